Background: an optimization exercise with open tools, aiming at small area. Do not read the settings as production practice. Where RTL was checked, it was by simulation tests only, not by an equivalence proof against the original. Order is by start time. A run may have started before the one above it ended, and the first run may already hold edits. The series may have gaps, and a smaller design here may also do less where the tests do not look. No functional check of the RTL was part of runs 1 to 3. The flow treats the clock pin as an ideal source, which a real chip does not have. Power and IR drop assume default switching activity.

`flow/constraint.sdc`:
```
create_clock -name core_clock -period 10.0 [get_ports {clk}]
set_input_delay 2.0000 -clock core_clock [delete_from_list [all_inputs] [get_ports {clk}]]
set_output_delay 2.0000 -clock core_clock [all_outputs]
set_load 0.01 [all_outputs]
```
`flow/run.sh`:
```
#!/bin/bash
# synth_recipe.tcl (not shown) runs the flow's synth.tcl, then flattens the netlist and writes it again
# the make line also repeats each setting of config.mk as NAME=value (left out here)
make -C /OpenROAD-flow-scripts/flow DESIGN_CONFIG=/design/flow/config.mk WORK_HOME=/design/flow/orfs CLKGATE_MAP_FILE= SYNTH_SCRIPT=/design/flow/synth_recipe.tcl finish
```
`flow/config.mk`:
```
export PLATFORM = sky130hd
export DESIGN_NAME = tws_step
export DESIGN_NICKNAME = tws_step
export VERILOG_FILES = /design/flow/design.v
export SDC_FILE = /design/flow/constraint.sdc
export NUM_CORES = 4
export LEC_CHECK = 0
export CAP_MARGIN = 20
export CORE_MARGIN = 2
export CORE_UTILIZATION = 40
export PLACE_DENSITY = 0.6
export SLEW_MARGIN = 20
```
`flow/design.v`:
```
module tws_bus #(
    parameter [6:0] DEV_ADDR = 7'h2C,
    parameter [7:0] SBR_INIT = 8'h10
) (
    input  wire       clk,
    input  wire       rst,
    input  wire       scl,          
    input  wire       sda,          
    input  wire       bus_active,   
    output reg  [7:0] sbr,
    output wire       scl_dl,
    output wire       sda_dl
);
    localparam [2:0] P_CHECK_ADDRESS = 3'd0,
                     P_DATA_READ     = 3'd1,
                     P_DATA_READ_ACK = 3'd2,
                     P_DATA_SEND     = 3'd3,
                     P_DATA_SEND_ACK = 3'd4,
                     P_DONE          = 3'd5;
    reg       p_scl, p_sda;
    reg       ss;
    reg [2:0] pstate;
    reg       bb_en;
    reg       ovf;
    reg [3:0] cnt;
    reg [7:0] shreg;
    reg       dout;
    reg       oe;
    reg       n_ss;
    reg [2:0] n_pstate;
    reg       n_bb_en;
    reg       n_ovf;
    reg [3:0] n_cnt;
    reg [7:0] n_shreg;
    reg       n_dout;
    reg       n_oe;
    reg [7:0] n_sbr;
    wire rise  = ~p_scl & scl;
    wire fall  = p_scl & ~scl;
    wire start = p_scl & scl & p_sda & ~sda;
    wire stop  = p_scl & scl & ~p_sda & sda;
    wire [6:0] addr  = shreg[7:1];
    wire       match = (addr == DEV_ADDR) || (addr == 7'd0);
    always @* begin
        n_ss     = ss;
        n_pstate = pstate;
        n_bb_en  = bb_en;
        n_ovf    = ovf;
        n_cnt    = cnt;
        n_shreg  = shreg;
        n_oe     = oe;
        n_sbr    = sbr;
        if (bb_en && !ovf) begin
            if (rise)
                n_shreg = {shreg[6:0], sda};
            if (rise || fall) begin
                if (cnt == 4'd15) begin
                    n_cnt = 4'd0;
                    n_ovf = 1'b1;
                end else begin
                    n_cnt = cnt + 4'd1;
                end
            end
        end
        if (ovf && bb_en) begin
            case (pstate)
                P_CHECK_ADDRESS: begin
                    n_ovf = 1'b0;
                    if (match) begin
                        n_shreg  = 8'h00;
                        n_oe     = 1'b1;
                        n_cnt    = 4'd14;
                        n_pstate = shreg[0] ? P_DATA_SEND : P_DATA_READ;
                    end else begin
                        n_bb_en = 1'b0;
                        n_oe    = 1'b0;
                    end
                end
                P_DATA_READ: begin
                    n_ovf    = 1'b0;
                    n_oe     = 1'b0;
                    n_cnt    = 4'd0;
                    n_pstate = P_DATA_READ_ACK;
                end
                P_DATA_READ_ACK: begin
                    n_ovf    = 1'b0;
                    n_sbr    = shreg;
                    n_shreg  = 8'h00;
                    n_oe     = 1'b1;
                    n_cnt    = 4'd14;
                    n_pstate = P_DONE;
                end
                P_DATA_SEND: begin
                    n_ovf    = 1'b0;
                    n_shreg  = sbr;
                    n_oe     = 1'b1;
                    n_cnt    = 4'd0;
                    n_pstate = P_DATA_SEND_ACK;
                end
                P_DATA_SEND_ACK: begin
                    n_ovf    = 1'b0;
                    n_oe     = 1'b0;
                    n_cnt    = 4'd14;
                    n_pstate = P_DONE;
                end
                P_DONE: begin
                    n_ovf   = 1'b0;
                    n_oe    = 1'b0;
                    n_bb_en = 1'b0;
                end
                default: ;
            endcase
        end
        if (start) begin
            n_pstate = P_CHECK_ADDRESS;
            n_bb_en  = 1'b0;
            n_ovf    = 1'b0;
            n_oe     = 1'b0;
            n_ss     = 1'b1;
        end else if (stop) begin
            n_bb_en = 1'b0;
            n_ovf   = 1'b0;
            n_oe    = 1'b0;
            n_ss    = 1'b0;
        end else if (ss && !scl) begin
            n_cnt   = 4'd0;
            n_ovf   = 1'b0;
            n_bb_en = 1'b1;
            n_ss    = 1'b0;
        end
        n_dout = scl ? dout : n_shreg[7];
    end
    always @(posedge clk) begin
        p_scl <= scl;
        p_sda <= sda;
        if (rst) begin
            ss     <= 1'b0;
            pstate <= P_CHECK_ADDRESS;
            bb_en  <= 1'b0;
            ovf    <= 1'b0;
            cnt    <= 4'd0;
            shreg  <= 8'h00;
            dout   <= 1'b1;
            oe     <= 1'b0;
            sbr    <= SBR_INIT;
        end else if (!bus_active) begin
            ss     <= 1'b0;
            pstate <= P_CHECK_ADDRESS;
            bb_en  <= 1'b0;
            ovf    <= 1'b0;
            cnt    <= 4'd0;
            shreg  <= 8'h00;
            dout   <= 1'b1;
            oe     <= 1'b0;
        end else begin
            ss     <= n_ss;
            pstate <= n_pstate;
            bb_en  <= n_bb_en;
            ovf    <= n_ovf;
            cnt    <= n_cnt;
            shreg  <= n_shreg;
            dout   <= n_dout;
            oe     <= n_oe;
            sbr    <= n_sbr;
        end
    end
    assign scl_dl = ovf;
    assign sda_dl = oe & ~dout;
endmodule
module tws_motion #(
    parameter [7:0]  SCALE                   = 8'd5,
    parameter [31:0] MAX_UP_HOMING_BACKOFF   = 32'd24,
    parameter [31:0] MAX_HOMING_STEPS        = 32'd1800,
    parameter [31:0] MAX_BACKOFF_STEPS       = 32'd40,
    parameter [31:0] EXTRA_BACKOFF_STEPS     = 32'd4,
    parameter [31:0] HP_P1                   = 32'd2,
    parameter [31:0] HP_P2                   = 32'd1,
    parameter [31:0] HP_P3                   = 32'd3,
    parameter [31:0] HP_P4                   = 32'd2,
    parameter [31:0] HP_CRUISE               = 32'd2,
    parameter [31:0] SETTLE_CYCLES           = 32'd6,
    parameter        UP_ACTIVE_LEVEL         = 1'b0,
    parameter        DN_ACTIVE_LEVEL         = 1'b1,
    parameter        DIR_UP_LEVEL            = 1'b1,
    parameter        FAULT_ACTIVE_LEVEL      = 1'b0,
    parameter        BOTH_LIMITS_HALT        = 1'b1,
    parameter        BUS_ACTIVE_DURING_HOMING = 1'b1,
    parameter        BUS_ACTIVE_DURING_HALT  = 1'b0
) (
    input  wire       clk,
    input  wire       rst,
    input  wire       lim_up_pin,
    input  wire       lim_dn_pin,
    input  wire [7:0] sbr,
    output wire       bus_active,
    output wire       step_out,
    output wire       dir_out,
    output wire       fault_out,
    output wire       hb_out
);
    localparam [3:0] H1_CHECK  = 4'd0,  H1_MOVE  = 4'd1,  H1_SETTLE = 4'd2,
                     H2_START  = 4'd3,  H2_MOVE  = 4'd4,  H2_SETTLE = 4'd5,
                     H3_START  = 4'd6,  H3_MOVE  = 4'd7,  H3_SETTLE = 4'd8,
                     H4_START  = 4'd9,  H4_MOVE  = 4'd10, H4_SETTLE = 4'd11,
                     L_COMPUTE = 4'd12, L_MOVE   = 4'd13, L_TARGET  = 4'd14,
                     HALT      = 4'd15;
    localparam [1:0] SQ_IDLE = 2'd0, SQ_HIGH = 2'd1, SQ_LOW = 2'd2;
    localparam       DIR_DOWN = 1'b0, DIR_UP = 1'b1;
    reg        lim_up, lim_dn, changed;
    reg [1:0]  sq_phase;
    reg [31:0] sq_timer, sq_max, sq_taken, sq_hp;
    reg        last_dir;
    reg [3:0]  cstate;
    reg [31:0] hacc, stimer;
    reg signed [31:0] position, target;
    reg        homed;
    reg        hb;
    wire up_n      = (lim_up_pin == UP_ACTIVE_LEVEL);
    wire dn_n      = (lim_dn_pin == DN_ACTIVE_LEVEL);
    wire set_c     = (up_n != lim_up) || (dn_n != lim_dn);
    wire changed_m = changed | set_c;
    wire idle = (sq_phase == SQ_IDLE);
    reg        issue;
    reg        mv_dir;
    reg [31:0] mv_n;
    reg [31:0] mv_hp;
    reg        do_halt;
    reg [3:0]  n_cstate;
    reg [31:0] n_hacc, n_stimer;
    reg signed [31:0] n_position, n_target;
    reg        n_homed, n_hb;
    wire signed [31:0] d = target - position;
    always @* begin
        issue      = 1'b0;
        mv_dir     = DIR_DOWN;
        mv_n       = 32'd0;
        mv_hp      = HP_CRUISE;
        do_halt    = 1'b0;
        n_cstate   = cstate;
        n_hacc     = hacc;
        n_stimer   = stimer;
        n_position = position;
        n_target   = target;
        n_homed    = homed;
        n_hb       = hb;
        if (cstate != HALT && BOTH_LIMITS_HALT && up_n && dn_n) begin
            do_halt = 1'b1;
        end else begin
            case (cstate)
                H1_CHECK:
                    if (up_n && hacc < MAX_UP_HOMING_BACKOFF) begin
                        issue    = 1'b1;
                        mv_dir   = DIR_DOWN;
                        mv_n     = MAX_UP_HOMING_BACKOFF - hacc;
                        mv_hp    = HP_P1;
                        n_cstate = H1_MOVE;
                    end else begin
                        n_stimer = SETTLE_CYCLES;
                        n_cstate = H1_SETTLE;
                    end
                H1_MOVE:
                    if (idle) begin
                        n_hacc   = hacc + sq_taken;
                        n_cstate = H1_CHECK;
                    end
                H1_SETTLE:
                    if (stimer != 32'd0)
                        n_stimer = stimer - 32'd1;
                    else if (hacc >= MAX_UP_HOMING_BACKOFF)
                        do_halt = 1'b1;
                    else if (up_n)
                        do_halt = 1'b1;
                    else begin
                        n_hacc   = 32'd0;
                        n_cstate = H2_START;
                    end
                H2_START:
                    if (!dn_n) begin
                        issue    = 1'b1;
                        mv_dir   = DIR_DOWN;
                        mv_n     = MAX_HOMING_STEPS;
                        mv_hp    = HP_P2;
                        n_cstate = H2_MOVE;
                    end else begin
                        n_hacc   = 32'd0;
                        n_stimer = SETTLE_CYCLES;
                        n_cstate = H2_SETTLE;
                    end
                H2_MOVE:
                    if (idle) begin
                        n_hacc   = sq_taken;
                        n_stimer = SETTLE_CYCLES;
                        n_cstate = H2_SETTLE;
                    end
                H2_SETTLE:
                    if (stimer != 32'd0)
                        n_stimer = stimer - 32'd1;
                    else if (hacc >= MAX_HOMING_STEPS)
                        do_halt = 1'b1;
                    else if (!dn_n)
                        do_halt = 1'b1;
                    else begin
                        n_hacc   = 32'd0;
                        n_cstate = H3_START;
                    end
                H3_START: begin
                    issue    = 1'b1;
                    mv_dir   = DIR_UP;
                    mv_n     = MAX_BACKOFF_STEPS;
                    mv_hp    = HP_P3;
                    n_cstate = H3_MOVE;
                end
                H3_MOVE:
                    if (idle) begin
                        n_hacc   = sq_taken;
                        n_stimer = SETTLE_CYCLES;
                        n_cstate = H3_SETTLE;
                    end
                H3_SETTLE:
                    if (stimer != 32'd0)
                        n_stimer = stimer - 32'd1;
                    else if (hacc >= MAX_BACKOFF_STEPS)
                        do_halt = 1'b1;
                    else if (dn_n)
                        do_halt = 1'b1;
                    else begin
                        n_hacc   = 32'd0;
                        n_cstate = H4_START;
                    end
                H4_START: begin
                    issue    = 1'b1;
                    mv_dir   = DIR_UP;
                    mv_n     = EXTRA_BACKOFF_STEPS;
                    mv_hp    = HP_P4;
                    n_cstate = H4_MOVE;
                end
                H4_MOVE:
                    if (idle) begin
                        n_stimer = SETTLE_CYCLES;
                        n_cstate = H4_SETTLE;
                    end
                H4_SETTLE:
                    if (stimer != 32'd0)
                        n_stimer = stimer - 32'd1;
                    else begin
                        n_position = 32'sd0;
                        n_homed    = 1'b1;
                        n_cstate   = L_COMPUTE;
                    end
                L_COMPUTE:
                    if (d > 32'sd0) begin
                        issue    = 1'b1;
                        mv_dir   = DIR_UP;
                        mv_n     = d;
                        mv_hp    = HP_CRUISE;
                        n_cstate = L_MOVE;
                    end else if (d < 32'sd0) begin
                        issue    = 1'b1;
                        mv_dir   = DIR_DOWN;
                        mv_n     = -d;
                        mv_hp    = HP_CRUISE;
                        n_cstate = L_MOVE;
                    end else begin
                        n_cstate = L_TARGET;
                    end
                L_MOVE:
                    if (idle) begin
                        if (last_dir == DIR_UP)
                            n_position = position + sq_taken;
                        else
                            n_position = position - sq_taken;
                        n_cstate = L_TARGET;
                    end
                L_TARGET: begin
                    n_target = {24'd0, sbr} * {24'd0, SCALE};
                    n_hb     = ~hb;
                    n_cstate = L_COMPUTE;
                end
                default: ;  
            endcase
        end
        if (do_halt)
            n_cstate = HALT;
    end
    reg [1:0]  n_sq_phase;
    reg [31:0] n_sq_timer, n_sq_max, n_sq_taken, n_sq_hp;
    reg        n_last_dir;
    reg        n_changed;
    reg [31:0] taken;
    always @* begin
        n_sq_phase = sq_phase;
        n_sq_timer = sq_timer;
        n_sq_max   = sq_max;
        n_sq_taken = sq_taken;
        n_sq_hp    = sq_hp;
        n_last_dir = last_dir;
        n_changed  = changed_m;
        taken      = sq_taken + 32'd1;
        if (do_halt) begin
            n_sq_phase = SQ_IDLE;
        end else begin
            case (sq_phase)
                SQ_IDLE:
                    if (issue) begin
                        n_last_dir = mv_dir;
                        n_changed  = set_c;
                        n_sq_taken = 32'd0;
                        n_sq_max   = mv_n;
                        n_sq_hp    = mv_hp;
                        if (mv_n != 32'd0) begin
                            n_sq_phase = SQ_HIGH;
                            n_sq_timer = mv_hp - 32'd1;
                        end
                    end
                SQ_HIGH:
                    if (sq_timer != 32'd0) begin
                        n_sq_timer = sq_timer - 32'd1;
                    end else begin
                        n_sq_phase = SQ_LOW;
                        n_sq_timer = sq_hp - 32'd1;
                    end
                SQ_LOW:
                    if (sq_timer != 32'd0) begin
                        n_sq_timer = sq_timer - 32'd1;
                    end else begin
                        n_sq_taken = taken;
                        n_changed  = 1'b0;
                        if (changed_m || taken >= sq_max) begin
                            n_sq_phase = SQ_IDLE;
                        end else begin
                            n_sq_phase = SQ_HIGH;
                            n_sq_timer = sq_hp - 32'd1;
                        end
                    end
                default: ;
            endcase
        end
    end
    always @(posedge clk) begin
        if (rst) begin
            lim_up   <= up_n;
            lim_dn   <= dn_n;
            changed  <= 1'b0;
            sq_phase <= SQ_IDLE;
            sq_timer <= 32'd0;
            sq_max   <= 32'd0;
            sq_taken <= 32'd0;
            sq_hp    <= 32'd1;
            last_dir <= DIR_DOWN;
            cstate   <= H1_CHECK;
            hacc     <= 32'd0;
            stimer   <= 32'd0;
            position <= 32'sd0;
            target   <= 32'sd0;
            homed    <= 1'b0;
            hb       <= 1'b0;
        end else begin
            lim_up   <= up_n;
            lim_dn   <= dn_n;
            changed  <= n_changed;
            sq_phase <= n_sq_phase;
            sq_timer <= n_sq_timer;
            sq_max   <= n_sq_max;
            sq_taken <= n_sq_taken;
            sq_hp    <= n_sq_hp;
            last_dir <= n_last_dir;
            cstate   <= n_cstate;
            hacc     <= n_hacc;
            stimer   <= n_stimer;
            position <= n_position;
            target   <= n_target;
            homed    <= n_homed;
            hb       <= n_hb;
        end
    end
    wire homing = (cstate <= H4_SETTLE);
    assign bus_active = !(homing && !BUS_ACTIVE_DURING_HOMING) &&
                        !(cstate == HALT && !BUS_ACTIVE_DURING_HALT);
    assign step_out  = (sq_phase == SQ_HIGH);
    assign dir_out   = (last_dir == DIR_UP) ? DIR_UP_LEVEL : ~DIR_UP_LEVEL;
    assign fault_out = (cstate == HALT) ? FAULT_ACTIVE_LEVEL : ~FAULT_ACTIVE_LEVEL;
    assign hb_out    = hb;
endmodule
module tws_step (
    input  wire clk,
    input  wire rst,
    input  wire scl_in,
    input  wire sda_in,
    input  wire lim_up_pin,
    input  wire lim_dn_pin,
    output wire scl_dl,
    output wire sda_dl,
    output wire step_out,
    output wire dir_out,
    output wire fault_out,
    output wire hb_out
);
    wire [7:0] sbr;
    wire       bus_active;
    tws_bus #(
        .DEV_ADDR (7'h2C),
        .SBR_INIT (8'h10)
    ) u_bus (
        .clk        (clk),
        .rst        (rst),
        .scl        (scl_in),
        .sda        (sda_in),
        .bus_active (bus_active),
        .sbr        (sbr),
        .scl_dl     (scl_dl),
        .sda_dl     (sda_dl)
    );
    tws_motion #(
        .SCALE                    (8'd5),
        .MAX_UP_HOMING_BACKOFF    (32'd24),
        .MAX_HOMING_STEPS         (32'd1800),
        .MAX_BACKOFF_STEPS        (32'd40),
        .EXTRA_BACKOFF_STEPS      (32'd4),
        .HP_P1                    (32'd2),
        .HP_P2                    (32'd1),
        .HP_P3                    (32'd3),
        .HP_P4                    (32'd2),
        .HP_CRUISE                (32'd2),
        .SETTLE_CYCLES            (32'd6),
        .UP_ACTIVE_LEVEL          (1'b0),
        .DN_ACTIVE_LEVEL          (1'b1),
        .DIR_UP_LEVEL             (1'b1),
        .FAULT_ACTIVE_LEVEL       (1'b0),
        .BOTH_LIMITS_HALT         (1'b1),
        .BUS_ACTIVE_DURING_HOMING (1'b1),
        .BUS_ACTIVE_DURING_HALT   (1'b0)
    ) u_motion (
        .clk        (clk),
        .rst        (rst),
        .lim_up_pin (lim_up_pin),
        .lim_dn_pin (lim_dn_pin),
        .sbr        (sbr),
        .bus_active (bus_active),
        .step_out   (step_out),
        .dir_out    (dir_out),
        .fault_out  (fault_out),
        .hb_out     (hb_out)
    );
endmodule
```
==> summary.md, run 1 <==
| Metric | Value |
|---|---|
| Status | no timing/DRC/antenna violations |
| Max Fclk | 156.2 MHz |
| Syn_area_per_cell | 7.534 um^2 |
| Clock latency (worst-skew pair) | 0.57 ns |
| CTS H-tree depth | 1 |
| Placer Congestion | 0.9116 |
| Critical path startpoint | u_motion.sq_taken[0] |
| Static leakage | 8.185 nW |
| Worst-path clk slew | 0.06 ns |
| Initial antenna violation count | 1 |
| Top_reg_cell synth | dfxtp_1 |
| Crit Reg-Reg Endpoint | u_motion.sq_timer[8] |
| DRC | 0 |
| Levels on crit path | 22 |
| Met2 WL | 24380 um |
| Routed WL | 53410 um |
| Cts repair resizes | 0 |
| GRT Total Usage | 21.30% |
| Cell Pwr Density | 186.8 mW/mm^2 |
| Vias | 17690 |
| Row count | 79 |
| Worst EP arrival | 6.85 ns |
| Hold crit path type | reg2reg |
| Setup CP Type | reg2reg |
| Setup_tns | 0 ns |
| Routed wl met3 | 2082 um |
| Fin cells | 3043 |
| Total grt overflow | 0 |
| CP Max Fanout | 10 |
| Met1 WL | 24580 um |
| Relative slew margins | 32.15% |
| Inserted Clock Buffers | 29 |
| Clk sinks | 246 |
| Final-report hold violation count | 0 |
| Dpl cells | 2997 |
| Core Util, Final | 43.38% |
| First-pass GRT wire length | 87750 um |
| ANT cells | 0 |
| Layout area overhead | 7.198% |
| Nets | 2561 |
| CTS tree | built |
| Die width | 221.0 um |
| Seq/Total Area, Yosys | 26.14% |
| Worst path top cell family by delay | simple AND/OR/NAND/NOR gates |
| Worst path bufs/invs | 0 |
| Placed Area | 0.01930 mm^2 |
| Final slew viol count | 0 |
| Seq cells post-synth | 246 |
| Dpl hpwl | 39350 um |
| CP Capture Type | register |
| Setup repair bufs after CTS | 0 |
| Slew @ Worst Pin | 1.013 ns |
| Pre-antenna DRT Iters | 5 |
| RR Startpoint | u_motion.sq_taken[0] |
| Unrepaired setup endpoints after global routing | no |
| Share of cells above drive strength 1 | 5.008% |
| Final instance area | 0.02020 mm^2 |
| Cells after Synth | 2501 |
| # hold bufs at CTS | 0 |
| CP peak stage delay | 0.71 ns |
| Full die area | 0.04886 mm^2 |
| Port bufs | 11 |
| Reg2Reg Setup Slack | 3.60 ns |
| Post-route ant nets | 0 |
| Min Tclk post-route | 6.401 ns |
| Worst path cell trace | ha_1, and3_1, and3_1, and3_1, nand3_1, nor2_1, nand3_1, or2_2, nor3_1, nand4_1, xnor2_1, ha_1, and4_1, a211oi_1, o211ai_1, a21oi_1, o21ai_0, a21oi_1, o21ai_0, a211oi_2, nand2_1, a311o_1 |
| Maximum vdd drop | 132.7 uV |
| Pin count of the biggest net entering global routing | 72 |
| Drt initial violations | 1226 |
| Max layer used | met4 |
| Worst EP required | 10.45 ns |
| IO Pins | 12 |
| Fin worst setup slack | 3.599 ns |
| Final setup vio count | 0 |
| Initial core utilization | 40.47% |
| Core area | 0.04656 mm^2 |
| Clk_skew | 0.02039 ns |
| Most frequent CP cell | and3_1 |
| Critical path launch point type | register |
| Synth unique cells | 99 |
| CTS max path bufs | 3 |
| Avg WL per Cell | 17.55 um |
| Vias in the first global route | 16740 |
| Slowest CP cell | a211oi_2 |
| Register-to-Register Path Depth | 22 |
| Post-synth ARST share | 0% |
| Root Buffer | clkbuf_16 |
| Fin crit share | 64.01% |
| Total of max-cap violations | 0 |
| Die Span Y | 221.0 um |
| Post-DR vias/cell | 5.814 |
| Synthesized Nets | 2641 |
| Netlist Area Pre-Place | 0.01884 mm^2 |
| Post-synth EDFFs | 0 |
| Synthesis warning total | 2 |
| Post-Place Worst Slack | 3.704 ns |
| Worst Setup EP | u_motion.sq_timer[8] |
-- routing by layer --
metal | vias to the layer above | GRT usage [%]
li1 | 8851 | -
met1 | 8382 | 28.46
met2 | 373 | 35.21
met3 | 87 | 2.018
met4 | 0 | 8.703
met5 | - | 0
-- how the worst min path moves through the flow --
stage                     depth (start not counted)                  end  slack [ns]                 from
after global routing                              2  u_motion.sq_max[23]        0.48  u_motion.sq_max[23]
after global placement                            2   u_motion.target[0]        0.45   u_motion.target[0]
final                                             2   u_motion.target[7]        0.46   u_motion.target[7]
after floorplan                                   2  u_motion.sq_max[31]        0.43  u_motion.sq_max[31]
after detailed placement                          2  u_motion.sq_max[19]        0.45  u_motion.sq_max[19]
after CTS                                         2  u_motion.sq_max[19]        0.46  u_motion.sq_max[19]
-- tightest hold or removal path: stages (launching register included) --
cell and delay (ns):
dfxtp_1 0.31, nand2_1 0.05, a21oi_1 0.05
-- through the flow --
stage | power [mW] | hold slack, ns
4_1_cts | 3.790 | 0.4566
6_report | 3.774 | 0.4576
3_3_place_gp | 2.693 | 0.4458
3_5_place_dp | 2.725 | 0.4480
2_1_floorplan | 2.369 | 0.4319
5_1_grt | 4.035 | 0.4779
-- cells in the mapped netlist (23+ instances only) --
master / instances / share of area (%)
a211oi_1: 49 / 2.0
a21o_1: 47 / 1.9
a21oi_1: 239 / 6.3
a22oi_1: 38 / 1.5
clkbuf_1: 116 / 2.3
dfxtp_1: 246 / 26
ha_1: 130 / 8.6
inv_1: 96 / 1.9
mux2i_1: 28 / 1.5
nand2_1: 237 / 4.7
nand2b_1: 27 / 0.90
nand3_1: 68 / 1.8
nand4_1: 23 / 0.76
nor2_1: 295 / 5.9
nor2b_1: 32 / 1.1
nor3_1: 86 / 2.3
nor4_1: 38 / 1.3
o21a_1: 28 / 1.1
o21ai_0: 107 / 2.8
or3_1: 31 / 1.0
xnor2_1: 111 / 5.2
xor2_1: 80 / 3.7
-- kinds of logic after synthesis --
kind of cell | share of synthesized area, %
adder cells (fa/ha/maj) | 9.058
multiplexers | 1.727
XOR/XNOR | 8.878
flip-flops | 26.14
AND/OR/NAND/NOR | 24.95
buffers and inverters | 5.014
AO/OA/AOI/OAI | 24.24
-- final cells by class --
| class | count | area [um^2] |
|---|---|---|
| Clock buffer | 37 | 775.7 |
| Timing Repair Buffer | 28 | 239.0 |
| Inverter | 99 | 371.6 |
| Tap cell | 607 | 759.5 |
| Clock inverter | 9 | 120.1 |
| Multi-Input combinational cell | 2017 | 13010 |
| Sequential cell | 246 | 4925 |
| Fill cell | 4782 | 26360 |
-- flip-flops by register name, indices dropped and copies added (netlist names), 3 cells and up --
signal             count
u_bus.cnt              4
u_bus.sbr              8
u_motion.sq_timer     32
u_motion.position     32
u_motion.target       11
u_bus.shreg            8
u_bus.pstate           3
u_motion.sq_max       32
u_motion.hacc         32
u_motion.sq_taken     32
u_motion.cstate        4
u_motion.stimer       32
-- where the power goes --
| group | leakage [nW] | switching (mW) | internal, mW |
|---|---|---|---|
| sequential | 1.99 | 0.154 | 1.12 |
| clock | 0.445 | 0.435 | 0.615 |
| combinational | 5.75 | 0.903 | 0.549 |
| total | 8.18 | 1.49 | 2.28 |
-- placed cells by master (no fill, tap or decap), types with 32 or more instances in the layout --
| master | count |
|---|---|
| nor2_1 | 294 |
| o21ai_0 | 106 |
| ha_1 | 130 |
| a211oi_1 | 49 |
| nor4_1 | 38 |
| a21oi_1 | 238 |
| inv_1 | 96 |
| nand2_1 | 237 |
| nor3_1 | 85 |
| xor2_1 | 80 |
| nor2b_1 | 32 |
| dfxtp_1 | 246 |
| a21o_1 | 47 |
| xnor2_1 | 110 |
| nand3_1 | 68 |
| a22oi_1 | 38 |
==> inputs of run 2 (changes only) <==
==> flow/design.v (replaced) <==
module tws_bus #(
    parameter [6:0] DEV_ADDR = 7'h2C,
    parameter [7:0] SBR_INIT = 8'h10
) (
    input  wire       clk,
    input  wire       rst,
    input  wire       scl,          
    input  wire       sda,          
    input  wire       bus_active,   
    output reg  [7:0] sbr,
    output wire       scl_dl,
    output wire       sda_dl
);
    localparam [2:0] P_CHECK_ADDRESS = 3'd0,
                     P_DATA_READ     = 3'd1,
                     P_DATA_READ_ACK = 3'd2,
                     P_DATA_SEND     = 3'd3,
                     P_DATA_SEND_ACK = 3'd4,
                     P_DONE          = 3'd5;
    reg       p_scl, p_sda;
    reg       ss;
    reg [2:0] pstate;
    reg       bb_en;
    reg       ovf;
    reg [3:0] cnt;
    reg [7:0] shreg;
    reg       dout;
    reg       oe;
    reg       n_ss;
    reg [2:0] n_pstate;
    reg       n_bb_en;
    reg       n_ovf;
    reg [3:0] n_cnt;
    reg [7:0] n_shreg;
    reg       n_dout;
    reg       n_oe;
    reg [7:0] n_sbr;
    wire rise  = ~p_scl & scl;
    wire fall  = p_scl & ~scl;
    wire start = p_scl & scl & p_sda & ~sda;
    wire stop  = p_scl & scl & ~p_sda & sda;
    wire [6:0] addr  = shreg[7:1];
    wire       match = (addr == DEV_ADDR) || (addr == 7'd0);
    always @* begin
        n_ss     = ss;
        n_pstate = pstate;
        n_bb_en  = bb_en;
        n_ovf    = ovf;
        n_cnt    = cnt;
        n_shreg  = shreg;
        n_oe     = oe;
        n_sbr    = sbr;
        if (bb_en && !ovf) begin
            if (rise)
                n_shreg = {shreg[6:0], sda};
            if (rise || fall) begin
                if (cnt == 4'd15) begin
                    n_cnt = 4'd0;
                    n_ovf = 1'b1;
                end else begin
                    n_cnt = cnt + 4'd1;
                end
            end
        end
        if (ovf && bb_en) begin
            case (pstate)
                P_CHECK_ADDRESS: begin
                    n_ovf = 1'b0;
                    if (match) begin
                        n_shreg  = 8'h00;
                        n_oe     = 1'b1;
                        n_cnt    = 4'd14;
                        n_pstate = shreg[0] ? P_DATA_SEND : P_DATA_READ;
                    end else begin
                        n_bb_en = 1'b0;
                        n_oe    = 1'b0;
                    end
                end
                P_DATA_READ: begin
                    n_ovf    = 1'b0;
                    n_oe     = 1'b0;
                    n_cnt    = 4'd0;
                    n_pstate = P_DATA_READ_ACK;
                end
                P_DATA_READ_ACK: begin
                    n_ovf    = 1'b0;
                    n_sbr    = shreg;
                    n_shreg  = 8'h00;
                    n_oe     = 1'b1;
                    n_cnt    = 4'd14;
                    n_pstate = P_DONE;
                end
                P_DATA_SEND: begin
                    n_ovf    = 1'b0;
                    n_shreg  = sbr;
                    n_oe     = 1'b1;
                    n_cnt    = 4'd0;
                    n_pstate = P_DATA_SEND_ACK;
                end
                P_DATA_SEND_ACK: begin
                    n_ovf    = 1'b0;
                    n_oe     = 1'b0;
                    n_cnt    = 4'd14;
                    n_pstate = P_DONE;
                end
                P_DONE: begin
                    n_ovf   = 1'b0;
                    n_oe    = 1'b0;
                    n_bb_en = 1'b0;
                end
                default: ;
            endcase
        end
        if (start) begin
            n_pstate = P_CHECK_ADDRESS;
            n_bb_en  = 1'b0;
            n_ovf    = 1'b0;
            n_oe     = 1'b0;
            n_ss     = 1'b1;
        end else if (stop) begin
            n_bb_en = 1'b0;
            n_ovf   = 1'b0;
            n_oe    = 1'b0;
            n_ss    = 1'b0;
        end else if (ss && !scl) begin
            n_cnt   = 4'd0;
            n_ovf   = 1'b0;
            n_bb_en = 1'b1;
            n_ss    = 1'b0;
        end
        n_dout = scl ? dout : n_shreg[7];
    end
    always @(posedge clk) begin
        p_scl <= scl;
        p_sda <= sda;
        if (rst) begin
            ss     <= 1'b0;
            pstate <= P_CHECK_ADDRESS;
            bb_en  <= 1'b0;
            ovf    <= 1'b0;
            cnt    <= 4'd0;
            shreg  <= 8'h00;
            dout   <= 1'b1;
            oe     <= 1'b0;
            sbr    <= SBR_INIT;
        end else if (!bus_active) begin
            ss     <= 1'b0;
            pstate <= P_CHECK_ADDRESS;
            bb_en  <= 1'b0;
            ovf    <= 1'b0;
            cnt    <= 4'd0;
            shreg  <= 8'h00;
            dout   <= 1'b1;
            oe     <= 1'b0;
        end else begin
            ss     <= n_ss;
            pstate <= n_pstate;
            bb_en  <= n_bb_en;
            ovf    <= n_ovf;
            cnt    <= n_cnt;
            shreg  <= n_shreg;
            dout   <= n_dout;
            oe     <= n_oe;
            sbr    <= n_sbr;
        end
    end
    assign scl_dl = ovf;
    assign sda_dl = oe & ~dout;
endmodule
module tws_motion (
    input  wire       clk,
    input  wire       rst,
    input  wire       lim_up_pin,
    input  wire       lim_dn_pin,
    input  wire [7:0] sbr,
    output wire       bus_active,
    output wire       step_out,
    output wire       dir_out,
    output wire       fault_out,
    output wire       hb_out
);
    localparam [3:0] H1_CHECK  = 4'd0,  H1_MOVE  = 4'd1,  H1_SETTLE = 4'd2,
                     H2_START  = 4'd3,  H2_MOVE  = 4'd4,  H2_SETTLE = 4'd5,
                     H3_START  = 4'd6,  H3_MOVE  = 4'd7,  H3_SETTLE = 4'd8,
                     H4_START  = 4'd9,  H4_MOVE  = 4'd10, H4_SETTLE = 4'd11,
                     L_COMPUTE = 4'd12, L_MOVE   = 4'd13, L_TARGET  = 4'd14,
                     HALT      = 4'd15;
    localparam [1:0] SQ_IDLE = 2'd0, SQ_HIGH = 2'd1, SQ_LOW = 2'd2;
    reg        lim_up, lim_dn, changed;
    reg [1:0]  sq_phase;
    reg [2:0]  tmr;
    reg [8:0]  cq;
    reg [2:0]  cr;
    reg [7:0]  s;
    reg        last_dir;
    reg [3:0]  cstate;
    reg        hb;
    wire up_n      = ~lim_up_pin;
    wire dn_n      = lim_dn_pin;
    wire set_c     = (up_n != lim_up) || (dn_n != lim_dn);
    wire changed_m = changed | set_c;
    wire idle  = (sq_phase == SQ_IDLE);
    wire tz    = (tmr == 3'd0);
    wire at_t  = (cq == {1'b0, s}) && (cr == 3'd0);    
    wire above = (s > cq[7:0]);                        
    wire loop  = (cstate == L_COMPUTE) || (cstate == L_MOVE) || (cstate == L_TARGET);
    reg [1:0] hpm1;
    always @* begin
        case (cstate)
            H2_START, H2_MOVE: hpm1 = 2'd0;
            H3_START, H3_MOVE: hpm1 = 2'd2;
            default:           hpm1 = 2'd1;
        endcase
    end
    reg        issue, mv_dir, do_halt, set6;
    reg [1:0]  c_load;       
    reg [3:0]  n_cstate;
    reg        n_hb, n_s;
    always @* begin
        issue    = 1'b0;
        mv_dir   = 1'b0;
        do_halt  = 1'b0;
        set6     = 1'b0;
        c_load   = 2'd0;
        n_cstate = cstate;
        n_hb     = hb;
        n_s      = 1'b0;
        if (cstate != HALT && up_n && dn_n) begin
            do_halt = 1'b1;
        end else begin
            case (cstate)
                H1_CHECK:
                    if (up_n && !at_t) begin
                        issue    = 1'b1;
                        n_cstate = H1_MOVE;
                    end else begin
                        set6     = 1'b1;
                        n_cstate = H1_SETTLE;
                    end
                H1_MOVE:
                    if (idle) n_cstate = H1_CHECK;
                H1_SETTLE:
                    if (!tz) ;
                    else if (at_t || up_n) do_halt = 1'b1;
                    else begin
                        c_load   = 2'd1;
                        n_cstate = H2_START;
                    end
                H2_START:
                    if (!dn_n) begin
                        issue    = 1'b1;
                        n_cstate = H2_MOVE;
                    end else begin
                        set6     = 1'b1;
                        n_cstate = H2_SETTLE;
                    end
                H2_MOVE:
                    if (idle) begin
                        set6     = 1'b1;
                        n_cstate = H2_SETTLE;
                    end
                H2_SETTLE:
                    if (!tz) ;
                    else if (at_t || !dn_n) do_halt = 1'b1;
                    else begin
                        c_load   = 2'd2;
                        n_cstate = H3_START;
                    end
                H3_START: begin
                    issue    = 1'b1;
                    mv_dir   = 1'b1;
                    n_cstate = H3_MOVE;
                end
                H3_MOVE:
                    if (idle) begin
                        set6     = 1'b1;
                        n_cstate = H3_SETTLE;
                    end
                H3_SETTLE:
                    if (!tz) ;
                    else if (at_t || dn_n) do_halt = 1'b1;
                    else begin
                        c_load   = 2'd3;
                        n_cstate = H4_START;
                    end
                H4_START: begin
                    issue    = 1'b1;
                    mv_dir   = 1'b1;
                    n_cstate = H4_MOVE;
                end
                H4_MOVE:
                    if (idle) begin
                        set6     = 1'b1;
                        n_cstate = H4_SETTLE;
                    end
                H4_SETTLE:
                    if (tz) begin
                        c_load   = 2'd3;
                        n_cstate = L_COMPUTE;
                    end
                L_COMPUTE:
                    if (!at_t) begin
                        issue    = 1'b1;
                        mv_dir   = above;
                        n_cstate = L_MOVE;
                    end else begin
                        n_cstate = L_TARGET;
                    end
                L_MOVE:
                    if (idle) n_cstate = L_TARGET;
                L_TARGET: begin
                    n_s      = 1'b1;
                    n_hb     = ~hb;
                    n_cstate = L_COMPUTE;
                end
                default: ;
            endcase
        end
        if (do_halt)
            n_cstate = HALT;
    end
    reg [1:0] n_sq_phase;
    reg       n_changed, n_last_dir, count;
    reg [2:0] n_tmr;
    always @* begin
        n_sq_phase = sq_phase;
        n_changed  = changed_m;
        n_last_dir = last_dir;
        count      = 1'b0;
        n_tmr      = tz ? tmr : tmr - 3'd1;
        if (do_halt) begin
            n_sq_phase = SQ_IDLE;
        end else begin
            case (sq_phase)
                SQ_IDLE:
                    if (issue) begin
                        n_last_dir = mv_dir;
                        n_changed  = set_c;
                        n_sq_phase = SQ_HIGH;
                        n_tmr      = {1'b0, hpm1};
                    end
                SQ_HIGH:
                    if (tz) begin
                        n_sq_phase = SQ_LOW;
                        n_tmr      = {1'b0, hpm1};
                        count      = 1'b1;
                    end
                SQ_LOW:
                    if (tz) begin
                        n_changed = 1'b0;
                        n_tmr     = {1'b0, hpm1};
                        if (changed_m || at_t)
                            n_sq_phase = SQ_IDLE;
                        else
                            n_sq_phase = SQ_HIGH;
                    end
                default: ;
            endcase
        end
        if (set6)
            n_tmr = 3'd6;
    end
    wire cnt_up = loop && last_dir;
    reg [8:0] n_cq;
    reg [2:0] n_cr;
    always @* begin
        n_cq = cq;
        n_cr = cr;
        case (c_load)
            2'd1: begin n_cq = 9'd360; n_cr = 3'd0; end
            2'd2: begin n_cq = 9'd8;   n_cr = 3'd0; end
            2'd3: begin n_cq = 9'd0;   n_cr = (cstate == H3_SETTLE) ? 3'd4 : 3'd0; end
            default:
                if (count) begin
                    if (cnt_up) begin
                        if (cr == 3'd4) begin n_cr = 3'd0; n_cq = cq + 9'd1; end
                        else n_cr = cr + 3'd1;
                    end else begin
                        if (cr == 3'd0) begin n_cr = 3'd4; n_cq = cq - 9'd1; end
                        else n_cr = cr - 3'd1;
                    end
                end
        endcase
    end
    always @(posedge clk) begin
        lim_up <= up_n;
        lim_dn <= dn_n;
        if (rst) begin
            changed  <= 1'b0;
            sq_phase <= SQ_IDLE;
            tmr      <= 3'd0;
            cq       <= 9'd4;
            cr       <= 3'd4;
            s        <= 8'd0;
            last_dir <= 1'b0;
            cstate   <= H1_CHECK;
            hb       <= 1'b0;
        end else begin
            changed  <= n_changed;
            sq_phase <= n_sq_phase;
            tmr      <= n_tmr;
            cq       <= n_cq;
            cr       <= n_cr;
            if (n_s) s <= sbr;
            last_dir <= n_last_dir;
            cstate   <= n_cstate;
            hb       <= n_hb;
        end
    end
    assign bus_active = (cstate != HALT);
    assign step_out   = (sq_phase == SQ_HIGH);
    assign dir_out    = last_dir;
    assign fault_out  = (cstate != HALT);
    assign hb_out     = hb;
endmodule
module tws_step (
    input  wire clk,
    input  wire rst,
    input  wire scl_in,
    input  wire sda_in,
    input  wire lim_up_pin,
    input  wire lim_dn_pin,
    output wire scl_dl,
    output wire sda_dl,
    output wire step_out,
    output wire dir_out,
    output wire fault_out,
    output wire hb_out
);
    wire [7:0] sbr;
    wire       bus_active;
    tws_bus #(
        .DEV_ADDR (7'h2C),
        .SBR_INIT (8'h10)
    ) u_bus (
        .clk        (clk),
        .rst        (rst),
        .scl        (scl_in),
        .sda        (sda_in),
        .bus_active (bus_active),
        .sbr        (sbr),
        .scl_dl     (scl_dl),
        .sda_dl     (sda_dl)
    );
    tws_motion u_motion (
        .clk        (clk),
        .rst        (rst),
        .lim_up_pin (lim_up_pin),
        .lim_dn_pin (lim_dn_pin),
        .sbr        (sbr),
        .bus_active (bus_active),
        .step_out   (step_out),
        .dir_out    (dir_out),
        .fault_out  (fault_out),
        .hb_out     (hb_out)
    );
endmodule
==> run 2 against run 1 <==
Against the previous run:
- still clean on timing, DRC and antenna
- sequential power down 76%
- register-to-register slack better by 3.0 ns
- clock power down 79%
- die area down 76%
- via count down 78%
- combinational power down 66%
- routed wire length down 80%
- area after synthesis down 77%
==> summary.md, run 2 <==
| Metric | Value |
|---|---|
| Status | no timing/DRC/antenna violations (unchanged) |
| Pin count of the biggest net entering global routing | 41 (was 72) |
| Die width | 108.5 um (was 221.0 um) |
| Root Buffer | clkbuf_8 (was clkbuf_16) |
| Vias | 3934 (was 17690) |
| Layout area overhead | 8.503% (was 7.198%) |
| Worst-path clk slew | 0.07 ns (was 0.06 ns) |
| Fin worst setup slack | 5.290 ns (was 3.599 ns) |
| Clk sinks | 64 (was 246) |
| Static leakage | 1.874 nW (was 8.185 nW) |
| Reg2Reg Setup Slack | 6.56 ns (was 3.60 ns) |
| Unrepaired setup endpoints after global routing | no (unchanged) |
| Hold Crit Depth | 2 (unchanged) |
| Clock latency (worst-skew pair) | 0.35 ns (was 0.57 ns) |
| Setup_tns | 0 ns (unchanged) |
| Vias in the first global route | 3619 (was 16740) |
| Post-Place Worst Slack | 4.942 ns (was 3.704 ns) |
| Startpoint of the worst hold path | u_motion.cr[1] (was u_motion.target[7]) |
| Post-synth EDFFs | 0 (unchanged) |
| Max Fclk | 212.3 MHz (was 156.2 MHz) |
| Critical path launch point type | primary input (was register) |
| CTS max path bufs | 2 (was 3) |
| Core area | 0.01075 mm^2 (was 0.04656 mm^2) |
| Pre-antenna DRT Iters | 6 (was 5) |
| Die Span Y | 108.5 um (was 221.0 um) |
| Netlist Area Pre-Place | 0.004370 mm^2 (was 0.01884 mm^2) |
| Dominant cell by count in the synthesized netlist | nor2_1 (unchanged) |
| Clk_skew | 0.009902 ns (was 0.02039 ns) |
| First-pass GRT wire length | 17550 um (was 87750 um) |
| Synth area leaders | dfxtp_1 (29%), ha_1 (8.9%), mux2i_1 (7.3%) (was dfxtp_1 (26%), ha_1 (8.6%), a21oi_1 (6.3%)) |
| Synthesized Nets | 578 (was 2641) |
| WHS | 0.4702 ns (was 0.4576 ns) |
| RR Startpoint | u_motion.cstate[2] (was u_motion.sq_taken[0]) |
| Cell taking the most area after synthesis | dfxtp_1 (unchanged) |
| Synth cell count leaders | nor2_1 (68), dfxtp_1 (64), a21oi_1 (43) (was nor2_1 (295), dfxtp_1 (246), a21oi_1 (239)) |
| GRT Total Usage | 18.60% (was 21.30%) |
| Final slew viol count | 0 (unchanged) |
| Port bufs | 11 (unchanged) |
| CTS H-tree depth | 3 (was 1) |
| CP Max Fanout | 10 (unchanged) |
| Core Util, Final | 44.13% (was 43.38%) |
| Fin crit share | 47.10% (was 64.01%) |
| Cell Pwr Density | 215.6 mW/mm^2 (was 186.8 mW/mm^2) |
| Slew @ Worst Pin | 1.032 ns (was 1.013 ns) |
| Commonest non-fill, non-tap cell in the layout | nor2_1 (unchanged) |
| Post-synth top area share | 29.32% (was 26.14%) |
| Initial core utilization | 40.67% (was 40.47%) |
| Drt initial violations | 286 (was 1226) |
| CP peak stage delay | 0.63 ns (was 0.71 ns) |
| Total of max-cap violations | 0 (unchanged) |
| GR peak layer | met2 (unchanged) |
| Setup repair bufs after CTS | 0 (unchanged) |
| Register-to-Register Path Depth | 7 (was 22) |
| ANT cells | 0 (unchanged) |
| Synth unique cells | 73 (was 99) |
| CTS tree | built (unchanged) |
| CP Capture Type | register (unchanged) |
| Share of cells above drive strength 1 | 7.011% (was 5.008%) |
| IO Pins | 12 (unchanged) |
| Top_reg_cell synth | dfxtp_1 (unchanged) |
| Post-route ant nets | 0 (unchanged) |
| Seq/Total Area, Yosys | 29.32% (was 26.14%) |
| Hold Path Sink | u_motion.cr[1] (was u_motion.target[7]) |
| Fin cells | 682 (was 3043) |
| Post-DR vias/cell | 5.768 (was 5.814) |
| Synthesis warning total | 2 (unchanged) |
| Dpl hpwl | 7525 um (was 39350 um) |
| Slowest CP cell | clkdlybuf4s50_1 (was a211oi_2) |
| Top reg by flops | u_motion.cq |
| Met3 usage | 3.255% (was 2.018%) |
| Full die area | 0.01178 mm^2 (was 0.04886 mm^2) |
| Worst EP required | 10.24 ns (was 10.45 ns) |
| Final instance area | 0.004742 mm^2 (was 0.02020 mm^2) |
| # hold bufs at CTS | 0 (unchanged) |
| M2 GR Usage | 29.15% (was 35.21%) |
| Inserted Clock Buffers | 9 (was 29) |
| Cells after Synth | 540 (was 2501) |
| Met1 GRT Util | 25.83% (was 28.46%) |
| Initial antenna violation count | 0 (was 1) |
| Placed Area | 0.004554 mm^2 (was 0.01930 mm^2) |
| Avg WL per Cell | 15.35 um (was 17.55 um) |
| Seq cells post-synth | 64 (was 246) |
| Min Tclk post-route | 4.710 ns (was 6.401 ns) |
| Worst EP arrival | 4.95 ns (was 6.85 ns) |
| Final Power | 1.022 mW (was 3.774 mW) |
| Worst path cell trace | clkdlybuf4s50_1, nor2b_1, and2_1, nor3_1, o21ai_0, ha_1, a311o_1, a311o_1 (was ha_1, and3_1, and3_1, and3_1, nand3_1, nor2_1, nand3_1, or2_2, nor3_1, nand4_1, xnor2_1, ha_1, and4_1, a211oi_1, o211ai_1, a21oi_1, o21ai_0, a21oi_1, o21ai_0, a211oi_2, nand2_1, a311o_1) |
| Total grt overflow | 0 (unchanged) |
| Dpl cells | 667 (was 2997) |
| Placer Congestion | 0.9145 (was 0.9116) |
| Syn_area_per_cell | 8.093 um^2 (was 7.534 um^2) |
| Most frequent CP cell | a311o_1 (was and3_1) |
| Relative slew margins | 30.68% (was 32.15%) |
| Routed WL | 10470 um (was 53410 um) |
| Final-report hold violation count | 0 (unchanged) |
| Max FFs per register | 9 |
| Cts repair resizes | 0 (unchanged) |
| Most frequent cells in the layout | nor2_1 (68), dfxtp_1 (64), a21oi_1 (43), nand2_1 (36), mux2i_1 (32) (was nor2_1 (294), dfxtp_1 (246), a21oi_1 (238), nand2_1 (237), ha_1 (130)) |
| Post-synth ARST share | 0% (unchanged) |
| DRC | 0 (unchanged) |
| Crit Reg-Reg Endpoint | u_motion.cq[2] (was u_motion.sq_timer[8]) |
| Maximum vdd drop | 118.3 uV (was 132.7 uV) |
| Nets | 576 (was 2561) |
| Setup CP Type | in2reg (was reg2reg) |
| Final setup vio count | 0 (unchanged) |
| Row count | 38 (was 79) |
| Hold crit path type | reg2reg (unchanged) |
==> run 2: changes by cell type in the layout (fill, tap and decap cells not counted), moves of 99 or more <==
cell,change
dfxtp_1,-182
nor2_1,-226
a21oi_1,-195
ha_1,-99
nand2_1,-201
xnor2_1,-104
==> run 2: how the worst max path moves through the flow <==
stage	depth (start not counted)	startpoint	slack [ns]	to
floorplan	9	lim_dn_pin	5.75	u_motion.cq[2]
detailed placement	8	lim_dn_pin	4.94	u_motion.cq[2]
global placement	8	lim_dn_pin	5.06	u_motion.cq[2]
global route	9	lim_dn_pin	5.12	u_motion.cq[6]
finish	8	lim_dn_pin	5.29	u_motion.cq[2]
CTS	8	lim_dn_pin	5.32	u_motion.cq[2]
==> run 2: worst max-delay path: cells and delay by family <==
family	cells	cell delay [ns]
AOI/OAI and AO/OA	3	1.08
adders and majority gates	1	0.39
buffers and inverters	1	0.63
and+or+nand+nor	3	0.85
==> run 2: area by class of cell <==
class	count	area [um^2]
clock buffer	12	145.1
clock inverter	3	42.54
fill	1098	6003
inverter	30	112.6
multi-input combinational	418	2845
sequential	64	1281
tap	140	175.2
timing repair buffer	15	140.1
==> run 2: power by group <==
| group | switching, mW | internal, mW | total (mW) | leakage, nW |
|---|---|---|---|---|
| combinational | 0.296 | 0.199 | 0.494 | 1.26 |
| sequential | 0.0261 | 0.282 | 0.308 | 0.520 |
| clock | 0.100 | 0.120 | 0.221 | 0.0925 |
==> run 2: metal layers <==
layer | vias to the layer above | wire (um)
li1 | 1949 | -
met1 | 1857 | 5031
met2 | 112 | 4733
met5 | - | 0
met4 | 0 | 171
met3 | 16 | 530
==> run 2: logic make-up after synthesis <==
logic type               after synthesis  synth area share [%]
multiplexers                          34                 7.844
flip-flops                            64                 29.32
AND/OR/NAND/NOR                      196                 22.73
buffers and inverters                 58                 5.697
AO/OA/AOI/OAI                        144                 22.65
XOR/XNOR                              11                 2.204
adder cells (fa/ha/maj)               33                 9.562
==> inputs of run 3 (changes only) <==
--- a/flow/design.v
+++ b/flow/design.v
@@ -1,7 +1,4 @@
-module tws_bus #(
-    parameter [6:0] DEV_ADDR = 7'h2C,
-    parameter [7:0] SBR_INIT = 8'h10
-) (
+module tws_bus (
     input  wire       clk,
     input  wire       rst,
     input  wire       scl,          
@@ -11,157 +8,112 @@
     output wire       scl_dl,
     output wire       sda_dl
 );
-    localparam [2:0] P_CHECK_ADDRESS = 3'd0,
-                     P_DATA_READ     = 3'd1,
-                     P_DATA_READ_ACK = 3'd2,
-                     P_DATA_SEND     = 3'd3,
-                     P_DATA_SEND_ACK = 3'd4,
-                     P_DONE          = 3'd5;
+    localparam [3:0] M_IDLE   = 4'd0,
+                     M_SS     = 4'd1,
+                     M_CHECK  = 4'd2,
+                     M_READ   = 4'd3,
+                     M_RACK   = 4'd4,
+                     M_SEND   = 4'd5,
+                     M_SACK   = 4'd6,
+                     M_DONE_A = 4'd7,
+                     M_DONE_N = 4'd8;
     reg       p_scl, p_sda;
-    reg       ss;
-    reg [2:0] pstate;
-    reg       bb_en;
+    reg [3:0] mode;
     reg       ovf;
     reg [3:0] cnt;
     reg [7:0] shreg;
     reg       dout;
-    reg       oe;
-    reg       n_ss;
-    reg [2:0] n_pstate;
-    reg       n_bb_en;
-    reg       n_ovf;
-    reg [3:0] n_cnt;
-    reg [7:0] n_shreg;
-    reg       n_dout;
-    reg       n_oe;
-    reg [7:0] n_sbr;
     wire rise  = ~p_scl & scl;
     wire fall  = p_scl & ~scl;
     wire start = p_scl & scl & p_sda & ~sda;
     wire stop  = p_scl & scl & ~p_sda & sda;
-    wire [6:0] addr  = shreg[7:1];
-    wire       match = (addr == DEV_ADDR) || (addr == 7'd0);
+    wire counting = (mode != M_IDLE) && (mode != M_SS);
+    wire match    = (shreg[7:1] == 7'h2C) || (shreg[7:1] == 7'd0);
+    wire oe       = (mode == M_READ) || (mode == M_SEND) ||
+                    (mode == M_SACK) || (mode == M_DONE_A);
+    reg [3:0] n_mode;
+    reg       n_ovf;
+    reg [3:0] n_cnt;
+    reg [7:0] n_shreg;
+    reg [7:0] n_sbr;
     always @* begin
-        n_ss     = ss;
-        n_pstate = pstate;
-        n_bb_en  = bb_en;
-        n_ovf    = ovf;
-        n_cnt    = cnt;
-        n_shreg  = shreg;
-        n_oe     = oe;
-        n_sbr    = sbr;
-        if (bb_en && !ovf) begin
+        n_mode  = mode;
+        n_ovf   = ovf;
+        n_cnt   = cnt;
+        n_shreg = shreg;
+        n_sbr   = sbr;
+        if (counting && !ovf) begin
             if (rise)
                 n_shreg = {shreg[6:0], sda};
             if (rise || fall) begin
-                if (cnt == 4'd15) begin
-                    n_cnt = 4'd0;
+                n_cnt = cnt + 4'd1;
+                if (cnt == 4'd15)
                     n_ovf = 1'b1;
-                end else begin
-                    n_cnt = cnt + 4'd1;
-                end
             end
         end
-        if (ovf && bb_en) begin
-            case (pstate)
-                P_CHECK_ADDRESS: begin
-                    n_ovf = 1'b0;
+        if (ovf) begin
+            n_ovf = 1'b0;
+            case (mode)
+                M_CHECK:
                     if (match) begin
-                        n_shreg  = 8'h00;
-                        n_oe     = 1'b1;
-                        n_cnt    = 4'd14;
-                        n_pstate = shreg[0] ? P_DATA_SEND : P_DATA_READ;
+                        n_shreg[7:6] = 2'b00;
+                        n_cnt        = 4'd14;
+                        n_mode       = shreg[0] ? M_SEND : M_READ;
                     end else begin
-                        n_bb_en = 1'b0;
-                        n_oe    = 1'b0;
+                        n_mode = M_IDLE;
                     end
+                M_READ: begin
+                    n_cnt  = 4'd0;
+                    n_mode = M_RACK;
+                end
+                M_RACK: begin
+                    n_sbr        = shreg;
+                    n_shreg[7:6] = 2'b00;
+                    n_cnt        = 4'd14;
+                    n_mode       = M_DONE_A;
+                end
+                M_SEND: begin
+                    n_shreg = sbr;
+                    n_cnt   = 4'd0;
+                    n_mode  = M_SACK;
+                end
+                M_SACK: begin
+                    n_cnt  = 4'd14;
+                    n_mode = M_DONE_N;
                 end
-                P_DATA_READ: begin
-                    n_ovf    = 1'b0;
-                    n_oe     = 1'b0;
-                    n_cnt    = 4'd0;
-                    n_pstate = P_DATA_READ_ACK;
-                end
-                P_DATA_READ_ACK: begin
-                    n_ovf    = 1'b0;
-                    n_sbr    = shreg;
-                    n_shreg  = 8'h00;
-                    n_oe     = 1'b1;
-                    n_cnt    = 4'd14;
-                    n_pstate = P_DONE;
-                end
-                P_DATA_SEND: begin
-                    n_ovf    = 1'b0;
-                    n_shreg  = sbr;
-                    n_oe     = 1'b1;
-                    n_cnt    = 4'd0;
-                    n_pstate = P_DATA_SEND_ACK;
-                end
-                P_DATA_SEND_ACK: begin
-                    n_ovf    = 1'b0;
-                    n_oe     = 1'b0;
-                    n_cnt    = 4'd14;
-                    n_pstate = P_DONE;
-                end
-                P_DONE: begin
-                    n_ovf   = 1'b0;
-                    n_oe    = 1'b0;
-                    n_bb_en = 1'b0;
-                end
-                default: ;
+                default:    
+                    n_mode = M_IDLE;
             endcase
         end
         if (start) begin
-            n_pstate = P_CHECK_ADDRESS;
-            n_bb_en  = 1'b0;
-            n_ovf    = 1'b0;
-            n_oe     = 1'b0;
-            n_ss     = 1'b1;
+            n_mode = M_SS;
+            n_ovf  = 1'b0;
         end else if (stop) begin
-            n_bb_en = 1'b0;
-            n_ovf   = 1'b0;
-            n_oe    = 1'b0;
-            n_ss    = 1'b0;
-        end else if (ss && !scl) begin
-            n_cnt   = 4'd0;
-            n_ovf   = 1'b0;
-            n_bb_en = 1'b1;
-            n_ss    = 1'b0;
+            n_mode = M_IDLE;
+            n_ovf  = 1'b0;
+        end else if (mode == M_SS && !scl) begin
+            n_cnt  = 4'd0;
+            n_mode = M_CHECK;
         end
-        n_dout = scl ? dout : n_shreg[7];
     end
     always @(posedge clk) begin
         p_scl <= scl;
         p_sda <= sda;
+        cnt   <= n_cnt;
+        shreg <= n_shreg;
+        if (!scl)
+            dout <= n_shreg[7];
         if (rst) begin
-            ss     <= 1'b0;
-            pstate <= P_CHECK_ADDRESS;
-            bb_en  <= 1'b0;
-            ovf    <= 1'b0;
-            cnt    <= 4'd0;
-            shreg  <= 8'h00;
-            dout   <= 1'b1;
-            oe     <= 1'b0;
-            sbr    <= SBR_INIT;
+            mode <= M_IDLE;
+            ovf  <= 1'b0;
+            sbr  <= 8'h10;
         end else if (!bus_active) begin
-            ss     <= 1'b0;
-            pstate <= P_CHECK_ADDRESS;
-            bb_en  <= 1'b0;
-            ovf    <= 1'b0;
-            cnt    <= 4'd0;
-            shreg  <= 8'h00;
-            dout   <= 1'b1;
-            oe     <= 1'b0;
+            mode <= M_IDLE;
+            ovf  <= 1'b0;
         end else begin
-            ss     <= n_ss;
-            pstate <= n_pstate;
-            bb_en  <= n_bb_en;
-            ovf    <= n_ovf;
-            cnt    <= n_cnt;
-            shreg  <= n_shreg;
-            dout   <= n_dout;
-            oe     <= n_oe;
-            sbr    <= n_sbr;
+            mode <= n_mode;
+            ovf  <= n_ovf;
+            sbr  <= n_sbr;
         end
     end
     assign scl_dl = ovf;
@@ -189,7 +141,7 @@
     reg        lim_up, lim_dn, changed;
     reg [1:0]  sq_phase;
     reg [2:0]  tmr;
-    reg [8:0]  cq;
+    reg [7:0]  cq;
     reg [2:0]  cr;
     reg [7:0]  s;
     reg        last_dir;
@@ -201,8 +153,8 @@
     wire changed_m = changed | set_c;
     wire idle  = (sq_phase == SQ_IDLE);
     wire tz    = (tmr == 3'd0);
-    wire at_t  = (cq == {1'b0, s}) && (cr == 3'd0);    
-    wire above = (s > cq[7:0]);                        
+    wire at_t  = (cq == s) && (cr == 3'd0);    
+    wire above = (s > cq);                        
     wire loop  = (cstate == L_COMPUTE) || (cstate == L_MOVE) || (cstate == L_TARGET);
     reg [1:0] hpm1;
     always @* begin
@@ -361,27 +313,37 @@
             n_tmr = 3'd6;
     end
     wire cnt_up = loop && last_dir;
-    reg [8:0] n_cq;
+    reg [7:0] n_cq;
     reg [2:0] n_cr;
+    reg       qstep;
     always @* begin
-        n_cq = cq;
-        n_cr = cr;
+        n_cq  = cq;
+        n_cr  = cr;
+        qstep = 1'b0;
         case (c_load)
-            2'd1: begin n_cq = 9'd360; n_cr = 3'd0; end
-            2'd2: begin n_cq = 9'd8;   n_cr = 3'd0; end
-            2'd3: begin n_cq = 9'd0;   n_cr = (cstate == H3_SETTLE) ? 3'd4 : 3'd0; end
+            2'd1: begin n_cq = 8'd225; n_cr = 3'd0; end
+            2'd2: begin n_cq = 8'd5;   n_cr = 3'd0; end
+            2'd3: begin n_cq = 8'd0;   n_cr = (cstate == H3_SETTLE) ? 3'd4 : 3'd0; end
             default:
                 if (count) begin
                     if (cnt_up) begin
-                        if (cr == 3'd4) begin n_cr = 3'd0; n_cq = cq + 9'd1; end
+                        if (cr == 3'd4) begin n_cr = 3'd0; qstep = 1'b1; end
                         else n_cr = cr + 3'd1;
                     end else begin
-                        if (cr == 3'd0) begin n_cr = 3'd4; n_cq = cq - 9'd1; end
+                        if (cr == 3'd0) begin n_cr = loop ? 3'd4 : 3'd7; qstep = 1'b1; end
                         else n_cr = cr - 3'd1;
                     end
                 end
         endcase
     end
+    wire [7:0] qx = cq ^ {8{~cnt_up}};
+    wire [7:0] qt;
+    assign qt[0] = qstep;
+    genvar gi;
+    generate for (gi = 1; gi < 8; gi = gi + 1) begin : g_qt
+        assign qt[gi] = qt[gi-1] & qx[gi-1];
+    end endgenerate
+    wire [7:0] cq_next = n_cq ^ qt;
     always @(posedge clk) begin
         lim_up <= up_n;
         lim_dn <= dn_n;
@@ -389,8 +351,8 @@
             changed  <= 1'b0;
             sq_phase <= SQ_IDLE;
             tmr      <= 3'd0;
-            cq       <= 9'd4;
-            cr       <= 3'd4;
+            cq       <= 8'd3;
+            cr       <= 3'd0;
             s        <= 8'd0;
             last_dir <= 1'b0;
             cstate   <= H1_CHECK;
@@ -399,7 +361,7 @@
             changed  <= n_changed;
             sq_phase <= n_sq_phase;
             tmr      <= n_tmr;
-            cq       <= n_cq;
+            cq       <= cq_next;
             cr       <= n_cr;
             if (n_s) s <= sbr;
             last_dir <= n_last_dir;
@@ -429,10 +391,7 @@
 );
     wire [7:0] sbr;
     wire       bus_active;
-    tws_bus #(
-        .DEV_ADDR (7'h2C),
-        .SBR_INIT (8'h10)
-    ) u_bus (
+    tws_bus u_bus (
         .clk        (clk),
         .rst        (rst),
         .scl        (scl_in),
==> flow/flow/run.sh (new file) <==
#!/bin/bash
# Own layout flow. It runs the standard synthesis unchanged, then maps its
# combinational logic again for area with ABC (the registers stay the same
# instances, names and cells; the new netlist is proven equal to the
# standard one, else the standard one is kept), then the standard layout
# steps with a smaller clock tree and the smallest port buffers.
# Each tool's full output goes to a log file in the work folder.
set -u
W=$PWD
F=$W/flow
R=$W/orfs/results/${FLOW_PLATFORM}/tws_step/base
YOSYS=$FLOW_HOME/../tools/install/yosys/bin/yosys
[ -x "$YOSYS" ] || YOSYS=yosys
LIB=$FLOW_HOME/platforms/$FLOW_PLATFORM/lib/sky130_fd_sc_hd__tt_025C_1v80.lib

bash standard.sh synth > $W/log_1_synth.log 2>&1 || { echo "standard synthesis failed"; exit 1; }
cp $R/1_2_yosys.v $W/std_synth.v

export REMAP_LIB=$LIB
export REMAP_IN=$W/std_synth.v
export REMAP_DONTUSE="$(grep -oE 'cell \("?sky130_fd_sc_hd__(lpflow|probe)[A-Za-z0-9_]*' $LIB | sed -E 's/cell \("?//' | tr '\n' ' ')"

# a few ABC runs (different seeds of the AIG optimisation), in parallel
for s in 1 2 3 4; do
  sed -e "s/@SEED@/$s/" $F/area.abc > $W/remap_$s.abc
  ( export REMAP_OUT=$W/remap_$s.v REMAP_ABC=$W/remap_$s.abc
    $YOSYS -c $F/remap.tcl > $W/log_remap_$s.log 2>&1 &&
    $YOSYS -c $F/eqcheck.tcl > $W/log_eqcheck_$s.log 2>&1 &&
    touch $W/remap_$s.ok ) &
done
wait

best=""
best_area=""
for s in 1 2 3 4; do
  [ -f $W/remap_$s.ok ] || continue
  a=$(grep -m1 "Chip area for module" $W/remap_$s.v.stat | awk '{print $NF}')
  std=$(grep -m1 "Chip area" $W/orfs/reports/$FLOW_PLATFORM/tws_step/base/synth_stat.txt | awk '{print $NF}')
  echo "remap seed $s: $a (standard $std)"
  if [ -z "$best" ] || awk -v a="$a" -v b="$best_area" 'BEGIN{exit !(a<b)}'; then
    best=$s; best_area=$a
  fi
done
if [ -n "$best" ]; then
  echo "using remap seed $best"
  cp $W/remap_$best.v $R/1_2_yosys.v
  rm -f $R/1_synth.odb $R/1_synth.sdc
else
  echo "no remap passed; keeping the standard netlist"
fi

export BUFFER_PORTS_ARGS="-buffer_cell sky130_fd_sc_hd__buf_1"
export CTS_ARGS="-sink_clustering_enable -repair_clock_nets -dont_use_dummy_load -sink_clustering_size 64 -sink_clustering_max_diameter 200 -buf_list sky130_fd_sc_hd__clkbuf_16 -root_buf sky130_fd_sc_hd__clkbuf_16"
bash standard.sh "BUFFER_PORTS_ARGS=$BUFFER_PORTS_ARGS" "CTS_ARGS=$CTS_ARGS" finish > $W/log_2_layout.log 2>&1 || { echo "layout failed"; tail -20 $W/log_2_layout.log; exit 1; }
echo "layout done"
==> flow/flow/area.abc (new file) <==
strash
&get -n
&deepsyn -T 60 -S @SEED@
&put
dch -f
amap
==> flow/flow/eqcheck.tcl (new file) <==
# Check that the re-mapped netlist equals the standard one: both are read
# with the cells' liberty functions and flattened; registers pair by name.
# Reads env: REMAP_LIB, REMAP_IN (standard), REMAP_OUT (re-mapped).
yosys -import
read_liberty -ignore_miss_func $::env(REMAP_LIB)
read_verilog $::env(REMAP_IN)
yosys rename tws_step gold
read_verilog $::env(REMAP_OUT)
yosys rename tws_step gate
flatten gold gate
opt_clean -purge gold gate
equiv_make gold gate equiv
hierarchy -top equiv
equiv_simple -seq 1
equiv_induct
equiv_status -assert
==> flow/flow/remap.tcl (new file) <==
# Re-map the combinational logic of the standard synthesis netlist for area.
# The flip-flops are kept as they are (same instances, names and cells);
# every other cell is flattened into its liberty function and mapped again
# by ABC. Reads env: REMAP_LIB, REMAP_IN, REMAP_OUT, REMAP_ABC, REMAP_DONTUSE.
yosys -import
read_liberty -ignore_miss_func $::env(REMAP_LIB)
read_verilog $::env(REMAP_IN)
hierarchy -top tws_step
foreach m [tee -q -s result.string select -list-mod =sky130_fd_sc_hd__df* =sky130_fd_sc_hd__edf* =sky130_fd_sc_hd__sdf* =sky130_fd_sc_hd__dl* =sky130_fd_sc_hd__conb*] {
  setattr -mod -set keep_hierarchy 1 $m
}
flatten
foreach m [tee -q -s result.string select -list-mod =A:*] {
  if {$m ne "tws_step"} { blackbox =$m }
}
opt_clean -purge
set du {}
foreach c [split $::env(REMAP_DONTUSE) " "] { if {$c ne ""} { lappend du -dont_use $c } }
abc -liberty $::env(REMAP_LIB) {*}$du -script $::env(REMAP_ABC)
opt_clean -purge
hilomap -singleton -hicell sky130_fd_sc_hd__conb_1 HI -locell sky130_fd_sc_hd__conb_1 LO
insbuf -buf sky130_fd_sc_hd__buf_1 A X
splitnets
opt_clean -purge
check
tee -o $::env(REMAP_OUT).stat stat -liberty $::env(REMAP_LIB)
write_verilog -noattr -nohex -nodec -noexpr $::env(REMAP_OUT)
==> flow/standard.sh (new file) <==
#!/bin/bash
# synth_recipe.tcl (not shown) runs the flow's synth.tcl, then flattens the netlist and writes it again
# the make line also repeats each setting of config.mk as NAME=value (left out here)
make -C /OpenROAD-flow-scripts/flow DESIGN_CONFIG=/design/flow/config.mk WORK_HOME=/design/flow/orfs CLKGATE_MAP_FILE= SYNTH_SCRIPT=/design/flow/synth_recipe.tcl "${@:-finish}"
removed: flow/run.sh
==> run 3 against run 2 <==
Against the previous run:
- sequential cell count decreased by 3
- still clean
- utilization shrank 0.10 points
- synthesized cell count is 6.3% lower
- combinational power shrank 14%
- highest routed layer unchanged
==> summary.md, run 3 <==
| Metric | Value |
|---|---|
| Startpoint of the worst hold path | u_bus.cnt[3] (was u_motion.cr[1]) |
| # hold bufs at CTS | 0 (unchanged) |
| Cell taking the most area after synthesis | dfxtp_1 (unchanged) |
| Worst-path clk slew | 0.05 ns (was 0.07 ns) |
| Synth cell count leaders | nor2_1 (64), dfxtp_1 (60), nand2_1 (33) (was nor2_1 (68), dfxtp_1 (64), a21oi_1 (43)) |
| Unrepaired setup endpoints after global routing | no (unchanged) |
| Dpl hpwl | 6899 um (was 7525 um) |
| Static leakage | 1.677 nW (was 1.874 nW) |
| Worst EP required | 10.23 ns (was 10.24 ns) |
| Total of max-cap violations | 0 (unchanged) |
| CTS max path bufs | 2 (unchanged) |
| Dominant cell by count in the synthesized netlist | nor2_1 (unchanged) |
| Inserted Clock Buffers | 9 (unchanged) |
| Share of cells above drive strength 1 | 7.769% (was 7.011%) |
| Setup_tns | 0 ns (unchanged) |
| CP Max Fanout | 15 (was 10) |
| ANT cells | 0 (unchanged) |
| Hold Path Sink | u_bus.ovf (was u_motion.cr[1]) |
| Commonest non-fill, non-tap cell in the layout | nor2_1 (unchanged) |
| Register-to-Register Path Depth | 13 (was 7) |
| Status | no timing/DRC/antenna violations (unchanged) |
| Fin crit share | 47.87% (was 47.10%) |
| Placer Congestion | 0.9430 (was 0.9145) |
| Root Buffer | clkbuf_16 (was clkbuf_8) |
| Post-synth top area share | 28.99% (was 29.32%) |
| Cts repair resizes | 0 (unchanged) |
| Final-report hold violation count | 0 (unchanged) |
| Final slew viol count | 0 (unchanged) |
| First-pass GRT wire length | 16370 um (was 17550 um) |
| Fin cells | 638 (was 682) |
| Initial antenna violation count | 0 (unchanged) |
| Most frequent cells in the layout | nor2_1 (64), dfxtp_1 (60), nand2_1 (33), a21oi_1 (31), mux2i_1 (29) (was nor2_1 (68), dfxtp_1 (64), a21oi_1 (43), nand2_1 (36), mux2i_1 (32)) |
| Top_reg_cell synth | dfxtp_1 (unchanged) |
| DRC | 0 (unchanged) |
| Maximum vdd drop | 115.2 uV (was 118.3 uV) |
| Worst EP arrival | 5.02 ns (was 4.95 ns) |
| Cell Pwr Density | 230.8 mW/mm^2 (was 215.6 mW/mm^2) |
| Full die area | 0.01119 mm^2 (was 0.01178 mm^2) |
| Synthesized Nets | 536 (was 578) |
| Die Span Y | 105.8 um (was 108.5 um) |
| Final Power | 1.035 mW (was 1.022 mW) |
| Row count | 37 (was 38) |
| IO Pins | 12 (unchanged) |
| Core area | 0.01018 mm^2 (was 0.01075 mm^2) |
| Die width | 105.8 um (was 108.5 um) |
| Nets | 534 (was 576) |
| Routed WL | 9664 um (was 10470 um) |
| CP Capture Type | register (unchanged) |
| Pin count of the biggest net entering global routing | 41 (unchanged) |
| Vias | 3624 (was 3934) |
| Cells after Synth | 506 (was 540) |
| Final setup vio count | 0 (unchanged) |
| Crit Reg-Reg Endpoint | u_motion.cq[2] (unchanged) |
| Syn_area_per_cell | 8.190 um^2 (was 8.093 um^2) |
| Reg2Reg Setup Slack | 6.12 ns (was 6.56 ns) |
| Clk sinks | 61 (was 64) |
| Hold crit path type | reg2reg (unchanged) |
| Vias in the first global route | 3408 (was 3619) |
| Netlist Area Pre-Place | 0.004144 mm^2 (was 0.004370 mm^2) |
| Setup repair bufs after CTS | 0 (unchanged) |
| GRT Total Usage | 18.00% (was 18.60%) |
| Hold Crit Depth | 2 (unchanged) |
| Seq cells post-synth | 61 (was 64) |
| Pre-antenna DRT Iters | 5 (was 6) |
| Total grt overflow | 0 (unchanged) |
| Relative slew margins | 42.25% (was 30.68%) |
| RR Startpoint | u_motion.cq[4] (was u_motion.cstate[2]) |
| Avg WL per Cell | 15.15 um (was 15.35 um) |
| Initial core utilization | 40.69% (was 40.67%) |
| Post-route ant nets | 0 (unchanged) |
| CTS H-tree depth | 3 (unchanged) |
| Critical path launch point type | primary input (unchanged) |
| CTS tree | built (unchanged) |
| Clock latency (worst-skew pair) | 0.33 ns (was 0.35 ns) |
| Post-synth ARST share | 0% (unchanged) |
| Seq/Total Area, Yosys | 29.71% (was 29.32%) |
| Setup CP Type | in2reg (unchanged) |
| Synth unique cells | 80 (was 73) |
| Clk_skew | 0.01679 ns (was 0.009902 ns) |
| Synthesis warning total | 2 (unchanged) |
| Post-DR vias/cell | 5.680 (was 5.768) |
| Layout area overhead | 8.213% (was 8.503%) |
| Post-synth EDFFs | 1 (was 0) |
| Drt initial violations | 421 (was 286) |
| Critical path startpoint | lim_dn_pin (unchanged) |
| Max Fclk | 208.9 MHz (was 212.3 MHz) |
| Dpl cells | 629 (was 667) |
| Slew @ Worst Pin | 0.8663 ns (was 1.032 ns) |
| Port bufs | 11 (unchanged) |
| Min Tclk post-route | 4.787 ns (was 4.710 ns) |
| Synth area leaders | dfxtp_1 (29%), ha_1 (7.2%), mux2i_1 (7.0%) (was dfxtp_1 (29%), ha_1 (8.9%), mux2i_1 (7.3%)) |
[run 3: cell types whose count changed in the layout (fill, tap and decap cells not counted), moves of 5 or more]
cell | previous run | this run
a21oi_1 | 43 | 31
clkdlybuf4s50_1 | 11 | 0
buf_1 | 0 | 10
clkbuf_8 | 10 | 0
clkbuf_16 | 0 | 9
o21ai_0 | 23 | 14
xnor2_1 | 6 | 15
ha_1 | 31 | 24
nor2b_1 | 8 | 14
or3_1 | 9 | 3
a22oi_1 | 6 | 1
[run 3: kinds of logic (layout without fill, tap and decap cells)]
family | after synthesis | count (layout) | share of synthesized area (%)
DFF | 61 | 61 | 29.71
buffers and inverters | 57 | 53 | 5.767
and+or+nand+nor | 187 | 187 | 23.43
AOI/OAI and AO/OA | 126 | 126 | 22.07
muxes | 31 | 31 | 7.548
adders and majority gates | 24 | 24 | 7.246
xor gates and xnor gates | 20 | 20 | 4.227
[run 3: how the worst max path moves through the flow]
stage | depth (start not counted) | endpoint | slack, ns
finish | 13 | u_motion.cq[2] | 5.21
global route | 13 | u_motion.cq[2] | 4.84
CTS | 13 | u_motion.cq[2] | 5.24
detailed placement | 13 | u_motion.cq[2] | 4.94
global placement | 13 | u_motion.cq[2] | 5.09
floorplan | 13 | u_motion.cq[2] | 5.86
[run 3: layout make-up]
cell class	count	area (um^2)
clock buffers	9	225.2
multi-input cells	388	2680
inverters	30	112.6
flip-flops and latches	61	1231
repair buffers	14	65.06
well taps	136	170.2
fillers	1016	5700
[run 3: routing by layer]
layer | vias up | share of wire, % | GRT usage (%)
li1 | 1821 | - | -
met1 | 1682 | 48 | 24.18
met2 | 95 | 45 | 28.20
met3 | 26 | 4.8 | 4.329
met4 | 0 | 2.1 | 6.297
met5 | - | 0 | 0
[run 3: metrics by stage]
step	utilization, %	setup WS, ns	hold slack, ns	area, um^2
CTS	44.03	5.245	0.4490	4484
floorplan	-	5.859	0.4344	4144
detailed placement	41.82	4.940	0.4515	4259
global placement	41.82	5.090	0.4531	4259
finish	44.03	5.213	0.4445	4484
global route	44.03	4.837	0.4876	4484
[run 3: critical path, stage by stage]
cell and delay (ns):
buf_1 0.44, nor2b_1 0.35, nand2_1 0.17, nand2_1 0.12, nor2_1 0.05, and2_1 0.22, inv_1 0.09, ha_1 0.48
and2_2 0.23, o2111a_1 0.34, nand2_1 0.15, o21a_1 0.22, nor3_1 0.16
[run 3: where the power goes]
| group | internal [mW] | total [mW] | leakage, nW | switching, mW |
|---|---|---|---|---|
| combinational | 0.184 | 0.427 | 1.07 | 0.243 |
| sequential | 0.282 | 0.352 | 0.497 | 0.0694 |
| clock | 0.157 | 0.256 | 0.111 | 0.0992 |
==> inputs of run 4 (changes only) <==
==> flow/design.v (replaced) <==
module tws_bus (
    input  wire       clk,
    input  wire       rst,
    input  wire       scl,          
    input  wire       sda,          
    input  wire       bus_active,   
    output reg  [7:0] sbr,
    output wire       scl_dl,
    output wire       sda_dl
);
    localparam [3:0] M_IDLE   = 4'd0,
                     M_SS     = 4'd1,
                     M_CHECK  = 4'd2,
                     M_READ   = 4'd3,
                     M_RACK   = 4'd4,
                     M_SEND   = 4'd5,
                     M_SACK   = 4'd6,
                     M_DONE_A = 4'd7,
                     M_DONE_N = 4'd8;
    reg       p_scl, p_sda;
    reg [3:0] mode;
    reg       ovf;
    reg [3:0] cnt;
    reg [7:0] shreg;
    reg       dout;
    wire rise  = ~p_scl & scl;
    wire fall  = p_scl & ~scl;
    wire start = p_scl & scl & p_sda & ~sda;
    wire stop  = p_scl & scl & ~p_sda & sda;
    wire counting = (mode != M_IDLE) && (mode != M_SS);
    wire match    = (shreg[7:1] == 7'h2C) || (shreg[7:1] == 7'd0);
    wire oe       = (mode == M_READ) || (mode == M_SEND) ||
                    (mode == M_SACK) || (mode == M_DONE_A);
    reg [3:0] n_mode;
    reg       n_ovf;
    reg [3:0] n_cnt;
    reg [7:0] n_shreg;
    reg [7:0] n_sbr;
    always @* begin
        n_mode  = mode;
        n_ovf   = ovf;
        n_cnt   = cnt;
        n_shreg = shreg;
        n_sbr   = sbr;
        if (counting && !ovf) begin
            if (rise)
                n_shreg = {shreg[6:0], sda};
            if (rise || fall) begin
                n_cnt = cnt + 4'd1;
                if (cnt == 4'd15)
                    n_ovf = 1'b1;
            end
        end
        if (ovf) begin
            n_ovf = 1'b0;
            case (mode)
                M_CHECK:
                    if (match) begin
                        n_shreg[7:6] = 2'b00;
                        n_cnt        = 4'd14;
                        n_mode       = shreg[0] ? M_SEND : M_READ;
                    end else begin
                        n_mode = M_IDLE;
                    end
                M_READ: begin
                    n_cnt  = 4'd0;
                    n_mode = M_RACK;
                end
                M_RACK: begin
                    n_sbr        = shreg;
                    n_shreg[7:6] = 2'b00;
                    n_cnt        = 4'd14;
                    n_mode       = M_DONE_A;
                end
                M_SEND: begin
                    n_shreg = sbr;
                    n_cnt   = 4'd0;
                    n_mode  = M_SACK;
                end
                M_SACK: begin
                    n_cnt  = 4'd14;
                    n_mode = M_DONE_N;
                end
                default:    
                    n_mode = M_IDLE;
            endcase
        end
        if (start) begin
            n_mode = M_SS;
            n_ovf  = 1'b0;
        end else if (stop) begin
            n_mode = M_IDLE;
            n_ovf  = 1'b0;
        end else if (mode == M_SS && !scl) begin
            n_cnt  = 4'd0;
            n_mode = M_CHECK;
        end
    end
    always @(posedge clk) begin
        p_scl <= scl;
        p_sda <= sda;
        cnt   <= n_cnt;
        shreg <= n_shreg;
        if (!scl)
            dout <= n_shreg[7];
        if (rst) begin
            mode <= M_IDLE;
            ovf  <= 1'b0;
            sbr  <= 8'h10;
        end else if (!bus_active) begin
            mode <= M_IDLE;
            ovf  <= 1'b0;
        end else begin
            mode <= n_mode;
            ovf  <= n_ovf;
            sbr  <= n_sbr;
        end
    end
    assign scl_dl = ovf;
    assign sda_dl = oe & ~dout;
endmodule
module tws_motion (
    input  wire       clk,
    input  wire       rst,
    input  wire       lim_up_pin,
    input  wire       lim_dn_pin,
    input  wire [7:0] sbr,
    output wire       bus_active,
    output wire       step_out,
    output wire       dir_out,
    output wire       fault_out,
    output wire       hb_out
);
    localparam [2:0] P_H1 = 3'd0, P_H2 = 3'd1, P_H3 = 3'd2, P_H4 = 3'd3,
                     P_L  = 3'd4, P_S  = 3'd5, P_T  = 3'd6, P_X  = 3'd7;
    localparam [1:0] U_C = 2'd0, U_H = 2'd1, U_L = 2'd2, U_E = 2'd3;
    localparam [4:0] H1C = {P_H1, U_C}, H1H = {P_H1, U_H}, H1L = {P_H1, U_L}, H1E = {P_H1, U_E},
                     H2C = {P_H2, U_C}, H2H = {P_H2, U_H}, H2L = {P_H2, U_L}, H2E = {P_H2, U_E},
                     H3C = {P_H3, U_C}, H3H = {P_H3, U_H}, H3L = {P_H3, U_L}, H3E = {P_H3, U_E},
                     H4C = {P_H4, U_C}, H4H = {P_H4, U_H}, H4L = {P_H4, U_L}, H4E = {P_H4, U_E},
                     LC  = {P_L,  U_C}, LH  = {P_L,  U_H}, LL  = {P_L,  U_L}, LE  = {P_L,  U_E},
                     H1S = {P_S, 2'd0}, H2S = {P_S, 2'd1}, H3S = {P_S, 2'd2}, H4S = {P_S, 2'd3},
                     LT  = {P_T, 2'd0}, HALT = {P_X, 2'd0};
    reg        lim_up, lim_dn, changed;
    reg [4:0]  st;
    reg [2:0]  tmr;
    reg [7:0]  cq;
    reg [2:0]  cr;
    reg [7:0]  s;
    reg        last_dir;
    reg        hb;
    wire [2:0] ph  = st[4:2];
    wire [1:0] sub = st[1:0];
    wire up_n      = ~lim_up_pin;
    wire dn_n      = lim_dn_pin;
    wire set_c     = (up_n != lim_up) || (dn_n != lim_dn);
    wire changed_m = changed | set_c;
    wire move     = (ph <= P_L);                        
    wire in_burst = move && (sub == U_H || sub == U_L);
    wire tz       = (tmr == 3'd0);
    wire at_t     = (cq == s) && (cr == 3'd0);          
    wire above    = (s > cq);                           
    wire halted   = (st == HALT);
    wire [2:0] hpm1 = (ph == P_H2) ? 3'd0 : (ph == P_H3) ? 3'd2 : 3'd1;
    reg [4:0] n_st;
    reg       issue, mv_dir;
    always @* begin
        n_st   = st;
        issue  = 1'b0;
        mv_dir = 1'b0;
        case (st)
            H1C: if (up_n && !at_t) begin issue = 1'b1; n_st = H1H; end
                 else n_st = H1S;
            H2C: if (!dn_n) begin issue = 1'b1; n_st = H2H; end
                 else n_st = H2S;
            H3C: begin issue = 1'b1; mv_dir = 1'b1; n_st = H3H; end
            H4C: begin issue = 1'b1; mv_dir = 1'b1; n_st = H4H; end
            LC:  if (!at_t) begin issue = 1'b1; mv_dir = above; n_st = LH; end
                 else n_st = LT;
            H1H, H2H, H3H, H4H, LH:
                if (tz) n_st = {ph, U_L};
            H1L, H2L, H3L, H4L, LL:
                if (tz) n_st = (changed_m || at_t) ? {ph, U_E} : {ph, U_H};
            H1E: n_st = H1C;
            H2E: n_st = H2S;
            H3E: n_st = H3S;
            H4E: n_st = H4S;
            LE:  n_st = LT;
            H1S: if (tz) n_st = (at_t || up_n) ? HALT : H2C;
            H2S: if (tz) n_st = (at_t || !dn_n) ? HALT : H3C;
            H3S: if (tz) n_st = (at_t || dn_n) ? HALT : H4C;
            H4S: if (tz) n_st = LC;
            LT:  n_st = LC;
            default: n_st = HALT;
        endcase
        if (!halted && up_n && dn_n)
            n_st = HALT;
    end
    reg [2:0] n_tmr;
    always @* begin
        if (sub == U_C && move)
            n_tmr = issue ? hpm1 : 3'd6;
        else if (sub == U_E && move)
            n_tmr = 3'd6;
        else if (in_burst && tz)
            n_tmr = hpm1;
        else
            n_tmr = tmr - 3'd1;
    end
    wire count  = in_burst && sub == U_H && tz;
    wire cnt_up = (ph == P_L) && last_dir;
    reg [7:0] n_cq;
    reg [2:0] n_cr;
    reg       qstep;
    always @* begin
        n_cq  = cq;
        n_cr  = cr;
        qstep = 1'b0;
        case (st)
            H2C: begin n_cq = 8'd225; n_cr = 3'd0; end    
            H3C: begin n_cq = 8'd5;   n_cr = 3'd0; end    
            H4C: begin n_cq = 8'd0;   n_cr = 3'd4; end    
            H4S: begin n_cq = 8'd0;   n_cr = 3'd0; end    
            default: ;
        endcase
        if (count) begin
            if (cnt_up) begin
                if (cr == 3'd4) begin n_cr = 3'd0; qstep = 1'b1; end
                else n_cr = cr + 3'd1;
            end else begin
                if (cr == 3'd0) begin n_cr = (ph == P_L) ? 3'd4 : 3'd7; qstep = 1'b1; end
                else n_cr = cr - 3'd1;
            end
        end
    end
    wire [7:0] qx = cq ^ {8{~cnt_up}};
    wire [7:0] qt;
    assign qt[0] = qstep;
    genvar gi;
    generate for (gi = 1; gi < 8; gi = gi + 1) begin : g_qt
        assign qt[gi] = qt[gi-1] & qx[gi-1];
    end endgenerate
    always @(posedge clk) begin
        lim_up  <= up_n;
        lim_dn  <= dn_n;
        changed <= set_c | (in_burst & changed);
        tmr     <= n_tmr;
        if (rst) begin
            st       <= H1C;
            cq       <= 8'd3;       
            cr       <= 3'd0;
            s        <= 8'd0;
            last_dir <= 1'b0;
            hb       <= 1'b0;
        end else begin
            st <= n_st;
            cq <= n_cq ^ qt;
            cr <= n_cr;
            if (issue && !(up_n && dn_n))
                last_dir <= mv_dir;
            if (st == LT && !(up_n && dn_n)) begin
                s  <= sbr;
                hb <= ~hb;
            end
        end
    end
    assign bus_active = !halted;
    assign step_out   = move && (sub == U_H);
    assign dir_out    = last_dir;
    assign fault_out  = !halted;
    assign hb_out     = hb;
endmodule
module tws_step (
    input  wire clk,
    input  wire rst,
    input  wire scl_in,
    input  wire sda_in,
    input  wire lim_up_pin,
    input  wire lim_dn_pin,
    output wire scl_dl,
    output wire sda_dl,
    output wire step_out,
    output wire dir_out,
    output wire fault_out,
    output wire hb_out
);
    wire [7:0] sbr;
    wire       bus_active;
    tws_bus u_bus (
        .clk        (clk),
        .rst        (rst),
        .scl        (scl_in),
        .sda        (sda_in),
        .bus_active (bus_active),
        .sbr        (sbr),
        .scl_dl     (scl_dl),
        .sda_dl     (sda_dl)
    );
    tws_motion u_motion (
        .clk        (clk),
        .rst        (rst),
        .lim_up_pin (lim_up_pin),
        .lim_dn_pin (lim_dn_pin),
        .sbr        (sbr),
        .bus_active (bus_active),
        .step_out   (step_out),
        .dir_out    (dir_out),
        .fault_out  (fault_out),
        .hb_out     (hb_out)
    );
endmodule
--- a/flow/flow/run.sh
+++ b/flow/flow/run.sh
@@ -49,7 +49,11 @@
   echo "no remap passed; keeping the standard netlist"
 fi
 
+# port buffers: the smallest buffer; clock: a few buffers at the centroids
+# of groups of registers, driven by the clock port, instead of a tree
 export BUFFER_PORTS_ARGS="-buffer_cell sky130_fd_sc_hd__buf_1"
-export CTS_ARGS="-sink_clustering_enable -repair_clock_nets -dont_use_dummy_load -sink_clustering_size 64 -sink_clustering_max_diameter 200 -buf_list sky130_fd_sc_hd__clkbuf_16 -root_buf sky130_fd_sc_hd__clkbuf_16"
-bash standard.sh "BUFFER_PORTS_ARGS=$BUFFER_PORTS_ARGS" "CTS_ARGS=$CTS_ARGS" finish > $W/log_2_layout.log 2>&1 || { echo "layout failed"; tail -20 $W/log_2_layout.log; exit 1; }
+export PRE_CTS_TCL=$F/pre_cts.tcl
+export CLKROOT_N=4
+export CLKROOT_CELL=sky130_fd_sc_hd__clkbuf_8
+bash standard.sh "BUFFER_PORTS_ARGS=$BUFFER_PORTS_ARGS" "PRE_CTS_TCL=$PRE_CTS_TCL" finish > $W/log_2_layout.log 2>&1 || { echo "layout failed"; tail -20 $W/log_2_layout.log; exit 1; }
 echo "layout done"
==> flow/flow/pre_cts.tcl (new file) <==
# Clock buffering in place of a clock tree: the clock sinks are split into
# CLKROOT_N groups by position (alternately by x and y, equal sizes) and
# each group gets one CLKROOT_CELL buffer at its centroid, driven by the
# clock port. TritonCTS is then told to skip the clock nets.
if { ![info exists ::env(CLKROOT_N)] } { set ::env(CLKROOT_N) 4 }
if { ![info exists ::env(CLKROOT_CELL)] } { set ::env(CLKROOT_CELL) sky130_fd_sc_hd__clkbuf_8 }
set blk [ord::get_db_block]
set dbu [$blk getDbUnitsPerMicron]
set net [$blk findNet clk]
set sinks {}
foreach it [$net getITerms] {
  set b [[$it getInst] getBBox]
  lappend sinks [list [[$it getInst] getName]/[[$it getMTerm] getName] \
    [expr {([$b xMin] + [$b xMax]) / 2}] [expr {([$b yMin] + [$b yMax]) / 2}]]
}
proc split_groups { groups n axis } {
  while { [llength $groups] < $n } {
    # split the largest group in two along the axis with the larger extent
    set groups [lsort -command {apply {{a b} {expr {[llength $b] - [llength $a]}}}} $groups]
    set g [lindex $groups 0]
    set xs [lmap s $g {lindex $s 1}]
    set ys [lmap s $g {lindex $s 2}]
    set dx [expr {[tcl::mathfunc::max {*}$xs] - [tcl::mathfunc::min {*}$xs]}]
    set dy [expr {[tcl::mathfunc::max {*}$ys] - [tcl::mathfunc::min {*}$ys]}]
    set k [expr {$dx >= $dy ? 1 : 2}]
    set g [lsort -integer -index $k $g]
    set h [expr {[llength $g] / 2}]
    set groups [lreplace $groups 0 0 [lrange $g 0 [expr {$h - 1}]] [lrange $g $h end]]
  }
  return $groups
}
set groups [split_groups [list $sinks] $::env(CLKROOT_N) 0]
set i 0
set skip {clk}
foreach g $groups {
  set sx 0; set sy 0
  set pins {}
  foreach s $g {
    lappend pins [get_pins [lindex $s 0]]
    set sx [expr {$sx + [lindex $s 1]}]
    set sy [expr {$sy + [lindex $s 2]}]
  }
  set x [expr {double($sx) / [llength $g] / $dbu}]
  set y [expr {double($sy) / [llength $g] / $dbu}]
  puts "clock group $i: [llength $g] sinks, buffer at $x $y"
  insert_buffer -buffer_cell $::env(CLKROOT_CELL) -net clk -load_pins $pins \
    -location [list $x $y] -buffer_name clkroot_$i -net_name clk_root_$i
  lappend skip clk_root_$i
  incr i
}
global_connect
set_cts_config -skip_nets $skip
estimate_parasitics -placement
set w 0
foreach pin [all_registers -clock_pins -edge_triggered] {
  foreach e {rise fall} { foreach a {min max} {
    set sl [sta::time_ui_sta [get_property $pin slew_${a}_$e]]
    set w [expr {max($w, $sl * 1e12)}]
  } }
}
puts "placement-estimated worst clock-pin slew: $w ps"
--- a/flow/flow/remap.tcl
+++ b/flow/flow/remap.tcl
@@ -22,6 +22,9 @@
 insbuf -buf sky130_fd_sc_hd__buf_1 A X
 splitnets
 opt_clean -purge
+# names of our own, so that no internal name matches one of the standard
+# netlist's in the equivalence check
+yosys rename -enumerate -pattern rm_%
 check
 tee -o $::env(REMAP_OUT).stat stat -liberty $::env(REMAP_LIB)
 write_verilog -noattr -nohex -nodec -noexpr $::env(REMAP_OUT)
--- a/flow/config.mk
+++ b/flow/config.mk
@@ -7,6 +7,6 @@
 export LEC_CHECK = 0
 export CAP_MARGIN = 20
 export CORE_MARGIN = 2
-export CORE_UTILIZATION = 40
-export PLACE_DENSITY = 0.6
+export CORE_UTILIZATION = 60
+export PLACE_DENSITY = 0.75
 export SLEW_MARGIN = 20
==> run 4 against run 3 <==
Against the previous run:
- still clean on timing, DRC and antenna
- combinational power shrank 15%
- synthesized cell count fell by 8.5%
- global-route usage grew 5.0 points
- highest routed layer unchanged
==> summary.md, run 4 <==
| Metric | Value |
|---|---|
| Min Tclk post-route | 3.730 ns (was 4.787 ns) |
| Row count | 28 (was 37) |
| Dpl hpwl | 5961 um (was 6899 um) |
| Synth unique cells | 68 (was 80) |
| FF+latch area | 0.001211 mm^2 (was 0.001231 mm^2) |
| Full die area | 0.006929 mm^2 (was 0.01119 mm^2) |
| Pre-antenna DRT Iters | 5 (unchanged) |
| Synth area leaders | dfxtp_1 (31%), ha_1 (6.6%), mux2i_1 (6.6%) (was dfxtp_1 (29%), ha_1 (7.2%), mux2i_1 (7.0%)) |
| Avg WL per Cell | 15.48 um (was 15.15 um) |
| Top_reg_cell synth | dfxtp_1 (unchanged) |
| Drt initial violations | 159 (was 421) |
| Share of cells above drive strength 1 | 4.615% (was 7.769%) |
| Worst path top cell family by delay | flip-flops (was simple AND/OR/NAND/NOR gates) |
| Seq/Total Area, Yosys | 32.15% (was 29.71%) |
| CP Capture Type | output pin (was register) |
| Worst EP required | 8.00 ns (was 10.23 ns) |
| Nets | 483 (was 534) |
| Routed WL | 8202 um (was 9664 um) |
| Reg2Reg Setup Slack | 7.49 ns (was 6.12 ns) |
| Initial core utilization | 62.89% (was 40.69%) |
| Synth cell count leaders | dfxtp_1 (59), nor2_1 (58), a21oi_1 (33) (was nor2_1 (64), dfxtp_1 (60), nand2_1 (33)) |
| Core area | 0.005991 mm^2 (was 0.01018 mm^2) |
| Fin crit share | 37.30% (was 47.87%) |
| Placer Congestion | 0.9096 (was 0.9430) |
| Slew @ Worst Pin | 0.9355 ns (was 0.8663 ns) |
| Vias in the first global route | 3013 (was 3408) |
| Setup_tns | 0 ns (unchanged) |
| Netlist Area Pre-Place | 0.003767 mm^2 (was 0.004144 mm^2) |
| Hold crit path type | reg2reg (unchanged) |
| Crit Reg-Reg Endpoint | u_motion.cq[7] (was u_motion.cq[2]) |
| Static leakage | 1.486 nW (was 1.677 nW) |
| Seq cells post-synth | 60 (was 61) |
| Cts repair resizes | 0 (unchanged) |
| Clk_skew | 0.007715 ns (was 0.01679 ns) |
| CP peak stage delay | 0.95 ns (was 0.48 ns) |
| Die width | 83.24 um (was 105.8 um) |
| CP Max Fanout | 30 (was 15) |
| Synthesized Nets | 489 (was 536) |
| Total grt overflow | 0 (unchanged) |
| Total of max-cap violations | 0 (unchanged) |
| Status | no timing/DRC/antenna violations (unchanged) |
| Slowest CP cell | dfxtp_1 (was ha_1) |
| Cell Pwr Density | 210.4 mW/mm^2 (was 230.8 mW/mm^2) |
| Synthesis warning total | 2 (unchanged) |
| Unrepaired setup endpoints after global routing | no (unchanged) |
| Vias | 3303 (was 3624) |
| Worst-path clk slew | 0.10 ns (was 0.05 ns) |
| WHS | 0.4740 ns (was 0.4445 ns) |
| ANT cells | 0 (unchanged) |
| Commonest non-fill, non-tap cell in the layout | dfxtp_1 (was nor2_1) |
| Layout area overhead | 2.690% (was 8.213%) |
| Cell taking the most area after synthesis | dfxtp_1 (unchanged) |
| Maximum vdd drop | 112.6 uV (was 115.2 uV) |
| IO Pins | 12 (unchanged) |
| Worst path cell trace | and4_4, inv_1, buf_1 (was buf_1, nor2b_1, nand2_1, nand2_1, nor2_1, and2_1, inv_1, ha_1, and2_2, o2111a_1, nand2_1, o21a_1, nor3_1) |
| First-pass GRT wire length | 13990 um (was 16370 um) |
| Most frequent cells in the layout | dfxtp_1 (59), nor2_1 (58), a21oi_1 (33), inv_1 (29), mux2i_1 (25) (was nor2_1 (64), dfxtp_1 (60), nand2_1 (33), a21oi_1 (31), mux2i_1 (29)) |
| Initial antenna violation count | 0 (unchanged) |
| RR Startpoint | u_motion.st[4] (was u_motion.cq[4]) |
| Register-to-Register Path Depth | 6 (was 13) |
| Critical path launch point type | register (was primary input) |
| Dominant cell by count in the synthesized netlist | dfxtp_1 (was nor2_1) |
| Post-DR vias/cell | 6.232 (was 5.680) |
| Worst EP arrival | 1.73 ns (was 5.02 ns) |
| Critical path startpoint | u_motion.st[4] (was lim_dn_pin) |
| Pin count of the biggest net entering global routing | 31 (was 41) |
| Worst Setup EP | fault_out (was u_motion.cq[2]) |
| Final-report hold violation count | 0 (unchanged) |
| Levels on crit path | 3 (was 13) |
| Die Span Y | 83.24 um (was 105.8 um) |
| Post-synth EDFFs | 1 (unchanged) |
| Post-synth top area share | 31.35% (was 28.99%) |
| Syn_area_per_cell | 8.137 um^2 (was 8.190 um^2) |
| Setup CP Type | reg2out (was in2reg) |
| # hold bufs at CTS | 0 (unchanged) |
| DRC | 0 (unchanged) |
| Placed Area | 0.003814 mm^2 (was 0.004259 mm^2) |
| Final instance area | 0.003869 mm^2 (was 0.004484 mm^2) |
| Clock latency (worst-skew pair) | 0.16 ns (was 0.33 ns) |
| Final setup vio count | 0 (unchanged) |
| Final slew viol count | 0 (unchanged) |
| Max Fclk | 268.1 MHz (was 208.9 MHz) |
| Cells after Synth | 463 (was 506) |
| GRT Total Usage | 23.02% (was 18.00%) |
| Setup repair bufs after CTS | 0 (unchanged) |
| Post-route ant nets | 0 (unchanged) |
| Multi-input gate area | 0.002328 mm^2 (was 0.002680 mm^2) |
| Final-layout fill cell count | 539 (was 1016) |
| Worst path bufs/invs | 2 (unchanged) |
| Relative slew margins | 37.55% (was 42.25%) |
| Post-synth ARST share | 0% (unchanged) |
| Port bufs | 11 (unchanged) |
==> run 4: worst min path at each step <==
stage / start / end / cells after the start
finish: u_bus.cnt[3] / u_bus.ovf / 2
global route: u_bus.cnt[3] / u_bus.ovf / 2
CTS: u_bus.cnt[3] / u_bus.ovf / 2
detailed placement: u_bus.cnt[3] / u_bus.ovf / 2
global placement: u_bus.cnt[3] / u_bus.ovf / 2
floorplan: u_bus.cnt[3] / u_bus.ovf / 2
==> run 4: tightest hold or removal path, delay by kind of cell (launching register included) <==
| family | cells | cell delay [ns] |
|---|---|---|
| flops | 1 | 0.33 |
| simple gates | 2 | 0.10 |
==> run 4: layout make-up, without the clock buffers <==
class	instances	area share [%]
sequential	60	31.31
tap	75	2.426
inverter	29	2.814
timing repair buffer	15	1.843
multi-input combinational	347	60.19
==> run 4: stage by stage <==
stage          util, %  cells  total power, mW  setup WS (ns)
4_1_cts          64.58    530           0.7890          6.366
3_3_place_gp     63.66    526           0.7040          6.425
2_1_floorplan        -    463           0.6428          6.702
3_5_place_dp     63.66    526           0.7147          6.372
5_1_grt          64.58    530           0.8816          6.172
6_report         64.58    530           0.8141          6.270
==> run 4: where the power goes <==
group / total (mW) / internal, mW / switching [mW] / leakage, nW
clock: 0.0986 / 0.0370 / 0.0616 / 0.0288
combinational: 0.362 / 0.160 / 0.202 / 0.968
sequential: 0.353 / 0.281 / 0.0720 / 0.489
total: 0.814 / 0.479 / 0.336 / 1.49
==> run 4: cell families (layout without fill, tap and decap cells) <==
| group | Yosys count | after routing | synth area share, % |
|---|---|---|---|
| simple gates | 173 | 173 | 24.24 |
| compound gates | 110 | 110 | 19.69 |
| flops | 60 | 60 | 32.15 |
| buf+inv | 56 | 48 | 6.210 |
| mux | 25 | 25 | 6.642 |
| fa+ha+maj | 20 | 20 | 6.642 |
| xor+xnor | 19 | 19 | 4.417 |
==> run 4: metal layers <==
metal / global-route usage, % / up-vias / share of wire (%)
met3: 1.690 / 15 / 3.7
met2: 40.91 / 64 / 48
li1: - / 1651 / -
met5: 0 / - / 0
met1: 30.95 / 1573 / 46
met4: 4.024 / 0 / 1.7
==> inputs of run 5 (changes only) <==
--- a/flow/flow/run.sh
+++ b/flow/flow/run.sh
@@ -11,6 +11,8 @@
 R=$W/orfs/results/${FLOW_PLATFORM}/tws_step/base
 YOSYS=$FLOW_HOME/../tools/install/yosys/bin/yosys
 [ -x "$YOSYS" ] || YOSYS=yosys
+ABC=$FLOW_HOME/../tools/install/yosys/bin/yosys-abc
+[ -x "$ABC" ] || ABC=yosys-abc
 LIB=$FLOW_HOME/platforms/$FLOW_PLATFORM/lib/sky130_fd_sc_hd__tt_025C_1v80.lib
 
 bash standard.sh synth > $W/log_1_synth.log 2>&1 || { echo "standard synthesis failed"; exit 1; }
@@ -22,10 +24,13 @@
 
 # a few ABC runs (different seeds of the AIG optimisation), in parallel
 for s in 1 2 3 4; do
-  sed -e "s/@SEED@/$s/" $F/area.abc > $W/remap_$s.abc
+  sed -e "s/@SEED@/$s/; s#@ORIG@#$W/remap_in_$s.blif#" $F/area.abc > $W/remap_$s.abc
+  # ABC's cec checks the mapped logic against ABC's input (the standard
+  # netlist's logic) before it hands the result back
   ( export REMAP_OUT=$W/remap_$s.v REMAP_ABC=$W/remap_$s.abc
     $YOSYS -c $F/remap.tcl > $W/log_remap_$s.log 2>&1 &&
-    $YOSYS -c $F/eqcheck.tcl > $W/log_eqcheck_$s.log 2>&1 &&
+    grep -q "Networks are equivalent" $W/log_remap_$s.log &&
+    ! grep -qi "NOT EQUIVALENT" $W/log_remap_$s.log &&
     touch $W/remap_$s.ok ) &
 done
 wait
==> flow/flow/area.abc (replaced) <==
strash
write_blif @ORIG@
&get -n
&deepsyn -T 60 -S @SEED@
&put
dch -f
amap
cec @ORIG@
removed: flow/flow/eqcheck.tcl
==> run 5 against run 4 <==
Against the previous run:
- hold slack got worse by 0.011 ns
- area after synthesis decreased by 27%
- cell count decreased by 19%
- die area decreased by 26%
- critical path depth increased by 11
- critical endpoint is now u_bus.cnt[3]
- highest routed layer unchanged
==> summary.md, run 5 <==
| Metric | Value |
|---|---|
| Cts repair resizes | 0 (unchanged) |
| Switching share of power | 38.86% (was 41.22%) |
| Setup CP Type | in2reg (was reg2out) |
| Startpoint of the worst hold path | u_bus.cnt[3] (unchanged) |
| CP Max Fanout | 8 (was 30) |
| Register-to-Register Path Depth | 11 (was 6) |
| Pin count of the biggest net entering global routing | 16 (was 31) |
| Placed Area | 0.002846 mm^2 (was 0.003814 mm^2) |
| Clock latency (worst-skew pair) | 0.16 ns (about the same) |
| Die Span Y | 71.58 um (was 83.24 um) |
| Total grt overflow | 0 (unchanged) |
| Clk_skew | 0.01243 ns (was 0.007715 ns) |
| RR Startpoint | u_motion.st[2] (was u_motion.st[4]) |
| Min Tclk post-route | 3.795 ns (was 3.730 ns) |
| Layout area overhead | 5.890% (was 2.690%) |
| ANT cells | 0 (unchanged) |
| Routed WL | 5815 um (was 8202 um) |
| Initial antenna violation count | 0 (unchanged) |
| Met3 usage | 1.547% (was 1.690%) |
| Setup_tns | 0 ns (unchanged) |
| Synthesis warning total | 2 (unchanged) |
| Netlist Area Pre-Place | 0.002740 mm^2 (was 0.003767 mm^2) |
| Final-layout fill cell count | 370 (was 539) |
| Dpl hpwl | 4535 um (was 5961 um) |
| Combinational share of power | 36.7% (was 44.5%) |
| Placer Congestion | 0.9458 (was 0.9096) |
| Cells after Synth | 360 (was 463) |
| Drt initial violations | 279 (was 159) |
| CP peak stage delay | 0.22 ns (was 0.95 ns) |
| Slowest CP cell | nand2_1 (was dfxtp_1) |
| Full die area | 0.005124 mm^2 (was 0.006929 mm^2) |
| Max Fclk | 263.5 MHz (was 268.1 MHz) |
| Final-report hold violation count | 0 (unchanged) |
| Synthesized Nets | 366 (was 489) |
| IO Pins | 12 (unchanged) |
| Commonest non-fill, non-tap cell in the layout | clkinv_1 (was dfxtp_1) |
| P_int | 0.4052 mW (was 0.4785 mW) |
| Post-DR vias/cell | 6.009 (was 6.232) |
| Pre-antenna DRT Iters | 4 (was 5) |
| Reg2Reg Setup Slack | 6.91 ns (was 7.49 ns) |
| Met1 GRT Util | 33.36% (was 30.95%) |
| Maximum vdd drop | 138.5 uV (was 112.6 uV) |
| GRT Total Usage | 24.03% (was 23.02%) |
| Fin crit share | 37.95% (was 37.30%) |
| Critical path launch point type | primary input (was register) |
| CP Capture Type | register (was output pin) |
| Unrepaired setup endpoints after global routing | no (unchanged) |
| Vias in the first global route | 2365 (was 3013) |
| Hold crit path type | reg2reg (unchanged) |
| GR peak layer | met2 (unchanged) |
| Cell Pwr Density | 228.4 mW/mm^2 (was 210.4 mW/mm^2) |
| Status | no timing/DRC/antenna violations (unchanged) |
| Clock share of power | 14.4% (was 12.1%) |
| Avg WL per Cell | 13.62 um (was 15.48 um) |
| Sequential cell fraction of total power | 48.9% (was 43.4%) |
| Net Sw Power | 0.2575 mW (was 0.3356 mW) |
| Final slew viol count | 0 (unchanged) |
| Row count | 24 (was 28) |
| Hold Path Sink | u_bus.ovf (unchanged) |
| Relative slew margins | 52.44% (was 37.55%) |
| Slew @ Worst Pin | 0.7069 ns (was 0.9355 ns) |
| Most frequent cells in the layout | clkinv_1 (67), dfxtp_1 (59), nor2_1 (54), o21ai_0 (29), nand2_1 (25) (was dfxtp_1 (59), nor2_1 (58), a21oi_1 (33), inv_1 (29), mux2i_1 (25)) |
| Syn_area_per_cell | 7.611 um^2 (was 8.137 um^2) |
| Initial core utilization | 62.50% (was 62.89%) |
| Nets | 383 (was 483) |
| Worst EP arrival | 3.85 ns (was 1.73 ns) |
| # hold bufs at CTS | 0 (unchanged) |
| Port bufs | 11 (unchanged) |
| Share of cells above drive strength 1 | 1.067% (was 4.615%) |
| Final Power | 0.6627 mW (was 0.8141 mW) |
| Setup repair bufs after CTS | 0 (unchanged) |
| Vias | 2566 (was 3303) |
| Crit Reg-Reg Endpoint | u_motion.cq[7] (unchanged) |
| Post-route ant nets | 0 (unchanged) |
| Final setup vio count | 0 (unchanged) |
| M2 GR Usage | 41.05% (was 40.91%) |
| Worst-path clk slew | 0.09 ns (was 0.10 ns) |
| Worst path cell trace | buf_1, nand2_1, clkinv_1, nor3_1, nand2_1, clkinv_1, a21oi_1, nor2_1, nand2_1, clkinv_1, nand2_1, clkinv_1, or2_0, a31o_1 (was and4_4, inv_1, buf_1) |
| First-pass GRT wire length | 10410 um (was 13990 um) |
| Hold Crit Depth | 2 (unchanged) |
| Final instance area | 0.002902 mm^2 (was 0.003869 mm^2) |
| Total of max-cap violations | 0 (unchanged) |
| Die width | 71.58 um (was 83.24 um) |
| DRC | 0 (unchanged) |
| Static leakage | 0.9767 nW (was 1.486 nW) |
| Core area | 0.004384 mm^2 (was 0.005991 mm^2) |
| Worst EP required | 10.05 ns (was 8.00 ns) |
[run 5: cell count changes in the layout (fill, tap and decap cells not counted), moves of 16 or more]
cell	previous run	this run
ha_1	20	0
inv_1	29	0
o21ai_0	13	29
clkinv_1	0	67
a21oi_1	33	16
mux2i_1	25	0
[run 5: through the flow]
stage,util [%],setup WS (ns),instances,hold WS (ns)
finish,66.18,6.205,427,0.4629
global route,66.18,5.910,427,0.4963
CTS,66.18,6.038,427,0.4562
detailed placement,64.93,6.048,423,0.4561
global placement,64.93,6.173,423,0.4434
floorplan,-,6.505,360,0.4286
[run 5: power by group through the flow]
stage	Clock (mW)	Combinational, mW	Sequential (mW)
6_report	0.0954	0.243	0.324
5_1_grt	0.105	0.276	0.331
4_1_cts	0.0728	0.239	0.329
3_5_place_dp	0	0.237	0.329
3_3_place_gp	0	0.237	0.329
2_1_floorplan	0	0.187	0.319
[run 5: final cells by class, without the clock buffers]
cell class	instances	area (um^2)	area share [%]
Multi-Input combinational cell	233	1277	44.03
Timing Repair Buffer	11	41.29	1.423
Sequential cell	60	1211	41.74
Tap cell	52	65.06	2.242
Inverter	67	251.5	8.668
[run 5: per-layer routing]
metal,wire length (um),up-vias
met1,2732,1146
met3,243,18
met4,161,0
met5,0,-
met2,2678,79
li1,-,1323
[run 5: worst max-delay path by stage]
stage / startpoint / to / cells past startpoint
after global routing: scl_in / u_bus.cnt[3] / 14
after detailed placement: scl_in / u_bus.cnt[3] / 14
after floorplan: scl_in / u_bus.cnt[3] / 13
final: scl_in / u_bus.cnt[3] / 14
after CTS: scl_in / u_bus.cnt[3] / 14
after global placement: scl_in / u_bus.cnt[3] / 14
[run 5: critical path: cells and delay by family]
family / cells / cell delay, ns
simple gates: 7 / 0.84
buf+inv: 5 / 0.58
compound gates: 2 / 0.43
==> inputs of run 6 (changes only) <==
--- a/flow/design.v
+++ b/flow/design.v
@@ -8,92 +8,96 @@
     output wire       scl_dl,
     output wire       sda_dl
 );
-    localparam [3:0] M_IDLE   = 4'd0,
-                     M_SS     = 4'd1,
-                     M_CHECK  = 4'd2,
-                     M_READ   = 4'd3,
-                     M_RACK   = 4'd4,
-                     M_SEND   = 4'd5,
-                     M_SACK   = 4'd6,
-                     M_DONE_A = 4'd7,
-                     M_DONE_N = 4'd8;
+    localparam [2:0] M_NONE   = 3'd0,
+                     M_CHECK  = 3'd1,
+                     M_READ   = 3'd2,
+                     M_RACK   = 3'd3,
+                     M_SEND   = 3'd4,
+                     M_SACK   = 3'd5,
+                     M_DONE_A = 3'd6,
+                     M_DONE_N = 3'd7;
     reg       p_scl, p_sda;
-    reg [3:0] mode;
-    reg       ovf;
+    reg       x;
+    reg [2:0] m;
     reg [3:0] cnt;
+    localparam [3:0] C_0 = 4'b0000, C_14 = 4'b0100, C_15 = 4'b1000;
+    wire [3:0] cnt_inc = {cnt[2:0], cnt[3] ^ cnt[0] ^ ~|cnt[2:0]};
     reg [7:0] shreg;
     reg       dout;
     wire rise  = ~p_scl & scl;
     wire fall  = p_scl & ~scl;
     wire start = p_scl & scl & p_sda & ~sda;
     wire stop  = p_scl & scl & ~p_sda & sda;
-    wire counting = (mode != M_IDLE) && (mode != M_SS);
+    wire counting = (m != M_NONE);
+    wire ovf      = counting & x;
+    wire ss       = !counting & x;
     wire match    = (shreg[7:1] == 7'h2C) || (shreg[7:1] == 7'd0);
-    wire oe       = (mode == M_READ) || (mode == M_SEND) ||
-                    (mode == M_SACK) || (mode == M_DONE_A);
-    reg [3:0] n_mode;
-    reg       n_ovf;
+    wire oe       = (m == M_READ) || (m == M_SEND) ||
+                    (m == M_SACK) || (m == M_DONE_A);
+    reg       n_x;
+    reg [2:0] n_m;
     reg [3:0] n_cnt;
     reg [7:0] n_shreg;
     reg [7:0] n_sbr;
     always @* begin
-        n_mode  = mode;
-        n_ovf   = ovf;
+        n_x     = x;
+        n_m     = m;
         n_cnt   = cnt;
         n_shreg = shreg;
         n_sbr   = sbr;
-        if (counting && !ovf) begin
+        if (counting && !x) begin
             if (rise)
                 n_shreg = {shreg[6:0], sda};
             if (rise || fall) begin
-                n_cnt = cnt + 4'd1;
-                if (cnt == 4'd15)
-                    n_ovf = 1'b1;
+                n_cnt = cnt_inc;
+                if (cnt == C_15)
+                    n_x = 1'b1;
             end
         end
         if (ovf) begin
-            n_ovf = 1'b0;
-            case (mode)
+            n_x = 1'b0;
+            case (m)
                 M_CHECK:
                     if (match) begin
                         n_shreg[7:6] = 2'b00;
-                        n_cnt        = 4'd14;
-                        n_mode       = shreg[0] ? M_SEND : M_READ;
+                        n_cnt        = C_14;
+                        n_m          = shreg[0] ? M_SEND : M_READ;
                     end else begin
-                        n_mode = M_IDLE;
+                        n_m = M_NONE;
                     end
                 M_READ: begin
-                    n_cnt  = 4'd0;
-                    n_mode = M_RACK;
+                    n_cnt = C_0;
+                    n_m   = M_RACK;
                 end
                 M_RACK: begin
                     n_sbr        = shreg;
                     n_shreg[7:6] = 2'b00;
-                    n_cnt        = 4'd14;
-                    n_mode       = M_DONE_A;
+                    n_cnt        = C_14;
+                    n_m          = M_DONE_A;
                 end
                 M_SEND: begin
                     n_shreg = sbr;
-                    n_cnt   = 4'd0;
-                    n_mode  = M_SACK;
+                    n_cnt   = C_0;
+                    n_m     = M_SACK;
                 end
                 M_SACK: begin
-                    n_cnt  = 4'd14;
-                    n_mode = M_DONE_N;
+                    n_cnt = C_14;
+                    n_m   = M_DONE_N;
                 end
                 default:    
-                    n_mode = M_IDLE;
+                    n_m = M_NONE;
             endcase
         end
         if (start) begin
-            n_mode = M_SS;
-            n_ovf  = 1'b0;
+            n_m = M_NONE;
+            n_x = 1'b1;
         end else if (stop) begin
-            n_mode = M_IDLE;
-            n_ovf  = 1'b0;
-        end else if (mode == M_SS && !scl) begin
-            n_cnt  = 4'd0;
-            n_mode = M_CHECK;
+            n_m = M_NONE;
+            n_x = 1'b0;
+        end else if (ss && !scl) begin
+            n_cnt = C_0;
+            n_m   = M_CHECK;
+            n_x   = 1'b0;
         end
     end
     always @(posedge clk) begin
@@ -104,16 +108,16 @@
         if (!scl)
             dout <= n_shreg[7];
         if (rst) begin
-            mode <= M_IDLE;
-            ovf  <= 1'b0;
-            sbr  <= 8'h10;
+            x   <= 1'b0;
+            m   <= M_NONE;
+            sbr <= 8'h10;
         end else if (!bus_active) begin
-            mode <= M_IDLE;
-            ovf  <= 1'b0;
+            x <= 1'b0;
+            m <= M_NONE;
         end else begin
-            mode <= n_mode;
-            ovf  <= n_ovf;
-            sbr  <= n_sbr;
+            x   <= n_x;
+            m   <= n_m;
+            sbr <= n_sbr;
         end
     end
     assign scl_dl = ovf;
==> run 6 against run 5 <==
Against the previous run:
- still clean on timing, DRC and antenna
- die area fell by 2.5%
- area after synthesis fell by 2.6%
- register-to-register slack improved by 0.03 ns
- fmax rose by 3.2%
- clock power barely moved
- cell count fell by 1.6%
- largest cell class unchanged
- largest power group unchanged
==> summary.md, run 6 <==
| Metric | Value |
|---|---|
| Slew @ Worst Pin | 0.7388 ns (was 0.7069 ns) |
| Initial antenna violation count | 0 (unchanged) |
| Post-DR vias/cell | 6.067 (was 6.009) |
| Initial core utilization | 61.69% (was 62.50%) |
| Status | no timing/DRC/antenna violations (unchanged) |
| Die Span Y | 70.68 um (was 71.58 um) |
| Setup CP Type | in2reg (unchanged) |
| Clock latency (worst-skew pair) | 0.16 ns (about the same) |
| CP peak stage delay | 0.36 ns (was 0.22 ns) |
| Core Util, Final | 65.42% (was 66.18%) |
| Worst path top cell family by delay | simple AND/OR/NAND/NOR gates (unchanged) |
| Row count | 24 (unchanged) |
| Hold crit path type | reg2reg (unchanged) |
| Share of cells above drive strength 1 | 1.087% (was 1.067%) |
| Setup_tns | 0 ns (unchanged) |
| GRT Total Usage | 24.00% (was 24.03%) |
| Netlist Area Pre-Place | 0.002668 mm^2 (was 0.002740 mm^2) |
| Unrepaired setup endpoints after global routing | no (unchanged) |
| Port bufs | 11 (unchanged) |
| Total of max-cap violations | 0 (unchanged) |
| Worst EP required | 10.08 ns (was 10.05 ns) |
| Synthesized Nets | 359 (was 366) |
| Worst EP arrival | 3.76 ns (was 3.85 ns) |
| Final-report hold violation count | 0 (unchanged) |
| Max Fclk | 271.8 MHz (was 263.5 MHz) |
| Pin count of the biggest net entering global routing | 16 (unchanged) |
| Synthesis warning total | 2 (unchanged) |
| Worst-path clk slew | 0.10 ns (was 0.09 ns) |
| Nets | 376 (was 383) |
| Most frequent cells in the layout | nor2_1 (63), clkinv_1 (60), dfxtp_1 (58), nand2_1 (34), nor3_1 (24) (was clkinv_1 (67), dfxtp_1 (59), nor2_1 (54), o21ai_0 (29), nand2_1 (25)) |
| Clk_skew | 0.01595 ns (was 0.01243 ns) |
| Core area | 0.004324 mm^2 (was 0.004384 mm^2) |
| Syn_area_per_cell | 7.557 um^2 (was 7.611 um^2) |
| Min Tclk post-route | 3.679 ns (was 3.795 ns) |
| Pre-antenna DRT Iters | 5 (was 4) |
| Relative slew margins | 50.29% (was 52.44%) |
| Commonest non-fill, non-tap cell in the layout | nor2_1 (was clkinv_1) |
| Cell Pwr Density | 222.8 mW/mm^2 (was 228.4 mW/mm^2) |
| IO Pins | 12 (unchanged) |
| Dpl hpwl | 4485 um (was 4535 um) |
| Fin crit share | 36.79% (was 37.95%) |
| Worst path cell trace | buf_1, nor3_1, clkinv_1, nor2_1, clkinv_1, o32ai_1, nor2_1, a211oi_1 (was buf_1, nand2_1, clkinv_1, nor3_1, nand2_1, clkinv_1, a21oi_1, nor2_1, nand2_1, clkinv_1, nand2_1, clkinv_1, or2_0, a31o_1) |
| ANT cells | 0 (unchanged) |
| Final setup vio count | 0 (unchanged) |
| Total grt overflow | 0 (unchanged) |
| Vias | 2548 (was 2566) |
| Slowest CP cell | o32ai_1 (was nand2_1) |
| Full die area | 0.004995 mm^2 (was 0.005124 mm^2) |
| Maximum vdd drop | 144.1 uV (was 138.5 uV) |
| Die width | 70.68 um (was 71.58 um) |
| Drt initial violations | 378 (was 279) |
| Layout area overhead | 6.051% (was 5.890%) |
| Avg WL per Cell | 13.92 um (was 13.62 um) |
| Critical path launch point type | primary input (unchanged) |
| Fin cells | 420 (was 427) |
| # hold bufs at CTS | 0 (unchanged) |
| CP Capture Type | register (unchanged) |
| Static leakage | 0.9795 nW (was 0.9767 nW) |
| Routed WL | 5847 um (was 5815 um) |
| Final slew viol count | 0 (unchanged) |
| CP Max Fanout | 8 (unchanged) |
| Dpl cells | 416 (was 423) |
| Cts repair resizes | 0 (unchanged) |
| Vias in the first global route | 2339 (was 2365) |
| Placer Congestion | 0.9468 (was 0.9458) |
| Setup repair bufs after CTS | 0 (unchanged) |
| First-pass GRT wire length | 10350 um (was 10410 um) |
| DRC | 0 (unchanged) |
| Post-route ant nets | 0 (unchanged) |
| WHS | 0.4608 ns (was 0.4629 ns) |
| Worst path bufs/invs | 3 (was 5) |
| Cells after Synth | 353 (was 360) |
==> run 6: layout make-up, without the clock buffers <==
type                            count  area [um^2]
Sequential cell                    59         1191
Inverter                           60        225.2
Fill cell                         392         1495
Tap cell                           52        65.06
Timing Repair Buffer               11        41.29
Multi-Input combinational cell    234         1251
==> run 6: through the flow <==
stage / setup slack [ns] / power (mW) / area [um^2]
2_1_floorplan: 6.681 / 0.4790 / 2668
5_1_grt: 6.057 / 0.6754 / 2829
4_1_cts: 6.208 / 0.6070 / 2829
6_report: 6.321 / 0.6303 / 2829
3_5_place_dp: 6.201 / 0.5335 / 2774
3_3_place_gp: 6.330 / 0.5352 / 2774
==> run 6: worst paths after layout <==
check,startpoint,to,slack [ns],depth (start not counted)
setup / recovery,rst,u_motion.cr[2],6.32,8
hold / removal,u_bus.cnt[2],u_bus.cnt[2],0.46,2
setup reg to reg,u_motion.s[5],u_motion.tmr[0],6.94,12
hold reg to reg,u_bus.cnt[2],u_bus.cnt[2],0.46,2
==> run 6: per-layer routing <==
layer	routed length, um	track usage [%]	part of all wire (%)
met2	2764	41.93	47
met3	256	1.425	4.4
met1	2739	33.88	47
met5	0	0	0
met4	87	3.564	1.5
==> run 6: power breakdown <==
part	switching [mW]	internal, mW	total (mW)
clock	0.0582	0.0369	0.0951
combinational	0.143	0.0808	0.224
sequential	0.0359	0.275	0.311
total	0.237	0.393	0.630
==> run 6: worst register-to-register path: stages, from the launching register on <==
cell and delay, ns:
dfxtp_1 0.33, clkinv_1 0.09, a22oi_1 0.25, o221ai_1 0.19, a221o_1 0.32, o221a_1 0.27
and3_1 0.25, a21oi_1 0.14, nor3_1 0.08, nor4_1 0.58, o22ai_1 0.22, o22ai_1 0.18
o21a_1 0.13
==> inputs of run 7 (changes only) <==
--- a/flow/flow/run.sh
+++ b/flow/flow/run.sh
@@ -22,22 +22,28 @@
 export REMAP_IN=$W/std_synth.v
 export REMAP_DONTUSE="$(grep -oE 'cell \("?sky130_fd_sc_hd__(lpflow|probe)[A-Za-z0-9_]*' $LIB | sed -E 's/cell \("?//' | tr '\n' ' ')"
 
-# a few ABC runs (different seeds of the AIG optimisation), in parallel
-for s in 1 2 3 4; do
-  sed -e "s/@SEED@/$s/; s#@ORIG@#$W/remap_in_$s.blif#" $F/area.abc > $W/remap_$s.abc
+# a few ABC runs (different seeds of the AIG optimisation and two mapping
+# scripts), four at a time
+remap_one() {
+  local s=$1 map="amap"
+  [ $s -gt 4 ] && map="map -a; amap"
+  sed -e "s/@SEED@/$s/; s#@ORIG@#$W/remap_in_$s.blif#; s/@MAP@/$map/" $F/area.abc > $W/remap_$s.abc
   # ABC's cec checks the mapped logic against ABC's input (the standard
   # netlist's logic) before it hands the result back
-  ( export REMAP_OUT=$W/remap_$s.v REMAP_ABC=$W/remap_$s.abc
+  REMAP_OUT=$W/remap_$s.v REMAP_ABC=$W/remap_$s.abc \
     $YOSYS -c $F/remap.tcl > $W/log_remap_$s.log 2>&1 &&
     grep -q "Networks are equivalent" $W/log_remap_$s.log &&
     ! grep -qi "NOT EQUIVALENT" $W/log_remap_$s.log &&
-    touch $W/remap_$s.ok ) &
-done
+    touch $W/remap_$s.ok
+}
+for s in 1 2 3 4; do remap_one $s & done
+wait
+for s in 5 6 7 8; do remap_one $s & done
 wait
 
 best=""
 best_area=""
-for s in 1 2 3 4; do
+for s in 1 2 3 4 5 6 7 8; do
   [ -f $W/remap_$s.ok ] || continue
   a=$(grep -m1 "Chip area for module" $W/remap_$s.v.stat | awk '{print $NF}')
   std=$(grep -m1 "Chip area" $W/orfs/reports/$FLOW_PLATFORM/tws_step/base/synth_stat.txt | awk '{print $NF}')
==> flow/flow/area.abc (replaced) <==
strash
write_blif @ORIG@
&get -n
&deepsyn -T 60 -S @SEED@
&put
dch -f
@MAP@
cec @ORIG@
==> run 7 against run 6 <==
Against the previous run:
- clock skew unchanged
- sequential share of layout area unchanged
- synthesized cell count unchanged
- global-route usage unchanged
- critical path depth unchanged
- critical endpoint unchanged
==> summary.md, run 7 <==
| Metric | Value |
|---|---|
| Total grt overflow | 0 (unchanged) |
| Post-Place Worst Slack | 6.201 ns (unchanged) |
| GRT Total Usage | 24.00% (unchanged) |
| Clk_skew | 0.01595 ns (unchanged) |
| Cells after Synth | 353 (unchanged) |
| DRC | 0 (unchanged) |
| Final-report hold violation count | 0 (unchanged) |
| Hold Crit Depth | 2 (unchanged) |
| Static leakage | 0.9795 nW (unchanged) |
| Cell Pwr Density | 222.8 mW/mm^2 (unchanged) |
| Netlist Area Pre-Place | 0.002668 mm^2 (unchanged) |
| Status | no timing/DRC/antenna violations (unchanged) |
| Post-route ant nets | 0 (unchanged) |
| Synthesis warning total | 2 (unchanged) |
| Full die area | 0.004995 mm^2 (unchanged) |
| Placer Congestion | 0.9468 (unchanged) |
| Final slew viol count | 0 (unchanged) |
| Setup repair bufs after CTS | 0 (unchanged) |
| Slew @ Worst Pin | 0.7388 ns (unchanged) |
| Min Tclk post-route | 3.679 ns (unchanged) |
| Register-to-Register Path Depth | 12 (unchanged) |
| Drt initial violations | 378 (unchanged) |
| IO Pins | 12 (unchanged) |
| Max Fclk | 271.8 MHz (unchanged) |
| Die width | 70.68 um (unchanged) |
| Layout area overhead | 6.051% (unchanged) |
| Setup_tns | 0 ns (unchanged) |
| CP Max Fanout | 8 (unchanged) |
| ANT cells | 0 (unchanged) |
| Unrepaired setup endpoints after global routing | no (unchanged) |
| Post-DR vias/cell | 6.067 (unchanged) |
| Maximum vdd drop | 144.1 uV (unchanged) |
| Fin cells | 420 (unchanged) |
| Share of cells above drive strength 1 | 1.087% (unchanged) |
| Cts repair resizes | 0 (unchanged) |
| Core area | 0.004324 mm^2 (unchanged) |
| Relative slew margins | 50.29% (unchanged) |
| Synthesized Nets | 359 (unchanged) |
| Initial antenna violation count | 0 (unchanged) |
| Avg WL per Cell | 13.92 um (unchanged) |
| CP Capture Type | register (unchanged) |
| Worst EP required | 10.08 ns (about the same) |
| Total of max-cap violations | 0 (unchanged) |
| Routed WL | 5847 um (unchanged) |
| Hold crit path type | reg2reg (unchanged) |
| Initial core utilization | 61.69% (unchanged) |
| Die Span Y | 70.68 um (unchanged) |
| Commonest non-fill, non-tap cell in the layout | nor2_1 (unchanged) |
| Pre-antenna DRT Iters | 5 (unchanged) |
| Final setup vio count | 0 (unchanged) |
| Pin count of the biggest net entering global routing | 16 (unchanged) |
| Row count | 24 (unchanged) |
| Worst EP arrival | 3.76 ns (about the same) |
| Fin crit share | 36.79% (unchanged) |
| Critical path launch point type | primary input (unchanged) |
| Dpl cells | 416 (unchanged) |
| Nets | 376 (unchanged) |
| Worst-path clk slew | 0.10 ns (about the same) |
| First-pass GRT wire length | 10350 um (unchanged) |
| Fin worst setup slack | 6.321 ns (unchanged) |
| Clock latency (worst-skew pair) | 0.16 ns (about the same) |
| Setup CP Type | in2reg (unchanged) |
| Syn_area_per_cell | 7.557 um^2 (unchanged) |
| Most frequent cells in the layout | nor2_1 (63), clkinv_1 (60), dfxtp_1 (58), nand2_1 (34), nor3_1 (24) (unchanged) |
| Dpl hpwl | 4485 um (unchanged) |
| # hold bufs at CTS | 0 (unchanged) |
| Vias in the first global route | 2339 (unchanged) |
| Vias | 2548 (unchanged) |
| Port bufs | 11 (unchanged) |
==> run 7: cell type report, without the clock buffers <==
type | count | area (um^2)
repair buffers | 11 | 41.29
flip-flops and latches | 59 | 1191
fillers | 392 | 1495
well taps | 52 | 65.06
multi-input cells | 234 | 1251
inverters | 60 | 225.2
==> run 7: metrics by stage <==
step	utilization [%]	hold slack [ns]	power [mW]	area, um^2
final	65.42	0.4608	0.6303	2829
after global routing	65.42	0.4838	0.6754	2829
after detailed placement	64.15	0.4465	0.5335	2774
after global placement	64.15	0.4441	0.5352	2774
after CTS	65.42	0.4477	0.6070	2829
after floorplan	-	0.4277	0.4790	2668
==> run 7: routing by layer <==
metal	GRT usage, %	up-vias	wire length (um)
met3	1.425	8	256
met1	33.88	1176	2739
met2	41.93	78	2764
met4	3.564	0	87
li1	-	1286	-
met5	0	-	0
==> run 7: path summary, 6_finish.rpt <==
kind | slack (ns) | startpoint | end
setup / recovery | 6.32 | rst | u_motion.cr[2]
setup reg to reg | 6.94 | u_motion.s[5] | u_motion.tmr[0]
hold / removal | 0.46 | u_bus.cnt[2] | u_bus.cnt[2]
hold reg to reg | 0.46 | u_bus.cnt[2] | u_bus.cnt[2]
==> run 7: critical path: stages <==
cell and delay (ns):
buf_1 0.19, nor3_1 0.33, clkinv_1 0.24, nor2_1 0.26, clkinv_1 0.15, o32ai_1 0.36
nor2_1 0.07, a211oi_1 0.16
==> run 7: power breakdown <==
part	total [mW]	leakage [nW]	internal [mW]	switching, mW
registers	0.311	0.485	0.275	0.0359
clock network	0.0951	0.0288	0.0369	0.0582
logic	0.224	0.466	0.0808	0.143
total	0.630	0.979	0.393	0.237
==> inputs of run 8 (changes only) <==
--- a/flow/design.v
+++ b/flow/design.v
@@ -56,36 +56,26 @@
         end
         if (ovf) begin
             n_x = 1'b0;
+            if (m == M_SEND)
+                n_shreg = sbr;
+            else
+                n_shreg[7:6] = 2'b00;
+            if (m != M_READ && m != M_SEND)
+                n_cnt = C_14;
             case (m)
                 M_CHECK:
-                    if (match) begin
-                        n_shreg[7:6] = 2'b00;
-                        n_cnt        = C_14;
-                        n_m          = shreg[0] ? M_SEND : M_READ;
-                    end else begin
+                    if (match)
+                        n_m = shreg[0] ? M_SEND : M_READ;
+                    else
                         n_m = M_NONE;
-                    end
-                M_READ: begin
-                    n_cnt = C_0;
-                    n_m   = M_RACK;
-                end
+                M_READ:   n_m = M_RACK;
                 M_RACK: begin
-                    n_sbr        = shreg;
-                    n_shreg[7:6] = 2'b00;
-                    n_cnt        = C_14;
-                    n_m          = M_DONE_A;
-                end
-                M_SEND: begin
-                    n_shreg = sbr;
-                    n_cnt   = C_0;
-                    n_m     = M_SACK;
-                end
-                M_SACK: begin
-                    n_cnt = C_14;
-                    n_m   = M_DONE_N;
+                    n_sbr = shreg;
+                    n_m   = M_DONE_A;
                 end
-                default:    
-                    n_m = M_NONE;
+                M_SEND:   n_m = M_SACK;
+                M_SACK:   n_m = M_DONE_N;
+                default:  n_m = M_NONE;    
             endcase
         end
         if (start) begin
--- a/flow/flow/run.sh
+++ b/flow/flow/run.sh
@@ -22,38 +22,49 @@
 export REMAP_IN=$W/std_synth.v
 export REMAP_DONTUSE="$(grep -oE 'cell \("?sky130_fd_sc_hd__(lpflow|probe)[A-Za-z0-9_]*' $LIB | sed -E 's/cell \("?//' | tr '\n' ' ')"
 
-# a few ABC runs (different seeds of the AIG optimisation and two mapping
-# scripts), four at a time
+# ABC runs: different seeds of the AIG optimisation and two mapping
+# scripts, four at a time; then a second round from the best netlist
 remap_one() {
   local s=$1 map="amap"
-  [ $s -gt 4 ] && map="map -a; amap"
+  [ $((s % 2)) -eq 0 ] && map="map -a; amap"
   sed -e "s/@SEED@/$s/; s#@ORIG@#$W/remap_in_$s.blif#; s/@MAP@/$map/" $F/area.abc > $W/remap_$s.abc
-  # ABC's cec checks the mapped logic against ABC's input (the standard
-  # netlist's logic) before it hands the result back
+  # ABC's cec checks the mapped logic against ABC's input (the netlist
+  # in REMAP_IN) before it hands the result back
   REMAP_OUT=$W/remap_$s.v REMAP_ABC=$W/remap_$s.abc \
     $YOSYS -c $F/remap.tcl > $W/log_remap_$s.log 2>&1 &&
     grep -q "Networks are equivalent" $W/log_remap_$s.log &&
     ! grep -qi "NOT EQUIVALENT" $W/log_remap_$s.log &&
     touch $W/remap_$s.ok
 }
+best=""
+best_area=""
+pick_best() {
+  local s a
+  for s in "$@"; do
+    [ -f $W/remap_$s.ok ] || continue
+    a=$(grep -m1 "Chip area for module" $W/remap_$s.v.stat | awk '{print $NF}')
+    echo "remap $s: $a (from $REMAP_IN)"
+    if [ -z "$best" ] || awk -v a="$a" -v b="$best_area" 'BEGIN{exit !(a<b)}'; then
+      best=$s; best_area=$a
+    fi
+  done
+}
+echo "standard synthesis: $(grep -m1 "Chip area" $W/orfs/reports/$FLOW_PLATFORM/tws_step/base/synth_stat.txt | awk '{print $NF}')"
 for s in 1 2 3 4; do remap_one $s & done
 wait
 for s in 5 6 7 8; do remap_one $s & done
 wait
-
-best=""
-best_area=""
-for s in 1 2 3 4 5 6 7 8; do
-  [ -f $W/remap_$s.ok ] || continue
-  a=$(grep -m1 "Chip area for module" $W/remap_$s.v.stat | awk '{print $NF}')
-  std=$(grep -m1 "Chip area" $W/orfs/reports/$FLOW_PLATFORM/tws_step/base/synth_stat.txt | awk '{print $NF}')
-  echo "remap seed $s: $a (standard $std)"
-  if [ -z "$best" ] || awk -v a="$a" -v b="$best_area" 'BEGIN{exit !(a<b)}'; then
-    best=$s; best_area=$a
-  fi
-done
+pick_best 1 2 3 4 5 6 7 8
 if [ -n "$best" ]; then
-  echo "using remap seed $best"
+  # second round, from the best netlist of the first
+  cp $W/remap_$best.v $W/round1_best.v
+  export REMAP_IN=$W/round1_best.v
+  for s in 11 12 13 14; do remap_one $s & done
+  wait
+  pick_best 11 12 13 14
+fi
+if [ -n "$best" ]; then
+  echo "using remap $best: $best_area"
   cp $W/remap_$best.v $R/1_2_yosys.v
   rm -f $R/1_synth.odb $R/1_synth.sdc
 else
==> run 8 against run 7 <==
Against the previous run:
- sequential share of layout area is 0.32 points higher
- still clean on timing, DRC and antenna
- utilization is 0.058 points higher
- hold slack better by 0.014 ns
- die area hardly changed
- clock power is 0.9% higher
- cell area hardly changed
- sequential power is 6% higher
==> summary.md, run 8 <==
| Metric | Value |
|---|---|
| Status | no timing/DRC/antenna violations (unchanged) |
| Setup_tns | 0 ns (unchanged) |
| ANT cells | 0 (unchanged) |
| Core area | 0.004324 mm^2 (unchanged) |
| Most frequent cells in the layout | clkinv_1 (74), dfxtp_1 (57), nor2_1 (48), o22ai_1 (25) (was nor2_1 (63), clkinv_1 (60), dfxtp_1 (58), nand2_1 (34), nor3_1 (24)) |
| Critical path launch point type | primary input (unchanged) |
| Netlist Area Pre-Place | 0.002670 mm^2 (was 0.002668 mm^2) |
| Fin cells | 416 (was 420) |
| Synthesis warning total | 2 (unchanged) |
| CP Capture Type | register (unchanged) |
| Unrepaired setup endpoints after global routing | no (unchanged) |
| Dpl cells | 412 (was 416) |
| Levels on crit path | 9 (was 8) |
| Cells after Synth | 349 (was 353) |
| Port bufs | 11 (unchanged) |
| Clk_skew | 0.007749 ns (was 0.01595 ns) |
| Most frequent CP cell | nor2_1 |
| Vias | 2504 (was 2548) |
| DRC | 0 (unchanged) |
| Final-layout fill cell count | 395 (was 392) |
| Clock latency (worst-skew pair) | 0.15 ns (was 0.16 ns) |
| Final slew viol count | 0 (unchanged) |
| Layout area overhead | 6.045% (was 6.051%) |
| Post-DR vias/cell | 6.019 (was 6.067) |
| First-pass GRT wire length | 10170 um (was 10350 um) |
| CP peak stage delay | 0.49 ns (was 0.36 ns) |
| Total of max-cap violations | 0 (unchanged) |
| Startpoint of the worst hold path | u_bus.cnt[3] (was u_bus.cnt[2]) |
| Vias in the first global route | 2300 (was 2339) |
| Drt initial violations | 173 (was 378) |
| Worst EP required | 9.91 ns (was 10.08 ns) |
| Final Power | 0.6827 mW (was 0.6303 mW) |
| Commonest non-fill, non-tap cell in the layout | clkinv_1 (was nor2_1) |
| Worst path cell trace | buf_1, nand2_1, o211ai_1, a21oi_1, clkinv_1, nor2_1, or2_0, nor2_1, a221o_1 (was buf_1, nor3_1, clkinv_1, nor2_1, clkinv_1, o32ai_1, nor2_1, a211oi_1) |
| Final setup vio count | 0 (unchanged) |
| Cell Pwr Density | 241.1 mW/mm^2 (was 222.8 mW/mm^2) |
| Register-to-Register Path Depth | 21 (was 12) |
| Cts repair resizes | 0 (unchanged) |
| GRT Total Usage | 23.69% (was 24.00%) |
| Full die area | 0.005000 mm^2 (was 0.004995 mm^2) |
| Fin crit share | 40.40% (was 36.79%) |
| Min Tclk post-route | 4.040 ns (was 3.679 ns) |
| RR Startpoint | u_motion.st[0] (was u_motion.s[5]) |
| Core Util, Final | 65.48% (was 65.42%) |
| Pin count of the biggest net entering global routing | 16 (unchanged) |
| IO Pins | 12 (unchanged) |
| Worst EP arrival | 3.95 ns (was 3.76 ns) |
| Relative slew margins | 61.63% (was 50.29%) |
| Routed WL | 5694 um (was 5847 um) |
| Synthesized Nets | 355 (was 359) |
| Setup CP Type | in2reg (unchanged) |
| Worst path bufs/invs | 2 (was 3) |
| Hold crit path type | reg2reg (unchanged) |
| Slew @ Worst Pin | 0.5695 ns (was 0.7388 ns) |
| Worst-path clk slew | 0.09 ns (was 0.10 ns) |
| Initial core utilization | 61.75% (was 61.69%) |
| Max Fclk | 247.5 MHz (was 271.8 MHz) |
| Row count | 24 (unchanged) |
| Static leakage | 0.9456 nW (was 0.9795 nW) |
| Initial antenna violation count | 0 (unchanged) |
| Syn_area_per_cell | 7.651 um^2 (was 7.557 um^2) |
| Dpl hpwl | 4361 um (was 4485 um) |
| Maximum vdd drop | 145.2 uV (was 144.1 uV) |
| Hold Crit Depth | 2 (unchanged) |
| Worst path top cell family by delay | simple AND/OR/NAND/NOR gates (unchanged) |
| # hold bufs at CTS | 0 (unchanged) |
| Nets | 372 (was 376) |
| Share of cells above drive strength 1 | 1.099% (was 1.087%) |
| Die Span Y | 70.71 um (was 70.68 um) |
| Setup repair bufs after CTS | 0 (unchanged) |
| Total grt overflow | 0 (unchanged) |
| Post-Place Worst Slack | 5.799 ns (was 6.201 ns) |
| Fin worst setup slack | 5.960 ns (was 6.321 ns) |
| CP Max Fanout | 9 (was 8) |
| Post-route ant nets | 0 (unchanged) |
| Final-report hold violation count | 0 (unchanged) |
| Placer Congestion | 0.8829 (was 0.9468) |
| Slowest CP cell | nor2_1 (was o32ai_1) |
| Multi-input gate area | 0.001191 mm^2 (was 0.001251 mm^2) |
| Pre-antenna DRT Iters | 5 (unchanged) |
| FF+latch area | 0.001201 mm^2 (was 0.001191 mm^2) |
| Avg WL per Cell | 13.69 um (was 13.92 um) |
| Critical path startpoint | scl_in (was rst) |
| Die width | 70.71 um (was 70.68 um) |
## run 8: final timing paths
| path | to | slack [ns] |
|---|---|---|
| worst max-delay path | u_bus.dout | 5.96 |
| worst min-delay path | u_bus.cnt[3] | 0.48 |
| worst min register to register | u_bus.cnt[3] | 0.48 |
| worst max register to register | u_motion.cq[7] | 6.59 |
## run 8: worst min-delay path: cells and delay by family, from the launching register on
kind	cells	cell delay, ns
DFF	1	0.31
buffers and inverters	1	0.05
AOI/OAI and AO/OA	1	0.08
## run 8: layout make-up, without the clock buffers
class,count,area share (%)
Multi-Input combinational cell,216,42.07
Timing Repair Buffer,11,1.458
Inverter,74,9.810
Tap cell,52,2.298
Sequential cell,59,42.42
## run 8: report_power, final
| part | internal (mW) | leakage, nW | switching, mW |
|---|---|---|---|
| Clock | 0.0370 | 0.0288 | 0.0590 |
| Combinational | 0.0942 | 0.433 | 0.164 |
| Sequential | 0.286 | 0.484 | 0.0426 |
## run 8: metal layers
metal	track usage, %	vias up	part of all wire (%)
met5	0	-	0
met2	39.25	75	45
li1	-	1283	-
met3	2.137	8	4.9
met1	35.10	1138	50
met4	2.725	0	0.97
## run 8: through the flow
step / hold WS (ns) / area (um^2)
after floorplan: 0.4368 / 2670
after global placement: 0.4591 / 2776
after detailed placement: 0.4625 / 2776
after CTS: 0.4625 / 2831
after global routing: 0.4980 / 2831
final: 0.4752 / 2831
==> inputs of run 9 (changes only) <==
--- a/flow/flow/run.sh
+++ b/flow/flow/run.sh
@@ -23,7 +23,7 @@
 export REMAP_DONTUSE="$(grep -oE 'cell \("?sky130_fd_sc_hd__(lpflow|probe)[A-Za-z0-9_]*' $LIB | sed -E 's/cell \("?//' | tr '\n' ' ')"
 
 # ABC runs: different seeds of the AIG optimisation and two mapping
-# scripts, four at a time; then a second round from the best netlist
+# scripts, eight at a time; then a second round from the best netlist
 remap_one() {
   local s=$1 map="amap"
   [ $((s % 2)) -eq 0 ] && map="map -a; amap"
@@ -50,18 +50,18 @@
   done
 }
 echo "standard synthesis: $(grep -m1 "Chip area" $W/orfs/reports/$FLOW_PLATFORM/tws_step/base/synth_stat.txt | awk '{print $NF}')"
-for s in 1 2 3 4; do remap_one $s & done
+for s in 1 2 3 4 5 6 7 8; do remap_one $s & done
 wait
-for s in 5 6 7 8; do remap_one $s & done
+for s in 9 10 11 12 13 14 15 16; do remap_one $s & done
 wait
-pick_best 1 2 3 4 5 6 7 8
+pick_best 1 2 3 4 5 6 7 8 9 10 11 12 13 14 15 16
 if [ -n "$best" ]; then
   # second round, from the best netlist of the first
   cp $W/remap_$best.v $W/round1_best.v
   export REMAP_IN=$W/round1_best.v
-  for s in 11 12 13 14; do remap_one $s & done
+  for s in 21 22 23 24 25 26 27 28; do remap_one $s & done
   wait
-  pick_best 11 12 13 14
+  pick_best 21 22 23 24 25 26 27 28
 fi
 if [ -n "$best" ]; then
   echo "using remap $best: $best_area"
==> run 9 against run 8 <==
Against the previous run:
- clock power decreased by 2%
- via count increased by 1.2%
- largest cell class unchanged
- critical path type unchanged
- combinational power decreased by 16%
- sequential power decreased by 6.4%
- total power decreased by 9.4%
==> summary.md, run 9 <==
| Metric | Value |
|---|---|
| Status | no timing/DRC/antenna violations (unchanged) |
| Cts repair resizes | 0 (unchanged) |
| IO Pins | 12 (unchanged) |
| Synthesis warning total | 2 (unchanged) |
| Setup repair bufs after CTS | 0 (unchanged) |
| Syn_area_per_cell | 7.648 um^2 (was 7.651 um^2) |
| Critical path launch point type | primary input (unchanged) |
| Vias in the first global route | 2354 (was 2300) |
| Max Fclk | 263.8 MHz (was 247.5 MHz) |
| Min Tclk post-route | 3.791 ns (was 4.040 ns) |
| Clk_skew | 0.01089 ns (was 0.007749 ns) |
| Core area | 0.004294 mm^2 (was 0.004324 mm^2) |
| Maximum vdd drop | 115.1 uV (was 145.2 uV) |
| Avg WL per Cell | 14.34 um (was 13.69 um) |
| ANT cells | 0 (unchanged) |
| Placer Congestion | 1.014 (was 0.8829) |
| First-pass GRT wire length | 10330 um (was 10170 um) |
| Worst-path clk slew | 0.10 ns (was 0.09 ns) |
| Port bufs | 11 (unchanged) |
| Core Util, Final | 65.56% (was 65.48%) |
| Dpl hpwl | 4498 um (was 4361 um) |
| Final slew viol count | 0 (unchanged) |
| Commonest non-fill, non-tap cell in the layout | clkinv_1 (unchanged) |
| Static leakage | 0.9657 nW (was 0.9456 nW) |
| Post-DR vias/cell | 6.123 (was 6.019) |
| Most frequent cells in the layout | clkinv_1 (68), nor2_1 (65), dfxtp_1 (57), nand2_1 (26), o22ai_1 (25) (was clkinv_1 (74), dfxtp_1 (57), nor2_1 (48), o22ai_1 (25)) |
| Final setup vio count | 0 (unchanged) |
| Met1 WL | 2723 um (was 2821 um) |
| Hold crit path type | reg2reg (unchanged) |
| Pre-antenna DRT Iters | 5 (unchanged) |
| Clock latency (worst-skew pair) | 0.15 ns (about the same) |
| Synthesized Nets | 353 (was 355) |
| Setup CP Type | in2reg (unchanged) |
| Cells after Synth | 347 (was 349) |
| Met2 WL | 2753 um (was 2536 um) |
| GRT Total Usage | 24.67% (was 23.69%) |
| Final-report hold violation count | 0 (unchanged) |
| Full die area | 0.004971 mm^2 (was 0.005000 mm^2) |
| Share of cells above drive strength 1 | 1.105% (was 1.099%) |
| Unrepaired setup endpoints after global routing | no (unchanged) |
| # hold bufs at CTS | 0 (unchanged) |
| Die Span Y | 70.51 um (was 70.71 um) |
| Max layer used | met4 (unchanged) |
| Relative slew margins | 39.21% (was 61.63%) |
| Die width | 70.51 um (was 70.71 um) |
| Total grt overflow | 0 (unchanged) |
| Layout area overhead | 6.082% (was 6.045%) |
| CP Capture Type | register (unchanged) |
| Worst EP required | 10.04 ns (was 9.91 ns) |
| Initial core utilization | 61.80% (was 61.75%) |
| Row count | 24 (unchanged) |
| Netlist Area Pre-Place | 0.002654 mm^2 (was 0.002670 mm^2) |
| DRC | 0 (unchanged) |
| Drt initial violations | 240 (was 173) |
| Pin count of the biggest net entering global routing | 16 (unchanged) |
| Routed wl met3 | 350 um (was 280 um) |
| Nets | 370 (was 372) |
| CP Max Fanout | 10 (was 9) |
| Vias | 2535 (was 2504) |
| Post-route ant nets | 0 (unchanged) |
| Setup_tns | 0 ns (unchanged) |
| Cell Pwr Density | 219.7 mW/mm^2 (was 241.1 mW/mm^2) |
| Total of max-cap violations | 0 (unchanged) |
| Slew @ Worst Pin | 0.9050 ns (was 0.5695 ns) |
| Fin crit share | 37.91% (was 40.40%) |
| Worst EP arrival | 3.83 ns (was 3.95 ns) |
| Initial antenna violation count | 0 (unchanged) |
| Routed WL | 5936 um (was 5694 um) |
[run 9: worst max-delay path: stages]
cell	delay [ns]
buf_1	0.20
nor3_1	0.50
clkinv_1	0.27
nor2_1	0.26
clkinv_1	0.21
a2111oi_0	0.39
[run 9: routing by layer]
metal | track usage, % | vias up
li1 | - | 1269
met1 | 34.40 | 1165
met2 | 42.35 | 88
met3 | 2.020 | 13
met4 | 4.701 | 0
met5 | 0 | -
[run 9: worst paths after layout]
path	cells past startpoint	to	startpoint	slack, ns
worst max register to register	14	u_motion.cq[7]	u_motion.st[1]	6.56
worst max-delay path	6	u_motion.cr[0]	rst	6.21
worst min register to register	2	u_motion.s[0]	u_bus.sbr[0]	0.47
worst min-delay path	2	u_motion.s[0]	u_bus.sbr[0]	0.47
[run 9: layout make-up, without the clock buffers]
| class | instances | area (um^2) |
|---|---|---|
| multi-input combinational | 220 | 1197 |
| timing repair buffer | 11 | 41.29 |
| tap | 52 | 65.06 |
| sequential | 59 | 1201 |
| fill | 380 | 1479 |
| inverter | 68 | 255.2 |
[run 9: stage by stage]
| stage | setup WS (ns) | instances | cell area, um^2 | hold WS, ns | power [mW] |
|---|---|---|---|---|---|
| floorplan | 6.553 | 347 | 2654 | 0.4365 | 0.4718 |
| global placement | 6.258 | 410 | 2760 | 0.4538 | 0.5234 |
| detailed placement | 6.152 | 410 | 2760 | 0.4760 | 0.5241 |
| CTS | 6.143 | 414 | 2815 | 0.4758 | 0.5977 |
| global route | 5.988 | 414 | 2815 | 0.5091 | 0.6674 |
| finish | 6.209 | 414 | 2815 | 0.4738 | 0.6185 |
[run 9: where the power goes]
group / switching, mW / total, mW / internal [mW]
clock network: 0.0576 / 0.0945 / 0.0369
logic: 0.140 / 0.216 / 0.0765
registers: 0.0347 / 0.308 / 0.273
total: 0.232 / 0.618 / 0.387
==> inputs of run 10 (changes only) <==
--- a/flow/flow/run.sh
+++ b/flow/flow/run.sh
@@ -23,7 +23,8 @@
 export REMAP_DONTUSE="$(grep -oE 'cell \("?sky130_fd_sc_hd__(lpflow|probe)[A-Za-z0-9_]*' $LIB | sed -E 's/cell \("?//' | tr '\n' ' ')"
 
 # ABC runs: different seeds of the AIG optimisation and two mapping
-# scripts, eight at a time; then a second round from the best netlist
+# scripts, eight at a time; then two more rounds, each from the best
+# netlist so far
 remap_one() {
   local s=$1 map="amap"
   [ $((s % 2)) -eq 0 ] && map="map -a; amap"
@@ -62,6 +63,11 @@
   for s in 21 22 23 24 25 26 27 28; do remap_one $s & done
   wait
   pick_best 21 22 23 24 25 26 27 28
+  cp $W/remap_$best.v $W/round2_best.v
+  export REMAP_IN=$W/round2_best.v
+  for s in 31 32 33 34 35 36 37 38; do remap_one $s & done
+  wait
+  pick_best 31 32 33 34 35 36 37 38
 fi
 if [ -n "$best" ]; then
   echo "using remap $best: $best_area"
==> run 10 against run 9 <==
Against the previous run:
- still clean
- fmax unchanged
- sequential power about the same
- register-to-register slack about the same
- die area unchanged
- area after synthesis unchanged
- cell count unchanged
- worst setup slack unchanged
- clock skew unchanged
- global-route usage unchanged
- via count unchanged
- sequential share of layout area unchanged
- critical path type unchanged
==> summary.md, run 10 <==
| Metric | Value |
|---|---|
| Die Span Y | 70.51 um (unchanged) |
| Vias | 2535 (unchanged) |
| Routed wl met3 | 350 um (unchanged) |
| Startpoint of the worst hold path | u_bus.sbr[0] (unchanged) |
| Pin count of the biggest net entering global routing | 16 (unchanged) |
| Post-DR vias/cell | 6.123 (unchanged) |
| Hold crit path type | reg2reg (unchanged) |
| Maximum vdd drop | 115.1 uV (unchanged) |
| Worst path bufs/invs | 3 (unchanged) |
| Most frequent cells in the layout | clkinv_1 (68), nor2_1 (65), dfxtp_1 (57), nand2_1 (26), o22ai_1 (25) (unchanged) |
| # hold bufs at CTS | 0 (unchanged) |
| Placed Area | 0.002760 mm^2 (unchanged) |
| Relative slew margins | 39.21% (unchanged) |
| Fin worst setup slack | 6.209 ns (unchanged) |
| Vias in the first global route | 2354 (unchanged) |
| Met1 WL | 2723 um (unchanged) |
| Worst path top cell family by delay | simple AND/OR/NAND/NOR gates (unchanged) |
| Worst path cell trace | buf_1, nor3_1, clkinv_1, nor2_1, clkinv_1, a2111oi_0 (unchanged) |
| Critical path launch point type | primary input (unchanged) |
| Final instance area | 0.002815 mm^2 (unchanged) |
| RR Startpoint | u_motion.st[1] (unchanged) |
| Min Tclk post-route | 3.791 ns (unchanged) |
| Synthesized Nets | 353 (unchanged) |
| DRC | 0 (unchanged) |
| Post-Place Worst Slack | 6.152 ns (unchanged) |
| Syn_area_per_cell | 7.648 um^2 (unchanged) |
| Worst EP required | 10.04 ns (about the same) |
| Nets | 370 (unchanged) |
| Layout area overhead | 6.082% (unchanged) |
| Port bufs | 11 (unchanged) |
| Slew @ Worst Pin | 0.9050 ns (unchanged) |
| First-pass GRT wire length | 10330 um (unchanged) |
| Final Power | 0.6185 mW (unchanged) |
| Core area | 0.004294 mm^2 (unchanged) |
| Avg WL per Cell | 14.34 um (unchanged) |
| Clk_skew | 0.01089 ns (unchanged) |
| Netlist Area Pre-Place | 0.002654 mm^2 (unchanged) |
| WHS | 0.4738 ns (unchanged) |
| GRT Total Usage | 24.67% (unchanged) |
| Die width | 70.51 um (unchanged) |
| CP Capture Type | register (unchanged) |
| Placer Congestion | 1.014 (unchanged) |
| Dpl cells | 410 (unchanged) |
| Dpl hpwl | 4498 um (unchanged) |
| Max layer used | met4 (unchanged) |
| Post-route ant nets | 0 (unchanged) |
| Hold Path Sink | u_motion.s[0] (unchanged) |
| Initial core utilization | 61.80% (unchanged) |
| Most frequent CP cell | clkinv_1 (unchanged) |
| Max Fclk | 263.8 MHz (unchanged) |
| Slowest CP cell | nor3_1 (unchanged) |
| Setup CP Type | in2reg (unchanged) |
| Row count | 24 (unchanged) |
| Synthesis warning total | 2 (unchanged) |
| Drt initial violations | 240 (unchanged) |
| Cts repair resizes | 0 (unchanged) |
| Worst EP arrival | 3.83 ns (about the same) |
| Initial antenna violation count | 0 (unchanged) |
| Routed WL | 5936 um (unchanged) |
| CP Max Fanout | 10 (unchanged) |
| Setup_tns | 0 ns (unchanged) |
| Static leakage | 0.9657 nW (unchanged) |
| Full die area | 0.004971 mm^2 (unchanged) |
| Met2 WL | 2753 um (unchanged) |
| Cell Pwr Density | 219.7 mW/mm^2 (unchanged) |
| IO Pins | 12 (unchanged) |
| Crit Reg-Reg Endpoint | u_motion.cq[7] (unchanged) |
| Register-to-Register Path Depth | 14 (unchanged) |
| Total of max-cap violations | 0 (unchanged) |
| Cells after Synth | 347 (unchanged) |
| Final slew viol count | 0 (unchanged) |
| Levels on crit path | 6 (unchanged) |
| Status | no timing/DRC/antenna violations (unchanged) |
| Share of cells above drive strength 1 | 1.105% (unchanged) |
| Reg2Reg Setup Slack | 6.56 ns (about the same) |
| Worst-path clk slew | 0.10 ns (about the same) |
| Clock latency (worst-skew pair) | 0.15 ns (about the same) |
| ANT cells | 0 (unchanged) |
| Hold Crit Depth | 2 (unchanged) |
| Core Util, Final | 65.56% (unchanged) |
| Fin cells | 414 (unchanged) |
| Fin crit share | 37.91% (unchanged) |
| Setup repair bufs after CTS | 0 (unchanged) |
| CP peak stage delay | 0.50 ns (about the same) |
| Unrepaired setup endpoints after global routing | no (unchanged) |
| Total grt overflow | 0 (unchanged) |
| Commonest non-fill, non-tap cell in the layout | clkinv_1 (unchanged) |
| Final setup vio count | 0 (unchanged) |
| Final-report hold violation count | 0 (unchanged) |
| Pre-antenna DRT Iters | 5 (unchanged) |
==> run 10: worst min-delay path: cells and delay by family, from the launching register on <==
kind	cells	cell delay, ns
buf+inv	1	0.06
flops	1	0.31
compound gates	1	0.07
==> run 10: final cells by class, without the clock buffers <==
class                      count  area (um^2)
fill                         380         1479
inverter                      68        255.2
multi-input combinational    220         1197
sequential                    59         1201
tap                           52        65.06
timing repair buffer          11        41.29
==> run 10: power breakdown <==
group	internal, mW	leakage (nW)	switching (mW)	total, mW
Combinational	0.0765	0.450	0.140	0.216
Clock	0.0369	0.0288	0.0576	0.0945
Sequential	0.273	0.487	0.0347	0.308
Total	0.387	0.966	0.232	0.618
==> run 10: routing by layer <==
metal	track usage, %	vias to the layer above
li1	-	1269
met1	34.40	1165
met2	42.35	88
met3	2.020	13
met4	4.701	0
met5	0	-
==> run 10: worst max-delay path by stage <==
stage	startpoint	to
floorplan	lim_up_pin	u_motion.st[2]
global placement	rst	u_motion.cr[0]
detailed placement	rst	u_motion.cr[0]
CTS	rst	u_motion.cr[0]
global route	rst	u_motion.cr[1]
finish	rst	u_motion.cr[0]
==> inputs of run 11 (changes only) <==
--- a/flow/design.v
+++ b/flow/design.v
@@ -126,15 +126,14 @@
     output wire       hb_out
 );
     localparam [2:0] P_H1 = 3'd0, P_H2 = 3'd1, P_H3 = 3'd2, P_H4 = 3'd3,
-                     P_L  = 3'd4, P_S  = 3'd5, P_T  = 3'd6, P_X  = 3'd7;
-    localparam [1:0] U_C = 2'd0, U_H = 2'd1, U_L = 2'd2, U_E = 2'd3;
-    localparam [4:0] H1C = {P_H1, U_C}, H1H = {P_H1, U_H}, H1L = {P_H1, U_L}, H1E = {P_H1, U_E},
-                     H2C = {P_H2, U_C}, H2H = {P_H2, U_H}, H2L = {P_H2, U_L}, H2E = {P_H2, U_E},
-                     H3C = {P_H3, U_C}, H3H = {P_H3, U_H}, H3L = {P_H3, U_L}, H3E = {P_H3, U_E},
-                     H4C = {P_H4, U_C}, H4H = {P_H4, U_H}, H4L = {P_H4, U_L}, H4E = {P_H4, U_E},
-                     LC  = {P_L,  U_C}, LH  = {P_L,  U_H}, LL  = {P_L,  U_L}, LE  = {P_L,  U_E},
-                     H1S = {P_S, 2'd0}, H2S = {P_S, 2'd1}, H3S = {P_S, 2'd2}, H4S = {P_S, 2'd3},
-                     LT  = {P_T, 2'd0}, HALT = {P_X, 2'd0};
+                     P_L  = 3'd4, P_X  = 3'd7;
+    localparam [1:0] U_C = 2'd0, U_B = 2'd1, U_E = 2'd2, U_S = 2'd3;
+    localparam [4:0] H1C = {P_H1, U_C}, H1B = {P_H1, U_B}, H1E = {P_H1, U_E}, H1S = {P_H1, U_S},
+                     H2C = {P_H2, U_C}, H2B = {P_H2, U_B}, H2E = {P_H2, U_E}, H2S = {P_H2, U_S},
+                     H3C = {P_H3, U_C}, H3B = {P_H3, U_B}, H3E = {P_H3, U_E}, H3S = {P_H3, U_S},
+                     H4C = {P_H4, U_C}, H4B = {P_H4, U_B}, H4E = {P_H4, U_E}, H4S = {P_H4, U_S},
+                     LC  = {P_L,  U_C}, LB  = {P_L,  U_B}, LE  = {P_L,  U_E}, LT  = {P_L,  U_S},
+                     HALT = {P_X, 2'd0};
     reg        lim_up, lim_dn, changed;
     reg [4:0]  st;
     reg [2:0]  tmr;
@@ -149,13 +148,15 @@
     wire dn_n      = lim_dn_pin;
     wire set_c     = (up_n != lim_up) || (dn_n != lim_dn);
     wire changed_m = changed | set_c;
-    wire move     = (ph <= P_L);                        
-    wire in_burst = move && (sub == U_H || sub == U_L);
+    wire move     = (ph <= P_L);
+    wire in_burst = move && (sub == U_B);
     wire tz       = (tmr == 3'd0);
     wire at_t     = (cq == s) && (cr == 3'd0);          
     wire above    = (s > cq);                           
     wire halted   = (st == HALT);
-    wire [2:0] hpm1 = (ph == P_H2) ? 3'd0 : (ph == P_H3) ? 3'd2 : 3'd1;
+    wire [2:0] hp  = (ph == P_H2) ? 3'd1 : (ph == P_H3) ? 3'd3 : 3'd2;
+    wire [2:0] per = (ph == P_H2) ? 3'd1 : (ph == P_H3) ? 3'd5 : 3'd3;
+    wire high      = in_burst && (tmr >= hp);
     reg [4:0] n_st;
     reg       issue, mv_dir;
     always @* begin
@@ -163,18 +164,16 @@
         issue  = 1'b0;
         mv_dir = 1'b0;
         case (st)
-            H1C: if (up_n && !at_t) begin issue = 1'b1; n_st = H1H; end
+            H1C: if (up_n && !at_t) begin issue = 1'b1; n_st = H1B; end
                  else n_st = H1S;
-            H2C: if (!dn_n) begin issue = 1'b1; n_st = H2H; end
+            H2C: if (!dn_n) begin issue = 1'b1; n_st = H2B; end
                  else n_st = H2S;
-            H3C: begin issue = 1'b1; mv_dir = 1'b1; n_st = H3H; end
-            H4C: begin issue = 1'b1; mv_dir = 1'b1; n_st = H4H; end
-            LC:  if (!at_t) begin issue = 1'b1; mv_dir = above; n_st = LH; end
+            H3C: begin issue = 1'b1; mv_dir = 1'b1; n_st = H3B; end
+            H4C: begin issue = 1'b1; mv_dir = 1'b1; n_st = H4B; end
+            LC:  if (!at_t) begin issue = 1'b1; mv_dir = above; n_st = LB; end
                  else n_st = LT;
-            H1H, H2H, H3H, H4H, LH:
-                if (tz) n_st = {ph, U_L};
-            H1L, H2L, H3L, H4L, LL:
-                if (tz) n_st = (changed_m || at_t) ? {ph, U_E} : {ph, U_H};
+            H1B, H2B, H3B, H4B, LB:
+                if (tz && (changed_m || at_t)) n_st = {ph, U_E};
             H1E: n_st = H1C;
             H2E: n_st = H2S;
             H3E: n_st = H3S;
@@ -193,15 +192,15 @@
     reg [2:0] n_tmr;
     always @* begin
         if (sub == U_C && move)
-            n_tmr = issue ? hpm1 : 3'd6;
+            n_tmr = issue ? per : 3'd6;
         else if (sub == U_E && move)
             n_tmr = 3'd6;
         else if (in_burst && tz)
-            n_tmr = hpm1;
+            n_tmr = per;
         else
             n_tmr = tmr - 3'd1;
     end
-    wire count  = in_burst && sub == U_H && tz;
+    wire count  = in_burst && (tmr == hp);    
     wire cnt_up = (ph == P_L) && last_dir;
     reg [7:0] n_cq;
     reg [2:0] n_cr;
@@ -259,7 +258,7 @@
         end
     end
     assign bus_active = !halted;
-    assign step_out   = move && (sub == U_H);
+    assign step_out   = high;
     assign dir_out    = last_dir;
     assign fault_out  = !halted;
     assign hb_out     = hb;
==> run 11 against run 10 <==
Against the previous run:
- fmax down 2.2%
- worst setup slack worse by 0.087 ns
- total power down 26%
- critical path depth unchanged
- routed wire length down 5.3%
==> summary.md, run 11 <==
| Metric | Value |
|---|---|
| Worst-path clk slew | 0.09 ns (was 0.10 ns) |
| Dpl hpwl | 4362 um (was 4498 um) |
| Die Span Y | 70.13 um (was 70.51 um) |
| Routed wl met3 | 161 um (was 350 um) |
| Total grt overflow | 0 (unchanged) |
| CP peak stage delay | 0.40 ns (was 0.50 ns) |
| Slew @ Worst Pin | 0.6252 ns (was 0.9050 ns) |
| Relative slew margins | 57.93% (was 39.21%) |
| Max Fclk | 257.9 MHz (was 263.8 MHz) |
| Drt initial violations | 175 (was 240) |
| CP Max Fanout | 8 (was 10) |
| Core Util, Final | 65.04% (was 65.56%) |
| DRC | 0 (unchanged) |
| GRT Total Usage | 22.60% (was 24.67%) |
| Min Tclk post-route | 3.878 ns (was 3.791 ns) |
| Vias in the first global route | 2121 (was 2354) |
| Nets | 357 (was 370) |
| Critical path launch point type | register (was primary input) |
| Port bufs | 11 (unchanged) |
| Routed WL | 5620 um (was 5936 um) |
| Post-route ant nets | 0 (unchanged) |
| Max layer used | met4 (unchanged) |
| Cell Pwr Density | 164.4 mW/mm^2 (was 219.7 mW/mm^2) |
| Placer Congestion | 0.8759 (was 1.014) |
| Worst path cell trace | nor2_1, nor2_1, nor3_1, clkinv_1, a41oi_1, buf_1 (was buf_1, nor3_1, clkinv_1, nor2_1, clkinv_1, a2111oi_0) |
| Final setup vio count | 0 (unchanged) |
| Hold crit path type | reg2reg (unchanged) |
| Clk_skew | 0.01122 ns (was 0.01089 ns) |
| Syn_area_per_cell | 7.879 um^2 (was 7.648 um^2) |
| Clock latency (worst-skew pair) | 0.15 ns (about the same) |
| Worst EP required | 8.00 ns (was 10.04 ns) |
| Row count | 24 (unchanged) |
| Synthesis warning total | 2 (unchanged) |
| Fin crit share | 38.78% (was 37.91%) |
| First-pass GRT wire length | 9494 um (was 10330 um) |
| Die width | 70.13 um (was 70.51 um) |
| Maximum vdd drop | 107.8 uV (was 115.1 uV) |
| Pre-antenna DRT Iters | 5 (unchanged) |
| Share of cells above drive strength 1 | 1.433% (was 1.105%) |
| Netlist Area Pre-Place | 0.002624 mm^2 (was 0.002654 mm^2) |
| Worst EP arrival | 1.88 ns (was 3.83 ns) |
| Setup CP Type | reg2out (was in2reg) |
| Post-DR vias/cell | 6.025 (was 6.123) |
| Synthesized Nets | 339 (was 353) |
| Unrepaired setup endpoints after global routing | no (unchanged) |
| Met2 WL | 2361 um (was 2753 um) |
| Final slew viol count | 0 (unchanged) |
| Setup repair bufs after CTS | 0 (unchanged) |
| Most frequent CP cell | nor2_1 (was clkinv_1) |
| Cells after Synth | 333 (was 347) |
| Pin count of the biggest net entering global routing | 16 (unchanged) |
| Initial antenna violation count | 0 (unchanged) |
| Layout area overhead | 6.438% (was 6.082%) |
| Status | no timing/DRC/antenna violations (unchanged) |
| RR Startpoint | u_motion.st[2] (was u_motion.st[1]) |
| Final-report hold violation count | 0 (unchanged) |
| # hold bufs at CTS | 0 (unchanged) |
| Cts repair resizes | 0 (unchanged) |
| Core area | 0.004294 mm^2 (unchanged) |
| ANT cells | 0 (unchanged) |
| CP Capture Type | output pin (was register) |
| Static leakage | 0.9692 nW (was 0.9657 nW) |
| IO Pins | 12 (unchanged) |
| Setup_tns | 0 ns (unchanged) |
| Initial core utilization | 61.10% (was 61.80%) |
| Critical path startpoint | u_motion.st[2] (was rst) |
| Vias | 2416 (was 2535) |
| Met1 WL | 2966 um (was 2723 um) |
| Total of max-cap violations | 0 (unchanged) |
| Startpoint of the worst hold path | u_motion.changed (was u_bus.sbr[0]) |
| Commonest non-fill, non-tap cell in the layout | clkinv_1 (unchanged) |
| Slowest CP cell | dfxtp_1 (was nor3_1) |
| Full die area | 0.004918 mm^2 (was 0.004971 mm^2) |
| Most frequent cells in the layout | clkinv_1 (61), dfxtp_1 (57), nor2_1 (48), o21ai_0 (27), nand2_1 (26) (was clkinv_1 (68), nor2_1 (65), dfxtp_1 (57), nand2_1 (26), o22ai_1 (25)) |
| Avg WL per Cell | 14.01 um (was 14.34 um) |
==> run 11: report_power, final <==
group | leakage [nW] | switching [mW] | internal (mW) | total (mW)
logic | 0.458 | 0.0570 | 0.0318 | 0.0888
clock network | 0.0288 | 0.0596 | 0.0370 | 0.0966
registers | 0.483 | 0.0175 | 0.256 | 0.274
==> run 11: worst paths after layout <==
check / end / slack [ns] / depth (start not counted)
max: step_out / 6.12 / 6
max reg2reg: u_motion.cq[7] / 6.63 / 16
min: u_motion.changed / 0.48 / 2
min reg2reg: u_motion.changed / 0.48 / 2
==> run 11: critical path: cells and delay by family (launching register included) <==
kind,cells,cell delay (ns)
and+or+nand+nor,3,0.76
AOI/OAI and AO/OA,1,0.19
buffers and inverters,2,0.38
DFF,1,0.40
==> run 11: area by class of cell, without the clock buffers <==
type                            count  area (um^2)
Sequential cell                    59         1201
Multi-Input combinational cell    213         1194
Tap cell                           52        65.06
Fill cell                         375         1501
Inverter                           61        229.0
Timing Repair Buffer               12        48.80
==> run 11: layer usage <==
| layer | up-vias | global-route usage, % |
|---|---|---|
| met2 | 33 | 33.76 |
| met4 | 0 | 4.274 |
| li1 | 1251 | - |
| met1 | 1121 | 36.38 |
| met3 | 11 | 1.154 |
| met5 | - | 0 |
==> run 11: through the flow <==
step	hold WS, ns	cell area, um^2	total power [mW]	std cells	setup slack [ns]
2_1_floorplan	0.4365	2624	0.3436	333	6.541
3_3_place_gp	0.4548	2738	0.3647	397	6.172
3_5_place_dp	0.4552	2738	0.3659	397	6.075
4_1_cts	0.4588	2793	0.4387	401	6.071
5_1_grt	0.5055	2793	0.4857	401	6.004
6_report	0.4777	2793	0.4592	401	6.122
==> inputs of run 12 (changes only) <==
--- a/flow/flow/run.sh
+++ b/flow/flow/run.sh
@@ -26,9 +26,10 @@
 # scripts, eight at a time; then two more rounds, each from the best
 # netlist so far
 remap_one() {
-  local s=$1 map="amap"
+  local s=$1 map="amap" t=60
   [ $((s % 2)) -eq 0 ] && map="map -a; amap"
-  sed -e "s/@SEED@/$s/; s#@ORIG@#$W/remap_in_$s.blif#; s/@MAP@/$map/" $F/area.abc > $W/remap_$s.abc
+  [ $s -le 16 ] && t=150
+  sed -e "s/@SEED@/$s/; s/@T@/$t/; s#@ORIG@#$W/remap_in_$s.blif#; s/@MAP@/$map/" $F/area.abc > $W/remap_$s.abc
   # ABC's cec checks the mapped logic against ABC's input (the netlist
   # in REMAP_IN) before it hands the result back
   REMAP_OUT=$W/remap_$s.v REMAP_ABC=$W/remap_$s.abc \
==> flow/flow/area.abc (replaced) <==
strash
write_blif @ORIG@
&get -n
&deepsyn -T @T@ -S @SEED@
&put
dch -f
@MAP@
cec @ORIG@
==> run 12 against run 11 <==
Against the previous run:
- still clean
- cell count rose by 1.7%
- die area is 0.31% higher
- utilization up 0.20 points
- hold slack improved by 0.0038 ns
- area after synthesis is 0.33% higher
- largest cell class unchanged
- largest power group unchanged
- highest routed layer unchanged
==> summary.md, run 12 <==
| Metric | Value |
|---|---|
| Status | no timing/DRC/antenna violations (unchanged) |
| Static leakage | 0.9506 nW (was 0.9692 nW) |
| Commonest non-fill, non-tap cell in the layout | clkinv_1 (unchanged) |
| Worst EP arrival | 3.73 ns (was 1.88 ns) |
| Pre-antenna DRT Iters | 5 (unchanged) |
| Initial antenna violation count | 0 (unchanged) |
| Row count | 24 (unchanged) |
| Core area | 0.004294 mm^2 (unchanged) |
| Final-layout fill cell count | 377 (was 375) |
| Unrepaired setup endpoints after global routing | no (unchanged) |
| Final setup vio count | 0 (unchanged) |
| Post-route ant nets | 0 (unchanged) |
| Setup_tns | 0 ns (unchanged) |
| Synthesis warning total | 2 (unchanged) |
| Most frequent CP cell | nor2_1 (unchanged) |
| Vias in the first global route | 2273 (was 2121) |
| Cell Pwr Density | 165.0 mW/mm^2 (was 164.4 mW/mm^2) |
| Levels on crit path | 7 (was 6) |
| Placer Congestion | 0.9174 (was 0.8759) |
| Port bufs | 11 (unchanged) |
| Routed WL | 5553 um (was 5620 um) |
| Hold Crit Depth | 2 (unchanged) |
| Dpl hpwl | 4242 um (was 4362 um) |
| WHS | 0.4814 ns (was 0.4777 ns) |
| Post-DR vias/cell | 5.993 (was 6.025) |
| DRC | 0 (unchanged) |
| Pin count of the biggest net entering global routing | 16 (unchanged) |
| Avg WL per Cell | 13.61 um (was 14.01 um) |
| Fin crit share | 38.35% (was 38.78%) |
| Slew @ Worst Pin | 0.6333 ns (was 0.6252 ns) |
| CP peak stage delay | 0.59 ns (was 0.40 ns) |
| Clk_skew | 0.004628 ns (was 0.01122 ns) |
| Setup CP Type | in2reg (was reg2out) |
| Worst path bufs/invs | 2 (unchanged) |
| Core Util, Final | 65.24% (was 65.04%) |
| Total grt overflow | 0 (unchanged) |
| IO Pins | 12 (unchanged) |
| Synthesized Nets | 346 (was 339) |
| CP Max Fanout | 10 (was 8) |
| Cells after Synth | 340 (was 333) |
| Worst-path clk slew | 0.09 ns (about the same) |
| Register-to-Register Path Depth | 11 (was 16) |
| Worst path cell trace | buf_1, nand2_1, o2111ai_1, nor2_1, nor2_1, a222oi_1, clkinv_1 (was nor2_1, nor2_1, nor3_1, clkinv_1, a41oi_1, buf_1) |
| Slowest CP cell | nor2_1 (was dfxtp_1) |
| Final slew viol count | 0 (unchanged) |
| Clock latency (worst-skew pair) | 0.15 ns (about the same) |
| Worst EP required | 9.89 ns (was 8.00 ns) |
| Total of max-cap violations | 0 (unchanged) |
| # hold bufs at CTS | 0 (unchanged) |
| Critical path launch point type | primary input (was register) |
| First-pass GRT wire length | 9632 um (was 9494 um) |
| Nets | 364 (was 357) |
| Max Fclk | 260.8 MHz (was 257.9 MHz) |
| Setup repair bufs after CTS | 0 (unchanged) |
| Share of cells above drive strength 1 | 1.404% (was 1.433%) |
| Netlist Area Pre-Place | 0.002633 mm^2 (was 0.002624 mm^2) |
| Initial core utilization | 61.31% (was 61.10%) |
| CP Capture Type | register (was output pin) |
| Cts repair resizes | 0 (unchanged) |
| ANT cells | 0 (unchanged) |
| Full die area | 0.004934 mm^2 (was 0.004918 mm^2) |
| Syn_area_per_cell | 7.743 um^2 (was 7.879 um^2) |
| Worst path top cell family by delay | simple AND/OR/NAND/NOR gates (unchanged) |
| Die width | 70.24 um (was 70.13 um) |
| Layout area overhead | 6.416% (was 6.438%) |
| Drt initial violations | 142 (was 175) |
| Hold crit path type | reg2reg (unchanged) |
| Maximum vdd drop | 115.5 uV (was 107.8 uV) |
| Relative slew margins | 57.62% (was 57.93%) |
| Die Span Y | 70.24 um (was 70.13 um) |
| GRT Total Usage | 22.76% (was 22.60%) |
| Most frequent cells in the layout | clkinv_1 (73), dfxtp_1 (57), nor2_1 (52), o21ai_0 (26) (was clkinv_1 (61), dfxtp_1 (57), nor2_1 (48), o21ai_0 (27), nand2_1 (26)) |
| Final-report hold violation count | 0 (unchanged) |
| Vias | 2445 (was 2416) |
| Min Tclk post-route | 3.835 ns (was 3.878 ns) |
-- run 12: path summary, 6_finish.rpt --
kind	slack, ns	endpoint	from
hold / removal	0.48	u_motion.changed	u_motion.changed
hold reg to reg	0.48	u_motion.changed	u_motion.changed
setup / recovery	6.16	u_bus.dout	scl_in
setup reg to reg	7.04	u_motion.cq[5]	u_motion.st[2]
-- run 12: layout make-up, without the clock buffers --
type / count / area [um^2] / share of cell area [%]
Inverter: 73 / 274.0 / 9.781
Multi-Input combinational cell: 208 / 1157 / 41.31
Sequential cell: 59 / 1201 / 42.88
Tap cell: 52 / 65.06 / 2.322
Timing Repair Buffer: 12 / 48.80 / 1.742
-- run 12: metal layers --
layer | vias up | routed length, um | track usage, % | share of wire, %
met2 | 89 | 2561 | 39.41 | 46
met5 | - | 0 | 0 | 0
li1 | 1248 | - | - | -
met1 | 1096 | 2558 | 30.13 | 46
met4 | 0 | 103 | 5.556 | 1.9
met3 | 12 | 329 | 2.886 | 5.9
-- run 12: worst min-delay path: cells and delay by family (launching register included) --
family           cells  cell delay, ns
DFF                  1            0.33
and+or+nand+nor      2            0.12
-- run 12: stage by stage --
step	cells	area (um^2)	setup WS [ns]	total power [mW]
after floorplan	340	2633	6.570	0.3486
after detailed placement	404	2746	6.073	0.3710
after global routing	408	2801	5.909	0.4897
after global placement	404	2746	6.175	0.3679
after CTS	408	2801	6.066	0.4438
final	408	2801	6.165	0.4621
-- run 12: where the power goes --
group          internal (mW)  switching [mW]
Combinational         0.0344          0.0613
Clock                 0.0369          0.0576
Sequential             0.258          0.0141
==> inputs of run 13 (changes only) <==
--- a/flow/flow/run.sh
+++ b/flow/flow/run.sh
@@ -26,10 +26,9 @@
 # scripts, eight at a time; then two more rounds, each from the best
 # netlist so far
 remap_one() {
-  local s=$1 map="amap" t=60
+  local s=$1 map="amap"
   [ $((s % 2)) -eq 0 ] && map="map -a; amap"
-  [ $s -le 16 ] && t=150
-  sed -e "s/@SEED@/$s/; s/@T@/$t/; s#@ORIG@#$W/remap_in_$s.blif#; s/@MAP@/$map/" $F/area.abc > $W/remap_$s.abc
+  sed -e "s/@SEED@/$s/; s#@ORIG@#$W/remap_in_$s.blif#; s/@MAP@/$map/" $F/area.abc > $W/remap_$s.abc
   # ABC's cec checks the mapped logic against ABC's input (the netlist
   # in REMAP_IN) before it hands the result back
   REMAP_OUT=$W/remap_$s.v REMAP_ABC=$W/remap_$s.abc \
@@ -56,7 +55,11 @@
 wait
 for s in 9 10 11 12 13 14 15 16; do remap_one $s & done
 wait
-pick_best 1 2 3 4 5 6 7 8 9 10 11 12 13 14 15 16
+for s in 41 42 43 44 45 46 47 48; do remap_one $s & done
+wait
+for s in 51 52 53 54 55 56 57 58; do remap_one $s & done
+wait
+pick_best 1 2 3 4 5 6 7 8 9 10 11 12 13 14 15 16 41 42 43 44 45 46 47 48 51 52 53 54 55 56 57 58
 if [ -n "$best" ]; then
   # second round, from the best netlist of the first
   cp $W/remap_$best.v $W/round1_best.v
==> flow/flow/area.abc (replaced) <==
strash
write_blif @ORIG@
&get -n
&deepsyn -T 60 -S @SEED@
&put
dch -f
@MAP@
cec @ORIG@
==> run 13 against run 12 <==
Against the previous run:
- fmax fell by 1.9%
- register-to-register slack lost 0.40 ns
- area after synthesis fell by 1.6%
- via count decreased by 0.61%
- critical endpoint is now step_out
- routed wire length up 0.13%
- hold slack got worse by 0.0067 ns
- die area is 1.5% lower
- critical path type is now reg2out
- sequential cell count is the same
- still clean on timing, DRC and antenna
- worst setup slack worse by 0.072 ns
==> summary.md, run 13 <==
| Metric | Value |
|---|---|
| Reg2Reg Setup Slack | 6.64 ns (was 7.04 ns) |
| Clock latency (worst-skew pair) | 0.15 ns (about the same) |
| Setup CP Type | reg2out (was in2reg) |
| DRC | 0 (unchanged) |
| Hold crit path type | reg2reg (unchanged) |
| Vias in the first global route | 2113 (was 2273) |
| Hold Path Sink | u_motion.s[6] (was u_motion.changed) |
| Cells after Synth | 330 (was 340) |
| Port bufs | 11 (unchanged) |
| Worst EP required | 8.00 ns (was 9.89 ns) |
| Commonest non-fill, non-tap cell in the layout | clkinv_1 (unchanged) |
| Initial core utilization | 63.38% (was 61.31%) |
| Core area | 0.004086 mm^2 (was 0.004294 mm^2) |
| Max Fclk | 255.9 MHz (was 260.8 MHz) |
| Worst EP arrival | 1.91 ns (was 3.73 ns) |
| Netlist Area Pre-Place | 0.002590 mm^2 (was 0.002633 mm^2) |
| Slew @ Worst Pin | 0.5624 ns (was 0.6333 ns) |
| Die width | 69.70 um (was 70.24 um) |
| Layout area overhead | 6.135% (was 6.416%) |
| Hold Crit Depth | 2 (unchanged) |
| CP Max Fanout | 8 (was 10) |
| Pin count of the biggest net entering global routing | 16 (unchanged) |
| Synthesized Nets | 336 (was 346) |
| Initial antenna violation count | 0 (unchanged) |
| Clock share of power | 19.8% (was 20.5%) |
| Synthesis warning total | 2 (unchanged) |
| Vias | 2430 (was 2445) |
| Full die area | 0.004858 mm^2 (was 0.004934 mm^2) |
| Avg WL per Cell | 14.08 um (was 13.61 um) |
| Post-route ant nets | 0 (unchanged) |
| Critical path launch point type | register (was primary input) |
| # hold bufs at CTS | 0 (unchanged) |
| Register-to-Register Path Depth | 17 (was 11) |
| RR Startpoint | u_motion.st[3] (was u_motion.st[2]) |
| Crit Reg-Reg Endpoint | u_motion.cq[7] (was u_motion.cq[5]) |
| Combinational share of power | 20.6% (was 20.7%) |
| P_int | 0.3358 mW (was 0.3291 mW) |
| Total grt overflow | 0 (unchanged) |
| Startpoint of the worst hold path | u_bus.sbr[6] (was u_motion.changed) |
| Fin crit share | 39.07% (was 38.35%) |
| Worst-path clk slew | 0.10 ns (was 0.09 ns) |
| Switching share of power | 29.92% (was 28.79%) |
| Setup_tns | 0 ns (unchanged) |
| Post-DR vias/cell | 6.152 (was 5.993) |
| Placer Congestion | 0.9209 (was 0.9174) |
| Pre-antenna DRT Iters | 5 (unchanged) |
| Syn_area_per_cell | 7.848 um^2 (was 7.743 um^2) |
| Drt initial violations | 266 (was 142) |
| Cell Pwr Density | 174.3 mW/mm^2 (was 165.0 mW/mm^2) |
| Final slew viol count | 0 (unchanged) |
| Final-report hold violation count | 0 (unchanged) |
| Total of max-cap violations | 0 (unchanged) |
| Status | no timing/DRC/antenna violations (unchanged) |
| Clk_skew | 0.01442 ns (was 0.004628 ns) |
| Sequential cell fraction of total power | 59.6% (was 58.8%) |
| Placed Area | 0.002694 mm^2 (was 0.002746 mm^2) |
| IO Pins | 12 (unchanged) |
| Die Span Y | 69.70 um (was 70.24 um) |
| Nets | 353 (was 364) |
| Final setup vio count | 0 (unchanged) |
| Static leakage | 0.9232 nW (was 0.9506 nW) |
| Most frequent cells in the layout | clkinv_1 (62), dfxtp_1 (57), nor2_1 (52), nand2_1 (28), o22ai_1 (22) (was clkinv_1 (73), dfxtp_1 (57), nor2_1 (52), o21ai_0 (26)) |
| Maximum vdd drop | 112.6 uV (was 115.5 uV) |
| Relative slew margins | 62.37% (was 57.62%) |
| Net Sw Power | 0.1434 mW (was 0.1330 mW) |
| CP Capture Type | output pin (was register) |
| ANT cells | 0 (unchanged) |
| First-pass GRT wire length | 9632 um (unchanged) |
| Unrepaired setup endpoints after global routing | no (unchanged) |
| Share of cells above drive strength 1 | 1.159% (was 1.404%) |
| Min Tclk post-route | 3.907 ns (was 3.835 ns) |
| Final instance area | 0.002749 mm^2 (was 0.002801 mm^2) |
| Routed WL | 5560 um (was 5553 um) |
| Dpl hpwl | 4218 um (was 4242 um) |
| Cts repair resizes | 0 (unchanged) |
| Setup repair bufs after CTS | 0 (unchanged) |
| Row count | 23 (was 24) |
| GRT Total Usage | 22.93% (was 22.76%) |
-- run 13: per-layer routing --
| layer | wire length, um | share of wire, % | track usage [%] | up-vias |
|---|---|---|---|---|
| li1 | - | - | - | 1219 |
| met1 | 2793 | 50 | 35.35 | 1122 |
| met3 | 320 | 5.8 | 1.017 | 7 |
| met2 | 2360 | 42 | 36.75 | 82 |
| met5 | 0 | 0 | 0 | - |
| met4 | 85 | 1.5 | 2.991 | 0 |
-- run 13: stage by stage --
step | hold slack [ns] | setup slack [ns] | utilization, % | std cells | power [mW]
final | 0.4748 | 6.093 | 67.27 | 395 | 0.4793
after global routing | 0.5026 | 5.962 | 67.27 | 395 | 0.5071
after CTS | 0.4674 | 6.149 | 67.27 | 395 | 0.4602
after detailed placement | 0.4667 | 6.149 | 65.92 | 391 | 0.3870
after global placement | 0.4569 | 6.307 | 65.92 | 391 | 0.3855
after floorplan | 0.4338 | 6.638 | - | 330 | 0.3617
-- run 13: worst max-delay path by stage --
stage / start / end
after global routing: u_motion.st[3] / step_out
after detailed placement: scl_in / u_bus.shreg[2]
after floorplan: u_motion.st[2] / step_out
final: u_motion.st[3] / step_out
after global placement: u_motion.st[3] / step_out
after CTS: scl_in / u_bus.shreg[2]
-- run 13: cell type report, without the clock buffers --
cell class	instances	area, um^2
flip-flops and latches	59	1201
repair buffers	11	41.29
well taps	50	62.56
inverters	62	232.7
multi-input cells	209	1156
fillers	365	1338
-- run 13: power groups by stage --
stage	combinational, mW	clock, mW	sequential [mW]
final	0.0988	0.0950	0.285
after global routing	0.114	0.105	0.289
after detailed placement	0.0968	0	0.290
after global placement	0.0958	0	0.290
after CTS	0.0973	0.0722	0.291
after floorplan	0.0769	0	0.285
-- run 13: worst max-delay path, cell delays in order (launching register included) --
cell and delay, ns:
dfxtp_1 0.40, clkinv_1 0.25, nand2_1 0.27, nand2_1 0.10, or2_0 0.23, a221oi_1 0.29
nor2_1 0.10, buf_1 0.13
==> inputs of run 14 (changes only) <==
--- a/flow/flow/run.sh
+++ b/flow/flow/run.sh
@@ -23,7 +23,7 @@
 export REMAP_DONTUSE="$(grep -oE 'cell \("?sky130_fd_sc_hd__(lpflow|probe)[A-Za-z0-9_]*' $LIB | sed -E 's/cell \("?//' | tr '\n' ' ')"
 
 # ABC runs: different seeds of the AIG optimisation and two mapping
-# scripts, eight at a time; then two more rounds, each from the best
+# scripts, eight at a time; then three more rounds, each from the best
 # netlist so far
 remap_one() {
   local s=$1 map="amap"
@@ -51,28 +51,29 @@
   done
 }
 echo "standard synthesis: $(grep -m1 "Chip area" $W/orfs/reports/$FLOW_PLATFORM/tws_step/base/synth_stat.txt | awk '{print $NF}')"
-for s in 1 2 3 4 5 6 7 8; do remap_one $s & done
-wait
-for s in 9 10 11 12 13 14 15 16; do remap_one $s & done
-wait
-for s in 41 42 43 44 45 46 47 48; do remap_one $s & done
-wait
-for s in 51 52 53 54 55 56 57 58; do remap_one $s & done
-wait
-pick_best 1 2 3 4 5 6 7 8 9 10 11 12 13 14 15 16 41 42 43 44 45 46 47 48 51 52 53 54 55 56 57 58
-if [ -n "$best" ]; then
-  # second round, from the best netlist of the first
-  cp $W/remap_$best.v $W/round1_best.v
-  export REMAP_IN=$W/round1_best.v
-  for s in 21 22 23 24 25 26 27 28; do remap_one $s & done
-  wait
-  pick_best 21 22 23 24 25 26 27 28
-  cp $W/remap_$best.v $W/round2_best.v
-  export REMAP_IN=$W/round2_best.v
-  for s in 31 32 33 34 35 36 37 38; do remap_one $s & done
-  wait
-  pick_best 31 32 33 34 35 36 37 38
-fi
+# run_round SEEDS...: the seeds eight at a time, then keep the best
+run_round() {
+  local all="$*" batch=""
+  while [ $# -gt 0 ]; do
+    batch="$1 $2 $3 $4 $5 $6 $7 $8"
+    for s in $batch; do remap_one $s & done
+    wait
+    shift 8 2>/dev/null || shift $#
+  done
+  pick_best $all
+}
+run_round 1 2 3 4 5 6 7 8 9 10 11 12 13 14 15 16 41 42 43 44 45 46 47 48 51 52 53 54 55 56 57 58
+round=2
+for seeds in "21 22 23 24 25 26 27 28 61 62 63 64 65 66 67 68" \
+             "31 32 33 34 35 36 37 38 71 72 73 74 75 76 77 78" \
+             "81 82 83 84 85 86 87 88"; do
+  [ -n "$best" ] || break
+  # a further round, from the best netlist so far
+  cp $W/remap_$best.v $W/round_${round}_in.v
+  export REMAP_IN=$W/round_${round}_in.v
+  run_round $seeds
+  round=$((round + 1))
+done
 if [ -n "$best" ]; then
   echo "using remap $best: $best_area"
   cp $W/remap_$best.v $R/1_2_yosys.v
==> run 14 against run 13 <==
Against the previous run:
- still clean
- clock power decreased by 0.6%
- clock skew decreased by 0.0043 ns
- critical path depth decreased by 1
- hold slack improved by 0.0053 ns
- combinational power decreased by 9.8%
- sequential share of layout area decreased by 0.079 points
- sequential power decreased by 2%
- fmax increased by 3.7%
- die area about the same
- sequential cell count unchanged
- critical endpoint unchanged
- highest routed layer unchanged
==> summary.md, run 14 <==
| Metric | Value |
|---|---|
| Max Fclk | 265.3 MHz (was 255.9 MHz) |
| Worst path cell trace | clkinv_1, nor2_1, or3_1, a221oi_1, nor2_1, buf_1 (was clkinv_1, nand2_1, nand2_1, or2_0, a221oi_1, nor2_1, buf_1) |
| Port bufs | 11 (unchanged) |
| Worst path bufs/invs | 2 (unchanged) |
| Total of max-cap violations | 0 (unchanged) |
| First-pass GRT wire length | 9756 um (was 9632 um) |
| Synthesis warning total | 2 (unchanged) |
| Pin count of the biggest net entering global routing | 16 (unchanged) |
| Final slew viol count | 0 (unchanged) |
| Core area | 0.004086 mm^2 (unchanged) |
| Post-route ant nets | 0 (unchanged) |
| Syn_area_per_cell | 7.817 um^2 (was 7.848 um^2) |
| Most frequent cells in the layout | clkinv_1 (65), dfxtp_1 (57), nor2_1 (48), nand2_1 (28), o22ai_1 (22) (was clkinv_1 (62), dfxtp_1 (57), nor2_1 (52), nand2_1 (28), o22ai_1 (22)) |
| Share of cells above drive strength 1 | 1.441% (was 1.159%) |
| Static leakage | 0.9383 nW (was 0.9232 nW) |
| Clk_skew | 0.01012 ns (was 0.01442 ns) |
| Most frequent CP cell | nor2_1 (was nand2_1) |
| Setup_tns | 0 ns (unchanged) |
| Routed WL | 5455 um (was 5560 um) |
| Layout area overhead | 6.431% (was 6.135%) |
| Setup CP Type | reg2out (unchanged) |
| Unrepaired setup endpoints after global routing | no (unchanged) |
| CP peak stage delay | 0.39 ns (was 0.40 ns) |
| Slowest CP cell | dfxtp_1 (unchanged) |
| Initial antenna violation count | 0 (unchanged) |
| IO Pins | 12 (unchanged) |
| Dpl hpwl | 4235 um (was 4218 um) |
| Final setup vio count | 0 (unchanged) |
| Fin crit share | 37.69% (was 39.07%) |
| Final-report hold violation count | 0 (unchanged) |
| Hold crit path type | reg2reg (unchanged) |
| Critical path launch point type | register (unchanged) |
| Worst EP arrival | 1.77 ns (was 1.91 ns) |
| GRT Total Usage | 23.56% (was 22.93%) |
| Status | no timing/DRC/antenna violations (unchanged) |
| Vias in the first global route | 2197 (was 2113) |
| Setup repair bufs after CTS | 0 (unchanged) |
| Total grt overflow | 0 (unchanged) |
| Die Span Y | 69.67 um (was 69.70 um) |
| Clock latency (worst-skew pair) | 0.15 ns (about the same) |
| DRC | 0 (unchanged) |
| ANT cells | 0 (unchanged) |
| Synthesized Nets | 337 (was 336) |
| Relative slew margins | 50.87% (was 62.37%) |
| Drt initial violations | 250 (was 266) |
| CP Max Fanout | 9 (was 8) |
| Min Tclk post-route | 3.769 ns (was 3.907 ns) |
| Vias | 2365 (was 2430) |
| Maximum vdd drop | 133.0 uV (was 112.6 uV) |
| Cells after Synth | 331 (was 330) |
| Placer Congestion | 0.9251 (was 0.9209) |
| Nets | 355 (was 353) |
| Commonest non-fill, non-tap cell in the layout | clkinv_1 (unchanged) |
| # hold bufs at CTS | 0 (unchanged) |
| Row count | 23 (unchanged) |
| Initial core utilization | 63.32% (was 63.38%) |
| Cts repair resizes | 0 (unchanged) |
| Netlist Area Pre-Place | 0.002587 mm^2 (was 0.002590 mm^2) |
| Full die area | 0.004854 mm^2 (was 0.004858 mm^2) |
| Worst-path clk slew | 0.10 ns (about the same) |
| Worst EP required | 8.00 ns (about the same) |
| Pre-antenna DRT Iters | 4 (was 5) |
| Die width | 69.67 um (was 69.70 um) |
| Slew @ Worst Pin | 0.7277 ns (was 0.5624 ns) |
| Post-DR vias/cell | 5.957 (was 6.152) |
| CP Capture Type | output pin (unchanged) |
| Worst path top cell family by delay | simple AND/OR/NAND/NOR gates (unchanged) |
| Cell Pwr Density | 167.7 mW/mm^2 (was 174.3 mW/mm^2) |
| Avg WL per Cell | 13.74 um (was 14.08 um) |
| Final Power | 0.4619 mW (was 0.4793 mW) |
## run 14: worst register-to-register path, delay by kind of cell, from the launching register on
kind            cells  cell delay, ns
flops               1            0.39
compound gates      6            0.89
simple gates        7            1.48
buf+inv             3            0.50
## run 14: path summary, 6_finish.rpt
kind / slack [ns] / depth (start not counted) / endpoint / startpoint
worst max-delay path: 6.23 / 6 / step_out / u_motion.st[3]
worst min-delay path: 0.48 / 2 / u_bus.cnt[1] / u_bus.cnt[1]
worst max register to register: 6.65 / 16 / u_motion.cq[7] / u_motion.st[3]
worst min register to register: 0.48 / 2 / u_bus.cnt[1] / u_bus.cnt[1]
## run 14: final cells by class, without the clock buffers
cell class                      count  area (um^2)
Tap cell                           50        62.56
Inverter                           65        244.0
Multi-Input combinational cell    207         1142
Sequential cell                    59         1201
Timing Repair Buffer               12        48.80
Fill cell                         368         1333
## run 14: power by group
| part | internal, mW | total, mW | switching (mW) |
|---|---|---|---|
| Clock | 0.0369 | 0.0944 | 0.0575 |
| Sequential | 0.260 | 0.278 | 0.0187 |
| Combinational | 0.0316 | 0.0891 | 0.0575 |
| Total | 0.328 | 0.462 | 0.134 |
## run 14: per-layer routing
layer	up-vias	wire, um	GRT usage (%)
met1	1055	2551	32.75
met2	67	2528	40.38
met5	-	0	0
li1	1233	-	-
met4	0	98	5.769
met3	10	277	1.453
## run 14: metrics by stage
step                utilization, %  worst slack [ns]  area [um^2]  hold slack [ns]  cells
finish                       67.39             6.231         2754           0.4801    397
global route                 67.39             5.999         2754           0.5002    397
CTS                          67.39             6.122         2754           0.4694    397
detailed placement           66.04             6.115         2699           0.4694    393
global placement             66.04             6.216         2699           0.4587    393
floorplan                        -             6.567         2587           0.4338    331

==> separate check: timing with driven ports <==
The results above use ideal ports. As a check the final layouts listed here were re-extracted and re-timed, cells and wires unchanged.
Step 1, drivers: a clkbuf_16 drives clk and a buf_2 each remaining input, both assumed.
Step 2 also shifts input and output timing later by t, the mid clock arrival at the registers, as if the neighbouring blocks saw the same clock.
Slacks: no drivers / after step 1 / after step 2; pairs: no drivers / after step 1.
run	t (ns)	slack for setup (ns)	worst slew at a driven data input, ns
run 1	0.623	3.599 / 3.599 / 3.599	0.04
run 2	0.380	5.290 / 5.284 / 4.905	0.05
run 3	0.358	5.213 / 5.225 / 4.867	0.03
run 4	0.211	6.270 / 6.211 / 6.348	0.03
run 5	0.206	6.205 / 6.239 / 6.034	0.03
run 6	0.208	6.321 / 6.359 / 6.151	0.03
run 7	0.208	6.321 / 6.359 / 6.151	0.03
run 8	0.205	5.960 / 5.997 / 5.792	0.03
run 9	0.205	6.209 / 6.169 / 6.038	0.03
run 10	0.205	6.209 / 6.169 / 6.038	0.03
run 11	0.208	6.122 / 6.064 / 6.030	0.03
run 12	0.206	6.165 / 6.195 / 5.997	0.04
run 13	0.207	6.093 / 6.032 / 6.122	0.03
run 14	0.205	6.231 / 6.173 / 6.071	0.03
After both steps setup and hold are still met in every run listed. For run 2, which loses most, drivers alone change the setup slack by -0.006 ns; drivers and shift together by -0.385 ns.
